Background: an optimization exercise with open tools, aiming at small area, a short achievable clock period and few clock cycles per item. Do not read the settings as production practice.
Where RTL was checked, it was by simulation tests only, not by an equivalence proof against the original.
Runs are listed by start time; runs that overlapped did not see each other's results, and the first one shown may already differ from the original design.
The series may have gaps, and a smaller design here may also do less where the tests do not look.
Function not checked in run 7: the RTL went through the layout flow alone.
No activity file was given, so power comes from the tool's default toggle rates.

===== design/flow/run.sh =====
#!/bin/bash
# synth_recipe.tcl (not shown) runs the flow's synth.tcl, then flattens the netlist and writes it again
# the make line also repeats each setting of config.mk as NAME=value (left out here)
make -C /OpenROAD-flow-scripts/flow DESIGN_CONFIG=/design/flow/config.mk WORK_HOME=/design/flow/orfs CLKGATE_MAP_FILE= SYNTH_SCRIPT=/design/flow/synth_recipe.tcl finish

===== design/flow/config.mk =====
export PLATFORM = sky130hd
export DESIGN_NAME = acq_core
export DESIGN_NICKNAME = acq_core
export VERILOG_FILES = /design/flow/design.v
export SDC_FILE = /design/flow/constraint.sdc
export NUM_CORES = 4
export LEC_CHECK = 0
export CAP_MARGIN = 20
export CORE_MARGIN = 2
export CORE_UTILIZATION = 40
export SLEW_MARGIN = 20

===== design/flow/constraint.sdc =====
create_clock -name core_clock -period 15.0 [get_ports {clk}]
set_input_delay 3.0000 -clock core_clock [delete_from_list [all_inputs] [get_ports {clk}]]
set_output_delay 3.0000 -clock core_clock [all_outputs]
set_load 0.01 [all_outputs]

===== design/flow/design.v =====
module acq_core (
    input             clk,
    input             rst,           
    input             cmd_valid,
    output            cmd_ready,
    input      [31:0] cmd_data,
    output reg        done,
    output reg        rpt_valid,
    output reg [15:0] rpt_loc,
    output reg [3:0]  rpt_kind,
    output reg [15:0] rpt_extra,
    output reg [3:0]  res_kind,
    output reg [15:0] res_loc,
    output reg [15:0] res_extra,
    output reg [7:0]  res_value,
    output     [71:0] buf_bytes,
    output reg        td_c_sign,
    output reg [7:0]  td_c_whole,
    output reg [3:0]  td_c_frac,
    output reg        td_f_sign,
    output reg [7:0]  td_f_whole,
    output reg [3:0]  td_f_frac,
    output reg        log_verbose
);
    localparam [7:0] OP_BUF_LOAD     = 8'h01;
    localparam [7:0] OP_CRC_COMPUTE  = 8'h02;
    localparam [7:0] OP_CRC_VALIDATE = 8'h03;
    localparam [7:0] OP_SET_LOGGING  = 8'h04;
    localparam [7:0] OP_TD_DECODE    = 8'h20;
    localparam [7:0] OP_TD_C_TO_F    = 8'h21;
    localparam [3:0] K_NONE         = 4'd0;
    localparam [3:0] K_CHECKSUM     = 4'd7;
    localparam [3:0] K_RES_MISMATCH = 4'd8;
    localparam [3:0] K_SP_CORRUPT   = 4'd9;
    localparam [3:0] K_ILLEGAL      = 4'd11;
    localparam [2:0] S_IDLE     = 3'd0;
    localparam [2:0] S_DECODE   = 3'd1;
    localparam [2:0] S_SIMPLE   = 3'd2;    
    localparam [2:0] S_CRC      = 3'd3;    
    localparam [2:0] S_CRC_END  = 3'd4;
    localparam [2:0] S_TD_CHECK = 3'd5;
    localparam [2:0] S_FAHR     = 3'd6;
    reg [2:0]  state;
    reg [31:0] cmd;
    reg [7:0]  bufr [0:8];
    wire [7:0] op  = cmd[31:24];
    wire [7:0] opa = cmd[23:16];
    wire [7:0] opb = cmd[15:8];
    wire       opg = cmd[0];
    genvar gi;
    generate
        for (gi = 0; gi < 9; gi = gi + 1) begin : g_buf
            assign buf_bytes[8*gi +: 8] = bufr[gi];
        end
    endgenerate
    assign cmd_ready = (state == S_IDLE);
    function [7:0] crc8_byte(input [7:0] crc_in, input [7:0] b);
        integer i;
        reg [7:0] r;
        begin
            r = crc_in;
            for (i = 0; i < 8; i = i + 1) begin
                if (r[0] ^ b[i])
                    r = (r >> 1) ^ 8'h8C;
                else
                    r = r >> 1;
            end
            crc8_byte = r;
        end
    endfunction
    function [7:0] res_cfg(input [1:0] r);
        case (r)
            2'd0: res_cfg = 8'h1F;
            2'd1: res_cfg = 8'h3F;
            2'd2: res_cfg = 8'h5F;
            default: res_cfg = 8'h7F;
        endcase
    endfunction
    function [3:0] res_mask(input [1:0] r);
        case (r)
            2'd0: res_mask = 4'h8;
            2'd1: res_mask = 4'hC;
            2'd2: res_mask = 4'hE;
            default: res_mask = 4'hF;
        endcase
    endfunction
    function [3:0] pos_frac(input [3:0] i);
        case (i)
            4'd0: pos_frac = 4'd0;   4'd1: pos_frac = 4'd1;
            4'd2: pos_frac = 4'd1;   4'd3: pos_frac = 4'd2;
            4'd4: pos_frac = 4'd3;   4'd5: pos_frac = 4'd3;
            4'd6: pos_frac = 4'd4;   4'd7: pos_frac = 4'd4;
            4'd8: pos_frac = 4'd5;   4'd9: pos_frac = 4'd6;
            4'd10: pos_frac = 4'd6;  4'd11: pos_frac = 4'd7;
            4'd12: pos_frac = 4'd8;  4'd13: pos_frac = 4'd8;
            4'd14: pos_frac = 4'd9;  default: pos_frac = 4'd9;
        endcase
    endfunction
    function [3:0] neg_frac(input [3:0] i);
        case (i)
            4'd0: neg_frac = 4'd9;   4'd1: neg_frac = 4'd9;
            4'd2: neg_frac = 4'd8;   4'd3: neg_frac = 4'd7;
            4'd4: neg_frac = 4'd7;   4'd5: neg_frac = 4'd6;
            4'd6: neg_frac = 4'd6;   4'd7: neg_frac = 4'd5;
            4'd8: neg_frac = 4'd4;   4'd9: neg_frac = 4'd4;
            4'd10: neg_frac = 4'd3;  4'd11: neg_frac = 4'd3;
            4'd12: neg_frac = 4'd2;  4'd13: neg_frac = 4'd1;
            4'd14: neg_frac = 4'd1;  default: neg_frac = 4'd0;
        endcase
    endfunction
    reg legal;
    always @(*) begin
        legal = 1'b0;
        if (cmd[7:1] == 7'd0) begin
            case (op)
                OP_BUF_LOAD:     legal = (opa <= 8'd8) && !opg;
                OP_CRC_COMPUTE:  legal = (opa >= 8'd1) && (opa <= 8'd9) && (opb == 8'd0) && !opg;
                OP_CRC_VALIDATE: legal = ((opa == 8'd7) || (opa == 8'd8)) && (opb == 8'd0) && !opg;
                OP_SET_LOGGING:  legal = (opa <= 8'd1) && (opb == 8'd0) && !opg;
                OP_TD_DECODE:    legal = (opa <= 8'd3) && (opb == 8'd0) && !opg;
                OP_TD_C_TO_F:    legal = (opa <= 8'd127) && (opb <= 8'd9);
                default:         legal = 1'b0;
            endcase
        end
    end
    reg [7:0] crc;
    reg [3:0] crc_idx;
    wire [7:0] crc_next = crc8_byte(crc, bufr[crc_idx]);
    wire [1:0] dec_r    = opa[1:0];
    wire [7:0] dec_cfg  = res_cfg(dec_r);
    wire [3:0] dec_fi   = bufr[0][3:0] & res_mask(dec_r);
    wire [7:0] dec_w    = {bufr[1][3:0], bufr[0][7:4]};
    wire       dec_sign = dec_w[7];
    wire [7:0] dec_whole = dec_sign ? ~dec_w : dec_w;
    wire [3:0] dec_frac  = dec_sign ? neg_frac(dec_fi) : pos_frac(dec_fi);
    reg        cv_sign;
    reg [7:0]  cv_whole;
    reg [3:0]  cv_frac;
    reg        cv_write_c;       
    wire [10:0] c10_mag = cv_whole * 4'd10 + cv_frac;
    wire signed [15:0] f_n = cv_sign ? (16'sd1600 - 16'sd9 * $signed({5'd0, c10_mag}))
                                     : (16'sd1600 + 16'sd9 * $signed({5'd0, c10_mag}));
    wire        f_neg = f_n < 0;
    wire [15:0] f_abs = f_neg ? -f_n : f_n;
    wire [15:0] f_whole = f_abs / 16'd50;
    wire [15:0] f_rem   = f_abs % 16'd50;
    wire [15:0] f_tenth = f_rem / 16'd5;
    integer k;
    always @(posedge clk) begin
        if (rst) begin
            state       <= S_IDLE;
            cmd         <= 32'd0;
            done        <= 1'b0;
            rpt_valid   <= 1'b0;
            rpt_loc     <= 16'd0;
            rpt_kind    <= 4'd0;
            rpt_extra   <= 16'd0;
            res_kind    <= 4'd0;
            res_loc     <= 16'd0;
            res_extra   <= 16'd0;
            res_value   <= 8'd0;
            for (k = 0; k < 9; k = k + 1)
                bufr[k] <= 8'd0;
            td_c_sign   <= 1'b0;
            td_c_whole  <= 8'd0;
            td_c_frac   <= 4'd0;
            td_f_sign   <= 1'b0;
            td_f_whole  <= 8'd0;
            td_f_frac   <= 4'd0;
            log_verbose <= 1'b0;
            crc         <= 8'd0;
            crc_idx     <= 4'd0;
            cv_sign     <= 1'b0;
            cv_whole    <= 8'd0;
            cv_frac     <= 4'd0;
            cv_write_c  <= 1'b0;
        end else begin
            done      <= 1'b0;
            rpt_valid <= 1'b0;
            case (state)
                S_IDLE: begin
                    if (cmd_valid) begin
                        cmd   <= cmd_data;
                        state <= S_DECODE;
                    end
                end
                S_DECODE: begin
                    if (!legal) begin
                        res_kind  <= K_ILLEGAL;
                        res_loc   <= 16'hFF00 | {8'd0, op};
                        res_extra <= cmd[15:0];
                        rpt_valid <= 1'b1;
                        rpt_kind  <= K_ILLEGAL;
                        rpt_loc   <= 16'hFF00 | {8'd0, op};
                        rpt_extra <= cmd[15:0];
                        done      <= 1'b1;
                        state     <= S_IDLE;
                    end else begin
                        if (log_verbose) begin
                            rpt_valid <= 1'b1;
                            rpt_kind  <= K_NONE;
                            rpt_loc   <= {op, 8'd0};
                            rpt_extra <= cmd[15:0];
                        end
                        case (op)
                            OP_CRC_COMPUTE, OP_CRC_VALIDATE: begin
                                crc     <= 8'd0;
                                crc_idx <= 4'd0;
                                state   <= S_CRC;
                            end
                            OP_TD_DECODE: state <= S_TD_CHECK;
                            OP_TD_C_TO_F: begin
                                cv_sign    <= opg;
                                cv_whole   <= opa;
                                cv_frac    <= opb[3:0];
                                cv_write_c <= 1'b0;
                                state      <= S_FAHR;
                            end
                            default: state <= S_SIMPLE;
                        endcase
                    end
                end
                S_SIMPLE: begin
                    if (op == OP_BUF_LOAD)
                        bufr[opa[3:0]] <= opb;
                    else
                        log_verbose <= opa[0];
                    res_kind  <= K_NONE;
                    res_loc   <= 16'd0;
                    res_extra <= 16'd0;
                    done      <= 1'b1;
                    state     <= S_IDLE;
                end
                S_CRC: begin
                    crc     <= crc_next;
                    crc_idx <= crc_idx + 4'd1;
                    if ({4'd0, crc_idx} == opa - 8'd1)
                        state <= S_CRC_END;
                end
                S_CRC_END: begin
                    res_value <= crc;
                    if (op == OP_CRC_VALIDATE && crc != bufr[opa[3:0]]) begin
                        res_kind  <= K_CHECKSUM;
                        res_loc   <= 16'h0301;
                        res_extra <= {crc, bufr[opa[3:0]]};
                        rpt_valid <= 1'b1;
                        rpt_kind  <= K_CHECKSUM;
                        rpt_loc   <= 16'h0301;
                        rpt_extra <= {crc, bufr[opa[3:0]]};
                    end else begin
                        res_kind  <= K_NONE;
                        res_loc   <= 16'd0;
                        res_extra <= 16'd0;
                    end
                    done  <= 1'b1;
                    state <= S_IDLE;
                end
                S_TD_CHECK: begin
                    if (bufr[4] != dec_cfg) begin
                        res_kind  <= K_RES_MISMATCH;
                        res_loc   <= 16'h2001;
                        res_extra <= {bufr[4], dec_cfg};
                        rpt_valid <= 1'b1;
                        rpt_kind  <= K_RES_MISMATCH;
                        rpt_loc   <= 16'h2001;
                        rpt_extra <= {bufr[4], dec_cfg};
                        done      <= 1'b1;
                        state     <= S_IDLE;
                    end else if (bufr[5] != 8'hFF || bufr[7] != 8'h10) begin
                        res_kind  <= K_SP_CORRUPT;
                        res_loc   <= 16'h2002;
                        res_extra <= {bufr[5], bufr[7]};
                        rpt_valid <= 1'b1;
                        rpt_kind  <= K_SP_CORRUPT;
                        rpt_loc   <= 16'h2002;
                        rpt_extra <= {bufr[5], bufr[7]};
                        done      <= 1'b1;
                        state     <= S_IDLE;
                    end else begin
                        cv_sign    <= dec_sign;
                        cv_whole   <= dec_whole;
                        cv_frac    <= dec_frac;
                        cv_write_c <= 1'b1;
                        state      <= S_FAHR;
                    end
                end
                S_FAHR: begin
                    if (cv_write_c) begin
                        td_c_sign  <= cv_sign;
                        td_c_whole <= cv_whole;
                        td_c_frac  <= cv_frac;
                    end
                    td_f_sign  <= f_neg;
                    td_f_whole <= f_whole[7:0];
                    td_f_frac  <= f_tenth[3:0];
                    res_kind   <= K_NONE;
                    res_loc    <= 16'd0;
                    res_extra  <= 16'd0;
                    done       <= 1'b1;
                    state      <= S_IDLE;
                end
                default: state <= S_IDLE;
            endcase
        end
    end
endmodule

==> results_dict.tcl, run 1 <==
set metrics [dict create \
    outcome "complete, no violations" \
    yosys.area.top_type "edfxtp_1" \
    gp_congestion 0.974 \
    finClkSkew_ps 20.3 \
    dp_hpwl_um 48700 \
    ys.flop_type "dfxtp_1" \
    dieArea_um2 50600 \
    regArea_um2 7270 \
    p_sw_share_pct 25.3 \
    rows 80 \
    cts-htree-levels 2 \
    synth_area_leaders "edfxtp_1 (20%), dfxtp_1 (18%), mux4_2 (9.2%), a21oi_1 (5.4%), nand2_1 (4.5%)" \
    root_buffer "clkbuf_16" \
    seq_power_share_pct 45.4 \
    diodes 0 \
    p_leak_nw 8.02 \
    ys_async_sr_fraction_pct 0 \
    dp.cells 2770 \
    syn_area_um2 19500 \
    synth_seq_cells 299 \
    timing.final.crit_period_ps 13860 \
    viasPerCell 6.11 \
    switching_power_mw 0.505 \
    grt_max_degree 80 \
    portBuffers 216 \
    fmax_ghz 0.0721 \
    syn_inst 2057 \
    initial_utilization_pct 40.7 \
    layout.nets 2278 \
    worstSetupPathType "reg2reg" \
    arrival_ps 14330 \
    yosysUniqueCellTypes 130 \
    dp_slack_ps 710 \
    antenna_found_initial 1 \
    io_pins 217 \
    cts_setup_buffers 0 \
    post-route-util_pct 48.6 \
    overflow 0 \
    final_cell_area_um2 23300 \
    drt_wl_total_um 67100 \
    end_kind "flip-flop" \
    final.setup.tns_ps 0 \
    fin_hold_ws_ps 452 \
    cts_buffer_depth 3 \
    dr.pass1.iters 7 \
    synth_nets 2142 \
    grt_pass1_wl_um 102000 \
    cts_tree "built" \
    intPower_mw 1.49 \
    hold_violations 0 \
    setup_viol_count_final 0 \
    synth_top_area_share_pct 19.7 \
    cp_slowest_cell "xor2_2" \
    cts_hold_buffers 0 \
    final_layout_size_suffix_gt1_share_pct 12.7 \
    fillers 4455 \
    dpl_cell_area_um2 22000 \
    core_region_area_um2 47900 \
    worst_pin_slew_ps 1150 \
    grt_pass1_vias 16572 \
    worst_slack_ps 1140 \
    rsz0062_at_grt "no" \
    relSlewSlack_pct 23.2 \
    powerDensity_nw_per_um2 85.5 \
    synth_area_per_cell_um2 9.48 \
    fin_total_pwr_mw 1.99 \
    worstSkewPairLatency_ps 560 \
    cp_max_fo 12 \
    finalMaxSlewViolations 0 \
    hp-class "reg2reg" \
    clk_pin_slew_ps 60 \
    vias 17304 \
    pwr-share-clk_pct 45.1 \
    multi_input_area_um2 11600 \
    ant_nets 0 \
    syn2layout_area_growth_pct 19.4 \
    cp_common_cell "ha_1" \
    cts_sinks 299 \
    drtIter0Drc 1725 \
    startpoint_type "flip-flop" \
    max-cap-violations 0 \
    ys_seq_area_share_pct 37.3 \
    cpPeakStageDelay_ps 520 \
    synth_edf_count 128 \
    peakVddDrop_v 0.0000730 \
    final_cells 2834 \
    ctsResizeCount 0 \
    die_h_um 225 \
    cp.required_ps 15470 \
    yosysWarningCount 1 \
    cts-buffers-inserted 36 \
    p_comb_share_pct 9.6 \
    wl_per_cell_um 23.7 \
    period_share_pct 92.4 \
    grt_use_total_pct 26.2 \
    fp.dieW_um 225 \
    drc 0 \
]
-- flip-flops by register name (all words and copies together), names as in the netlist, 3 cells and up, named ones only --
name	count
cv_frac	4
res_value	8
td_c_frac	4
td_f_frac	4
crc_idx	4
res_kind	3
rpt_kind	4
td_f_whole	8
state	3
cmd	32
res_loc	10
rpt_loc	16
rpt_extra	16
bufr	128
res_extra	16
crc	8
cv_whole	8
td_c_whole	8
-- power by group through the flow --
stage | Sequential (mW) | Clock [mW] | Combinational, mW
2_1_floorplan | 0.907 | 0 | 0.109
3_3_place_gp | 0.920 | 0 | 0.187
3_5_place_dp | 0.920 | 0 | 0.189
4_1_cts | 0.903 | 0.913 | 0.190
5_1_grt | 0.905 | 0.943 | 0.204
6_report | 0.904 | 0.897 | 0.191
-- cell usage after synthesis (all sizes together), types with 40 or more instances --
master and number:
xnor2 73, nor2 223, o21ai 59, ha 47, mux4 80, buf 40
nor3 43, nand2 235, dfxtp 171, edfxtp 128, a21oi 216, clkbuf 100
a211oi 48, and2 93
-- cells in the final DEF (no fill, tap or decap), types with 8 or more instances in the layout --
cell	netlist	final
a311oi_1	11	11
edfxtp_1	128	128
ha_1	47	47
clkbuf_16	0	38
and3_1	13	13
a211oi_1	43	43
a31oi_1	11	11
xnor2_1	71	70
nor2_1	221	221
a21oi_1	211	210
nor2b_1	13	13
o21ai_1	13	12
nor4_1	17	16
nor3_1	39	39
buf_4	14	22
o22ai_1	8	8
o21a_1	15	15
nand2_1	233	233
nand2b_1	14	14
nand3_1	32	32
clkdlybuf4s50_1	0	215
a211o_1	9	9
xor2_1	28	26
inv_1	28	28
o21ai_0	42	42
mux4_2	80	80
and2_1	89	89
a21o_1	12	12
dfxtp_1	171	168
nor3b_1	9	8
a22oi_1	18	18
mux2i_1	14	14
o211ai_1	15	15
nand4_1	15	15
or2_2	19	19
o32ai_1	10	9
-- worst paths after layout --
kind / startpoint / to / slack [ps] / cells past startpoint
min: td_f_frac[1] / td_f_frac[1] / 450 / 2
min reg2reg: td_f_frac[1] / td_f_frac[1] / 450 / 2
max reg2reg: cv_whole[1] / td_f_frac[0] / 1140 / 52
max: cv_whole[1] / td_f_frac[0] / 1140 / 52
-- kinds of logic (layout without fill, tap and decap cells) --
family,Yosys count,after routing,share of synthesized area [%]
flip-flops,299,299,37.3
AO/OA/AOI/OAI,553,553,20.3
XOR/XNOR,105,105,4.99
multiplexers,104,104,10.7
buffers and inverters,169,331,3.79
adder cells (fa/ha/maj),50,50,3.32
AND/OR/NAND/NOR,777,777,19.6
-- cell type report --
| type | instances | area share (%) |
|---|---|---|
| clock buffer | 46 | 4.34 |
| clock inverter | 18 | 0.800 |
| inverter | 29 | 0.467 |
| multi-input combinational | 1589 | 49.9 |
| sequential | 299 | 31.2 |
| tap | 615 | 3.30 |
| timing repair buffer | 238 | 10.0 |
-- layer usage --
| layer | part of all wire, % | vias up | wire (um) | global-route usage [%] |
|---|---|---|---|---|
| met5 | 0 | - | 0 | 0 |
| met4 | 3.1 | 0 | 2110 | 8.74 |
| met3 | 6.8 | 118 | 4570 | 3.71 |
| met2 | 48 | 717 | 32300 | 43.9 |
| met1 | 42 | 8544 | 28100 | 34.6 |
| li1 | - | 7925 | - | - |
-- worst max-delay path, delay by kind of cell, from the launching register on --
| kind | cells | cell delay (ps) |
|---|---|---|
| compound gates | 23 | 6100 |
| flops | 1 | 430 |
| buf+inv | 2 | 150 |
| xor+xnor | 3 | 940 |
| simple gates | 17 | 4110 |
| fa+ha+maj | 7 | 2000 |
Testbench counts, summed over its fixed seeds: cycles 16,887, commands 4,434.
==> run 2: changes to the inputs <==
==> design/flow/design.v (replaced) <==
module acq_core (
    input             clk,
    input             rst,           
    input             cmd_valid,
    output            cmd_ready,
    input      [31:0] cmd_data,
    output reg        done,
    output reg        rpt_valid,
    output     [15:0] rpt_loc,
    output     [3:0]  rpt_kind,
    output     [15:0] rpt_extra,
    output reg [3:0]  res_kind,
    output     [15:0] res_loc,
    output     [15:0] res_extra,
    output reg [7:0]  res_value,
    output     [71:0] buf_bytes,
    output reg        td_c_sign,
    output reg [7:0]  td_c_whole,
    output reg [3:0]  td_c_frac,
    output reg        td_f_sign,
    output reg [7:0]  td_f_whole,
    output reg [3:0]  td_f_frac,
    output reg        log_verbose
);
    localparam [7:0] OP_BUF_LOAD     = 8'h01;
    localparam [7:0] OP_CRC_COMPUTE  = 8'h02;
    localparam [7:0] OP_CRC_VALIDATE = 8'h03;
    localparam [7:0] OP_SET_LOGGING  = 8'h04;
    localparam [7:0] OP_TD_DECODE    = 8'h20;
    localparam [7:0] OP_TD_C_TO_F    = 8'h21;
    localparam [3:0] K_NONE         = 4'd0;
    localparam [3:0] K_CHECKSUM     = 4'd7;
    localparam [3:0] K_RES_MISMATCH = 4'd8;
    localparam [3:0] K_SP_CORRUPT   = 4'd9;
    localparam [3:0] K_ILLEGAL      = 4'd11;
    localparam [1:0] S_IDLE = 2'd0;      
    localparam [1:0] S_REC2 = 2'd1;      
    localparam [1:0] S_CRCW = 2'd2;      
    localparam [1:0] S_FAHR = 2'd3;      
    reg [1:0]  state;
    reg [71:0] buf_r;
    wire [7:0] bufr [0:8];
    reg [7:0]  c_op;
    reg [6:0]  c_a;
    reg [15:0] c_lo;
    reg        c_trace;       
    genvar gi;
    generate
        for (gi = 0; gi < 9; gi = gi + 1) begin : g_buf
            assign bufr[gi] = buf_r[8*gi +: 8];
        end
    endgenerate
    assign buf_bytes = buf_r;
    assign cmd_ready = (state == S_IDLE);
    wire accept = cmd_valid && (state == S_IDLE);
    function [7:0] crc8_byte(input [7:0] crc_in, input [7:0] b);
        integer i;
        reg [7:0] r;
        begin
            r = crc_in;
            for (i = 0; i < 8; i = i + 1) begin
                if (r[0] ^ b[i])
                    r = (r >> 1) ^ 8'h8C;
                else
                    r = r >> 1;
            end
            crc8_byte = r;
        end
    endfunction
    function [7:0] res_cfg(input [1:0] r);
        res_cfg = {1'b0, r, 5'h1F};
    endfunction
    function [3:0] res_mask(input [1:0] r);
        res_mask = {1'b1, r != 2'd0, r[1], r == 2'd3};
    endfunction
    function [3:0] pos_frac(input [3:0] i);
        case (i)
            4'd0: pos_frac = 4'd0;   4'd1: pos_frac = 4'd1;
            4'd2: pos_frac = 4'd1;   4'd3: pos_frac = 4'd2;
            4'd4: pos_frac = 4'd3;   4'd5: pos_frac = 4'd3;
            4'd6: pos_frac = 4'd4;   4'd7: pos_frac = 4'd4;
            4'd8: pos_frac = 4'd5;   4'd9: pos_frac = 4'd6;
            4'd10: pos_frac = 4'd6;  4'd11: pos_frac = 4'd7;
            4'd12: pos_frac = 4'd8;  4'd13: pos_frac = 4'd8;
            4'd14: pos_frac = 4'd9;  default: pos_frac = 4'd9;
        endcase
    endfunction
    function [3:0] neg_frac(input [3:0] i);
        case (i)
            4'd0: neg_frac = 4'd9;   4'd1: neg_frac = 4'd9;
            4'd2: neg_frac = 4'd8;   4'd3: neg_frac = 4'd7;
            4'd4: neg_frac = 4'd7;   4'd5: neg_frac = 4'd6;
            4'd6: neg_frac = 4'd6;   4'd7: neg_frac = 4'd5;
            4'd8: neg_frac = 4'd4;   4'd9: neg_frac = 4'd4;
            4'd10: neg_frac = 4'd3;  4'd11: neg_frac = 4'd3;
            4'd12: neg_frac = 4'd2;  4'd13: neg_frac = 4'd1;
            4'd14: neg_frac = 4'd1;  default: neg_frac = 4'd0;
        endcase
    endfunction
    function [7:0] div5(input [6:0] w);
        case (w)
            7'd0: div5 = {5'd0, 3'd0};
            7'd1: div5 = {5'd0, 3'd1};
            7'd2: div5 = {5'd0, 3'd2};
            7'd3: div5 = {5'd0, 3'd3};
            7'd4: div5 = {5'd0, 3'd4};
            7'd5: div5 = {5'd1, 3'd0};
            7'd6: div5 = {5'd1, 3'd1};
            7'd7: div5 = {5'd1, 3'd2};
            7'd8: div5 = {5'd1, 3'd3};
            7'd9: div5 = {5'd1, 3'd4};
            7'd10: div5 = {5'd2, 3'd0};
            7'd11: div5 = {5'd2, 3'd1};
            7'd12: div5 = {5'd2, 3'd2};
            7'd13: div5 = {5'd2, 3'd3};
            7'd14: div5 = {5'd2, 3'd4};
            7'd15: div5 = {5'd3, 3'd0};
            7'd16: div5 = {5'd3, 3'd1};
            7'd17: div5 = {5'd3, 3'd2};
            7'd18: div5 = {5'd3, 3'd3};
            7'd19: div5 = {5'd3, 3'd4};
            7'd20: div5 = {5'd4, 3'd0};
            7'd21: div5 = {5'd4, 3'd1};
            7'd22: div5 = {5'd4, 3'd2};
            7'd23: div5 = {5'd4, 3'd3};
            7'd24: div5 = {5'd4, 3'd4};
            7'd25: div5 = {5'd5, 3'd0};
            7'd26: div5 = {5'd5, 3'd1};
            7'd27: div5 = {5'd5, 3'd2};
            7'd28: div5 = {5'd5, 3'd3};
            7'd29: div5 = {5'd5, 3'd4};
            7'd30: div5 = {5'd6, 3'd0};
            7'd31: div5 = {5'd6, 3'd1};
            7'd32: div5 = {5'd6, 3'd2};
            7'd33: div5 = {5'd6, 3'd3};
            7'd34: div5 = {5'd6, 3'd4};
            7'd35: div5 = {5'd7, 3'd0};
            7'd36: div5 = {5'd7, 3'd1};
            7'd37: div5 = {5'd7, 3'd2};
            7'd38: div5 = {5'd7, 3'd3};
            7'd39: div5 = {5'd7, 3'd4};
            7'd40: div5 = {5'd8, 3'd0};
            7'd41: div5 = {5'd8, 3'd1};
            7'd42: div5 = {5'd8, 3'd2};
            7'd43: div5 = {5'd8, 3'd3};
            7'd44: div5 = {5'd8, 3'd4};
            7'd45: div5 = {5'd9, 3'd0};
            7'd46: div5 = {5'd9, 3'd1};
            7'd47: div5 = {5'd9, 3'd2};
            7'd48: div5 = {5'd9, 3'd3};
            7'd49: div5 = {5'd9, 3'd4};
            7'd50: div5 = {5'd10, 3'd0};
            7'd51: div5 = {5'd10, 3'd1};
            7'd52: div5 = {5'd10, 3'd2};
            7'd53: div5 = {5'd10, 3'd3};
            7'd54: div5 = {5'd10, 3'd4};
            7'd55: div5 = {5'd11, 3'd0};
            7'd56: div5 = {5'd11, 3'd1};
            7'd57: div5 = {5'd11, 3'd2};
            7'd58: div5 = {5'd11, 3'd3};
            7'd59: div5 = {5'd11, 3'd4};
            7'd60: div5 = {5'd12, 3'd0};
            7'd61: div5 = {5'd12, 3'd1};
            7'd62: div5 = {5'd12, 3'd2};
            7'd63: div5 = {5'd12, 3'd3};
            7'd64: div5 = {5'd12, 3'd4};
            7'd65: div5 = {5'd13, 3'd0};
            7'd66: div5 = {5'd13, 3'd1};
            7'd67: div5 = {5'd13, 3'd2};
            7'd68: div5 = {5'd13, 3'd3};
            7'd69: div5 = {5'd13, 3'd4};
            7'd70: div5 = {5'd14, 3'd0};
            7'd71: div5 = {5'd14, 3'd1};
            7'd72: div5 = {5'd14, 3'd2};
            7'd73: div5 = {5'd14, 3'd3};
            7'd74: div5 = {5'd14, 3'd4};
            7'd75: div5 = {5'd15, 3'd0};
            7'd76: div5 = {5'd15, 3'd1};
            7'd77: div5 = {5'd15, 3'd2};
            7'd78: div5 = {5'd15, 3'd3};
            7'd79: div5 = {5'd15, 3'd4};
            7'd80: div5 = {5'd16, 3'd0};
            7'd81: div5 = {5'd16, 3'd1};
            7'd82: div5 = {5'd16, 3'd2};
            7'd83: div5 = {5'd16, 3'd3};
            7'd84: div5 = {5'd16, 3'd4};
            7'd85: div5 = {5'd17, 3'd0};
            7'd86: div5 = {5'd17, 3'd1};
            7'd87: div5 = {5'd17, 3'd2};
            7'd88: div5 = {5'd17, 3'd3};
            7'd89: div5 = {5'd17, 3'd4};
            7'd90: div5 = {5'd18, 3'd0};
            7'd91: div5 = {5'd18, 3'd1};
            7'd92: div5 = {5'd18, 3'd2};
            7'd93: div5 = {5'd18, 3'd3};
            7'd94: div5 = {5'd18, 3'd4};
            7'd95: div5 = {5'd19, 3'd0};
            7'd96: div5 = {5'd19, 3'd1};
            7'd97: div5 = {5'd19, 3'd2};
            7'd98: div5 = {5'd19, 3'd3};
            7'd99: div5 = {5'd19, 3'd4};
            7'd100: div5 = {5'd20, 3'd0};
            7'd101: div5 = {5'd20, 3'd1};
            7'd102: div5 = {5'd20, 3'd2};
            7'd103: div5 = {5'd20, 3'd3};
            7'd104: div5 = {5'd20, 3'd4};
            7'd105: div5 = {5'd21, 3'd0};
            7'd106: div5 = {5'd21, 3'd1};
            7'd107: div5 = {5'd21, 3'd2};
            7'd108: div5 = {5'd21, 3'd3};
            7'd109: div5 = {5'd21, 3'd4};
            7'd110: div5 = {5'd22, 3'd0};
            7'd111: div5 = {5'd22, 3'd1};
            7'd112: div5 = {5'd22, 3'd2};
            7'd113: div5 = {5'd22, 3'd3};
            7'd114: div5 = {5'd22, 3'd4};
            7'd115: div5 = {5'd23, 3'd0};
            7'd116: div5 = {5'd23, 3'd1};
            7'd117: div5 = {5'd23, 3'd2};
            7'd118: div5 = {5'd23, 3'd3};
            7'd119: div5 = {5'd23, 3'd4};
            7'd120: div5 = {5'd24, 3'd0};
            7'd121: div5 = {5'd24, 3'd1};
            7'd122: div5 = {5'd24, 3'd2};
            7'd123: div5 = {5'd24, 3'd3};
            7'd124: div5 = {5'd24, 3'd4};
            7'd125: div5 = {5'd25, 3'd0};
            7'd126: div5 = {5'd25, 3'd1};
            7'd127: div5 = {5'd25, 3'd2};
            default: div5 = 8'd0;
        endcase
    endfunction
    function [6:0] dm10(input [2:0] b, input [3:0] f);
        case ({b, f})
            7'd0: dm10 = {3'd0, 4'd0};
            7'd1: dm10 = {3'd0, 4'd1};
            7'd2: dm10 = {3'd0, 4'd3};
            7'd3: dm10 = {3'd0, 4'd5};
            7'd4: dm10 = {3'd0, 4'd7};
            7'd5: dm10 = {3'd0, 4'd9};
            7'd6: dm10 = {3'd1, 4'd0};
            7'd7: dm10 = {3'd1, 4'd2};
            7'd8: dm10 = {3'd1, 4'd4};
            7'd9: dm10 = {3'd1, 4'd6};
            7'd16: dm10 = {3'd0, 4'd8};
            7'd17: dm10 = {3'd0, 4'd9};
            7'd18: dm10 = {3'd1, 4'd1};
            7'd19: dm10 = {3'd1, 4'd3};
            7'd20: dm10 = {3'd1, 4'd5};
            7'd21: dm10 = {3'd1, 4'd7};
            7'd22: dm10 = {3'd1, 4'd8};
            7'd23: dm10 = {3'd2, 4'd0};
            7'd24: dm10 = {3'd2, 4'd2};
            7'd25: dm10 = {3'd2, 4'd4};
            7'd32: dm10 = {3'd1, 4'd6};
            7'd33: dm10 = {3'd1, 4'd7};
            7'd34: dm10 = {3'd1, 4'd9};
            7'd35: dm10 = {3'd2, 4'd1};
            7'd36: dm10 = {3'd2, 4'd3};
            7'd37: dm10 = {3'd2, 4'd5};
            7'd38: dm10 = {3'd2, 4'd6};
            7'd39: dm10 = {3'd2, 4'd8};
            7'd40: dm10 = {3'd3, 4'd0};
            7'd41: dm10 = {3'd3, 4'd2};
            7'd48: dm10 = {3'd2, 4'd4};
            7'd49: dm10 = {3'd2, 4'd5};
            7'd50: dm10 = {3'd2, 4'd7};
            7'd51: dm10 = {3'd2, 4'd9};
            7'd52: dm10 = {3'd3, 4'd1};
            7'd53: dm10 = {3'd3, 4'd3};
            7'd54: dm10 = {3'd3, 4'd4};
            7'd55: dm10 = {3'd3, 4'd6};
            7'd56: dm10 = {3'd3, 4'd8};
            7'd57: dm10 = {3'd4, 4'd0};
            7'd64: dm10 = {3'd3, 4'd2};
            7'd65: dm10 = {3'd3, 4'd3};
            7'd66: dm10 = {3'd3, 4'd5};
            7'd67: dm10 = {3'd3, 4'd7};
            7'd68: dm10 = {3'd3, 4'd9};
            7'd69: dm10 = {3'd4, 4'd1};
            7'd70: dm10 = {3'd4, 4'd2};
            7'd71: dm10 = {3'd4, 4'd4};
            7'd72: dm10 = {3'd4, 4'd6};
            7'd73: dm10 = {3'd4, 4'd8};
            default: dm10 = 7'd0;
        endcase
    endfunction
    wire [7:0] i_op = cmd_data[31:24];
    wire [7:0] i_a  = cmd_data[23:16];
    wire [7:0] i_b  = cmd_data[15:8];
    wire       i_g  = cmd_data[0];
    wire       i_z0 = (cmd_data[7:1] == 7'd0);
    wire       i_b0 = (i_b == 8'd0);
    wire is_load = (i_op == OP_BUF_LOAD);
    wire is_crcc = (i_op == OP_CRC_COMPUTE);
    wire is_crcv = (i_op == OP_CRC_VALIDATE);
    wire is_slog = (i_op == OP_SET_LOGGING);
    wire is_tdd  = (i_op == OP_TD_DECODE);
    wire is_c2f  = (i_op == OP_TD_C_TO_F);
    wire ok_load = is_load && i_z0 && !i_g && (i_a <= 8'd8);
    wire ok_crcc = is_crcc && i_z0 && !i_g && i_b0 && (i_a >= 8'd1) && (i_a <= 8'd9);
    wire ok_crcv = is_crcv && i_z0 && !i_g && i_b0 && ((i_a == 8'd7) || (i_a == 8'd8));
    wire ok_slog = is_slog && i_z0 && !i_g && i_b0 && (i_a <= 8'd1);
    wire ok_tdd  = is_tdd  && i_z0 && !i_g && i_b0 && (i_a <= 8'd3);
    wire ok_c2f  = is_c2f  && i_z0 && !i_a[7] && (i_b <= 8'd9);
    wire ok_crc  = ok_crcc || ok_crcv;
    wire legal   = ok_load || ok_crc || ok_slog || ok_tdd || ok_c2f;
    reg [7:0] crc_run;
    reg [3:0] eng_pos;
    reg  [7:0] eng_byte;
    always @(*) begin
        case (eng_pos)
            4'd0: eng_byte = bufr[0];
            4'd1: eng_byte = bufr[1];
            4'd2: eng_byte = bufr[2];
            4'd3: eng_byte = bufr[3];
            4'd4: eng_byte = bufr[4];
            4'd5: eng_byte = bufr[5];
            4'd6: eng_byte = bufr[6];
            4'd7: eng_byte = bufr[7];
            default: eng_byte = bufr[8];
        endcase
    end
    wire [7:0] crc_step = crc8_byte(crc_run & {8{eng_pos != 4'd0}}, eng_byte);
    wire wr_buf = accept && ok_load;
    wire crc_now = (eng_pos == i_a[3:0]);
    wire eng_restart = (wr_buf && (i_a[3:0] <= eng_pos)) ||
                       (accept && ok_crc && (eng_pos > i_a[3:0]));
    wire [7:0] cmp_byte_i = i_a[3] ? bufr[8] : bufr[7];
    wire [7:0] cmp_byte_c = c_a[3] ? bufr[8] : bufr[7];
    wire [1:0] dec_r     = i_a[1:0];
    wire       cfg_bad   = (bufr[4] != res_cfg(dec_r));
    wire       sp_bad    = (bufr[5] != 8'hFF) || (bufr[7] != 8'h10);
    wire [3:0] dec_fi    = bufr[0][3:0] & res_mask(dec_r);
    wire [7:0] dec_w     = {bufr[1][3:0], bufr[0][7:4]};
    wire       dec_sign  = dec_w[7];
    wire [7:0] dec_whole = dec_sign ? ~dec_w : dec_w;
    wire [3:0] dec_frac  = dec_sign ? neg_frac(dec_fi) : pos_frac(dec_fi);
    wire       fc_c2f  = c_op[0];    
    wire       fs      = fc_c2f ? c_lo[0]     : td_c_sign;
    wire [6:0] fw      = fc_c2f ? c_a         : td_c_whole[6:0];
    wire [3:0] ff      = fc_c2f ? c_lo[11:8]  : td_c_frac;
    wire [7:0] f_ab    = div5(fw);
    wire [4:0] f_a     = f_ab[7:3];
    wire [2:0] f_b     = f_ab[2:0];
    wire [6:0] f_yr    = dm10(f_b, ff);
    wire [3:0] f_r     = f_yr[3:0];
    wire [7:0] f_p     = {f_a, 3'b000} + f_a + f_b + f_yr[6:4];
    wire       f_e     = (ff != 4'd0) && (ff != 4'd5);    
    wire [7:0] f_sub   = f_p - 8'd32;
    wire       f_big   = (f_p >= 8'd32);
    wire       f_re    = (f_r != 4'd0) || f_e;
    wire       f_neg   = fs && f_big;
    wire [7:0] f_whole = !fs ? f_p + 8'd32 : f_big ? f_sub : f_re ? ~f_sub : -f_sub;
    wire [3:0] f_tenth = (!fs || f_big) ? f_r : f_re ? 4'd10 - f_r - f_e : 4'd0;
    wire k_ill = res_kind[3] & res_kind[1];             
    wire k_crc = res_kind[2];                           
    wire k_cfg = res_kind[3] & !res_kind[1] & !res_kind[0];   
    wire k_sp  = res_kind[3] & !res_kind[1] & res_kind[0];    
    assign res_loc = k_ill ? {8'hFF, c_op} :
                     k_crc ? 16'h0301 :
                     k_cfg ? 16'h2001 :
                     k_sp  ? 16'h2002 : 16'h0000;
    assign res_extra = k_ill ? c_lo :
                       k_crc ? {res_value, cmp_byte_c} :
                       k_cfg ? {bufr[4], res_cfg(c_a[1:0])} :
                       k_sp  ? {bufr[5], bufr[7]} : 16'h0000;
    assign rpt_loc   = c_trace ? {c_op, 8'h00} : res_loc;
    assign rpt_kind  = c_trace ? K_NONE : res_kind;
    assign rpt_extra = c_trace ? c_lo : res_extra;
    integer k;
    always @(posedge clk) begin
        if (rst) begin
            state       <= S_IDLE;
            done        <= 1'b0;
            rpt_valid   <= 1'b0;
            res_kind    <= 4'd0;
            res_value   <= 8'd0;
            buf_r       <= 72'd0;
            td_c_sign   <= 1'b0;
            td_c_whole  <= 8'd0;
            td_c_frac   <= 4'd0;
            td_f_sign   <= 1'b0;
            td_f_whole  <= 8'd0;
            td_f_frac   <= 4'd0;
            log_verbose <= 1'b0;
            eng_pos     <= 4'd0;
        end else begin
            done      <= 1'b0;
            rpt_valid <= 1'b0;
            if (eng_restart) begin
                eng_pos <= 4'd0;
            end else if (eng_pos != 4'd9) begin
                crc_run <= crc_step;
                eng_pos <= eng_pos + 4'd1;
            end
            case (state)
                S_IDLE: begin
                    if (cmd_valid) begin
                        c_op <= i_op;
                        c_a  <= i_a[6:0];
                        c_lo <= cmd_data[15:0];
                        if (!legal) begin
                            res_kind  <= K_ILLEGAL;
                            rpt_valid <= 1'b1;
                            c_trace   <= 1'b0;
                            done      <= 1'b1;
                        end else begin
                            rpt_valid <= log_verbose;
                            c_trace   <= 1'b1;
                            res_kind  <= K_NONE;
                            if (ok_load) begin
                                for (k = 0; k < 9; k = k + 1)
                                    if (i_a[3:0] == k)
                                        buf_r[8*k +: 8] <= i_b;
                                done <= 1'b1;
                            end
                            if (ok_slog) begin
                                log_verbose <= i_a[0];
                                done <= 1'b1;
                            end
                            if (ok_crc) begin
                                if (crc_now) begin
                                    res_value <= crc_run;
                                    if (ok_crcv && crc_run != cmp_byte_i) begin
                                        res_kind <= K_CHECKSUM;
                                        if (log_verbose) begin
                                            state <= S_REC2;
                                        end else begin
                                            rpt_valid <= 1'b1;
                                            c_trace   <= 1'b0;
                                            done      <= 1'b1;
                                        end
                                    end else begin
                                        done <= 1'b1;
                                    end
                                end else begin
                                    state <= S_CRCW;
                                end
                            end
                            if (ok_tdd) begin
                                if (cfg_bad || sp_bad) begin
                                    res_kind <= cfg_bad ? K_RES_MISMATCH : K_SP_CORRUPT;
                                    if (log_verbose) begin
                                        state <= S_REC2;
                                    end else begin
                                        rpt_valid <= 1'b1;
                                        c_trace   <= 1'b0;
                                        done      <= 1'b1;
                                    end
                                end else begin
                                    td_c_sign  <= dec_sign;
                                    td_c_whole <= dec_whole;
                                    td_c_frac  <= dec_frac;
                                    state      <= S_FAHR;
                                end
                            end
                            if (ok_c2f)
                                state <= S_FAHR;
                        end
                    end
                end
                S_REC2: begin
                    rpt_valid <= 1'b1;
                    c_trace   <= 1'b0;
                    done      <= 1'b1;
                    state     <= S_IDLE;
                end
                S_CRCW: begin
                    if (eng_pos == c_a[3:0]) begin
                        res_value <= crc_run;
                        if (c_op[0] && crc_run != cmp_byte_c) begin
                            res_kind  <= K_CHECKSUM;
                            rpt_valid <= 1'b1;
                            c_trace   <= 1'b0;
                        end
                        done  <= 1'b1;
                        state <= S_IDLE;
                    end
                end
                S_FAHR: begin
                    td_f_sign  <= f_neg;
                    td_f_whole <= f_whole;
                    td_f_frac  <= f_tenth;
                    done       <= 1'b1;
                    state      <= S_IDLE;
                end
            endcase
        end
    end
endmodule
==> run 2 against run 1 <==
Net effect: still clean on timing, DRC and antenna; first-iteration DRC count fell by 44%; sequential power is 44% lower; worst setup slack better by 6700 ps; combinational power rose by 54%; critical endpoint is now td_f_frac[3].
==> results_dict.tcl, run 2 <==
set metrics [dict create \
    outcome "complete, no violations" \
    max-cap-violations 0 \
    cp.required_ps 15350 \
    cts_tree "built" \
    cpPeakStageDelay_ps 580 \
    worstSetupPathType "reg2reg" \
    hold_violations 0 \
    cts_setup_buffers 0 \
    syn2layout_area_growth_pct 24.8 \
    ctsResizeCount 0 \
    core_region_area_um2 28600 \
    syn_inst 1391 \
    cts_hold_buffers 0 \
    cts_sinks 158 \
    layout.nets 1609 \
    rsz0062_at_grt "no" \
    largestRegisters "buf_r (72), c_lo (16)" \
    cts-htree-levels 4 \
    layout_common_cells "clkdlybuf4s50_1 (214), nor2_1 (187), dfxtp_1 (118)" \
    relSlewSlack_pct 28.6 \
    period_share_pct 48.0 \
    worstSkewPairLatency_ps 450 \
    cp_max_fo 15 \
    arrival_ps 7550 \
    portBuffers 215 \
    clk_pin_slew_ps 70 \
    die_h_um 174 \
    initial_utilization_pct 40.5 \
    fmax_ghz 0.139 \
    synth_area_per_cell_um2 8.34 \
    final_common_cell "clkdlybuf4s50_1" \
    ant_nets 0 \
    ys_seq_area_share_pct 30.7 \
    setup_viol_count_final 0 \
    gp_congestion 0.974 \
    synth_area_leaders "dfxtp_1 (20%), edfxtp_1 (10%), mux2i_1 (10%), nor2_1 (6.1%), ha_1 (4.4%)" \
    final_layout_size_suffix_gt1_share_pct 6.87 \
    largest_reg_flops 72 \
    synth_edf_count 40 \
    syn_area_um2 11600 \
    yosysUniqueCellTypes 79 \
    viasPerCell 5.95 \
    drtIter0Drc 974 \
    ys.flop_type "dfxtp_1" \
    root_buffer "clkbuf_16" \
    finClkSkew_ps 19.3 \
    dr.pass1.iters 6 \
    grt_max_degree 85 \
    synth_seq_cells 158 \
    fillers 2743 \
    yosysWarningCount 1 \
    holdPathStages 2 \
    drc 0 \
    grt_use_total_pct 27.4 \
    yosys.area.top_type "dfxtp_1" \
    peakVddDrop_v 0.0000674 \
    antenna_found_initial 2 \
    vias 11478 \
    grt_pass1_wl_um 64900 \
    overflow 0 \
    io_pins 217 \
    synth_top_area_share_pct 20.4 \
    startpoint_type "flip-flop" \
    drt_wl_total_um 42600 \
    ys_top_cells_by_count "nor2_1 (188), dfxtp_1 (118), mux2i_1 (116), nand2_1 (103), a21oi_1 (79)" \
    timing.final.crit_period_ps 7190 \
    end_kind "flip-flop" \
    cts_buffer_depth 2 \
    wl_per_cell_um 22.1 \
    cts-buffers-inserted 17 \
    dp_hpwl_um 30700 \
    yosysMostFrequentCell "nor2_1" \
    dieArea_um2 30400 \
    hp-class "reg2reg" \
    reg2reg_depth 27 \
    synth_nets 1471 \
    fp.dieW_um 174 \
    final.setup.tns_ps 0 \
    p_leak_nw 5.28 \
    cp_slowest_cell "a2111oi_0" \
    rows 62 \
    finalMaxSlewViolations 0 \
    ys_async_sr_fraction_pct 0 \
    largest-register "buf_r" \
    worst_pin_slew_ps 1070 \
    post-route-util_pct 50.5 \
    cp_common_cell "inv_1" \
    powerDensity_nw_per_um2 87.3 \
    grt_pass1_vias 10988 \
    fin_total_pwr_mw 1.26 \
]
## run 2: critical path, delay by kind of cell, from the launching register on
family                     cells  cell delay, ps
adders and majority gates      4            1320
DFF                            1             550
buffers and inverters          6             780
AOI/OAI and AO/OA             10            2050
muxes                          2             630
xor gates and xnor gates       1             320
and+or+nand+nor                4            1450
## run 2: area by class of cell
type | instances | area [um2] | share of cell area (%)
Antenna cell | 2 | 5.00 | 0.0346
Clock buffer | 17 | 425 | 2.94
Clock inverter | 15 | 204 | 1.41
Inverter | 45 | 169 | 1.17
Multi-Input combinational cell | 1080 | 7380 | 51.0
Sequential cell | 158 | 3560 | 24.6
Tap cell | 384 | 480 | 3.32
Timing Repair Buffer | 227 | 2240 | 15.5
## run 2: cells by family (layout without fill, tap and decap cells)
logic type / Yosys count / count (layout) / share of synthesized area (%)
compound gates: 357 / 357 / 20.8
xor+xnor: 66 / 66 / 4.99
fa+ha+maj: 45 / 45 / 5.11
buf+inv: 153 / 304 / 5.77
flops: 158 / 158 / 30.7
mux: 158 / 158 / 14.5
other cells: 1 / 3 / 0.0323
simple gates: 453 / 453 / 18.1
## run 2: path summary, 6_finish.rpt
path,start,to,slack (ps)
hold / removal,td_f_frac[2],td_f_frac[2],480
hold reg to reg,td_f_frac[2],td_f_frac[2],480
setup reg to reg,c_a[1],td_f_frac[3],7810
setup / recovery,c_a[1],td_f_frac[3],7810
## run 2: where the power goes
group          internal, mW  total (mW)  switching (mW)
logic                 0.127       0.295           0.168
clock network         0.232       0.466           0.234
registers             0.466       0.502          0.0362
total                 0.825        1.26           0.438
## run 2: layer usage
| layer | vias to the layer above | share of wire, % | global-route usage [%] | wire, um |
|---|---|---|---|---|
| met5 | - | 0 | 0 | 0 |
| met4 | 0 | 3.0 | 9.17 | 1260 |
| met3 | 77 | 7.5 | 3.81 | 3190 |
| met2 | 515 | 45 | 43.3 | 19100 |
| met1 | 5536 | 45 | 38.3 | 19100 |
| li1 | 5350 | - | - | - |
## run 2: stage by stage
stage	area [um2]	hold slack [ps]	worst slack (ps)	std cells
5_1_grt	14500	523	6970	1928
4_1_cts	14400	480	7680	1925
3_5_place_dp	13800	466	7710	1893
6_report	14500	477	7810	1928
2_1_floorplan	11600	466	8200	1391
3_3_place_gp	13800	465	7770	1893
Testbench counts for the RTL of run 2, summed over its fixed seeds: cycles 4,873, commands 4,434.
==> run 3: changes to the inputs <==
==> design/flow/design.v (replaced) <==
module acq_core (
    input             clk,
    input             rst,           
    input             cmd_valid,
    output            cmd_ready,
    input      [31:0] cmd_data,
    output reg        done,
    output reg        rpt_valid,
    output     [15:0] rpt_loc,
    output     [3:0]  rpt_kind,
    output     [15:0] rpt_extra,
    output reg [3:0]  res_kind,
    output     [15:0] res_loc,
    output     [15:0] res_extra,
    output reg [7:0]  res_value,
    output     [71:0] buf_bytes,
    output reg        td_c_sign,
    output reg [7:0]  td_c_whole,
    output reg [3:0]  td_c_frac,
    output reg        td_f_sign,
    output reg [7:0]  td_f_whole,
    output reg [3:0]  td_f_frac,
    output reg        log_verbose
);
    localparam [7:0] OP_BUF_LOAD     = 8'h01;
    localparam [7:0] OP_CRC_COMPUTE  = 8'h02;
    localparam [7:0] OP_CRC_VALIDATE = 8'h03;
    localparam [7:0] OP_SET_LOGGING  = 8'h04;
    localparam [7:0] OP_TD_DECODE    = 8'h20;
    localparam [7:0] OP_TD_C_TO_F    = 8'h21;
    localparam [3:0] K_NONE         = 4'd0;
    localparam [3:0] K_CHECKSUM     = 4'd7;
    localparam [3:0] K_RES_MISMATCH = 4'd8;
    localparam [3:0] K_SP_CORRUPT   = 4'd9;
    localparam [3:0] K_ILLEGAL      = 4'd11;
    localparam [1:0] S_IDLE = 2'd0;      
    localparam [1:0] S_REC2 = 2'd1;      
    localparam [1:0] S_CRCW = 2'd2;      
    localparam [1:0] S_FAHR = 2'd3;      
    reg [1:0]  state;
    reg [71:0] buf_r;
    wire [7:0] bufr [0:8];
    reg [7:0]  c_op;
    reg [3:0]  c_a;
    reg [15:0] c_lo;
    reg        c_trace;       
    genvar gi;
    generate
        for (gi = 0; gi < 9; gi = gi + 1) begin : g_buf
            assign bufr[gi] = buf_r[8*gi +: 8];
        end
    endgenerate
    assign buf_bytes = buf_r;
    assign cmd_ready = (state == S_IDLE);
    wire accept = cmd_valid && (state == S_IDLE);
    function [7:0] crc8_byte(input [7:0] crc_in, input [7:0] b);
        integer i;
        reg [7:0] r;
        begin
            r = crc_in;
            for (i = 0; i < 8; i = i + 1) begin
                if (r[0] ^ b[i])
                    r = (r >> 1) ^ 8'h8C;
                else
                    r = r >> 1;
            end
            crc8_byte = r;
        end
    endfunction
    function [7:0] res_cfg(input [1:0] r);
        res_cfg = {1'b0, r, 5'h1F};
    endfunction
    function [3:0] res_mask(input [1:0] r);
        res_mask = {1'b1, r != 2'd0, r[1], r == 2'd3};
    endfunction
    localparam [1023:0] DIV5_T = 1024'hcac9c8c4c3c2c1c0bcbbbab9b8b4b3b2b1b0acabaaa9a8a4a3a2a1a09c9b9a999894939291908c8b8a898884838281807c7b7a797874737271706c6b6a696864636261605c5b5a595854535251504c4b4a494844434241403c3b3a393834333231302c2b2a292824232221201c1b1a191814131211100c0b0a09080403020100;
    localparam [895:0] DM10_T = 896'h00000000000000000000000000000000000000000000000000000000000000000000000000000000000000000000002446890a0b96ed59b2000000000020386cd19b1529d2a40000000000193050992a34264b96000000000012224060b95264448800000000000b1424404870a0c080;
    localparam [63:0] POS_T = 64'h9988766544332110;
    localparam [63:0] NEG_T = 64'h0112334456677899;
    function [3:0] pos_frac(input [3:0] i);
        pos_frac = POS_T[4*i +: 4];
    endfunction
    function [3:0] neg_frac(input [3:0] i);
        neg_frac = NEG_T[4*i +: 4];
    endfunction
    function [7:0] div5(input [6:0] w);
        div5 = DIV5_T[8*w +: 8];
    endfunction
    function [6:0] dm10(input [2:0] b, input [3:0] f);
        dm10 = DM10_T[7*{b, f} +: 7];
    endfunction
    wire [7:0] i_op = cmd_data[31:24];
    wire [7:0] i_a  = cmd_data[23:16];
    wire [7:0] i_b  = cmd_data[15:8];
    wire       i_g  = cmd_data[0];
    wire       i_z0 = (cmd_data[7:1] == 7'd0);
    wire       i_b0 = (i_b == 8'd0);
    wire is_load = (i_op == OP_BUF_LOAD);
    wire is_crcc = (i_op == OP_CRC_COMPUTE);
    wire is_crcv = (i_op == OP_CRC_VALIDATE);
    wire is_slog = (i_op == OP_SET_LOGGING);
    wire is_tdd  = (i_op == OP_TD_DECODE);
    wire is_c2f  = (i_op == OP_TD_C_TO_F);
    wire ok_load = is_load && i_z0 && !i_g && (i_a <= 8'd8);
    wire ok_crcc = is_crcc && i_z0 && !i_g && i_b0 && (i_a >= 8'd1) && (i_a <= 8'd9);
    wire ok_crcv = is_crcv && i_z0 && !i_g && i_b0 && ((i_a == 8'd7) || (i_a == 8'd8));
    wire ok_slog = is_slog && i_z0 && !i_g && i_b0 && (i_a <= 8'd1);
    wire ok_tdd  = is_tdd  && i_z0 && !i_g && i_b0 && (i_a <= 8'd3);
    wire ok_c2f  = is_c2f  && i_z0 && !i_a[7] && (i_b <= 8'd9);
    wire ok_crc  = ok_crcc || ok_crcv;
    wire legal   = ok_load || ok_crc || ok_slog || ok_tdd || ok_c2f;
    reg [7:0] crc_run;
    reg [3:0] eng_pos;
    reg  [7:0] eng_byte;
    always @(*) begin
        case (eng_pos)
            4'd0: eng_byte = bufr[0];
            4'd1: eng_byte = bufr[1];
            4'd2: eng_byte = bufr[2];
            4'd3: eng_byte = bufr[3];
            4'd4: eng_byte = bufr[4];
            4'd5: eng_byte = bufr[5];
            4'd6: eng_byte = bufr[6];
            4'd7: eng_byte = bufr[7];
            default: eng_byte = bufr[8];
        endcase
    end
    wire [7:0] crc_step = crc8_byte(crc_run & {8{eng_pos != 4'd0}}, eng_byte);
    wire wr_buf = accept && ok_load;
    wire crc_now = (eng_pos == i_a[3:0]);
    wire eng_restart = (wr_buf && (i_a[3:0] <= eng_pos)) ||
                       (accept && ok_crc && (eng_pos > i_a[3:0]));
    wire       crc_ne     = (crc_step != 8'd0);
    wire [7:0] cmp_byte_c = c_a[3] ? bufr[8] : bufr[7];
    wire       cfg_bad   = (bufr[4] != res_cfg(i_a[1:0]));
    wire       sp_bad    = (bufr[5] != 8'hFF) || (bufr[7] != 8'h10);
    wire [3:0] dec_fi    = bufr[0][3:0] & res_mask(bufr[4][6:5]);
    wire [7:0] dec_w     = {bufr[1][3:0], bufr[0][7:4]};
    wire       dec_sign  = dec_w[7];
    wire [6:0] dec_whole = dec_sign ? ~dec_w[6:0] : dec_w[6:0];
    wire [3:0] dec_frac  = dec_sign ? neg_frac(dec_fi) : pos_frac(dec_fi);
    reg        cel_s;
    reg [6:0]  cel_w;
    reg [3:0]  cel_f;
    reg        cel_ok;        
    wire       fs      = cel_s;
    wire [6:0] fw      = cel_w;
    wire [3:0] ff      = cel_f;
    wire [7:0] f_ab    = div5(fw);
    wire [4:0] f_a     = f_ab[7:3];
    wire [2:0] f_b     = f_ab[2:0];
    wire [6:0] f_yr    = dm10(f_b, ff);
    wire [3:0] f_r     = f_yr[3:0];
    wire [7:0] f_p     = {f_a, 3'b000} + f_a + f_b + f_yr[6:4];
    wire       f_e     = (ff != 4'd0) && (ff != 4'd5);    
    wire [7:0] f_sub   = f_p - 8'd32;
    wire       f_big   = (f_p >= 8'd32);
    wire       f_re    = (f_r != 4'd0) || f_e;
    wire       f_neg   = fs && f_big;
    wire [7:0] f_whole = !fs ? f_p + 8'd32 : f_big ? f_sub : f_re ? ~f_sub : -f_sub;
    wire [3:0] f_tenth = (!fs || f_big) ? f_r : f_re ? 4'd10 - f_r - f_e : 4'd0;
    wire k_ill = res_kind[3] & res_kind[1];             
    wire k_crc = res_kind[2];                           
    wire k_cfg = res_kind[3] & !res_kind[1] & !res_kind[0];   
    wire k_sp  = res_kind[3] & !res_kind[1] & res_kind[0];    
    assign res_loc = k_ill ? {8'hFF, c_op} :
                     k_crc ? 16'h0301 :
                     k_cfg ? 16'h2001 :
                     k_sp  ? 16'h2002 : 16'h0000;
    assign res_extra = k_ill ? c_lo :
                       k_crc ? {res_value, cmp_byte_c} :
                       k_cfg ? {bufr[4], res_cfg(c_a[1:0])} :
                       k_sp  ? {bufr[5], bufr[7]} : 16'h0000;
    assign rpt_loc   = c_trace ? {c_op, 8'h00} : res_loc;
    assign rpt_kind  = c_trace ? K_NONE : res_kind;
    assign rpt_extra = c_trace ? c_lo : res_extra;
    integer k;
    always @(posedge clk) begin
        if (accept && ok_c2f) begin
            cel_s <= i_g;
            cel_w <= i_a[6:0];
            cel_f <= i_b[3:0];
        end else begin
            cel_s <= dec_sign;
            cel_w <= dec_whole;
            cel_f <= dec_frac;
        end
        cel_ok <= !rst && !(accept && (ok_load || ok_c2f));
    end
    wire [7:0] buf_wdata = i_b & {8{!rst}};
    always @(posedge clk) begin
        for (k = 0; k < 9; k = k + 1)
            if (rst || (wr_buf && i_a[3:0] == k))
                buf_r[8*k +: 8] <= buf_wdata;
    end
    always @(posedge clk) begin
        if (rst) begin
            state       <= S_IDLE;
            done        <= 1'b0;
            rpt_valid   <= 1'b0;
            res_kind    <= 4'd0;
            res_value   <= 8'd0;
            td_c_sign   <= 1'b0;
            td_c_whole  <= 8'd0;
            td_c_frac   <= 4'd0;
            td_f_sign   <= 1'b0;
            td_f_whole  <= 8'd0;
            td_f_frac   <= 4'd0;
            log_verbose <= 1'b0;
            eng_pos     <= 4'd0;
        end else begin
            done      <= 1'b0;
            rpt_valid <= 1'b0;
            if (eng_restart) begin
                eng_pos <= 4'd0;
            end else if (eng_pos != 4'd9) begin
                crc_run <= crc_step;
                eng_pos <= eng_pos + 4'd1;
            end
            case (state)
                S_IDLE: begin
                    if (cmd_valid) begin
                        c_op <= i_op;
                        c_a  <= i_a[3:0];
                        c_lo <= cmd_data[15:0];
                        if (!legal) begin
                            res_kind  <= K_ILLEGAL;
                            rpt_valid <= 1'b1;
                            c_trace   <= 1'b0;
                            done      <= 1'b1;
                        end else begin
                            rpt_valid <= log_verbose;
                            c_trace   <= 1'b1;
                            res_kind  <= K_NONE;
                            if (ok_load) begin
                                done <= 1'b1;
                            end
                            if (ok_slog) begin
                                log_verbose <= i_a[0];
                                done <= 1'b1;
                            end
                            if (ok_crc) begin
                                if (crc_now) begin
                                    res_value <= crc_run;
                                    if (ok_crcv && crc_ne) begin
                                        res_kind <= K_CHECKSUM;
                                        if (log_verbose) begin
                                            state <= S_REC2;
                                        end else begin
                                            rpt_valid <= 1'b1;
                                            c_trace   <= 1'b0;
                                            done      <= 1'b1;
                                        end
                                    end else begin
                                        done <= 1'b1;
                                    end
                                end else begin
                                    state <= S_CRCW;
                                end
                            end
                            if (ok_tdd) begin
                                if (cfg_bad || sp_bad) begin
                                    res_kind <= cfg_bad ? K_RES_MISMATCH : K_SP_CORRUPT;
                                    if (log_verbose) begin
                                        state <= S_REC2;
                                    end else begin
                                        rpt_valid <= 1'b1;
                                        c_trace   <= 1'b0;
                                        done      <= 1'b1;
                                    end
                                end else if (cel_ok) begin
                                    td_c_sign  <= cel_s;
                                    td_c_whole <= {1'b0, cel_w};
                                    td_c_frac  <= cel_f;
                                    td_f_sign  <= f_neg;
                                    td_f_whole <= f_whole;
                                    td_f_frac  <= f_tenth;
                                    done       <= 1'b1;
                                end else begin
                                    state      <= S_FAHR;
                                end
                            end
                            if (ok_c2f)
                                state <= S_FAHR;
                        end
                    end
                end
                S_REC2: begin
                    rpt_valid <= 1'b1;
                    c_trace   <= 1'b0;
                    done      <= 1'b1;
                    state     <= S_IDLE;
                end
                S_CRCW: begin
                    if (eng_pos == c_a[3:0]) begin
                        res_value <= crc_run;
                        if (c_op[0] && crc_ne) begin
                            res_kind  <= K_CHECKSUM;
                            rpt_valid <= 1'b1;
                            c_trace   <= 1'b0;
                        end
                        done  <= 1'b1;
                        state <= S_IDLE;
                    end
                end
                S_FAHR: begin
                    if (!c_op[0]) begin
                        td_c_sign  <= cel_s;
                        td_c_whole <= {1'b0, cel_w};
                        td_c_frac  <= cel_f;
                    end
                    td_f_sign  <= f_neg;
                    td_f_whole <= f_whole;
                    td_f_frac  <= f_tenth;
                    done       <= 1'b1;
                    state      <= S_IDLE;
                end
            endcase
        end
    end
endmodule
==> design/flow/flow/run.sh (new file) <==
#!/bin/bash
# The standard layout, with the port buffers made of the smallest buffer cell
# instead of the delay buffer ORFS picks by default.
set -euo pipefail
export BUFFER_PORTS_ARGS="-buffer_cell sky130_fd_sc_hd__buf_1"
bash standard.sh > standard.log 2>&1
==> design/flow/standard.sh (new file) <==
#!/bin/bash
# synth_recipe.tcl (not shown) runs the flow's synth.tcl, then flattens the netlist and writes it again
# the make line also repeats each setting of config.mk as NAME=value (left out here)
make -C /OpenROAD-flow-scripts/flow DESIGN_CONFIG=/design/flow/config.mk WORK_HOME=/design/flow/orfs CLKGATE_MAP_FILE= SYNTH_SCRIPT=/design/flow/synth_recipe.tcl "${@:-finish}"
removed: design/flow/run.sh
==> run 3 against run 2 <==
Net effect: still clean on timing, DRC and antenna; worst setup slack gained 320 ps; sequential share of layout area increased by 11 points; clock power about the same; flip-flop and latch count rose by 10; critical path type unchanged.
==> results_dict.tcl, run 3 <==
set metrics [dict create \
    rows 60 \
    yosys.area.top_type "edfxtp_1" \
    worstSkewPairLatency_ps 450 \
    cts_sinks 168 \
    layout.nets 1439 \
    worst_slack_ps 8120 \
    largest_reg_flops 72 \
    reg2reg_depth 24 \
    finalMaxSlewViolations 0 \
    arrival_ps 7220 \
    cp.required_ps 15350 \
    cts-buffers-inserted 17 \
    grt_use_total_pct 25.5 \
    dieArea_um2 29000 \
    final_layout_size_suffix_gt1_share_pct 8.60 \
    startpoint_type "flip-flop" \
    grt_max_degree 54 \
    root_buffer "clkbuf_16" \
    synth_area_per_cell_um2 9.23 \
    overflow 0 \
    synth_edf_count 109 \
    initial_utilization_pct 40.9 \
    worst_pin_slew_ps 1080 \
    layout_common_cells "buf_1 (214), nand2_1 (114), nor2_1 (110)" \
    cts_buffer_depth 2 \
    cts_hold_buffers 0 \
    hold_violations 0 \
    largestRegisters "buf_r (72), c_lo (16)" \
    grt_pass1_vias 9349 \
    setup_viol_count_final 0 \
    ant_nets 0 \
    fin_total_pwr_mw 1.80 \
    peakVddDrop_v 0.0000818 \
    end_kind "flip-flop" \
    fin_hold_ws_ps 454 \
    holdPathStages 2 \
    cts_tree "built" \
    fmax_ghz 0.145 \
    final_common_cell "buf_1" \
    finClkSkew_ps 13.5 \
    ys_async_sr_fraction_pct 0 \
    dr.pass1.iters 9 \
    drtIter0Drc 1115 \
    worstSetupPathType "reg2reg" \
    timing.final.crit_period_ps 6880 \
    rsz0062_at_grt "no" \
    cts_setup_buffers 0 \
    antenna_found_initial 2 \
    cts-htree-levels 4 \
    period_share_pct 45.8 \
    gp_congestion 0.901 \
    dp_hpwl_um 27900 \
    wl_per_cell_um 21.9 \
    yosysWarningCount 1 \
    dp_slack_ps 8210 \
    synth_seq_cells 168 \
    p_leak_nw 4.64 \
    syn_area_um2 11100 \
    drt_wl_total_um 37600 \
    max-cap-violations 0 \
    cp_max_fo 15 \
    grt_pass1_wl_um 56400 \
    ys_seq_area_share_pct 40.3 \
    syn2layout_area_growth_pct 14.2 \
    yosysMostFrequentCell "nand2_1" \
    synth_nets 1278 \
    drc 0 \
    synth_area_leaders "edfxtp_1 (30%), dfxtp_1 (11%), ha_1 (4.5%), nand2_1 (3.9%), nor2_1 (3.8%)" \
    io_pins 217 \
    hp-class "reg2reg" \
    die_h_um 170 \
    relSlewSlack_pct 27.8 \
    vias 10286 \
    portBuffers 215 \
    fp.dieW_um 170 \
    outcome "complete, no violations" \
    ys.flop_type "edfxtp_1" \
    syn_inst 1198 \
    ctsResizeCount 0 \
    core_region_area_um2 27000 \
    largest-register "buf_r" \
    ys_top_cells_by_count "nand2_1 (114), nor2_1 (111), edfxtp_1 (109), a21oi_1 (71), o21ai_0 (66)" \
    viasPerCell 6.00 \
    clk_pin_slew_ps 80 \
    final.setup.tns_ps 0 \
    yosysUniqueCellTypes 104 \
    synth_top_area_share_pct 29.6 \
    powerDensity_nw_per_um2 143 \
]
## run 3: stage by stage
stage               util [%]  cells  instance area (um2)
global route            46.7   1713                12600
finish                  46.8   1715                12600
CTS                     46.7   1713                12600
detailed placement      44.4   1681                12000
floorplan                  -   1198                11100
global placement        44.4   1681                12000
## run 3: cell families after synthesis
| group | Yosys count | share of synthesized area [%] |
|---|---|---|
| AO/OA/AOI/OAI | 330 | 21.0 |
| multiplexers | 61 | 6.24 |
| XOR/XNOR | 42 | 3.46 |
| AND/OR/NAND/NOR | 410 | 17.9 |
| adder cells (fa/ha/maj) | 46 | 5.52 |
| other | 1 | 0.0339 |
| buffers and inverters | 140 | 5.58 |
| flip-flops | 168 | 40.3 |
## run 3: cell type report
cell class / count / area (um2)
clock inverter: 15 / 209
antenna: 2 / 5.00
clock buffer: 17 / 425
tap: 341 / 427
inverter: 54 / 203
multi-input combinational: 890 / 6010
sequential: 168 / 4450
timing repair buffer: 228 / 906
fill: 2604 / 14400
## run 3: power by group
part	switching (mW)	internal [mW]	leakage, nW	total, mW
clock network	0.236	0.231	0.303	0.467
registers	0.0582	0.550	1.53	0.608
logic	0.454	0.273	2.80	0.728
total	0.748	1.05	4.64	1.80
## run 3: critical path, cell delays in order, from the launching register on
cell and delay (ps):
dfxtp_1 540, inv_1 160, ha_1 330, nand2b_1 240
o221a_2 250, o21ai_0 280, o2111ai_2 260, nor2_2 480
inv_2 250, a2111oi_0 580, a311oi_1 110, a21oi_1 190
fa_1 440, ha_1 220, inv_1 70, fa_1 250
nor2b_1 60, o21ai_0 190, a21boi_0 140, o21bai_1 170
xnor2_1 140, nor3_1 320, nand2_1 370, or3_1 450
a311oi_1 290
## run 3: layer usage
| layer | track usage [%] | wire (um) | share of wire [%] |
|---|---|---|---|
| met3 | 5.00 | 3060 | 8.2 |
| met4 | 6.91 | 857 | 2.3 |
| met2 | 39.9 | 17200 | 46 |
| met1 | 36.0 | 16500 | 44 |
| met5 | 0 | 0 | 0 |
## run 3: final timing paths
path | from | end | slack [ps]
worst max-delay path | cel_w[1] | td_f_whole[0] | 8120
worst min-delay path | td_c_whole[6] | td_c_whole[6] | 450
worst max register to register | cel_w[1] | td_f_whole[0] | 8120
worst min register to register | td_c_whole[6] | td_c_whole[6] | 450
Testbench counts for the RTL of run 3, summed over its fixed seeds: cycles 4,583, commands 4,434.
==> run 4: changes to the inputs <==
--- a/design/flow/design.v
+++ b/design/flow/design.v
@@ -76,3 +76,3 @@
     localparam [1023:0] DIV5_T = 1024'hcac9c8c4c3c2c1c0bcbbbab9b8b4b3b2b1b0acabaaa9a8a4a3a2a1a09c9b9a999894939291908c8b8a898884838281807c7b7a797874737271706c6b6a696864636261605c5b5a595854535251504c4b4a494844434241403c3b3a393834333231302c2b2a292824232221201c1b1a191814131211100c0b0a09080403020100;
-    localparam [895:0] DM10_T = 896'h00000000000000000000000000000000000000000000000000000000000000000000000000000000000000000000002446890a0b96ed59b2000000000020386cd19b1529d2a40000000000193050992a34264b96000000000012224060b95264448800000000000b1424404870a0c080;
+    localparam [1023:0] Y2_T = 1024'h0000000000000000000000000000000000000000000000000000000000000000000000000000000000000000000000000000000000008886848281797775737200000000000070686664636159575554000000000000525048464543413937360000000000003432302827252321191800000000000016141210090705030100;
     localparam [63:0] POS_T = 64'h9988766544332110;
@@ -88,4 +88,4 @@
     endfunction
-    function [6:0] dm10(input [2:0] b, input [3:0] f);
-        dm10 = DM10_T[7*{b, f} +: 7];
+    function [7:0] y2(input [2:0] b, input [3:0] f);
+        y2 = Y2_T[8*{b, f} +: 8];
     endfunction
@@ -142,14 +142,16 @@
     reg        cel_s;
-    reg [6:0]  cel_w;
+    reg [4:0]  cel_a;
+    reg [2:0]  cel_b;
     reg [3:0]  cel_f;
     reg        cel_ok;        
+    wire       cel_ld  = cmd_valid && (i_op == OP_TD_C_TO_F);    
+    wire [6:0] cel_win = cel_ld ? i_a[6:0] : dec_whole;
+    wire [7:0] cel_ab  = div5(cel_win);
     wire       fs      = cel_s;
-    wire [6:0] fw      = cel_w;
     wire [3:0] ff      = cel_f;
-    wire [7:0] f_ab    = div5(fw);
-    wire [4:0] f_a     = f_ab[7:3];
-    wire [2:0] f_b     = f_ab[2:0];
-    wire [6:0] f_yr    = dm10(f_b, ff);
+    wire [4:0] f_a     = cel_a;
+    wire [2:0] f_b     = cel_b;
+    wire [7:0] f_yr    = y2(f_b, ff);
     wire [3:0] f_r     = f_yr[3:0];
-    wire [7:0] f_p     = {f_a, 3'b000} + f_a + f_b + f_yr[6:4];
+    wire [7:0] f_p     = {f_a, 3'b000} + f_a + f_yr[7:4];
     wire       f_e     = (ff != 4'd0) && (ff != 4'd5);    
@@ -178,12 +180,7 @@
     always @(posedge clk) begin
-        if (accept && ok_c2f) begin
-            cel_s <= i_g;
-            cel_w <= i_a[6:0];
-            cel_f <= i_b[3:0];
-        end else begin
-            cel_s <= dec_sign;
-            cel_w <= dec_whole;
-            cel_f <= dec_frac;
-        end
-        cel_ok <= !rst && !(accept && (ok_load || ok_c2f));
+        cel_s  <= cel_ld ? i_g : dec_sign;
+        cel_a  <= cel_ab[7:3];
+        cel_b  <= cel_ab[2:0];
+        cel_f  <= cel_ld ? i_b[3:0] : dec_frac;
+        cel_ok <= !rst && !(accept && ok_load) && !cel_ld;
     end
@@ -271,5 +268,5 @@
                                 end else if (cel_ok) begin
-                                    td_c_sign  <= cel_s;
-                                    td_c_whole <= {1'b0, cel_w};
-                                    td_c_frac  <= cel_f;
+                                    td_c_sign  <= dec_sign;
+                                    td_c_whole <= {1'b0, dec_whole};
+                                    td_c_frac  <= dec_frac;
                                     td_f_sign  <= f_neg;
@@ -307,5 +304,5 @@
                     if (!c_op[0]) begin
-                        td_c_sign  <= cel_s;
-                        td_c_whole <= {1'b0, cel_w};
-                        td_c_frac  <= cel_f;
+                        td_c_sign  <= dec_sign;
+                        td_c_whole <= {1'b0, dec_whole};
+                        td_c_frac  <= dec_frac;
                     end
--- a/design/flow/config.mk
+++ b/design/flow/config.mk
@@ -9,3 +9,3 @@
 export CORE_MARGIN = 2
-export CORE_UTILIZATION = 40
+export CORE_UTILIZATION = 65
 export SLEW_MARGIN = 20
==> run 4 against run 3 <==
Net effect: non-clock buffer count shrank 1; largest cell class unchanged; still clean on timing, DRC and antenna; critical path type is now in2reg; fmax rose by 17%; synthesized area decreased by 1.9%; critical path depth down 14; highest routed layer unchanged; clock skew grew 0.91 ps; largest power group is now sequential cells; worst hold slack improved by 4.3 ps; die area is 39% lower.
==> results_dict.tcl, run 4 <==
set metrics [dict create \
    ys_top_cells_by_count "nand2_1 (115), edfxtp_1 (109), nor2_1 (101), a21oi_1 (74), dfxtp_1 (60)" \
    core_region_area_um2 16500 \
    portBuffers 215 \
    worst_slack_ps 9130 \
    largest_reg_flops 72 \
    outcome "complete, no violations" \
    synth_top_area_share_pct 30.2 \
    finClkSkew_ps 14.4 \
    drc 0 \
    syn_inst 1133 \
    grt_pass1_wl_um 50100 \
    dp_hpwl_um 23700 \
    viasPerCell 6.46 \
    end_kind "flip-flop" \
    fillers 1257 \
    cts_setup_buffers 0 \
    crit_chain "buf_1 > nor4_4 > nand4_4 > mux2_2 > clkinv_1 > ha_1 > mux2_1 > mux4_2 > o211ai_1 > a21boi_1" \
    post-route-util_pct 74.6 \
    worstSkewPairLatency_ps 440 \
    hp-start "td_f_whole[2]" \
    relSlewSlack_pct 22.7 \
    io_pins 217 \
    rrSetupSlack_ps 10540 \
    syn2layout_area_growth_pct 13.2 \
    p_leak_nw 4.51 \
    yosys.area.top_type "edfxtp_1" \
    worstSetupPathType "in2reg" \
    ctsResizeCount 0 \
    fmax_ghz 0.170 \
    yosysUniqueCellTypes 99 \
    regArea_um2 4470 \
    timing.final.crit_period_ps 5870 \
    grt_use_total_pct 36.3 \
    largest-register "buf_r" \
    vias 9879 \
    overflow 0 \
    final_layout_size_suffix_gt1_share_pct 9.32 \
    cts_hold_buffers 0 \
    arrival_ps 6250 \
    grt_max_degree 52 \
    cts_sinks 169 \
    crit_buf_inv 2 \
    holdPathStages 2 \
    cp_max_fo 18 \
    dieArea_um2 17700 \
    cp_slowest_cell "nor4_4" \
    powerDensity_nw_per_um2 140 \
    drtIter0Drc 1077 \
    dp_slack_ps 8720 \
    ys_seq_area_share_pct 41.2 \
    largestRegisters "buf_r (72), c_lo (16)" \
    yosysWarningCount 1 \
    root_buffer "clkbuf_16" \
    grt_pass1_vias 8929 \
    rows 47 \
    startpoint_type "primary input" \
    layout.nets 1377 \
    diodes 0 \
    drt_wl_total_um 32500 \
    rsz0062_at_grt "no" \
    wl_per_cell_um 21.2 \
    max-cap-violations 0 \
    ys_async_sr_fraction_pct 0 \
    min_to "td_f_whole[2]" \
    synth_seq_cells 169 \
    peakVddDrop_v 0.0000965 \
    antenna_found_initial 0 \
    hold_violations 0 \
    yosysMostFrequentCell "nand2_1" \
    ys.flop_type "edfxtp_1" \
    cts-buffers-inserted 17 \
    cpLargestDelayFamily "multiplexers" \
    cp.required_ps 15380 \
    gp_congestion 0.979 \
    reg2reg_to "td_f_frac[3]" \
    cts_buffer_depth 2 \
    cts-htree-levels 4 \
    finalMaxSlewViolations 0 \
    synth_edf_count 109 \
    hp-class "reg2reg" \
    final_common_cell "buf_1" \
    fp.dieW_um 133 \
    setup_viol_count_final 0 \
    initial_utilization_pct 65.9 \
    synth_area_per_cell_um2 9.58 \
    reg2reg_from "cel_f[2]" \
    worst_pin_slew_ps 1160 \
    cpPeakStageDelay_ps 480 \
    final.setup.tns_ps 0 \
    cts_tree "built" \
    ant_nets 0 \
    period_share_pct 39.2 \
    synth_nets 1214 \
    multi_input_area_um2 5840 \
    reg2reg_depth 18 \
    layout_common_cells "buf_1 (214), nand2_1 (115), edfxtp_1 (109)" \
    syn_area_um2 10900 \
    clk_pin_slew_ps 80 \
    synth_area_leaders "edfxtp_1 (30%), dfxtp_1 (11%), ha_1 (5.0%), nand2_1 (4.0%), mux2_2 (3.9%)" \
    die_h_um 133 \
    dr.pass1.iters 7 \
]
## run 4: power breakdown
group	internal, mW	leakage (nW)	switching, mW
clock network	0.259	0.312	0.218
registers	0.558	1.54	0.0659
logic	0.255	2.66	0.360
total	1.07	4.51	0.644
## run 4: stage by stage
step / power (mW) / hold slack [ps] / area, um2 / instances
6_report: 1.72 / 458 / 12300 / 1529
5_1_grt: 1.80 / 479 / 12300 / 1529
4_1_cts: 1.71 / 461 / 12300 / 1529
3_5_place_dp: 1.23 / 451 / 11600 / 1497
3_3_place_gp: 1.22 / 441 / 11600 / 1497
2_1_floorplan: 1.09 / 476 / 10900 / 1133
## run 4: cell type report
cell class | count | share of cell area [%]
Clock inverter | 15 | 1.85
Multi-Input combinational cell | 843 | 47.5
Inverter | 38 | 1.16
Tap cell | 220 | 2.24
Clock buffer | 17 | 3.46
Timing Repair Buffer | 227 | 7.31
Sequential cell | 169 | 36.4
## run 4: metal layers
| layer | track usage [%] | vias to the layer above | wire length, um |
|---|---|---|---|
| met2 | 56.4 | 648 | 14600 |
| met4 | 12.6 | 0 | 945 |
| met3 | 6.81 | 84 | 3290 |
| met1 | 51.5 | 4627 | 13600 |
| met5 | 0 | - | 0 |
| li1 | - | 4520 | - |
## run 4: kinds of logic (layout without fill, tap and decap cells)
| family | after synthesis | count (layout) | share of synthesized area (%) |
|---|---|---|---|
| flops | 169 | 169 | 41.2 |
| xor+xnor | 47 | 47 | 4.35 |
| other cells | 1 | 1 | 0.0346 |
| compound gates | 304 | 304 | 19.5 |
| mux | 70 | 70 | 7.13 |
| buf+inv | 121 | 297 | 5.02 |
| simple gates | 375 | 375 | 17.2 |
| fa+ha+maj | 46 | 46 | 5.51 |
## run 4: worst max-delay path by stage
| stage | startpoint | to | slack [ps] | cells after the start |
|---|---|---|---|---|
| 2_1_floorplan | cmd_data[28] | cel_b[0] | 9360 | 9 |
| 3_3_place_gp | cmd_data[28] | cel_b[0] | 8810 | 10 |
| 3_5_place_dp | cmd_data[28] | cel_b[0] | 8720 | 10 |
| 4_1_cts | res_kind[3] | rpt_extra[4] | 8990 | 6 |
| 5_1_grt | cmd_data[28] | cel_b[0] | 8930 | 10 |
| 6_report | cmd_data[28] | cel_b[0] | 9130 | 10 |
## run 4: worst reg2reg max path: cells and delay by family (launching register included)
family | cells | cell delay (ps)
compound gates | 7 | 1350
fa+ha+maj | 3 | 560
buf+inv | 2 | 340
flops | 1 | 900
simple gates | 6 | 1230
Testbench counts for the RTL of run 4, summed over its fixed seeds: cycles 4,583, commands 4,434.
==> run 5: changes to the inputs <==
--- a/design/flow/config.mk
+++ b/design/flow/config.mk
@@ -10,2 +10,3 @@
 export CORE_UTILIZATION = 65
+export CTS_BUF_LIST = sky130_fd_sc_hd__clkbuf_4 sky130_fd_sc_hd__clkbuf_8
 export SLEW_MARGIN = 20
==> run 5 against run 4 <==
Net effect: cell count unchanged; highest routed layer unchanged; non-clock buffer count unchanged; wire length shrank 0.11%; critical path depth unchanged; flip-flop and latch count is the same.
==> results_dict.tcl, run 5 <==
set metrics [dict create \
    grt_pass1_vias 8933 \
    vias 9918 \
    cts_sinks 169 \
    synth_edf_count 109 \
    yosys.area.top_type "edfxtp_1" \
    p_comb_share_pct 38.4 \
    synth_seq_cells 169 \
    crit_buf_inv 2 \
    syn2layout_area_growth_pct 11.4 \
    dp_slack_ps 8720 \
    overflow 0 \
    cpPeakStageDelay_ps 470 \
    worstSetupPathType "in2reg" \
    switching_power_mw 0.634 \
    layout_common_cells "buf_1 (214), nand2_1 (115), edfxtp_1 (109)" \
    fmax_ghz 0.172 \
    synth_area_leaders "edfxtp_1 (30%), dfxtp_1 (11%), ha_1 (5.0%), nand2_1 (4.0%), mux2_2 (3.9%)" \
    diodes 0 \
    post-route-util_pct 73.4 \
    io_pins 217 \
    grt_use_total_pct 36.4 \
    cts_buffer_depth 2 \
    ys_top_cells_by_count "nand2_1 (115), edfxtp_1 (109), nor2_1 (101), a21oi_1 (74), dfxtp_1 (60)" \
    yosysUniqueCellTypes 99 \
    max-cap-violations 0 \
    drc 0 \
    grt_pass1_wl_um 50200 \
    yosysWarningCount 1 \
    worstSkewPairLatency_ps 480 \
    syn_area_um2 10900 \
    clk_pin_slew_ps 110 \
    startpoint_type "primary input" \
    arrival_ps 6240 \
    p_leak_nw 4.42 \
    largest-register "buf_r" \
    cts_setup_buffers 0 \
    final_cell_area_um2 12100 \
    setup_viol_count_final 0 \
    grt_max_degree 52 \
    fin_total_pwr_mw 1.61 \
    cpLargestDelayFamily "multiplexers" \
    intPower_mw 0.974 \
    cp_slowest_cell "nor4_4" \
    gp_congestion 0.979 \
    timing.final.crit_period_ps 5810 \
    ys_async_sr_fraction_pct 0 \
    core_region_area_um2 16500 \
    viasPerCell 6.49 \
    ant_nets 0 \
    dp.cells 1497 \
    cts_tree "built" \
    initial_utilization_pct 65.9 \
    worst_slack_ps 9190 \
    relSlewSlack_pct 23.2 \
    seq_power_share_pct 38.8 \
    ys.flop_type "edfxtp_1" \
    rows 47 \
    dieArea_um2 17700 \
    root_buffer "clkbuf_8" \
    hold_violations 0 \
    dp_hpwl_um 23700 \
    p_sw_share_pct 39.4 \
    cts-htree-levels 4 \
    crit_chain "buf_1 > nor4_4 > nand4_4 > mux2_2 > clkinv_1 > ha_1 > mux2_1 > mux4_2 > o211ai_1 > a21boi_1" \
    drtIter0Drc 1028 \
    finClkSkew_ps 25.7 \
    synth_area_per_cell_um2 9.58 \
    period_share_pct 38.8 \
    peakVddDrop_v 0.0000895 \
    cts-buffers-inserted 17 \
    ys_seq_area_share_pct 41.2 \
    final_layout_size_suffix_gt1_share_pct 9.32 \
    drt_wl_total_um 32400 \
    cp.required_ps 15420 \
    dpl_cell_area_um2 11600 \
    layout.nets 1377 \
    largestRegisters "buf_r (72), c_lo (16)" \
    portBuffers 215 \
    powerDensity_nw_per_um2 133 \
    outcome "complete, no violations" \
    final_cells 1529 \
    finalMaxSlewViolations 0 \
    synth_nets 1214 \
    largest_reg_flops 72 \
    antenna_found_initial 0 \
    syn_inst 1133 \
    wl_per_cell_um 21.2 \
    ctsResizeCount 0 \
    end_kind "flip-flop" \
    die_h_um 133 \
    rsz0062_at_grt "no" \
    final.setup.tns_ps 0 \
    yosysMostFrequentCell "nand2_1" \
    fin_hold_ws_ps 463 \
    worst_pin_slew_ps 1120 \
    synth_top_area_share_pct 30.2 \
    cts_hold_buffers 0 \
    hp-class "reg2reg" \
    fp.dieW_um 133 \
    final_common_cell "buf_1" \
    dr.pass1.iters 5 \
    pwr-share-clk_pct 22.8 \
    cp_max_fo 18 \
]
-- run 5: cell counts after synthesis --
No cell type changed its count.
-- run 5: final timing paths --
kind	depth (start not counted)	slack [ps]	endpoint	start
setup / recovery	10	9190	cel_b[0]	cmd_data[28]
hold / removal	2	460	td_f_whole[2]	td_f_whole[2]
setup reg to reg	18	10510	td_f_frac[3]	cel_f[2]
hold reg to reg	2	460	td_f_whole[2]	td_f_whole[2]
-- run 5: tightest hold or removal path, stage by stage (launching register included) --
cell	delay, ps
dfxtp_1	320
nand2_1	50
a21oi_1	50
-- run 5: kinds of logic (layout without fill, tap and decap cells) --
group,count (synthesis),in the layout,share of synthesized area [%]
multiplexers,70,70,7.13
buffers and inverters,121,297,5.02
AND/OR/NAND/NOR,375,375,17.2
XOR/XNOR,47,47,4.35
flip-flops,169,169,41.2
AO/OA/AOI/OAI,304,304,19.5
adder cells (fa/ha/maj),46,46,5.51
other,1,1,0.0346
-- run 5: routing by layer --
| metal | track usage [%] | part of all wire, % | up-vias | routed length, um |
|---|---|---|---|---|
| met4 | 10.0 | 2.1 | 0 | 693 |
| met5 | 0 | 0 | - | 0 |
| met2 | 56.8 | 46 | 654 | 14900 |
| li1 | - | - | 4527 | - |
| met3 | 6.96 | 10 | 64 | 3330 |
| met1 | 52.4 | 42 | 4673 | 13500 |
-- run 5: layout make-up --
cell class                      instances  area, um2
Clock buffer                           17        234
Clock inverter                         15        228
Tap cell                              220        275
Timing Repair Buffer                  227        898
Sequential cell                       169       4470
Inverter                               38        143
Fill cell                            1295       4370
Multi-Input combinational cell        843       5840
-- run 5: power groups by stage --
stage	clock, mW	combinational (mW)	sequential (mW)
6_report	0.366	0.618	0.624
5_1_grt	0.381	0.678	0.629
4_1_cts	0.365	0.609	0.621
3_5_place_dp	0	0.602	0.631
3_3_place_gp	0	0.589	0.631
2_1_floorplan	0	0.487	0.601
==> run 6: changes to the inputs <==
==> design/flow/flow/run.sh (replaced) <==
#!/bin/bash
# The standard layout, with two changes to how it is made:
# - the port buffers are the smallest buffer cell instead of the delay buffer
#   ORFS picks by default;
# - timing repair works towards a setup slack of 9.5 ns at the 15 ns clock,
#   so that it also sizes the paths that already meet 15 ns.
set -euo pipefail
export BUFFER_PORTS_ARGS="-buffer_cell sky130_fd_sc_hd__buf_1"
export SETUP_SLACK_MARGIN=9.5
bash standard.sh > standard.log 2>&1
==> run 6 against run 5 <==
Net effect: worst setup slack better by 320 ps; sequential share of layout area fell by 0.070 points; die area unchanged; total power fell by 4.1%; critical path depth is 2 lower.
==> results_dict.tcl, run 6 <==
set metrics [dict create \
    outcome "complete, no violations" \
    clk_pin_slew_ps 90 \
    synthAdderAreaFrac_pct 5.51 \
    syn_area_um2 10900 \
    max-cap-violations 0 \
    p_comb_share_pct 39.9 \
    reg2reg_depth 18 \
    core_region_area_um2 16500 \
    hp-class "reg2reg" \
    intPower_mw 0.936 \
    peakVddDrop_v 0.0000722 \
    layout.nets 1383 \
    powerDensity_nw_per_um2 127 \
    grt_pass1_wl_um 49000 \
    post-route-util_pct 73.7 \
    largest-register "buf_r" \
    regArea_um2 4480 \
    routedLengthMet1_um 13600 \
    cp.required_ps 15100 \
    cts_tree "built" \
    syn2layout_area_growth_pct 11.9 \
    p_sw_share_pct 39.3 \
    drc 0 \
    final.setup.tns_ps 0 \
    drt_wl_total_um 32300 \
    arrival_ps 5590 \
    final_layout_size_suffix_gt1_share_pct 10.9 \
    yosys-mux-area-fraction_pct 7.13 \
    grt_use_total_pct 35.7 \
    synth-compound-area-share_pct 19.5 \
    fmax_ghz 0.182 \
    synth_edf_count 109 \
    setup_viol_count_final 0 \
    fillers 1273 \
    yosysWarningCount 1 \
    overflow 0 \
    cp_max_fo 11 \
    cts_hold_buffers 0 \
    worstSetupPathType "in2reg" \
    wl_per_cell_um 21.1 \
    cts-buffers-inserted 17 \
    antenna_found_initial 0 \
    yosysMostFrequentCell "nand2_1" \
    synth_nets 1214 \
    synthSimpleGateAreaFrac_pct 17.2 \
    synth_xor_area_share_pct 4.35 \
    io_pins 217 \
    timing.final.crit_period_ps 5490 \
    hp-start "td_f_sign" \
    min_to "td_f_sign" \
    root_buffer "clkbuf_8" \
    reg2reg_to "td_f_frac[3]" \
    dr_wl_met3_um 3590 \
    syn_inst 1133 \
    yosys.area.top_type "edfxtp_1" \
    dr.pass1.iters 9 \
    vias 9865 \
    dieArea_um2 17700 \
    switching_power_mw 0.607 \
    maxUsedRoutingLayer "met4" \
    worstSkewPairLatency_ps 460 \
    synth_area_per_cell_um2 9.58 \
    cts-htree-levels 4 \
    fp.dieW_um 133 \
    period_share_pct 36.6 \
    ys_top_cells_by_count "nand2_1 (115), edfxtp_1 (109), nor2_1 (101), a21oi_1 (74), dfxtp_1 (60)" \
    synth_seq_cells 169 \
    ant_nets 0 \
    yosysUniqueCellTypes 99 \
    rrSetupSlack_ps 10410 \
    pwr-share-clk_pct 19.4 \
    grt_pass1_vias 8659 \
    synth_comb_area_leader "compound AO/OA/AOI/OAI gates" \
    largest_reg_flops 72 \
    seq_power_share_pct 40.6 \
    synth_top_area_share_pct 30.2 \
    worst_pin_slew_ps 1120 \
    reg2reg_from "cel_f[1]" \
    viasPerCell 6.43 \
    ys_async_sr_fraction_pct 0 \
    layout_common_cells "buf_1 (214), nand2_1 (112), edfxtp_1 (109)" \
    rows 47 \
    diodes 0 \
    cts_sinks 169 \
    cts_buffer_depth 2 \
    die_h_um 133 \
    drtIter0Drc 1037 \
    final_common_cell "buf_1" \
    hold_violations 0 \
    grt_max_degree 52 \
    ys_seq_area_share_pct 41.2 \
    wl_met2_um 14400 \
    finalMaxSlewViolations 0 \
    finClkSkew_ps 15.9 \
    end_kind "flip-flop" \
    relSlewSlack_pct 23.1 \
    ys.flop_type "edfxtp_1" \
    gp_congestion 0.982 \
    rsz0062_at_grt "yes" \
    multi_input_area_um2 5920 \
    portBuffers 215 \
    holdPathStages 2 \
    largestRegisters "buf_r (72), c_lo (16)" \
    p_leak_nw 4.43 \
    synth_area_leaders "edfxtp_1 (30%), dfxtp_1 (11%), ha_1 (5.0%), nand2_1 (4.0%), mux2_2 (3.9%)" \
    startpoint_type "primary input" \
    initial_utilization_pct 65.9 \
    dp_hpwl_um 23800 \
]
## run 6: cell counts after synthesis
Identical to the previous run, type by type.
## run 6: final cells by class
type,count,area share (%)
Multi-Input combinational cell,843,48.8
Timing Repair Buffer,233,7.93
Clock inverter,13,0.907
Sequential cell,169,36.9
Inverter,38,1.20
Clock buffer,18,1.99
Tap cell,220,2.27
## run 6: power groups by stage
stage / Clock (mW) / Sequential, mW / Combinational, mW
final: 0.300 / 0.626 / 0.616
after global routing: 0.319 / 0.629 / 0.675
after CTS: 0.302 / 0.623 / 0.605
after detailed placement: 0 / 0.634 / 0.599
after global placement: 0 / 0.634 / 0.589
after floorplan: 0 / 0.601 / 0.487
## run 6: routing by layer
metal  track usage [%]  vias up
met1              52.5     4601
met3              7.00       64
li1                  -     4537
met2              54.2      663
met5                 0        -
met4              10.4        0
## run 6: worst max-delay path, stage by stage
cell and delay [ps]:
buf_1 260, or2_2 400, o21ai_0 260, nand3_1 140, or3_1 440, nor2_1 240
nand3_1 220, o21ai_1 630
## run 6: repair_timing
action | CTS | global route
gates resized for setup | 14 | 17
setup buffers | 7 | 1
endpoints found under the setup margin | 118 | 104
endpoints found under the hold margin | 0 | 0
pin swaps | 2 | 1
## run 6: how the worst max path moves through the flow
stage | cells past startpoint | start | to
after floorplan | 9 | cmd_data[28] | cel_b[0]
after global placement | 9 | cmd_data[28] | cel_b[0]
after detailed placement | 9 | cmd_data[28] | cel_b[0]
after CTS | 8 | cmd_data[17] | buf_r[63]
after global routing | 8 | cmd_data[16] | buf_r[17]
final | 8 | cmd_data[16] | buf_r[53]
## run 6: metrics by stage
| stage | hold slack (ps) | total power [mW] | instances | area [um2] | setup WS, ps |
|---|---|---|---|---|---|
| 4_1_cts | 456 | 1.53 | 1532 | 12100 | 9370 |
| 3_5_place_dp | 445 | 1.23 | 1494 | 11600 | 8810 |
| 6_report | 459 | 1.54 | 1534 | 12100 | 9510 |
| 2_1_floorplan | 476 | 1.09 | 1133 | 10900 | 9530 |
| 5_1_grt | 488 | 1.62 | 1534 | 12100 | 9340 |
| 3_3_place_gp | 440 | 1.22 | 1494 | 11600 | 8900 |
## run 6: cells by family (layout without fill, tap and decap cells)
group / Yosys count / count (layout)
simple gates: 375 / 375
compound gates: 304 / 304
flops: 169 / 169
buf+inv: 121 / 302
mux: 70 / 70
xor+xnor: 47 / 47
fa+ha+maj: 46 / 46
other cells: 1 / 1
==> run 7: changes to the inputs <==
--- a/design/flow/design.v
+++ b/design/flow/design.v
@@ -35,7 +35,8 @@
     localparam [3:0] K_ILLEGAL      = 4'd11;
-    localparam [1:0] S_IDLE = 2'd0;      
-    localparam [1:0] S_REC2 = 2'd1;      
-    localparam [1:0] S_CRCW = 2'd2;      
-    localparam [1:0] S_FAHR = 2'd3;      
-    reg [1:0]  state;
+    localparam [2:0] S_IDLE = 3'd0;      
+    localparam [2:0] S_REC2 = 3'd1;      
+    localparam [2:0] S_CRCW = 3'd2;      
+    localparam [2:0] S_FAHR = 3'd3;      
+    localparam [2:0] S_CLD  = 3'd4;      
+    reg [2:0]  state;
     reg [71:0] buf_r;
@@ -43,3 +44,3 @@
     reg [7:0]  c_op;
-    reg [3:0]  c_a;
+    reg [6:0]  c_a;
     reg [15:0] c_lo;
@@ -146,5 +147,7 @@
     reg        cel_ok;        
-    wire       cel_ld  = cmd_valid && (i_op == OP_TD_C_TO_F);    
-    wire [6:0] cel_win = cel_ld ? i_a[6:0] : dec_whole;
+    wire       cel_ld  = (state == S_CLD);    
+    wire [6:0] cel_win = cel_ld ? c_a : dec_whole;
     wire [7:0] cel_ab  = div5(cel_win);
+    wire       cel_sin = cel_ld ? c_lo[0] : dec_sign;
+    wire [3:0] cel_fin = cel_ld ? c_lo[11:8] : dec_frac;
     wire       fs      = cel_s;
@@ -180,6 +183,6 @@
     always @(posedge clk) begin
-        cel_s  <= cel_ld ? i_g : dec_sign;
+        cel_s  <= cel_sin;
         cel_a  <= cel_ab[7:3];
         cel_b  <= cel_ab[2:0];
-        cel_f  <= cel_ld ? i_b[3:0] : dec_frac;
+        cel_f  <= cel_fin;
         cel_ok <= !rst && !(accept && ok_load) && !cel_ld;
@@ -220,3 +223,3 @@
                         c_op <= i_op;
-                        c_a  <= i_a[3:0];
+                        c_a  <= i_a[6:0];
                         c_lo <= cmd_data[15:0];
@@ -280,3 +283,3 @@
                             if (ok_c2f)
-                                state <= S_FAHR;
+                                state <= S_CLD;
                         end
@@ -284,2 +287,5 @@
                 end
+                S_CLD: begin
+                    state <= S_FAHR;
+                end
                 S_REC2: begin
==> design/flow/flow/run.sh (replaced) <==
#!/bin/bash
# The standard layout, with the port buffers made of the smallest buffer cell
# instead of the delay buffer ORFS picks by default.
set -euo pipefail
export BUFFER_PORTS_ARGS="-buffer_cell sky130_fd_sc_hd__buf_1"
bash standard.sh > standard.log 2>&1
==> run 7 against run 6 <==
Net effect: fmax fell by 14%; combinational power rose by 1%; synthesized cell count rose by 0.88%; global-route usage barely moved; non-clock buffer count fell by 10; synthesized area rose by 0.63%; clock power rose by 17%; total power rose by 4.5%; critical endpoint is now rpt_extra[4]; register-to-register slack got worse by 320 ps; die area rose by 0.61%; largest power group unchanged.
==> results_dict.tcl, run 7 <==
set metrics [dict create \
    gp_congestion 0.978 \
    grt_max_degree 53 \
    dieArea_um2 17900 \
    synth_nets 1220 \
    grt_pass1_wl_um 49100 \
    cts_sinks 173 \
    worst_pin_slew_ps 1020 \
    diodes 0 \
    worstSetupPathType "reg2out" \
    yosysWarningCount 1 \
    antenna_found_initial 0 \
    grt_use_total_pct 35.8 \
    ys_async_sr_fraction_pct 0 \
    end_kind "primary output" \
    rsz0062_at_grt "no" \
    yosys.area.top_type "edfxtp_1" \
    drtIter0Drc 1226 \
    final.setup.tns_ps 0 \
    root_buffer "clkbuf_8" \
    grt_pass1_vias 8687 \
    final_layout_size_suffix_gt1_share_pct 8.43 \
    drc 0 \
    io_pins 217 \
    setup_viol_count_final 0 \
    peakVddDrop_v 0.0000863 \
    syn_inst 1143 \
    portBuffers 215 \
    largest_reg_flops 72 \
    syn_area_um2 10900 \
    layout.nets 1380 \
    finalMaxSlewViolations 0 \
    ant_nets 0 \
    finClkSkew_ps 14.4 \
    arrival_ps 3420 \
    dp_slack_ps 8880 \
    synth_seq_cells 173 \
    ys.flop_type "edfxtp_1" \
    fin_total_pwr_mw 1.61 \
    cts-htree-levels 4 \
    largest-register "buf_r" \
    p_leak_nw 4.37 \
    period_share_pct 42.8 \
    synth_edf_count 112 \
    drt_wl_total_um 32400 \
    hp-start "td_f_whole[5]" \
    yosysUniqueCellTypes 93 \
    die_h_um 134 \
    fmax_ghz 0.156 \
    ctsResizeCount 0 \
    cp_max_fo 13 \
    dr.pass1.iters 7 \
    syn2layout_area_growth_pct 10.6 \
    hp-class "reg2reg" \
    rows 47 \
    cts_buffer_depth 2 \
    yosysMostFrequentCell "nor2_1" \
    layout_common_cells "buf_1 (214), nor2_1 (115), edfxtp_1 (112)" \
    outcome "complete, no violations" \
    dpl_cell_area_um2 11600 \
    largestRegisters "buf_r (72), c_lo (16)" \
    relSlewSlack_pct 31.7 \
    vias 9896 \
    fp.dieW_um 134 \
    reg2reg_from "cel_f[1]" \
    max-cap-violations 0 \
    overflow 0 \
    cp-startpoint "res_kind[3]" \
    final_cell_area_um2 12100 \
    core_region_area_um2 16500 \
    hold_violations 0 \
    worstSkewPairLatency_ps 470 \
    synth_area_per_cell_um2 9.55 \
    dp_hpwl_um 24100 \
    ys_seq_area_share_pct 42.0 \
    ys_top_cells_by_count "nor2_1 (116), edfxtp_1 (112), nand2_1 (106), a21oi_1 (65), dfxtp_1 (61)" \
    timing.final.crit_period_ps 6420 \
    cts_hold_buffers 0 \
    initial_utilization_pct 66.1 \
    final_common_cell "buf_1" \
    powerDensity_nw_per_um2 133 \
    viasPerCell 6.44 \
    synth_top_area_share_pct 30.8 \
    cp.required_ps 12000 \
    clk_pin_slew_ps 110 \
    startpoint_type "flip-flop" \
    cts_setup_buffers 0 \
    worst_slack_ps 8580 \
    synth_area_leaders "edfxtp_1 (31%), dfxtp_1 (11%), ha_1 (4.5%), nor2_1 (4.0%), nand2_1 (3.6%)" \
    cts-buffers-inserted 17 \
    cts_tree "built" \
    wl_per_cell_um 21.1 \
]
-- run 7: through the flow --
| step | hold slack (ps) | utilization [%] | std cells |
|---|---|---|---|
| after floorplan | 476 | - | 1143 |
| after global placement | 445 | 70.4 | 1503 |
| after detailed placement | 451 | 70.4 | 1503 |
| after CTS | 466 | 73.0 | 1535 |
| after global routing | 506 | 73.1 | 1536 |
| final | 471 | 73.1 | 1536 |
-- run 7: report_power, final --
part / total, mW / internal, mW / switching (mW)
Combinational: 0.623 / 0.253 / 0.371
Sequential: 0.636 / 0.571 / 0.0649
Clock: 0.352 / 0.157 / 0.195
Total: 1.61 / 0.981 / 0.630
-- run 7: area by class of cell --
type                    instances  area (um2)
well taps                     220         275
flip-flops and latches        173        4580
fillers                      1291        4450
clock buffers                  17         234
clock inverters                15         184
multi-input cells             846        5770
inverters                      42         158
repair buffers                223         876
-- run 7: path summary, 6_finish.rpt --
check             endpoint  slack, ps  cells past startpoint
max           rpt_extra[4]       8580                     10
max reg2reg  td_f_whole[0]      10090                     19
min          td_f_whole[5]        470                      2
min reg2reg  td_f_whole[5]        470                      2
-- run 7: per-layer routing --
| layer | routed length, um | up-vias | track usage [%] |
|---|---|---|---|
| met2 | 14700 | 672 | 55.0 |
| met5 | 0 | - | 0 |
| met1 | 13000 | 4601 | 50.6 |
| met3 | 3670 | 87 | 7.23 |
| li1 | - | 4536 | - |
| met4 | 990 | 0 | 12.7 |
-- run 7: worst max-delay path, cell delays in order, from the launching register on --
cell and delay, ps:
dfxtp_1 600, nand2b_1 290, nor3_1 840, nor2_1 100, nand2_1 100, o21ai_0 200, o21ai_0 220, nand2_1 80
o31ai_1 120, mux2_2 220, buf_1 160
-- run 7: cell families after synthesis --
logic type,count (synthesis),share of synthesized area (%)
adder cells (fa/ha/maj),42,5.02
buffers and inverters,124,5.32
other,1,0.0343
flip-flops,173,42.0
AND/OR/NAND/NOR,398,18.0
multiplexers,61,6.19
XOR/XNOR,49,4.41
AO/OA/AOI/OAI,295,19.1
==> run 8: changes to the inputs <==
--- a/design/flow/design.v
+++ b/design/flow/design.v
@@ -11,3 +11,3 @@
     output     [15:0] rpt_extra,
-    output reg [3:0]  res_kind,
+    output     [3:0]  res_kind,
     output     [15:0] res_loc,
@@ -17,3 +17,3 @@
     output reg        td_c_sign,
-    output reg [7:0]  td_c_whole,
+    output     [7:0]  td_c_whole,
     output reg [3:0]  td_c_frac,
@@ -35,2 +35,7 @@
     localparam [3:0] K_ILLEGAL      = 4'd11;
+    localparam [3:0] R_NONE = 4'b0000;
+    localparam [3:0] R_ILL  = 4'b1000;
+    localparam [3:0] R_CRC  = 4'b0100;
+    localparam [3:0] R_CFG  = 4'b0010;
+    localparam [3:0] R_SP   = 4'b0001;
     localparam [2:0] S_IDLE = 3'd0;      
@@ -41,2 +46,4 @@
     reg [2:0]  state;
+    reg [3:0]  rk;            
+    reg [6:0]  td_c_w;        
     reg [71:0] buf_r;
@@ -166,6 +173,8 @@
     wire [3:0] f_tenth = (!fs || f_big) ? f_r : f_re ? 4'd10 - f_r - f_e : 4'd0;
-    wire k_ill = res_kind[3] & res_kind[1];             
-    wire k_crc = res_kind[2];                           
-    wire k_cfg = res_kind[3] & !res_kind[1] & !res_kind[0];   
-    wire k_sp  = res_kind[3] & !res_kind[1] & res_kind[0];    
+    wire k_ill = rk[3];    
+    wire k_crc = rk[2];    
+    wire k_cfg = rk[1];    
+    wire k_sp  = rk[0];    
+    assign res_kind   = {k_ill | k_cfg | k_sp, k_crc, k_ill | k_crc, k_ill | k_crc | k_sp};
+    assign td_c_whole = {1'b0, td_c_w};
     assign res_loc = k_ill ? {8'hFF, c_op} :
@@ -200,6 +209,6 @@
             rpt_valid   <= 1'b0;
-            res_kind    <= 4'd0;
+            rk          <= R_NONE;
             res_value   <= 8'd0;
             td_c_sign   <= 1'b0;
-            td_c_whole  <= 8'd0;
+            td_c_w      <= 7'd0;
             td_c_frac   <= 4'd0;
@@ -226,3 +235,3 @@
                         if (!legal) begin
-                            res_kind  <= K_ILLEGAL;
+                            rk        <= R_ILL;
                             rpt_valid <= 1'b1;
@@ -233,3 +242,3 @@
                             c_trace   <= 1'b1;
-                            res_kind  <= K_NONE;
+                            rk        <= R_NONE;
                             if (ok_load) begin
@@ -245,3 +254,3 @@
                                     if (ok_crcv && crc_ne) begin
-                                        res_kind <= K_CHECKSUM;
+                                        rk <= R_CRC;
                                         if (log_verbose) begin
@@ -262,3 +271,3 @@
                                 if (cfg_bad || sp_bad) begin
-                                    res_kind <= cfg_bad ? K_RES_MISMATCH : K_SP_CORRUPT;
+                                    rk <= cfg_bad ? R_CFG : R_SP;
                                     if (log_verbose) begin
@@ -270,12 +279,14 @@
                                     end
-                                end else if (cel_ok) begin
+                                end else begin
                                     td_c_sign  <= dec_sign;
-                                    td_c_whole <= {1'b0, dec_whole};
+                                    td_c_w     <= dec_whole;
                                     td_c_frac  <= dec_frac;
-                                    td_f_sign  <= f_neg;
-                                    td_f_whole <= f_whole;
-                                    td_f_frac  <= f_tenth;
-                                    done       <= 1'b1;
-                                end else begin
-                                    state      <= S_FAHR;
+                                    if (cel_ok) begin
+                                        td_f_sign  <= f_neg;
+                                        td_f_whole <= f_whole;
+                                        td_f_frac  <= f_tenth;
+                                        done       <= 1'b1;
+                                    end else begin
+                                        state      <= S_FAHR;
+                                    end
                                 end
@@ -300,3 +311,3 @@
                         if (c_op[0] && crc_ne) begin
-                            res_kind  <= K_CHECKSUM;
+                            rk        <= R_CRC;
                             rpt_valid <= 1'b1;
@@ -309,7 +320,2 @@
                 S_FAHR: begin
-                    if (!c_op[0]) begin
-                        td_c_sign  <= dec_sign;
-                        td_c_whole <= {1'b0, dec_whole};
-                        td_c_frac  <= dec_frac;
-                    end
                     td_f_sign  <= f_neg;
==> design/flow/flow/run.sh (replaced) <==
#!/bin/bash
# The standard layout, with two changes to how it is made:
# - the port buffers are the smallest buffer cell instead of the delay buffer
#   ORFS picks by default;
# - timing repair works towards a setup slack of 9.5 ns at the 15 ns clock,
#   so that it also sizes the paths that already meet 15 ns.
set -euo pipefail
export BUFFER_PORTS_ARGS="-buffer_cell sky130_fd_sc_hd__buf_1"
export SETUP_SLACK_MARGIN=9.5
bash standard.sh > standard.log 2>&1
==> run 8 against run 7 <==
Net effect: fmax up 18%; die area down 0.61%; via count down 0.11%; largest cell class unchanged.
==> results_dict.tcl, run 8 <==
set metrics [dict create \
    drt_wl_total_um 32700 \
    portBuffers 215 \
    grt_pass1_wl_um 49700 \
    fin_hold_ws_ps 503 \
    relSlewSlack_pct 32.7 \
    die_h_um 133 \
    post-route-util_pct 73.2 \
    ant_nets 0 \
    drc 0 \
    synth_seq_cells 173 \
    grt_use_total_pct 36.1 \
    hp-class "reg2reg" \
    seq_power_share_pct 40.6 \
    cp.required_ps 12000 \
    dr.pass1.iters 6 \
    final_cells 1503 \
    io_pins 217 \
    wl_per_cell_um 21.8 \
    initial_utilization_pct 65.9 \
    timing.final.crit_period_ps 5420 \
    grt_pass1_vias 8947 \
    gp_congestion 0.974 \
    peakVddDrop_v 0.0000722 \
    diodes 0 \
    antenna_found_initial 1 \
    rsz0062_at_grt "yes" \
    holdPathStages 2 \
    cts_buffer_depth 2 \
    crit_buf_inv 2 \
    largest_reg_flops 72 \
    cp_slowest_cell "a221o_1" \
    vias 9885 \
    final.setup.tns_ps 0 \
    grt_max_degree 55 \
    p_leak_nw 4.32 \
    arrival_ps 2420 \
    syn2layout_area_growth_pct 11.1 \
    outcome "complete, no violations" \
    synth_edf_count 112 \
    setup_viol_count_final 0 \
    yosysUniqueCellTypes 91 \
    powerDensity_nw_per_um2 130 \
    fp.dieW_um 133 \
    pwr-share-clk_pct 21.5 \
    drtIter0Drc 1161 \
    ys_async_sr_fraction_pct 0 \
    cts-buffers-inserted 17 \
    layout.nets 1346 \
    rows 47 \
    synth_nets 1179 \
    yosys.area.top_type "edfxtp_1" \
    max-cap-violations 0 \
    reg2reg_depth 15 \
    period_share_pct 36.1 \
    cpPeakStageDelay_ps 410 \
    end_kind "primary output" \
    hold_violations 0 \
    cp.depth 7 \
    cts_tree "built" \
    dieArea_um2 17700 \
    ys.flop_type "edfxtp_1" \
    finClkSkew_ps 21.7 \
    synth_area_per_cell_um2 9.84 \
    clk_pin_slew_ps 100 \
    startpoint_type "flip-flop" \
    cts_sinks 173 \
    synth_top_area_share_pct 31.0 \
    fmax_ghz 0.184 \
    switching_power_mw 0.623 \
    overflow 0 \
    root_buffer "clkbuf_8" \
    synth_area_leaders "edfxtp_1 (31%), dfxtp_1 (11%), ha_1 (4.4%), mux2i_1 (4.1%), nor2_1 (3.4%)" \
    largest-register "buf_r" \
    worst_pin_slew_ps 1010 \
    dp.cells 1471 \
    largestRegisters "buf_r (72), c_lo (16)" \
    core_region_area_um2 16500 \
    p_comb_share_pct 37.9 \
    ys_seq_area_share_pct 42.2 \
    viasPerCell 6.58 \
    syn_area_um2 10900 \
    yosysMostFrequentCell "edfxtp_1" \
    finalMaxSlewViolations 0 \
    dp_hpwl_um 23800 \
    crit_chain "buf_6 > or2_2 > nor2b_4 > o21bai_1 > a221o_1 > mux2_2 > buf_1" \
    worstSetupPathType "reg2out" \
    cts_hold_buffers 0 \
    yosysWarningCount 1 \
    final_layout_size_suffix_gt1_share_pct 9.04 \
    p_sw_share_pct 39.9 \
    ys_top_cells_by_count "edfxtp_1 (112), nor2_1 (97), nand2_1 (85), a21oi_1 (62), dfxtp_1 (61)" \
    worstSkewPairLatency_ps 500 \
    cts_setup_buffers 0 \
    syn_inst 1103 \
    cpLargestDelayFamily "compound AO/OA/AOI/OAI gates" \
    cp_max_fo 30 \
    final_common_cell "buf_1" \
    layout_common_cells "buf_1 (212), edfxtp_1 (112), nor2_1 (96)" \
    cts-htree-levels 4 \
    intPower_mw 0.939 \
]
[run 8: what timing repair did]
action	CTS	global route
resized for setup	7	4
endpoints found under the setup margin	34	40
cloned	0	0
[run 8: through the flow]
stage	setup slack, ps	cell area, um2	total power, mW
after CTS	9560	12000	1.55
after detailed placement	8810	11600	1.22
after floorplan	9670	10900	1.08
after global routing	9450	12100	1.65
final	9580	12100	1.56
after global placement	9070	11600	1.21
[run 8: power groups by stage]
stage | clock (mW) | sequential [mW] | combinational, mW
floorplan | 0 | 0.611 | 0.471
global placement | 0 | 0.641 | 0.573
detailed placement | 0 | 0.641 | 0.584
CTS | 0.334 | 0.631 | 0.585
global route | 0.349 | 0.639 | 0.660
finish | 0.336 | 0.634 | 0.592
[run 8: final timing paths]
check	from	slack [ps]	to
setup / recovery	rk[2]	9580	rpt_extra[6]
hold / removal	td_f_whole[3]	500	td_f_whole[3]
hold reg to reg	td_f_whole[3]	500	td_f_whole[3]
setup reg to reg	cel_f[2]	9830	td_f_whole[7]
[run 8: area by class of cell]
cell class                      instances  area (um2)
Fill cell                            1248        4410
Clock buffer                           18         241
Sequential cell                       173        4590
Tap cell                              220         275
Clock inverter                         14         161
Timing Repair Buffer                  227         905
Inverter                               38         143
Multi-Input combinational cell        813        5750
[run 8: cells by family after synthesis]
logic type	share of synthesized area, %
simple gates	16.3
xor+xnor	3.07
mux	7.38
fa+ha+maj	4.93
flops	42.2
other cells	0.0346
compound gates	20.8
buf+inv	5.25
[run 8: worst min-delay path, delay by kind of cell (launching register included)]
| family | cells | cell delay, ps |
|---|---|---|
| AO/OA/AOI/OAI | 1 | 50 |
| flip-flops | 1 | 320 |
| AND/OR/NAND/NOR | 1 | 90 |
[run 8: layer usage]
layer / GRT usage, % / up-vias / routed length [um]
met5: 0 / - / 11
met4: 15.1 / 2 / 1580
met3: 6.96 / 121 / 3680
met2: 57.9 / 690 / 14900
met1: 48.6 / 4597 / 12600
li1: - / 4475 / -
Testbench counts for the RTL of run 8, summed over its fixed seeds: cycles 4,631, commands 4,434.
==> run 9: changes to the inputs <==
--- a/design/flow/design.v
+++ b/design/flow/design.v
@@ -53,3 +53,5 @@
     reg [15:0] c_lo;
-    reg        c_trace;       
+    reg        p_t, p_i, p_c, p_f, p_s;
+    reg [3:0]  rk_n;
+    reg        tr_n;
     genvar gi;
@@ -111,7 +113,17 @@
     wire is_c2f  = (i_op == OP_TD_C_TO_F);
-    wire ok_load = is_load && i_z0 && !i_g && (i_a <= 8'd8);
-    wire ok_crcc = is_crcc && i_z0 && !i_g && i_b0 && (i_a >= 8'd1) && (i_a <= 8'd9);
-    wire ok_crcv = is_crcv && i_z0 && !i_g && i_b0 && ((i_a == 8'd7) || (i_a == 8'd8));
-    wire ok_slog = is_slog && i_z0 && !i_g && i_b0 && (i_a <= 8'd1);
-    wire ok_tdd  = is_tdd  && i_z0 && !i_g && i_b0 && (i_a <= 8'd3);
+    wire i_zg0   = i_z0 && !i_g;
+    wire i_ahi0  = (i_a[7:4] == 4'd0);
+    wire [3:0] i_al = i_a[3:0];
+    wire [9:0] i_ak;
+    genvar ki;
+    generate
+        for (ki = 0; ki < 10; ki = ki + 1) begin : g_ak
+            assign i_ak[ki] = (i_al == ki);
+        end
+    endgenerate
+    wire ok_load = is_load && i_zg0 && i_ahi0 && (i_al <= 4'd8);
+    wire ok_crcc = is_crcc && i_zg0 && i_b0 && i_ahi0 && (i_al != 4'd0) && (i_al <= 4'd9);
+    wire ok_crcv = is_crcv && i_zg0 && i_b0 && i_ahi0 && (i_ak[7] || i_ak[8]);
+    wire ok_slog = is_slog && i_zg0 && i_b0 && i_ahi0 && (i_al[3:1] == 3'd0);
+    wire ok_tdd  = is_tdd  && i_zg0 && i_b0 && i_ahi0 && (i_al[3:2] == 2'd0);
     wire ok_c2f  = is_c2f  && i_z0 && !i_a[7] && (i_b <= 8'd9);
@@ -179,13 +191,20 @@
     assign td_c_whole = {1'b0, td_c_w};
-    assign res_loc = k_ill ? {8'hFF, c_op} :
-                     k_crc ? 16'h0301 :
-                     k_cfg ? 16'h2001 :
-                     k_sp  ? 16'h2002 : 16'h0000;
-    assign res_extra = k_ill ? c_lo :
-                       k_crc ? {res_value, cmp_byte_c} :
-                       k_cfg ? {bufr[4], res_cfg(c_a[1:0])} :
-                       k_sp  ? {bufr[5], bufr[7]} : 16'h0000;
-    assign rpt_loc   = c_trace ? {c_op, 8'h00} : res_loc;
-    assign rpt_kind  = c_trace ? K_NONE : res_kind;
-    assign rpt_extra = c_trace ? c_lo : res_extra;
+    assign res_loc   = ({16{k_ill}} & {8'hFF, c_op}) |
+                       ({16{k_crc}} & 16'h0301) |
+                       ({16{k_cfg}} & 16'h2001) |
+                       ({16{k_sp}}  & 16'h2002);
+    assign res_extra = ({16{k_ill}} & c_lo) |
+                       ({16{k_crc}} & {res_value, cmp_byte_c}) |
+                       ({16{k_cfg}} & {bufr[4], res_cfg(c_a[1:0])}) |
+                       ({16{k_sp}}  & {bufr[5], bufr[7]});
+    assign rpt_loc   = ({16{p_t}} & {c_op, 8'h00}) |
+                       ({16{p_i}} & {8'hFF, c_op}) |
+                       ({16{p_c}} & 16'h0301) |
+                       ({16{p_f}} & 16'h2001) |
+                       ({16{p_s}} & 16'h2002);
+    assign rpt_kind  = {p_i | p_f | p_s, p_c, p_i | p_c, p_i | p_c | p_s};
+    assign rpt_extra = ({16{p_t | p_i}} & c_lo) |
+                       ({16{p_c}} & {res_value, cmp_byte_c}) |
+                       ({16{p_f}} & {bufr[4], res_cfg(c_a[1:0])}) |
+                       ({16{p_s}} & {bufr[5], bufr[7]});
     integer k;
@@ -199,5 +218,6 @@
     wire [7:0] buf_wdata = i_b & {8{!rst}};
+    wire       wr_go     = accept && is_load && i_zg0 && i_ahi0;
     always @(posedge clk) begin
         for (k = 0; k < 9; k = k + 1)
-            if (rst || (wr_buf && i_a[3:0] == k))
+            if (rst || (wr_go && i_ak[k]))
                 buf_r[8*k +: 8] <= buf_wdata;
@@ -210,2 +230,7 @@
             rk          <= R_NONE;
+            p_t         <= 1'b0;
+            p_i         <= 1'b0;
+            p_c         <= 1'b0;
+            p_f         <= 1'b0;
+            p_s         <= 1'b0;
             res_value   <= 8'd0;
@@ -222,2 +247,4 @@
             rpt_valid <= 1'b0;
+            rk_n = rk;
+            tr_n = p_t;
             if (eng_restart) begin
@@ -235,5 +262,5 @@
                         if (!legal) begin
-                            rk        <= R_ILL;
+                            rk_n        = R_ILL;
                             rpt_valid <= 1'b1;
-                            c_trace   <= 1'b0;
+                            tr_n   = 1'b0;
                             done      <= 1'b1;
@@ -241,4 +268,4 @@
                             rpt_valid <= log_verbose;
-                            c_trace   <= 1'b1;
-                            rk        <= R_NONE;
+                            tr_n   = 1'b1;
+                            rk_n        = R_NONE;
                             if (ok_load) begin
@@ -254,3 +281,3 @@
                                     if (ok_crcv && crc_ne) begin
-                                        rk <= R_CRC;
+                                        rk_n = R_CRC;
                                         if (log_verbose) begin
@@ -259,3 +286,3 @@
                                             rpt_valid <= 1'b1;
-                                            c_trace   <= 1'b0;
+                                            tr_n   = 1'b0;
                                             done      <= 1'b1;
@@ -271,3 +298,3 @@
                                 if (cfg_bad || sp_bad) begin
-                                    rk <= cfg_bad ? R_CFG : R_SP;
+                                    rk_n = cfg_bad ? R_CFG : R_SP;
                                     if (log_verbose) begin
@@ -276,3 +303,3 @@
                                         rpt_valid <= 1'b1;
-                                        c_trace   <= 1'b0;
+                                        tr_n   = 1'b0;
                                         done      <= 1'b1;
@@ -303,3 +330,3 @@
                     rpt_valid <= 1'b1;
-                    c_trace   <= 1'b0;
+                    tr_n   = 1'b0;
                     done      <= 1'b1;
@@ -311,5 +338,5 @@
                         if (c_op[0] && crc_ne) begin
-                            rk        <= R_CRC;
+                            rk_n        = R_CRC;
                             rpt_valid <= 1'b1;
-                            c_trace   <= 1'b0;
+                            tr_n   = 1'b0;
                         end
@@ -327,2 +354,8 @@
             endcase
+            rk      <= rk_n;
+            p_t     <= tr_n;
+            p_i     <= !tr_n && rk_n[3];
+            p_c     <= !tr_n && rk_n[2];
+            p_f     <= !tr_n && rk_n[1];
+            p_s     <= !tr_n && rk_n[0];
         end
==> run 9 against run 8 <==
Net effect: flip-flop and latch count increased by 4; global-route usage grew 1.9 points; worst setup slack gained 100 ps; design area is 1.6% higher; clock-buffer cell count fell by 1; wire length up 5.6%; combinational power increased by 6.1%; fmax rose by 1.9%; synthesized cell count grew 7.3%; synthesized area up 1.7%; clock power barely moved.
==> results_dict.tcl, run 9 <==
set metrics [dict create \
    ys_top_cells_by_count "nand2_1 (150), edfxtp_1 (111), nor2_1 (85), dfxtp_1 (66), clkbuf_1 (63)" \
    drtIter0Drc 1186 \
    syn_area_um2 11000 \
    cts-buffers-inserted 17 \
    die_h_um 134 \
    worstSetupPathType "in2reg" \
    holdPathStages 2 \
    yosysMostFrequentCell "nand2_1" \
    yosys.area.top_type "edfxtp_1" \
    relSlewSlack_pct 24.9 \
    synth_edf_count 111 \
    synth_nets 1259 \
    drc 0 \
    startpoint_type "primary input" \
    yosysUniqueCellTypes 88 \
    worst_pin_slew_ps 1120 \
    ys.flop_type "edfxtp_1" \
    cts_sinks 177 \
    final.setup.tns_ps 0 \
    outcome "complete, no violations" \
    cts-htree-levels 4 \
    ant_nets 0 \
    min_to "td_c_w[2]" \
    initial_utilization_pct 66.5 \
    finClkSkew_ps 22.0 \
    max-cap-violations 0 \
    fp.dieW_um 134 \
    portBuffers 215 \
    core_region_area_um2 16600 \
    arrival_ps 5710 \
    cts_hold_buffers 0 \
    cp.required_ps 15390 \
    wl_per_cell_um 22.1 \
    dr.pass1.iters 6 \
    fmax_ghz 0.188 \
    layout.nets 1405 \
    synth_top_area_share_pct 30.2 \
    timing.final.crit_period_ps 5320 \
    gp_congestion 0.935 \
    setup_viol_count_final 0 \
    hp-start "td_c_w[2]" \
    rrSetupSlack_ps 10140 \
    syn2layout_area_growth_pct 11.0 \
    cts_tree "built" \
    p_leak_nw 4.50 \
    vias 10371 \
    grt_pass1_wl_um 52600 \
    largest_reg_flops 72 \
    synth_area_leaders "edfxtp_1 (30%), dfxtp_1 (12%), nand2_1 (5.1%), ha_1 (4.3%), nor2_1 (2.9%)" \
    fin_total_pwr_mw 1.62 \
    grt_use_total_pct 38.0 \
    reg2reg_depth 14 \
    hold_violations 0 \
    peakVddDrop_v 0.0000721 \
    grt_max_degree 72 \
    ys_async_sr_fraction_pct 0 \
    powerDensity_nw_per_um2 132 \
    worstSkewPairLatency_ps 490 \
    largest-register "buf_r" \
    root_buffer "clkbuf_8" \
    synth_seq_cells 177 \
    yosysWarningCount 1 \
    reg2reg_to "td_f_whole[2]" \
    syn_inst 1183 \
    rsz0062_at_grt "no" \
    ys_seq_area_share_pct 42.2 \
    drt_wl_total_um 34500 \
    overflow 0 \
    final_common_cell "buf_1" \
    period_share_pct 35.5 \
    io_pins 217 \
    diodes 0 \
    reg2reg_from "cel_f[2]" \
    clk_pin_slew_ps 100 \
    cts_buffer_depth 2 \
    grt_pass1_vias 9263 \
    layout_common_cells "buf_1 (214), nand2_1 (150), edfxtp_1 (111)" \
    end_kind "flip-flop" \
    viasPerCell 6.64 \
    dp_hpwl_um 24900 \
    antenna_found_initial 0 \
    rows 47 \
    cp_max_fo 5 \
    hp-class "reg2reg" \
    fillers 1271 \
    synth_area_per_cell_um2 9.33 \
    final_layout_size_suffix_gt1_share_pct 6.78 \
    finalMaxSlewViolations 0 \
    dieArea_um2 18000 \
    largestRegisters "buf_r (72), c_lo (16)" \
]
run 9: power breakdown:
part / total (mW) / internal (mW) / switching (mW) / leakage [nW]
registers: 0.656 / 0.584 / 0.0716 / 1.60
clock network: 0.337 / 0.129 / 0.208 / 0.207
logic: 0.628 / 0.255 / 0.373 / 2.69
total: 1.62 / 0.968 / 0.652 / 4.50
run 9: layout make-up:
type | count | area [um2] | share of cell area, %
timing repair buffer | 225 | 896 | 7.31
inverter | 34 | 128 | 1.04
sequential | 177 | 4650 | 38.0
multi-input combinational | 874 | 5880 | 48.0
clock inverter | 15 | 188 | 1.53
tap | 220 | 275 | 2.25
clock buffer | 17 | 234 | 1.91
run 9: metal layers:
| layer | wire length (um) | GRT usage (%) | up-vias |
|---|---|---|---|
| met3 | 3900 | 6.76 | 104 |
| met2 | 15900 | 60.1 | 729 |
| met1 | 13200 | 51.1 | 4861 |
| li1 | - | - | 4677 |
| met4 | 1540 | 17.8 | 0 |
| met5 | 0 | 0 | - |
run 9: worst max path at each step:
| stage | slack [ps] | from | end |
|---|---|---|---|
| floorplan | 9650 | cmd_data[18] | res_value[0] |
| global placement | 8710 | cmd_data[13] | td_f_whole[7] |
| detailed placement | 8510 | cmd_data[13] | td_f_whole[7] |
| CTS | 9520 | cmd_data[16] | td_f_whole[7] |
| global route | 9500 | cmd_data[16] | td_f_whole[1] |
| finish | 9680 | cmd_data[0] | p_c |
run 9: cell families after synthesis:
| kind of cell | count (synthesis) | share of synthesized area (%) |
|---|---|---|
| other cells | 1 | 0.0340 |
| simple gates | 416 | 18.6 |
| fa+ha+maj | 41 | 4.85 |
| mux | 45 | 4.39 |
| flops | 177 | 42.2 |
| buf+inv | 133 | 5.21 |
| xor+xnor | 48 | 3.81 |
| compound gates | 322 | 20.9 |
run 9: stage by stage:
stage                     util (%)  instance area [um2]  worst slack (ps)  hold WS, ps  cells
final                         73.9                12300              9680          458   1562
after global routing          73.9                12300              9500          480   1562
after CTS                     73.5                12200              9520          459   1558
after detailed placement      70.7                11700              8510          445   1524
after global placement        70.7                11700              8710          440   1524
after floorplan                  -                11000              9650          459   1183
run 9: critical path, stage by stage:
cell and delay (ps):
buf_1 80, or4_1 650, or2_1 310, or2_2 300
nor3_1 460, nand3b_1 200, a221o_1 450, a311oi_2 260
run 9: timing repair:
action / 4_1_cts / 5_1_grt
endpoints found under the setup margin: 21 / 23
gates resized for setup: 5 / 3
gates cloned: 1 / 0
pin swaps: 1 / 2
setup buffers: 1 / 4
Testbench counts for the RTL of run 9, summed over its fixed seeds: cycles 4,631, commands 4,434.
==> run 10: changes to the inputs <==
--- a/design/flow/design.v
+++ b/design/flow/design.v
@@ -53,5 +53,3 @@
     reg [15:0] c_lo;
-    reg        p_t, p_i, p_c, p_f, p_s;
-    reg [3:0]  rk_n;
-    reg        tr_n;
+    reg        c_trace;       
     genvar gi;
@@ -191,20 +189,13 @@
     assign td_c_whole = {1'b0, td_c_w};
-    assign res_loc   = ({16{k_ill}} & {8'hFF, c_op}) |
-                       ({16{k_crc}} & 16'h0301) |
-                       ({16{k_cfg}} & 16'h2001) |
-                       ({16{k_sp}}  & 16'h2002);
-    assign res_extra = ({16{k_ill}} & c_lo) |
-                       ({16{k_crc}} & {res_value, cmp_byte_c}) |
-                       ({16{k_cfg}} & {bufr[4], res_cfg(c_a[1:0])}) |
-                       ({16{k_sp}}  & {bufr[5], bufr[7]});
-    assign rpt_loc   = ({16{p_t}} & {c_op, 8'h00}) |
-                       ({16{p_i}} & {8'hFF, c_op}) |
-                       ({16{p_c}} & 16'h0301) |
-                       ({16{p_f}} & 16'h2001) |
-                       ({16{p_s}} & 16'h2002);
-    assign rpt_kind  = {p_i | p_f | p_s, p_c, p_i | p_c, p_i | p_c | p_s};
-    assign rpt_extra = ({16{p_t | p_i}} & c_lo) |
-                       ({16{p_c}} & {res_value, cmp_byte_c}) |
-                       ({16{p_f}} & {bufr[4], res_cfg(c_a[1:0])}) |
-                       ({16{p_s}} & {bufr[5], bufr[7]});
+    assign res_loc = k_ill ? {8'hFF, c_op} :
+                     k_crc ? 16'h0301 :
+                     k_cfg ? 16'h2001 :
+                     k_sp  ? 16'h2002 : 16'h0000;
+    assign res_extra = k_ill ? c_lo :
+                       k_crc ? {res_value, cmp_byte_c} :
+                       k_cfg ? {bufr[4], res_cfg(c_a[1:0])} :
+                       k_sp  ? {bufr[5], bufr[7]} : 16'h0000;
+    assign rpt_loc   = c_trace ? {c_op, 8'h00} : res_loc;
+    assign rpt_kind  = c_trace ? K_NONE : res_kind;
+    assign rpt_extra = c_trace ? c_lo : res_extra;
     integer k;
@@ -230,7 +221,2 @@
             rk          <= R_NONE;
-            p_t         <= 1'b0;
-            p_i         <= 1'b0;
-            p_c         <= 1'b0;
-            p_f         <= 1'b0;
-            p_s         <= 1'b0;
             res_value   <= 8'd0;
@@ -247,4 +233,2 @@
             rpt_valid <= 1'b0;
-            rk_n = rk;
-            tr_n = p_t;
             if (eng_restart) begin
@@ -262,5 +246,5 @@
                         if (!legal) begin
-                            rk_n        = R_ILL;
+                            rk        <= R_ILL;
                             rpt_valid <= 1'b1;
-                            tr_n   = 1'b0;
+                            c_trace   <= 1'b0;
                             done      <= 1'b1;
@@ -268,4 +252,4 @@
                             rpt_valid <= log_verbose;
-                            tr_n   = 1'b1;
-                            rk_n        = R_NONE;
+                            c_trace   <= 1'b1;
+                            rk        <= R_NONE;
                             if (ok_load) begin
@@ -281,3 +265,3 @@
                                     if (ok_crcv && crc_ne) begin
-                                        rk_n = R_CRC;
+                                        rk <= R_CRC;
                                         if (log_verbose) begin
@@ -286,3 +270,3 @@
                                             rpt_valid <= 1'b1;
-                                            tr_n   = 1'b0;
+                                            c_trace   <= 1'b0;
                                             done      <= 1'b1;
@@ -298,3 +282,3 @@
                                 if (cfg_bad || sp_bad) begin
-                                    rk_n = cfg_bad ? R_CFG : R_SP;
+                                    rk <= cfg_bad ? R_CFG : R_SP;
                                     if (log_verbose) begin
@@ -303,3 +287,3 @@
                                         rpt_valid <= 1'b1;
-                                        tr_n   = 1'b0;
+                                        c_trace   <= 1'b0;
                                         done      <= 1'b1;
@@ -330,3 +314,3 @@
                     rpt_valid <= 1'b1;
-                    tr_n   = 1'b0;
+                    c_trace   <= 1'b0;
                     done      <= 1'b1;
@@ -338,5 +322,5 @@
                         if (c_op[0] && crc_ne) begin
-                            rk_n        = R_CRC;
+                            rk        <= R_CRC;
                             rpt_valid <= 1'b1;
-                            tr_n   = 1'b0;
+                            c_trace   <= 1'b0;
                         end
@@ -354,8 +338,2 @@
             endcase
-            rk      <= rk_n;
-            p_t     <= tr_n;
-            p_i     <= !tr_n && rk_n[3];
-            p_c     <= !tr_n && rk_n[2];
-            p_f     <= !tr_n && rk_n[1];
-            p_s     <= !tr_n && rk_n[0];
         end
--- a/design/flow/config.mk
+++ b/design/flow/config.mk
@@ -10,3 +10,3 @@
 export CORE_UTILIZATION = 65
-export CTS_BUF_LIST = sky130_fd_sc_hd__clkbuf_4 sky130_fd_sc_hd__clkbuf_8
+export CTS_BUF_LIST = sky130_fd_sc_hd__clkbuf_8 sky130_fd_sc_hd__clkbuf_16
 export SLEW_MARGIN = 20
==> run 10 against run 9 <==
Net effect: still clean on timing, DRC and antenna; core utilization grew 2.2 points; via count shrank 4.1%; wire length shrank 3.7%; clock power grew 38%; design area shrank 0.68%; critical path type unchanged.
==> results_dict.tcl, run 10 <==
set metrics [dict create \
    reg2reg_depth 21 \
    final.setup.tns_ps 0 \
    syn_inst 1124 \
    fp.dieW_um 133 \
    yosysUniqueCellTypes 92 \
    p_comb_share_pct 49.0 \
    dp_hpwl_um 23900 \
    ys_seq_area_share_pct 42.7 \
    synth_top_area_share_pct 31.3 \
    arrival_ps 5750 \
    p_sw_share_pct 43.7 \
    die_h_um 133 \
    layout.nets 1358 \
    fin_total_pwr_mw 2.33 \
    finalMaxSlewViolations 0 \
    largest_reg_flops 72 \
    root_buffer "clkbuf_16" \
    reg2reg_from "cel_f[3]" \
    relSlewSlack_pct 33.7 \
    yosysWarningCount 1 \
    cts-htree-levels 4 \
    largestRegisters "buf_r (72), c_lo (16)" \
    hold_violations 0 \
    setup_viol_count_final 0 \
    seq_power_share_pct 31.0 \
    max-cap-violations 0 \
    fmax_ghz 0.184 \
    synth_area_per_cell_um2 9.56 \
    grt_pass1_vias 9072 \
    final_layout_size_suffix_gt1_share_pct 8.50 \
    worstSkewPairLatency_ps 450 \
    startpoint_type "primary input" \
    dpl_cell_area_um2 11500 \
    wl_per_cell_um 22.0 \
    ys_top_cells_by_count "edfxtp_1 (112), nand2_1 (97), nor2_1 (95), a21oi_1 (62), dfxtp_1 (61)" \
    yosys.area.top_type "edfxtp_1" \
    core_region_area_um2 16000 \
    cts_tree "built" \
    rows 46 \
    finClkSkew_ps 14.1 \
    hp-class "reg2reg" \
    syn_area_um2 10700 \
    worstSetupPathType "in2reg" \
    ant_nets 0 \
    rrSetupSlack_ps 10250 \
    reg2reg_to "td_f_whole[7]" \
    outcome "complete, no violations" \
    viasPerCell 6.59 \
    cp-startpoint "cmd_data[25]" \
    switching_power_mw 1.02 \
    grt_pass1_wl_um 50400 \
    io_pins 217 \
    layout_common_cells "buf_1 (213), edfxtp_1 (112), nand2_1 (97)" \
    dr.pass1.iters 6 \
    yosys-mux-area-fraction_pct 5.81 \
    grt_use_total_pct 37.0 \
    synthSimpleGateAreaFrac_pct 17.2 \
    cp_max_fo 8 \
    cts-buffers-inserted 17 \
    vias 9948 \
    gp_congestion 0.953 \
    crit_end "state[1]" \
    synth_comb_area_leader "compound AO/OA/AOI/OAI gates" \
    period_share_pct 36.1 \
    pwr-share-clk_pct 20.0 \
    yosysMostFrequentCell "edfxtp_1" \
    cp.required_ps 15330 \
    overflow 0 \
    cts_buffer_depth 2 \
    post-route-util_pct 76.0 \
    cts_sinks 173 \
    drtIter0Drc 982 \
    synth_area_leaders "edfxtp_1 (31%), dfxtp_1 (11%), ha_1 (4.5%), nand2_1 (3.4%), a211oi_1 (3.4%)" \
    worst_slack_ps 9580 \
    rsz0062_at_grt "no" \
    synth_seq_cells 173 \
    synth_nets 1201 \
    synthAdderAreaFrac_pct 5.20 \
    antenna_found_initial 0 \
    syn2layout_area_growth_pct 13.3 \
    dp_slack_ps 9090 \
    worst_pin_slew_ps 969 \
    drt_wl_total_um 33300 \
    synth-compound-area-share_pct 20.1 \
    ys_async_sr_fraction_pct 0 \
    portBuffers 215 \
    drc 0 \
    final_cell_area_um2 12200 \
    ys.flop_type "edfxtp_1" \
    intPower_mw 1.31 \
    diodes 0 \
    synth_edf_count 112 \
    largest-register "buf_r" \
    cts_setup_buffers 0 \
    powerDensity_nw_per_um2 191 \
    dieArea_um2 17600 \
    final_common_cell "buf_1" \
    synth_xor_area_share_pct 3.75 \
    clk_pin_slew_ps 70 \
    end_kind "flip-flop" \
    timing.final.crit_period_ps 5420 \
    peakVddDrop_v 0.000140 \
    grt_max_degree 55 \
    p_leak_nw 4.37 \
    initial_utilization_pct 67.1 \
]
[run 10: cell types whose count changed in the layout (fill, tap and decap cells not counted), sizes merged, moves of 7 or more]
cell	before	now
nand2	150	97
a211oi	22	49
a222oi	16	1
nand3	34	22
a21o	25	14
mux2	17	27
nor2	86	95
a22oi	40	48
a31oi	18	11
nor3	20	27
[run 10: area by class of cell]
| class | count | area, um2 |
|---|---|---|
| Clock inverter | 15 | 219 |
| Fill cell | 1172 | 3830 |
| Clock buffer | 17 | 425 |
| Timing Repair Buffer | 226 | 908 |
| Multi-Input combinational cell | 829 | 5630 |
| Sequential cell | 173 | 4590 |
| Inverter | 34 | 128 |
| Tap cell | 216 | 270 |
[run 10: per-layer routing]
| layer | wire [um] | global-route usage (%) |
|---|---|---|
| met5 | 0 | 0 |
| met4 | 1420 | 16.1 |
| met3 | 3700 | 8.05 |
| met2 | 15500 | 59.4 |
| met1 | 12700 | 48.6 |
[run 10: worst min-delay path by stage]
stage,startpoint,to,slack [ps],cells after the start
after floorplan,td_f_whole[2],td_f_whole[2],480,2
after global placement,td_c_w[1],td_c_w[1],440,2
after detailed placement,td_c_w[1],td_c_w[1],450,2
after CTS,td_c_w[1],td_c_w[1],460,2
after global routing,td_f_whole[5],td_f_whole[5],490,2
final,td_c_w[1],td_c_w[1],460,2
[run 10: cells by family (layout without fill, tap and decap cells)]
logic type / after synthesis / count (layout)
other: 1 / 1
and+or+nand+nor: 361 / 361
buffers and inverters: 122 / 292
muxes: 59 / 59
DFF: 173 / 173
xor gates and xnor gates: 46 / 46
adders and majority gates: 43 / 43
AOI/OAI and AO/OA: 319 / 319
[run 10: critical path: stages]
cell and delay [ps]:
buf_1 170, or4b_2 730, nor4_1 800, a2111oi_0 300
o31a_1 370, nor4_1 270, nor3_1 100
[run 10: power by group through the flow]
stage	Sequential, mW	Clock (mW)	Combinational (mW)
4_1_cts	0.717	0.464	1.12
3_3_place_gp	0.726	0	1.08
3_5_place_dp	0.726	0	1.11
2_1_floorplan	0.687	0	0.880
5_1_grt	0.729	0.482	1.24
6_report	0.723	0.465	1.14
[run 10: timing repair]
action	in CTS	in global routing
hold buffers	0	0
hold endpoints to repair	0	0
gates resized for setup	4	9
setup endpoints to repair	13	23
[run 10: stage by stage]
stage	cells	hold slack, ps
4_1_cts	1510	463
5_1_grt	1510	486
2_1_floorplan	1124	476
3_5_place_dp	1478	455
6_report	1510	464
3_3_place_gp	1478	439
Testbench counts for the RTL of run 10, summed over its fixed seeds: cycles 4,631, commands 4,434.
==> run 11: changes to the inputs <==
--- a/design/flow/design.v
+++ b/design/flow/design.v
@@ -111,17 +111,7 @@
     wire is_c2f  = (i_op == OP_TD_C_TO_F);
-    wire i_zg0   = i_z0 && !i_g;
-    wire i_ahi0  = (i_a[7:4] == 4'd0);
-    wire [3:0] i_al = i_a[3:0];
-    wire [9:0] i_ak;
-    genvar ki;
-    generate
-        for (ki = 0; ki < 10; ki = ki + 1) begin : g_ak
-            assign i_ak[ki] = (i_al == ki);
-        end
-    endgenerate
-    wire ok_load = is_load && i_zg0 && i_ahi0 && (i_al <= 4'd8);
-    wire ok_crcc = is_crcc && i_zg0 && i_b0 && i_ahi0 && (i_al != 4'd0) && (i_al <= 4'd9);
-    wire ok_crcv = is_crcv && i_zg0 && i_b0 && i_ahi0 && (i_ak[7] || i_ak[8]);
-    wire ok_slog = is_slog && i_zg0 && i_b0 && i_ahi0 && (i_al[3:1] == 3'd0);
-    wire ok_tdd  = is_tdd  && i_zg0 && i_b0 && i_ahi0 && (i_al[3:2] == 2'd0);
+    wire ok_load = is_load && i_z0 && !i_g && (i_a <= 8'd8);
+    wire ok_crcc = is_crcc && i_z0 && !i_g && i_b0 && (i_a >= 8'd1) && (i_a <= 8'd9);
+    wire ok_crcv = is_crcv && i_z0 && !i_g && i_b0 && ((i_a == 8'd7) || (i_a == 8'd8));
+    wire ok_slog = is_slog && i_z0 && !i_g && i_b0 && (i_a <= 8'd1);
+    wire ok_tdd  = is_tdd  && i_z0 && !i_g && i_b0 && (i_a <= 8'd3);
     wire ok_c2f  = is_c2f  && i_z0 && !i_a[7] && (i_b <= 8'd9);
@@ -209,6 +199,5 @@
     wire [7:0] buf_wdata = i_b & {8{!rst}};
-    wire       wr_go     = accept && is_load && i_zg0 && i_ahi0;
     always @(posedge clk) begin
         for (k = 0; k < 9; k = k + 1)
-            if (rst || (wr_go && i_ak[k]))
+            if (rst || (wr_buf && i_a[3:0] == k))
                 buf_r[8*k +: 8] <= buf_wdata;
--- a/design/flow/config.mk
+++ b/design/flow/config.mk
@@ -9,3 +9,3 @@
 export CORE_MARGIN = 2
-export CORE_UTILIZATION = 65
+export CORE_UTILIZATION = 80
 export CTS_BUF_LIST = sky130_fd_sc_hd__clkbuf_8 sky130_fd_sc_hd__clkbuf_16
==> run 11 against run 10 <==
Net effect: the flow now stops in 5_1_grt; synthesized cell count fell by 1.9%; synthesized area rose by 1.0%.
==> results_dict.tcl, run 11 <==
set metrics [dict create \
    outcome "stopped before the end" \
    stop_stage "5_1_grt" \
    error_line "[ERROR GRT-0232] Routing congestion too high. Check the congestion heatmap in the GUI." \
    grt_max_degree 55 \
    synth_edf_count 112 \
    dp_hpwl_um 25200 \
    synth_area_leaders "edfxtp_1 (31%), dfxtp_1 (11%), ha_1 (4.4%), mux2i_1 (4.1%), nor2_1 (3.4%)" \
    ys.flop_type "edfxtp_1" \
    yosys.area.top_type "edfxtp_1" \
    portBuffers 215 \
    worst_endpoint "buf_r[22]$_DFFE_PP_/DE" \
    cts-htree-levels 4 \
    overflow 7 \
    grt_use_total_pct 79.7 \
    root_buffer "clkbuf_16" \
    synth_seq_cells 173 \
    io_pins 217 \
    antenna_found_initial 4 \
    yosysUniqueCellTypes 91 \
    ys_async_sr_fraction_pct 0 \
    synth_nets 1179 \
    yosysWarningCount 1 \
    initial_utilization_pct 81.9 \
    cts_setup_buffers 0 \
    ys_seq_area_share_pct 42.2 \
    synth_top_area_share_pct 31.0 \
    cts-buffers-inserted 17 \
    cts_buffer_depth 2 \
    rows 42 \
    syn_area_um2 10900 \
    gp_congestion 1.04 \
    fp.dieW_um 120 \
    synth_area_per_cell_um2 9.84 \
    cts_sinks 173 \
    die_h_um 120 \
    syn_inst 1103 \
    worst-ep-kind "register input" \
    ys_top_cells_by_count "edfxtp_1 (112), nor2_1 (97), nand2_1 (85), a21oi_1 (62), dfxtp_1 (61)" \
    yosysMostFrequentCell "edfxtp_1" \
]
## run 11: cell count changes after synthesis, moves of 8 or more
cell / change
nand2_1: -12
clkbuf_1: -22
o21a_1: +8
mux2i_1: +12
a211oi_1: -23
## run 11: worst max path at each step
stage | to | slack, ps | startpoint | cells after the start
floorplan | buf_r[0] | 9670 | cmd_data[0] | 6
global placement | buf_r[21] | 9090 | cmd_data[0] | 7
detailed placement | buf_r[17] | 8930 | cmd_data[0] | 7
CTS | buf_r[22] | 9460 | cmd_data[0] | 7
## run 11: kinds of logic after synthesis
logic type               synth area share (%)
buffers and inverters                    5.25
multiplexers                             7.38
adder cells (fa/ha/maj)                  4.93
XOR/XNOR                                 3.07
other                                  0.0346
AND/OR/NAND/NOR                          16.3
flip-flops                               42.2
AO/OA/AOI/OAI                            20.8
## run 11: routing by layer
layer | GRT overflow | GRT usage [%]
met1 | 0 | 79.3
met2 | 3 | 93.6
met3 | 0 | 69.2
met4 | 4 | 78.3
met5 | 0 | 27.6
## run 11: power groups by stage
stage / Clock, mW / Sequential (mW) / Combinational [mW]
2_1_floorplan: 0 / 0.611 / 0.471
3_3_place_gp: 0 / 0.638 / 0.559
3_5_place_dp: 0 / 0.642 / 0.581
4_1_cts: 0.451 / 0.635 / 0.619
## run 11: repair_timing
item                                    CTS
endpoints found under the setup margin   58
cloned                                    0
gates resized for setup                  11
hold buffers                              0
## run 11: per-stage QoR
stage	area, um2	std cells	hold slack, ps	worst slack [ps]
after global placement	11500	1424	470	9090
after detailed placement	11500	1424	487	8930
after floorplan	10900	1103	461	9670
after CTS	12200	1456	502	9460
Testbench counts for the RTL of run 11, summed over its fixed seeds: cycles 4,631, commands 4,434.
==> run 12: changes to the inputs <==
==> design/flow/flow/run.sh (replaced) <==
#!/bin/bash
# The standard layout, with two changes to how it is made:
# - the port buffers are the smallest buffer cell instead of the delay buffer
#   ORFS picks by default;
# - timing repair works towards a setup slack of 10.2 ns at the 15 ns clock,
#   so that it also sizes the paths that already meet 15 ns, by resizing
#   and pin swaps only.
set -euo pipefail
export BUFFER_PORTS_ARGS="-buffer_cell sky130_fd_sc_hd__buf_1"
export SETUP_SLACK_MARGIN=10.2
export SETUP_MOVE_SEQUENCE=unbuffer,sizeup,swap
bash standard.sh > standard.log 2>&1
--- a/design/flow/config.mk
+++ b/design/flow/config.mk
@@ -9,3 +9,3 @@
 export CORE_MARGIN = 2
-export CORE_UTILIZATION = 80
+export CORE_UTILIZATION = 65
 export CTS_BUF_LIST = sky130_fd_sc_hd__clkbuf_8 sky130_fd_sc_hd__clkbuf_16
==> run 12 against run 11 <==
Net effect: now clean on timing, DRC and antenna; synthesized cell count is the same; synthesized area is the same.
==> results_dict.tcl, run 12 <==
set metrics [dict create \
    antenna_found_initial 0 \
    timing.final.crit_period_ps 5280 \
    arrival_ps 2280 \
    hold_violations 0 \
    intPower_mw 1.04 \
    dr_wl_met3_um 3620 \
    io_pins 217 \
    p_sw_share_pct 38.3 \
    ys_async_sr_fraction_pct 0 \
    final_common_cell "buf_1" \
    syn2layout_area_growth_pct 18.0 \
    final.setup.tns_ps 0 \
    rows 47 \
    fin_total_pwr_mw 1.69 \
    portBuffers 215 \
    synth_area_per_cell_um2 9.84 \
    drt_wl_total_um 34100 \
    wl_met2_um 15800 \
    grt_pass1_vias 9113 \
    die_h_um 133 \
    largest_reg_flops 72 \
    startpoint_type "flip-flop" \
    powerDensity_nw_per_um2 132 \
    root_buffer "clkbuf_16" \
    drtIter0Drc 1043 \
    maxUsedRoutingLayer "met4" \
    overflow 0 \
    layout.nets 1344 \
    pwr-share-clk_pct 26.0 \
    ys.flop_type "edfxtp_1" \
    finClkSkew_ps 13.8 \
    syn_area_um2 10900 \
    grt_pass1_wl_um 51400 \
    rsz0062_at_grt "yes" \
    p_comb_share_pct 36.4 \
    yosysWarningCount 1 \
    gp_congestion 0.974 \
    cts-htree-levels 4 \
    layout_common_cells "buf_1 (171), edfxtp_1 (112), nor2_1 (88)" \
    syn_inst 1103 \
    relSlewSlack_pct 25.5 \
    ant_nets 0 \
    finalMaxSlewViolations 0 \
    p_leak_nw 4.69 \
    fp.dieW_um 133 \
    fmax_ghz 0.189 \
    core_region_area_um2 16500 \
    dieArea_um2 17700 \
    synth_nets 1179 \
    cts_buffer_depth 2 \
    vias 9911 \
    synth_edf_count 112 \
    grt_use_total_pct 37.6 \
    synth_top_area_share_pct 31.0 \
    yosysUniqueCellTypes 91 \
    cts_tree "built" \
    seq_power_share_pct 37.6 \
    cts_sinks 173 \
    yosysMostFrequentCell "edfxtp_1" \
    synth_area_leaders "edfxtp_1 (31%), dfxtp_1 (11%), ha_1 (4.4%), mux2i_1 (4.1%), nor2_1 (3.4%)" \
    yosys.area.top_type "edfxtp_1" \
    initial_utilization_pct 65.9 \
    worstSetupPathType "reg2out" \
    peakVddDrop_v 0.0000958 \
    wl_per_cell_um 22.7 \
    drc 0 \
    grt_max_degree 55 \
    routedLengthMet1_um 13100 \
    viasPerCell 6.60 \
    max-cap-violations 0 \
    switching_power_mw 0.648 \
    dp_hpwl_um 24200 \
    ys_top_cells_by_count "edfxtp_1 (112), nor2_1 (97), nand2_1 (85), a21oi_1 (62), dfxtp_1 (61)" \
    worstSkewPairLatency_ps 440 \
    cts-buffers-inserted 17 \
    worst_pin_slew_ps 1110 \
    outcome "complete, no violations" \
    end_kind "primary output" \
    ys_seq_area_share_pct 42.2 \
    clk_pin_slew_ps 70 \
    period_share_pct 35.2 \
    setup_viol_count_final 0 \
    final_layout_size_suffix_gt1_share_pct 16.7 \
    diodes 0 \
    largestRegisters "buf_r (72), c_lo (16)" \
    synth_seq_cells 173 \
    dr.pass1.iters 5 \
    cp_max_fo 10 \
    cts_hold_buffers 0 \
    cp.required_ps 12000 \
    largest-register "buf_r" \
    hp-class "reg2reg" \
]
## run 12: cell counts after synthesis
No cell type changed its count.
## run 12: worst paths after layout
| path | from | to | slack, ps | cells past startpoint |
|---|---|---|---|---|
| min | td_f_whole[6] | td_f_whole[6] | 490 | 2 |
| max | c_a[3] | rpt_extra[0] | 9720 | 5 |
| max reg2reg | cel_f[1] | td_f_whole[7] | 10120 | 15 |
| min reg2reg | td_f_whole[6] | td_f_whole[6] | 490 | 2 |
## run 12: final cells by class
| type | instances | area (um2) |
|---|---|---|
| inverters | 38 | 143 |
| repair buffers | 225 | 1050 |
| multi-input cells | 813 | 6150 |
| well taps | 220 | 275 |
| fillers | 1145 | 3670 |
| clock buffers | 17 | 425 |
| flip-flops and latches | 173 | 4600 |
| clock inverters | 15 | 164 |
## run 12: routing by layer
layer / GRT usage (%) / vias up
met2: 60.4 / 690
li1: - / 4472
met5: 0 / -
met1: 50.4 / 4646
met3: 6.58 / 103
met4: 16.8 / 0
## run 12: power groups by stage
| stage | Combinational (mW) | Sequential, mW | Clock, mW |
|---|---|---|---|
| global placement | 0.576 | 0.640 | 0 |
| floorplan | 0.473 | 0.611 | 0 |
| detailed placement | 0.586 | 0.641 | 0 |
| CTS | 0.597 | 0.630 | 0.442 |
| global route | 0.672 | 0.639 | 0.461 |
| finish | 0.615 | 0.636 | 0.440 |
## run 12: cell families after synthesis
group / synth area share (%)
mux: 7.38
flops: 42.2
other cells: 0.0346
fa+ha+maj: 4.93
buf+inv: 5.25
xor+xnor: 3.07
compound gates: 20.8
simple gates: 16.3
## run 12: critical path: stages, from the launching register on
cell and delay, ps:
edfxtp_1 770, mux2i_2 320, a211oi_2 130, a21o_1 210, mux2_4 290, buf_6 120
## run 12: stage by stage
stage	std cells	instance area (um2)	setup WS, ps	utilization (%)	hold slack [ps]
after floorplan	1103	11000	9790	-	461
after global placement	1469	11700	9240	71.3	472
after detailed placement	1469	11700	9140	71.3	477
after CTS	1501	12600	9800	76.6	493
after global routing	1501	12800	9690	77.7	516
final	1501	12800	9720	77.7	492
## run 12: what timing repair did
action                                 CTS  global route
endpoints found under the hold margin    0             0
pin swaps                               25            16
gates resized for setup                 90            69
setup endpoints to repair              130           192
setup buffers                            0             0
gates cloned                             0             0
==> run 13: changes to the inputs <==
--- a/design/flow/design.v
+++ b/design/flow/design.v
@@ -111,7 +111,17 @@
     wire is_c2f  = (i_op == OP_TD_C_TO_F);
-    wire ok_load = is_load && i_z0 && !i_g && (i_a <= 8'd8);
-    wire ok_crcc = is_crcc && i_z0 && !i_g && i_b0 && (i_a >= 8'd1) && (i_a <= 8'd9);
-    wire ok_crcv = is_crcv && i_z0 && !i_g && i_b0 && ((i_a == 8'd7) || (i_a == 8'd8));
-    wire ok_slog = is_slog && i_z0 && !i_g && i_b0 && (i_a <= 8'd1);
-    wire ok_tdd  = is_tdd  && i_z0 && !i_g && i_b0 && (i_a <= 8'd3);
+    wire i_zg0   = i_z0 && !i_g;
+    wire i_ahi0  = (i_a[7:4] == 4'd0);
+    wire [3:0] i_al = i_a[3:0];
+    wire [9:0] i_ak;
+    genvar ki;
+    generate
+        for (ki = 0; ki < 10; ki = ki + 1) begin : g_ak
+            assign i_ak[ki] = (i_al == ki);
+        end
+    endgenerate
+    wire ok_load = is_load && i_zg0 && i_ahi0 && (i_al <= 4'd8);
+    wire ok_crcc = is_crcc && i_zg0 && i_b0 && i_ahi0 && (i_al != 4'd0) && (i_al <= 4'd9);
+    wire ok_crcv = is_crcv && i_zg0 && i_b0 && i_ahi0 && (i_ak[7] || i_ak[8]);
+    wire ok_slog = is_slog && i_zg0 && i_b0 && i_ahi0 && (i_al[3:1] == 3'd0);
+    wire ok_tdd  = is_tdd  && i_zg0 && i_b0 && i_ahi0 && (i_al[3:2] == 2'd0);
     wire ok_c2f  = is_c2f  && i_z0 && !i_a[7] && (i_b <= 8'd9);
@@ -167,7 +177,9 @@
     wire       f_e     = (ff != 4'd0) && (ff != 4'd5);    
-    wire [7:0] f_sub   = f_p - 8'd32;
-    wire       f_big   = (f_p >= 8'd32);
+    wire [2:0] f_hi    = f_p[7:5];
+    wire [4:0] f_lo    = f_p[4:0];
+    wire       f_big   = (f_hi != 3'd0);
     wire       f_re    = (f_r != 4'd0) || f_e;
     wire       f_neg   = fs && f_big;
-    wire [7:0] f_whole = !fs ? f_p + 8'd32 : f_big ? f_sub : f_re ? ~f_sub : -f_sub;
+    wire [5:0] f_nlo   = {1'b0, ~f_lo} + {5'd0, !f_re};
+    wire [7:0] f_whole = !fs ? {f_hi + 3'd1, f_lo} : f_big ? {f_hi - 3'd1, f_lo} : {2'b00, f_nlo};
     wire [3:0] f_tenth = (!fs || f_big) ? f_r : f_re ? 4'd10 - f_r - f_e : 4'd0;
@@ -199,5 +211,6 @@
     wire [7:0] buf_wdata = i_b & {8{!rst}};
+    wire       wr_go     = accept && is_load && i_zg0 && i_ahi0;
     always @(posedge clk) begin
         for (k = 0; k < 9; k = k + 1)
-            if (rst || (wr_buf && i_a[3:0] == k))
+            if (rst || (wr_go && i_ak[k]))
                 buf_r[8*k +: 8] <= buf_wdata;
==> design/flow/flow/run.sh (replaced) <==
#!/bin/bash
# The standard layout, with two changes to how it is made:
# - the port buffers are the smallest buffer cell instead of the delay buffer
#   ORFS picks by default;
# - timing repair works towards a setup slack of 9.5 ns at the 15 ns clock,
#   so that it also sizes the paths that already meet 15 ns.
set -euo pipefail
export BUFFER_PORTS_ARGS="-buffer_cell sky130_fd_sc_hd__buf_1"
export SETUP_SLACK_MARGIN=9.5
bash standard.sh > standard.log 2>&1
--- a/design/flow/config.mk
+++ b/design/flow/config.mk
@@ -10,3 +10,3 @@
 export CORE_UTILIZATION = 65
-export CTS_BUF_LIST = sky130_fd_sc_hd__clkbuf_8 sky130_fd_sc_hd__clkbuf_16
+export CTS_BUF_LIST = sky130_fd_sc_hd__clkbuf_4 sky130_fd_sc_hd__clkbuf_8
 export SLEW_MARGIN = 20
==> run 13 against run 12 <==
Net effect: worst hold slack worse by 7.3 ps; cell count stayed put; clock power fell by 23%; critical path depth stayed put; sequential power is 6.8% higher; core utilization down 2.4 points; total power grew 17%; still clean on timing, DRC and antenna.
==> results_dict.tcl, run 13 <==
set metrics [dict create \
    cts-htree-levels 4 \
    yosysWarningCount 1 \
    clk_pin_slew_ps 100 \
    portBuffers 215 \
    synth_edf_count 112 \
    final_layout_size_suffix_gt1_share_pct 9.43 \
    fp.dieW_um 132 \
    grt_pass1_wl_um 49300 \
    final.setup.tns_ps 0 \
    yosysUniqueCellTypes 84 \
    p_sw_share_pct 42.4 \
    rows 46 \
    finClkSkew_ps 20.2 \
    grt_max_degree 52 \
    grt_pass1_vias 8809 \
    synthSimpleGateAreaFrac_pct 15.3 \
    synth_area_leaders "edfxtp_1 (32%), dfxtp_1 (11%), ha_1 (4.7%), mux2_2 (3.7%), mux2i_1 (3.4%)" \
    synth_xor_area_share_pct 4.21 \
    reg2reg_depth 22 \
    dp_hpwl_um 23200 \
    cts_sinks 173 \
    pwr-share-clk_pct 17.1 \
    cts_buffer_depth 2 \
    peakVddDrop_v 0.000140 \
    grt_use_total_pct 36.1 \
    syn_area_um2 10600 \
    end_kind "primary output" \
    fillers 1211 \
    setup_viol_count_final 0 \
    fin_hold_ws_ps 485 \
    arrival_ps 2420 \
    initial_utilization_pct 66.7 \
    synth_area_per_cell_um2 9.69 \
    gp_congestion 1.01 \
    period_share_pct 36.1 \
    largestRegisters "buf_r (72), c_lo (16)" \
    largest-register "buf_r" \
    relSlewSlack_pct 24.2 \
    wl_per_cell_um 21.3 \
    final_common_cell "buf_1" \
    cts_hold_buffers 0 \
    cts-buffers-inserted 17 \
    holdPathStages 2 \
    layout.nets 1348 \
    rsz0062_at_grt "no" \
    ys.flop_type "edfxtp_1" \
    powerDensity_nw_per_um2 164 \
    core_region_area_um2 15900 \
    reg2reg_from "cel_f[1]" \
    largest_reg_flops 72 \
    finalMaxSlewViolations 0 \
    antenna_found_initial 1 \
    cp.required_ps 12000 \
    syn_inst 1097 \
    worstSetupPathType "reg2out" \
    ys_async_sr_fraction_pct 0 \
    synth_top_area_share_pct 31.6 \
    viasPerCell 6.50 \
    drc 0 \
    vias 9750 \
    synth_seq_cells 173 \
    synth_nets 1175 \
    synth_comb_area_leader "compound AO/OA/AOI/OAI gates" \
    hold_violations 0 \
    rrSetupSlack_ps 10360 \
    io_pins 217 \
    ys_top_cells_by_count "edfxtp_1 (112), nand2_1 (94), nor2_1 (86), o21ai_0 (67), a21oi_1 (65)" \
    reg2reg_to "td_f_whole[5]" \
    cts_tree "built" \
    die_h_um 132 \
    cp_max_fo 13 \
    seq_power_share_pct 34.4 \
    intPower_mw 1.13 \
    hp-class "reg2reg" \
    p_comb_share_pct 48.5 \
    startpoint_type "flip-flop" \
    ant_nets 0 \
    worst_pin_slew_ps 1130 \
    fmax_ghz 0.184 \
    yosys-mux-area-fraction_pct 7.31 \
    dr.pass1.iters 5 \
    timing.final.crit_period_ps 5420 \
    drtIter0Drc 1015 \
    outcome "complete, no violations" \
    synth-compound-area-share_pct 20.0 \
    overflow 0 \
    yosysMostFrequentCell "edfxtp_1" \
    worstSkewPairLatency_ps 490 \
    layout_common_cells "buf_1 (213), edfxtp_1 (112), nand2_1 (94)" \
    p_leak_nw 4.39 \
    switching_power_mw 0.837 \
    min_to "td_f_frac[1]" \
    root_buffer "clkbuf_8" \
    syn2layout_area_growth_pct 13.0 \
    synthAdderAreaFrac_pct 5.27 \
    hp-start "td_f_frac[1]" \
    ys_seq_area_share_pct 43.1 \
    max-cap-violations 0 \
    dieArea_um2 17400 \
    drt_wl_total_um 32000 \
    yosys.area.top_type "edfxtp_1" \
]
[run 13: changes by cell type after synthesis, sizes merged, moves of 7 or more]
cell	delta
o311ai	-8
o21a	-8
xnor2	+8
clkbuf	+22
buf	-18
a22oi	-8
o21ai	+9
nor2	-11
nand2	+9
mux2i	-8
a211oi	+7
[run 13: how the worst max path moves through the flow]
| stage | cells after the start | start | endpoint | slack, ps |
|---|---|---|---|---|
| finish | 5 | rk[1] | rpt_extra[5] | 9580 |
| detailed placement | 10 | cmd_data[13] | td_f_frac[0] | 8650 |
| global route | 10 | cmd_data[2] | td_f_frac[0] | 9510 |
| floorplan | 5 | cmd_data[0] | buf_r[32] | 9420 |
| global placement | 10 | cmd_data[13] | td_f_frac[0] | 8740 |
| CTS | 8 | cmd_data[17] | crc_run[2] | 9500 |
[run 13: timing repair]
item                                    4_1_cts  5_1_grt
pin swaps                                     0        1
setup buffers                                 0        3
endpoints found under the setup margin       35       41
gates resized for setup                       8        9
cloned                                        0        1
[run 13: power by group through the flow]
stage	registers, mW	logic [mW]	clock network [mW]
floorplan	0.652	0.757	0
global placement	0.687	0.907	0
detailed placement	0.687	0.929	0
CTS	0.676	0.939	0.336
global route	0.685	1.04	0.355
finish	0.679	0.955	0.337
[run 13: metal layers]
metal / wire length [um] / track usage (%)
met4: 1070 / 13.0
met1: 13200 / 51.0
met3: 3630 / 9.03
met5: 0 / 0
met2: 14100 / 54.1
[run 13: critical path, cell delays in order, from the launching register on]
cell,delay (ps)
dfxtp_2,550
nor2b_1,480
a22oi_1,160
o21ai_0,340
mux2_2,250
buf_1,150
[run 13: per-stage QoR]
step | total power [mW] | cells | cell area, um2 | utilization (%) | setup WS (ps)
after CTS | 1.95 | 1495 | 11900 | 74.8 | 9500
after floorplan | 1.41 | 1097 | 10600 | - | 9420
after global routing | 2.08 | 1500 | 12000 | 75.3 | 9510
after global placement | 1.59 | 1463 | 11500 | 72.0 | 8740
final | 1.97 | 1501 | 12000 | 75.4 | 9580
after detailed placement | 1.62 | 1463 | 11500 | 72.0 | 8650
[run 13: kinds of logic after synthesis]
group,Yosys count
buf+inv,118
other cells,1
simple gates,326
flops,173
xor+xnor,47
compound gates,317
fa+ha+maj,43
mux,72
[run 13: final cells by class]
cell class / count / area (um2) / area share, %
well taps: 216 / 270 / 2.25
clock buffers: 17 / 234 / 1.95
clock inverters: 15 / 183 / 1.52
diodes: 2 / 5.00 / 0.0417
multi-input cells: 807 / 5640 / 46.9
repair buffers: 236 / 967 / 8.05
flip-flops and latches: 173 / 4590 / 38.2
inverters: 35 / 131 / 1.09
Testbench counts for the RTL of run 13, summed over its fixed seeds: cycles 4,631, commands 4,434.
==> run 14: changes to the inputs <==
--- a/design/flow/config.mk
+++ b/design/flow/config.mk
@@ -9,3 +9,3 @@
 export CORE_MARGIN = 2
-export CORE_UTILIZATION = 65
+export CORE_UTILIZATION = 72
 export CTS_BUF_LIST = sky130_fd_sc_hd__clkbuf_4 sky130_fd_sc_hd__clkbuf_8
==> run 14 against run 13 <==
Net effect: worst hold slack better by 15 ps; wire length up 3.0%; worst setup slack better by 24 ps; via count up 2.7%; die area down 9.4%; clock-buffer cell count unchanged; largest cell class unchanged; highest routed layer unchanged.
==> results_dict.tcl, run 14 <==
set metrics [dict create \
    cpPeakStageDelay_ps 470 \
    syn2layout_area_growth_pct 13.0 \
    rows 44 \
    cts_sinks 173 \
    synth_edf_count 112 \
    io_pins 217 \
    die_h_um 126 \
    fin_hold_ws_ps 500 \
    finClkSkew_ps 19.6 \
    powerDensity_nw_per_um2 168 \
    cp.depth 7 \
    timing.final.crit_period_ps 5400 \
    grt_max_degree 52 \
    clk_pin_slew_ps 100 \
    cts-buffers-inserted 17 \
    worstSkewPairLatency_ps 490 \
    crit_chain "nor2b_1 > nor3b_1 > buf_4 > o21ai_0 > o211ai_1 > mux2_2 > buf_1" \
    largestRegisters "buf_r (72), c_lo (16)" \
    grt_pass1_wl_um 50800 \
    synth_area_per_cell_um2 9.69 \
    overflow 0 \
    ys_seq_area_share_pct 43.1 \
    holdPathStages 2 \
    synth_area_leaders "edfxtp_1 (32%), dfxtp_1 (11%), ha_1 (4.7%), mux2_2 (3.7%), mux2i_1 (3.4%)" \
    fp.dieW_um 126 \
    root_buffer "clkbuf_8" \
    initial_utilization_pct 73.4 \
    dr.pass1.iters 6 \
    viasPerCell 6.81 \
    grt_use_total_pct 40.9 \
    portBuffers 215 \
    ant_nets 0 \
    antenna_found_initial 1 \
    reg2reg_to "c_trace" \
    yosysUniqueCellTypes 84 \
    yosysWarningCount 1 \
    end_kind "primary output" \
    final_common_cell "buf_1" \
    syn_area_um2 10600 \
    peakVddDrop_v 0.000133 \
    drtIter0Drc 1318 \
    reg2reg_from "eng_pos[0]" \
    cp.required_ps 12000 \
    cts_buffer_depth 2 \
    cpLargestDelayFamily "simple AND/OR/NAND/NOR gates" \
    cts_tree "built" \
    setup_viol_count_final 0 \
    yosysMostFrequentCell "edfxtp_1" \
    hp-class "reg2reg" \
    p_leak_nw 4.44 \
    yosys.area.top_type "edfxtp_1" \
    fillers 886 \
    startpoint_type "flip-flop" \
    synth_seq_cells 173 \
    dp_hpwl_um 23700 \
    syn_inst 1097 \
    wl_per_cell_um 22.4 \
    core_region_area_um2 14500 \
    cp_slowest_cell "dfxtp_2" \
    fmax_ghz 0.185 \
    ys_top_cells_by_count "edfxtp_1 (112), nand2_1 (94), nor2_1 (86), o21ai_0 (67), a21oi_1 (65)" \
    largest-register "buf_r" \
    rrSetupSlack_ps 10310 \
    final_layout_size_suffix_gt1_share_pct 9.26 \
    period_share_pct 36.0 \
    ys_async_sr_fraction_pct 0 \
    cts_hold_buffers 0 \
    finalMaxSlewViolations 0 \
    worstSetupPathType "reg2out" \
    min_to "td_f_sign" \
    final.setup.tns_ps 0 \
    worst_pin_slew_ps 1100 \
    max-cap-violations 0 \
    vias 10018 \
    grt_pass1_vias 9133 \
    dieArea_um2 15800 \
    largest_reg_flops 72 \
    arrival_ps 2400 \
    hp-start "td_f_sign" \
    ys.flop_type "edfxtp_1" \
    gp_congestion 1.01 \
    hold_violations 0 \
    outcome "complete, no violations" \
    drt_wl_total_um 33000 \
    cts-htree-levels 4 \
    drc 0 \
    cp_max_fo 9 \
    relSlewSlack_pct 26.3 \
    synth_nets 1175 \
    synth_top_area_share_pct 31.6 \
    layout.nets 1350 \
    fin_total_pwr_mw 2.02 \
    rsz0062_at_grt "no" \
    crit_buf_inv 2 \
    layout_common_cells "buf_1 (213), edfxtp_1 (112), nand2_1 (94)" \
    reg2reg_depth 11 \
]
[run 14: routing by layer]
metal  share of wire [%]  GRT usage (%)  wire (um)
met1                  38           56.6      12600
met3                  12           9.71       4020
met5                   0              0          0
met2                  47           64.6      15400
met4                 2.8           12.8        926
[run 14: layout make-up]
class,instances,area [um2],share of cell area [%]
diodes,2,5.00,0.0416
repair buffers,238,998,8.31
flip-flops and latches,173,4590,38.2
clock inverters,15,230,1.92
inverters,35,131,1.09
well taps,184,230,1.92
clock buffers,17,234,1.95
multi-input cells,807,5600,46.6
[run 14: where the power goes]
group | internal, mW | total, mW | switching, mW
Clock | 0.148 | 0.361 | 0.213
Combinational | 0.402 | 0.978 | 0.576
Sequential | 0.605 | 0.681 | 0.0756
Total | 1.16 | 2.02 | 0.864
[run 14: how the worst max path moves through the flow]
| stage | startpoint | to | slack (ps) |
|---|---|---|---|
| 3_3_place_gp | cmd_data[12] | td_f_frac[0] | 8810 |
| 2_1_floorplan | cmd_data[0] | buf_r[32] | 9420 |
| 6_report | rk[0] | rpt_extra[7] | 9600 |
| 5_1_grt | cmd_data[16] | crc_run[2] | 9470 |
| 3_5_place_dp | cmd_data[12] | td_f_frac[0] | 8630 |
| 4_1_cts | cmd_data[1] | td_f_frac[2] | 9520 |
[run 14: stage by stage]
stage               util, %  std cells  cell area [um2]  setup WS (ps)
finish                 83.0       1471            12000           9600
global route           83.0       1470            12000           9470
CTS                    82.4       1465            11900           9520
detailed placement     79.1       1433            11400           8630
global placement       79.1       1433            11400           8810
floorplan                 -       1097            10600           9420
[run 14: cells by family (layout without fill, tap and decap cells)]
group,after synthesis,after routing,share of synthesized area (%)
xor gates and xnor gates,47,47,4.21
AOI/OAI and AO/OA,317,318,20.0
DFF,173,173,43.1
and+or+nand+nor,326,326,15.3
adders and majority gates,43,43,5.27
muxes,72,72,7.31
other,1,3,0.0353
buffers and inverters,118,305,4.78
[run 14: timing repair]
item                       4_1_cts  5_1_grt
gates resized for setup          4        9
pin swaps                        0        1
cloned                           0        1
setup endpoints to repair       22       40
setup buffers                    0        3
[run 14: worst min-delay path, cell delays in order (launching register included)]
cell and delay (ps):
dfxtp_1 330, nand2b_1 70, a21oi_1 60
==> run 15: changes to the inputs <==
==> design/flow/design.v: back to that of run 9 <==
==> design/flow/flow/run.sh (replaced) <==
#!/bin/bash
# The standard layout, with two changes to how it is made:
# - the port buffers are the smallest buffer cell instead of the delay buffer
#   ORFS picks by default;
# - timing repair works towards a setup slack of 9.8 ns at the 15 ns clock,
#   so that it also sizes the paths that already meet 15 ns.
set -euo pipefail
export BUFFER_PORTS_ARGS="-buffer_cell sky130_fd_sc_hd__buf_1"
export SETUP_SLACK_MARGIN=9.8
bash standard.sh > standard.log 2>&1
--- a/design/flow/config.mk
+++ b/design/flow/config.mk
@@ -9,4 +9,4 @@
 export CORE_MARGIN = 2
-export CORE_UTILIZATION = 72
-export CTS_BUF_LIST = sky130_fd_sc_hd__clkbuf_4 sky130_fd_sc_hd__clkbuf_8
+export CORE_UTILIZATION = 65
+export CTS_BUF_LIST = sky130_fd_sc_hd__clkbuf_8 sky130_fd_sc_hd__clkbuf_16
 export SLEW_MARGIN = 20
==> run 15 against run 14 <==
Net effect: critical path depth up 3; design area up 4.9%; register-to-register slack worse by 80 ps; wire length up 7.1%; die area up 14%; synthesized cell count up 7.8%; combinational power down 35%; core utilization down 7.0 points.
==> results_dict.tcl, run 15 <==
set metrics [dict create \
    outcome "complete, no violations" \
    period_share_pct 34.3 \
    synth_top_area_share_pct 30.2 \
    cpLargestDelayFamily "simple AND/OR/NAND/NOR gates" \
    largestRegisters "buf_r (72), c_lo (16)" \
    routedLengthMet1_um 13300 \
    reg2reg_to "td_f_whole[2]" \
    fmax_ghz 0.194 \
    dr_wl_met3_um 4250 \
    yosysWarningCount 1 \
    cp_slowest_cell "a2111oi_4" \
    wl_per_cell_um 22.5 \
    yosys.area.top_type "edfxtp_1" \
    layout_common_cells "buf_1 (210), nand2_1 (150), edfxtp_1 (111)" \
    drt_wl_total_um 35300 \
    dieArea_um2 18000 \
    worst_slack_ps 9860 \
    ys.flop_type "edfxtp_1" \
    cpPeakStageDelay_ps 470 \
    cp_max_fo 8 \
    arrival_ps 5450 \
    cts_buffer_depth 2 \
    hp-class "reg2reg" \
    synth_nets 1259 \
    relSlewSlack_pct 24.2 \
    cp.required_ps 15300 \
    largest_reg_flops 72 \
    rrSetupSlack_ps 10230 \
    holdPathStages 2 \
    max-cap-violations 0 \
    layout.nets 1411 \
    rows 47 \
    end_kind "flip-flop" \
    largest-register "buf_r" \
    portBuffers 215 \
    crit_chain "buf_1 > nor4_2 > nand4_1 > a2111oi_4 > a2111o_1 > a21oi_4 > nor3_4 > and2_4 > mux2i_1 > nor2_1" \
    clk_pin_slew_ps 80 \
    cts_tree "built" \
    synth_seq_cells 177 \
    reg2reg_from "cel_f[1]" \
    synth_area_per_cell_um2 9.33 \
    die_h_um 134 \
    dp_slack_ps 8910 \
    synth_edf_count 111 \
    yosysMostFrequentCell "nand2_1" \
    cts-buffers-inserted 17 \
    gp_congestion 0.947 \
    setup_viol_count_final 0 \
    finClkSkew_ps 14.2 \
    antenna_found_initial 0 \
    viasPerCell 6.61 \
    grt_use_total_pct 38.2 \
    hp-start "td_c_frac[0]" \
    fin_hold_ws_ps 469 \
    ys_top_cells_by_count "nand2_1 (150), edfxtp_1 (111), nor2_1 (85), dfxtp_1 (66), clkbuf_1 (63)" \
    min_to "td_c_frac[0]" \
    powerDensity_nw_per_um2 139 \
    ys_seq_area_share_pct 42.2 \
    grt_pass1_wl_um 52800 \
    syn_inst 1183 \
    reg2reg_depth 19 \
    worst_pin_slew_ps 1130 \
    wl_met2_um 16000 \
    hold_violations 0 \
    synth_area_leaders "edfxtp_1 (30%), dfxtp_1 (12%), nand2_1 (5.1%), ha_1 (4.3%), nor2_1 (2.9%)" \
    crit_buf_inv 1 \
    syn_area_um2 11000 \
    final.setup.tns_ps 0 \
    fin_total_pwr_mw 1.75 \
    diodes 0 \
    yosysUniqueCellTypes 88 \
    final_layout_size_suffix_gt1_share_pct 8.53 \
    vias 10367 \
    worstSkewPairLatency_ps 450 \
    fillers 1242 \
    startpoint_type "primary input" \
    drtIter0Drc 950 \
    initial_utilization_pct 66.5 \
    fp.dieW_um 134 \
    final_common_cell "buf_1" \
    cts_sinks 177 \
    post-route-util_pct 76.0 \
    cts-htree-levels 4 \
    syn2layout_area_growth_pct 14.3 \
    rsz0062_at_grt "no" \
    grt_pass1_vias 9324 \
    timing.final.crit_period_ps 5140 \
    io_pins 217 \
    ys_async_sr_fraction_pct 0 \
    root_buffer "clkbuf_16" \
    grt_max_degree 72 \
    peakVddDrop_v 0.0000924 \
    ant_nets 0 \
    worstSetupPathType "in2reg" \
    maxUsedRoutingLayer "met4" \
    dp_hpwl_um 24800 \
    dr.pass1.iters 8 \
    overflow 0 \
    core_region_area_um2 16600 \
    p_leak_nw 4.67 \
    finalMaxSlewViolations 0 \
    drc 0 \
]
[run 15: where the power goes]
group	leakage [nW]	internal (mW)	total [mW]	switching [mW]
Sequential	1.60	0.585	0.657	0.0727
Clock	0.304	0.230	0.459	0.230
Combinational	2.77	0.257	0.637	0.380
Total	4.67	1.07	1.75	0.682
[run 15: timing repair]
item | in CTS | in global routing
gates resized for setup | 9 | 15
gates cloned | 1 | 1
pin swaps | 3 | 5
setup endpoints to repair | 37 | 31
setup buffers | 2 | 8
hold buffers | 0 | 0
[run 15: worst register-to-register path, cell delays in order (launching register included)]
cell and delay (ps):
dfxtp_1 590, ha_1 480, o22ai_1 120, a221o_1 340
a21oi_1 130, a311oi_1 70, nor2_1 140, ha_1 160
ha_1 160, inv_1 50, fa_1 400, nor2b_1 130
o21a_1 120, nor2_1 80, or3_1 410, a31oi_2 580
o21ai_0 260, xor2_1 200, mux2i_1 150, nor2_1 50
[run 15: cell type report]
cell class | count | area, um2 | area share (%)
clock buffers | 17 | 425 | 3.37
clock inverters | 15 | 204 | 1.62
inverters | 34 | 128 | 1.01
multi-input cells | 874 | 5950 | 47.2
flip-flops and latches | 177 | 4660 | 36.9
well taps | 220 | 275 | 2.18
repair buffers | 231 | 967 | 7.67
[run 15: routing by layer]
| metal | vias up | GRT usage, % |
|---|---|---|
| li1 | 4691 | - |
| met1 | 4801 | 50.7 |
| met2 | 749 | 59.2 |
| met3 | 126 | 8.92 |
| met4 | 0 | 18.8 |
| met5 | - | 0 |
[run 15: through the flow]
| step | std cells | cell area, um2 |
|---|---|---|
| finish | 1568 | 12600 |
| global route | 1568 | 12600 |
| CTS | 1559 | 12500 |
| detailed placement | 1524 | 11800 |
| global placement | 1524 | 11800 |
| floorplan | 1183 | 11100 |
[run 15: kinds of logic (layout without fill, tap and decap cells)]
family	after synthesis	in the layout	share of synthesized area (%)
adders and majority gates	41	41	4.85
muxes	45	45	4.39
other	1	1	0.0340
AOI/OAI and AO/OA	322	323	20.9
and+or+nand+nor	416	416	18.6
buffers and inverters	133	297	5.21
DFF	177	177	42.2
xor gates and xnor gates	48	48	3.81
[run 15: worst max path at each step]
stage,from,endpoint,slack (ps),cells after the start
floorplan,cmd_data[0],res_value[0],9810,10
global placement,cmd_data[16],td_f_whole[7],9000,10
detailed placement,cmd_data[16],td_f_whole[7],8910,10
CTS,cmd_data[13],res_value[7],9820,10
global route,cmd_data[13],res_value[7],9780,10
finish,cmd_data[8],res_value[7],9860,10
Testbench counts for the RTL of run 15, summed over its fixed seeds: cycles 4,631, commands 4,434.
==> run 16: changes to the inputs <==
==> design/flow/design.v: back to that of run 13 <==
==> run 16 against run 15 <==
Net effect: fmax about the same; largest cell class unchanged; cell count fell by 3.8%; non-clock buffer count up 13; clock-buffer cell count did not move; flip-flop and latch count is 4 lower; worst hold slack improved by 24 ps; register-to-register slack improved by 30 ps; critical endpoint is now rpt_extra[5]; via count shrank 3.8%.
==> results_dict.tcl, run 16 <==
set metrics [dict create \
    worstSetupPathType "reg2out" \
    dr.pass1.iters 6 \
    initial_utilization_pct 66.7 \
    seq_power_share_pct 31.6 \
    ys_async_sr_fraction_pct 0 \
    dp.cells 1459 \
    synth_top_area_share_pct 31.6 \
    largest-register "buf_r" \
    holdPathStages 2 \
    regArea_um2 4600 \
    multi_input_area_um2 5810 \
    antenna_found_initial 1 \
    fp.dieW_um 132 \
    clk_pin_slew_ps 70 \
    crit_chain "nor2b_4 > nor3b_4 > buf_4 > a22oi_1 > o21ai_0 > mux2_2 > buf_1" \
    reg2reg_from "cel_f[1]" \
    startpoint_type "flip-flop" \
    largestRegisters "buf_r (72), c_lo (16)" \
    powerDensity_nw_per_um2 172 \
    fmax_ghz 0.195 \
    syn_inst 1097 \
    cts-buffers-inserted 17 \
    rows 46 \
    cts_tree "built" \
    synth_area_per_cell_um2 9.69 \
    portBuffers 215 \
    ys.flop_type "edfxtp_1" \
    final_common_cell "buf_1" \
    p_sw_share_pct 41.8 \
    cts_buffer_depth 2 \
    largest_reg_flops 72 \
    synth_area_leaders "edfxtp_1 (32%), dfxtp_1 (11%), ha_1 (4.7%), mux2_2 (3.7%), mux2i_1 (3.4%)" \
    hold_violations 0 \
    finalMaxSlewViolations 0 \
    relSlewSlack_pct 32.6 \
    ant_nets 0 \
    final.setup.tns_ps 0 \
    pwr-share-clk_pct 21.7 \
    yosysUniqueCellTypes 84 \
    peakVddDrop_v 0.000146 \
    cp_slowest_cell "dfxtp_4" \
    switching_power_mw 0.901 \
    syn2layout_area_growth_pct 17.6 \
    overflow 0 \
    grt_pass1_wl_um 51500 \
    dieArea_um2 17400 \
    worst_pin_slew_ps 1000 \
    synth_edf_count 112 \
    setup_viol_count_final 0 \
    final_cells 1508 \
    max-cap-violations 0 \
    grt_use_total_pct 37.8 \
    cpLargestDelayFamily "simple AND/OR/NAND/NOR gates" \
    intPower_mw 1.25 \
    hp-class "reg2reg" \
    cts_sinks 173 \
    period_share_pct 34.3 \
    cp_max_fo 9 \
    timing.final.crit_period_ps 5140 \
    finClkSkew_ps 22.3 \
    die_h_um 132 \
    io_pins 217 \
    min_to "td_f_frac[2]" \
    vias 9974 \
    core_region_area_um2 15900 \
    syn_area_um2 10600 \
    cp.required_ps 12000 \
    yosysMostFrequentCell "edfxtp_1" \
    cpPeakStageDelay_ps 410 \
    worstSkewPairLatency_ps 450 \
    drt_wl_total_um 34300 \
    arrival_ps 2140 \
    root_buffer "clkbuf_16" \
    layout.nets 1356 \
    grt_pass1_vias 8986 \
    rrSetupSlack_ps 10260 \
    p_leak_nw 4.58 \
    fillers 1074 \
    wl_per_cell_um 22.7 \
    reg2reg_to "td_f_whole[5]" \
    grt_max_degree 52 \
    synth_nets 1175 \
    rsz0062_at_grt "yes" \
    cts-htree-levels 4 \
    yosysWarningCount 1 \
    layout_common_cells "buf_1 (212), edfxtp_1 (112), nand2_1 (94)" \
    final_layout_size_suffix_gt1_share_pct 11.2 \
    ys_seq_area_share_pct 43.1 \
    end_kind "primary output" \
    yosys.area.top_type "edfxtp_1" \
    outcome "complete, no violations" \
    p_comb_share_pct 46.8 \
    drc 0 \
    reg2reg_depth 22 \
    dp_hpwl_um 23500 \
    ys_top_cells_by_count "edfxtp_1 (112), nand2_1 (94), nor2_1 (86), o21ai_0 (67), a21oi_1 (65)" \
    hp-start "td_f_frac[2]" \
    crit_buf_inv 2 \
    synth_seq_cells 173 \
    drtIter0Drc 1331 \
    viasPerCell 6.61 \
    gp_congestion 1.02 \
]
run 16: changes by cell type in the layout (fill, tap and decap cells not counted), moves of 6 or more:
cell and delta:
a211oi_1 +12, mux2_2 +19, a222oi_1 -15, mux2i_1 +10
a221oi_1 -6, nand3_1 -16, buf_4 +11, nand2_1 -56
a21o_1 -8, a21oi_1 +9, dfxtp_1 -7, o21ai_0 +14
a31oi_1 -6
run 16: final cells by class:
class / instances / area share, %
antenna: 1 / 0.0200
clock inverter: 15 / 1.55
sequential: 173 / 36.8
inverter: 35 / 1.05
tap: 216 / 2.16
multi-input combinational: 807 / 46.5
timing repair buffer: 244 / 8.59
clock buffer: 17 / 3.40
run 16: worst max path at each step:
stage | end | depth (start not counted) | from
after detailed placement | td_f_frac[2] | 10 | cmd_data[13]
after floorplan | buf_r[0] | 7 | cmd_data[0]
after global placement | td_f_frac[0] | 10 | cmd_data[13]
after CTS | td_f_whole[1] | 10 | cmd_data[2]
after global routing | td_f_whole[5] | 11 | cmd_data[2]
final | rpt_extra[5] | 7 | rk[0]
run 16: through the flow:
| step | worst slack [ps] | total power, mW | util, % | hold WS [ps] | cell area, um2 |
|---|---|---|---|---|---|
| final | 9860 | 2.15 | 78.4 | 493 | 12500 |
| after global routing | 9760 | 2.25 | 78.4 | 519 | 12500 |
| after CTS | 9720 | 2.11 | 77.5 | 486 | 12400 |
| after detailed placement | 8650 | 1.62 | 72.0 | 475 | 11500 |
| after global placement | 8770 | 1.60 | 72.0 | 461 | 11500 |
| after floorplan | 9590 | 1.41 | - | 482 | 10700 |
run 16: cells by family (layout without fill, tap and decap cells):
family / Yosys count / in the layout / synth area share [%]
flip-flops: 173 / 173 / 43.1
adder cells (fa/ha/maj): 43 / 43 / 5.27
multiplexers: 72 / 72 / 7.31
AO/OA/AOI/OAI: 317 / 318 / 20.0
AND/OR/NAND/NOR: 326 / 326 / 15.3
buffers and inverters: 118 / 311 / 4.78
XOR/XNOR: 47 / 47 / 4.21
other: 1 / 2 / 0.0353
run 16: routing by layer:
metal | wire [um] | global-route usage, % | vias up
met1 | 13300 | 52.5 | 4625
met5 | 0 | 0 | -
met3 | 4280 | 9.19 | 95
met2 | 15500 | 58.6 | 797
li1 | - | - | 4457
met4 | 1160 | 12.5 | 0
run 16: timing repair:
action,CTS,global route
hold buffers,0,0
resized for setup,29,17
gates cloned,1,0
setup endpoints to repair,117,127
pin swaps,5,3
setup buffers,9,6
run 16: worst reg2reg max path: cells and delay by family, from the launching register on:
family                   cells  cell delay, ps
AO/OA/AOI/OAI                7            1020
XOR/XNOR                     1             190
adder cells (fa/ha/maj)      5            1500
buffers and inverters        3             250
flip-flops                   1             610
AND/OR/NAND/NOR              6            1110
run 16: power groups by stage:
stage / clock network, mW / registers [mW] / logic, mW
floorplan: 0 / 0.652 / 0.758
global placement: 0 / 0.687 / 0.909
detailed placement: 0 / 0.687 / 0.933
CTS: 0.465 / 0.676 / 0.968
global route: 0.484 / 0.684 / 1.08
finish: 0.467 / 0.680 / 1.01
Testbench counts for the RTL of run 16, summed over its fixed seeds: cycles 4,631, commands 4,434.
==> run 17: changes to the inputs <==
==> design/flow/design.v: back to that of run 9 <==
==> design/flow/flow/run.sh (replaced) <==
#!/bin/bash
# The standard layout, with two changes to how it is made:
# - the port buffers are the smallest buffer cell instead of the delay buffer
#   ORFS picks by default;
# - timing repair works towards a setup slack of 10.0 ns at the 15 ns clock,
#   so that it also sizes the paths that already meet 15 ns.
set -euo pipefail
export BUFFER_PORTS_ARGS="-buffer_cell sky130_fd_sc_hd__buf_1"
export SETUP_SLACK_MARGIN=10.0
bash standard.sh > standard.log 2>&1
==> run 17 against run 16 <==
Net effect: combinational power is 36% lower; flip-flop and latch count is 4 higher; clock-buffer cell count stayed put; wire length is 3.2% higher; first-iteration DRC count is 18% lower; die area is 3.6% higher; global-route usage is 0.69 points higher; critical path type is now in2reg; largest power group is now sequential cells.
==> results_dict.tcl, run 17 <==
set metrics [dict create \
    outcome "complete, no violations" \
    overflow 0 \
    cp_slowest_cell "or4_4" \
    fp.dieW_um 134 \
    fin_hold_ws_ps 468 \
    worstSetupPathType "in2reg" \
    largest_reg_flops 72 \
    largest-register "buf_r" \
    final_layout_size_suffix_gt1_share_pct 11.6 \
    ys_seq_area_share_pct 42.2 \
    drtIter0Drc 1096 \
    vias 10400 \
    yosysMostFrequentCell "nand2_1" \
    maxUsedRoutingLayer "met4" \
    yosysUniqueCellTypes 88 \
    grt_max_degree 72 \
    synth_area_leaders "edfxtp_1 (30%), dfxtp_1 (12%), nand2_1 (5.1%), ha_1 (4.3%), nor2_1 (2.9%)" \
    initial_utilization_pct 66.5 \
    timing.final.crit_period_ps 5040 \
    dr.pass1.iters 7 \
    worstSkewPairLatency_ps 440 \
    intPower_mw 1.07 \
    antenna_found_initial 1 \
    fmax_ghz 0.199 \
    ys_async_sr_fraction_pct 0 \
    grt_use_total_pct 38.5 \
    cts_hold_buffers 0 \
    die_h_um 134 \
    hp-class "reg2reg" \
    worst_pin_slew_ps 1070 \
    dp_hpwl_um 25000 \
    cts_sinks 177 \
    pwr-share-clk_pct 25.9 \
    io_pins 217 \
    drt_wl_total_um 35400 \
    cts-buffers-inserted 17 \
    synth_seq_cells 177 \
    final_common_cell "buf_1" \
    drc 0 \
    cts_buffer_depth 2 \
    gp_congestion 0.974 \
    portBuffers 215 \
    rsz0062_at_grt "yes" \
    synth_edf_count 111 \
    synth_area_per_cell_um2 9.33 \
    wl_met2_um 16100 \
    largestRegisters "buf_r (72), c_lo (16)" \
    crit_chain "buf_1 > or4_4 > or2_4 > nor2_1 > a2111o_1 > a21oi_4 > a211oi_4 > buf_12 > buf_8 > buf_6 > nor2_2 > a211oi_2" \
    cp_max_fo 6 \
    dr_wl_met3_um 3940 \
    powerDensity_nw_per_um2 137 \
    period_share_pct 33.6 \
    layout.nets 1430 \
    grt_pass1_wl_um 53000 \
    syn_area_um2 11000 \
    core_region_area_um2 16600 \
    synth_nets 1259 \
    dieArea_um2 18000 \
    end_kind "flip-flop" \
    rows 47 \
    ys_top_cells_by_count "nand2_1 (150), edfxtp_1 (111), nor2_1 (85), dfxtp_1 (66), clkbuf_1 (63)" \
    finalMaxSlewViolations 0 \
    ys.flop_type "edfxtp_1" \
    peakVddDrop_v 0.0000954 \
    switching_power_mw 0.687 \
    syn_inst 1183 \
    startpoint_type "primary input" \
    yosysWarningCount 1 \
    viasPerCell 6.55 \
    relSlewSlack_pct 27.3 \
    fillers 1208 \
    yosys.area.top_type "edfxtp_1" \
    p_comb_share_pct 36.8 \
    setup_viol_count_final 0 \
    routedLengthMet1_um 13400 \
    arrival_ps 5400 \
    p_sw_share_pct 39.0 \
    ant_nets 0 \
    fin_total_pwr_mw 1.76 \
    cts-htree-levels 4 \
    p_leak_nw 4.80 \
    max-cap-violations 0 \
    clk_pin_slew_ps 80 \
    cts_tree "built" \
    cpPeakStageDelay_ps 570 \
    grt_pass1_vias 9384 \
    seq_power_share_pct 37.3 \
    layout_common_cells "buf_1 (207), nand2_1 (150), edfxtp_1 (111)" \
    syn2layout_area_growth_pct 17.0 \
    cp.required_ps 15360 \
    hold_violations 0 \
    final.setup.tns_ps 0 \
    final_cells 1588 \
    finClkSkew_ps 12.0 \
    dp.cells 1524 \
    wl_per_cell_um 22.3 \
    root_buffer "clkbuf_16" \
    synth_top_area_share_pct 30.2 \
]
==> run 17: cell count changes after synthesis, sizes merged, moves of 9 or more <==
| cell | previous run | this run |
|---|---|---|
| buf | 27 | 36 |
| a222oi | 1 | 16 |
| mux2i | 36 | 27 |
| nand3 | 20 | 34 |
| o21ai | 69 | 54 |
| a21oi | 65 | 56 |
| nand2 | 94 | 150 |
| mux2 | 35 | 17 |
| a211oi | 32 | 21 |
==> run 17: final timing paths <==
| check | from | end | slack (ps) | depth (start not counted) |
|---|---|---|---|---|
| worst min register to register | td_c_w[2] | td_c_w[2] | 470 | 2 |
| worst max register to register | cel_f[1] | td_f_whole[2] | 10420 | 19 |
| worst min-delay path | td_c_w[2] | td_c_w[2] | 470 | 2 |
| worst max-delay path | cmd_data[0] | td_f_whole[0] | 9960 | 12 |
==> run 17: cell type report <==
cell class | instances | area, um2 | share of cell area [%]
repair buffers | 250 | 1180 | 9.12
clock inverters | 15 | 200 | 1.55
well taps | 220 | 275 | 2.13
clock buffers | 17 | 425 | 3.30
inverters | 34 | 128 | 0.989
diodes | 1 | 2.50 | 0.0194
flip-flops and latches | 177 | 4660 | 36.1
multi-input cells | 874 | 6040 | 46.8
==> run 17: what timing repair did <==
item                                    CTS  global route
setup buffers                            14            16
endpoints found under the setup margin   86           112
resized for setup                        25            41
endpoints found under the hold margin     0             0
cloned                                    1             0
pin swaps                                14            17
==> run 17: cells by family after synthesis <==
| group | Yosys count | share of synthesized area (%) |
|---|---|---|
| AND/OR/NAND/NOR | 416 | 18.6 |
| AO/OA/AOI/OAI | 322 | 20.9 |
| flip-flops | 177 | 42.2 |
| buffers and inverters | 133 | 5.21 |
| XOR/XNOR | 48 | 3.81 |
| multiplexers | 45 | 4.39 |
| adder cells (fa/ha/maj) | 41 | 4.85 |
| other | 1 | 0.0340 |
==> run 17: critical path: cells and delay by family <==
| family | cells | cell delay (ps) |
|---|---|---|
| buffers and inverters | 4 | 480 |
| and+or+nand+nor | 4 | 1130 |
| AOI/OAI and AO/OA | 4 | 790 |
==> run 17: layer usage <==
layer | vias to the layer above | GRT usage, %
met4 | 0 | 19.9
li1 | 4721 | -
met2 | 695 | 59.9
met1 | 4877 | 50.7
met5 | - | 0
met3 | 107 | 8.69
==> run 17: metrics by stage <==
stage | worst slack, ps | utilization, % | instance area (um2)
after CTS | 9940 | 76.2 | 12600
final | 9960 | 77.8 | 12900
after floorplan | 9810 | - | 11100
after detailed placement | 8850 | 71.0 | 11800
after global placement | 8940 | 71.0 | 11800
after global routing | 9940 | 77.8 | 12900
==> run 17: power by group through the flow <==
| stage | clock network, mW | registers [mW] | logic (mW) |
|---|---|---|---|
| 2_1_floorplan | 0 | 0.630 | 0.502 |
| 3_3_place_gp | 0 | 0.664 | 0.604 |
| 3_5_place_dp | 0 | 0.665 | 0.621 |
| 4_1_cts | 0.454 | 0.654 | 0.632 |
| 5_1_grt | 0.473 | 0.663 | 0.713 |
| 6_report | 0.456 | 0.658 | 0.648 |
Testbench counts for the RTL of run 17, summed over its fixed seeds: cycles 4,631, commands 4,434.
==> run 18: changes to the inputs <==
==> design/flow/design.v: back to that of run 13 <==
==> run 18 against run 17 <==
Net effect: wire length shrank 3.2%; cell count decreased by 4.1%; still clean on timing, DRC and antenna; clock-buffer cell count unchanged; global-route usage fell by 0.64 points.
==> results_dict.tcl, run 18 <==
set metrics [dict create \
    outcome "complete, no violations" \
    layout.nets 1372 \
    max-cap-violations 0 \
    grt_pass1_wl_um 51700 \
    cts-buffers-inserted 17 \
    cp.required_ps 12000 \
    final.setup.tns_ps 0 \
    hold_violations 0 \
    fp.dieW_um 132 \
    cp-startpoint "c_a[3]" \
    hp-start "td_f_sign" \
    dieArea_um2 17400 \
    ant_nets 0 \
    drtIter0Drc 1234 \
    grt_pass1_vias 9116 \
    initial_utilization_pct 66.7 \
    antenna_found_initial 0 \
    viasPerCell 6.64 \
    cp_max_fo 10 \
    end_kind "primary output" \
    finalMaxSlewViolations 0 \
    rsz0062_at_grt "yes" \
    grt_max_degree 52 \
    cts_sinks 173 \
    finClkSkew_ps 17.2 \
    cts_tree "built" \
    fmax_ghz 0.199 \
    gp_congestion 0.979 \
    peakVddDrop_v 0.000162 \
    overflow 0 \
    rows 46 \
    worstSetupPathType "reg2out" \
    setup_viol_count_final 0 \
    vias 10108 \
    intPower_mw 1.26 \
    post-route-util_pct 80.5 \
    dp_hpwl_um 23800 \
    ys_top_cells_by_count "edfxtp_1 (112), nand2_1 (94), nor2_1 (86), o21ai_0 (67), a21oi_1 (65)" \
    synth_top_area_share_pct 31.6 \
    cts-htree-levels 4 \
    regArea_um2 4600 \
    period_share_pct 33.6 \
    dr.pass1.iters 6 \
    reg2reg_from "eng_pos[0]" \
    yosys.area.top_type "edfxtp_1" \
    p_leak_nw 4.77 \
    ys_async_sr_fraction_pct 0 \
    seq_power_share_pct 32.1 \
    p_comb_share_pct 46.8 \
    worst_pin_slew_ps 1160 \
    synth_nets 1175 \
    clk_pin_slew_ps 70 \
    cts_hold_buffers 0 \
    largest-register "buf_r" \
    final_cells 1523 \
    worstSkewPairLatency_ps 440 \
    dp.cells 1457 \
    final_common_cell "buf_1" \
    syn_inst 1097 \
    pwr-share-clk_pct 21.1 \
    core_region_area_um2 15900 \
    largestRegisters "buf_r (72), c_lo (16)" \
    timing.final.crit_period_ps 5030 \
    powerDensity_nw_per_um2 166 \
    root_buffer "clkbuf_16" \
    yosysWarningCount 1 \
    wl_per_cell_um 22.5 \
    portBuffers 215 \
    final_layout_size_suffix_gt1_share_pct 14.3 \
    ys.flop_type "edfxtp_1" \
    drt_wl_total_um 34300 \
    ys_seq_area_share_pct 43.1 \
    layout_common_cells "buf_1 (206), edfxtp_1 (112), nand2_1 (94)" \
    synth_seq_cells 173 \
    arrival_ps 2030 \
    syn_area_um2 10600 \
    drc 0 \
    synth_area_leaders "edfxtp_1 (32%), dfxtp_1 (11%), ha_1 (4.7%), mux2_2 (3.7%), mux2i_1 (3.4%)" \
    synth_edf_count 112 \
    die_h_um 132 \
    cts_buffer_depth 2 \
    multi_input_area_um2 5950 \
    syn2layout_area_growth_pct 20.6 \
    p_sw_share_pct 41.0 \
    grt_use_total_pct 37.9 \
    largest_reg_flops 72 \
    yosysUniqueCellTypes 84 \
    startpoint_type "flip-flop" \
    relSlewSlack_pct 21.7 \
    io_pins 217 \
    switching_power_mw 0.870 \
    synth_area_per_cell_um2 9.69 \
    diodes 0 \
    hp-class "reg2reg" \
    fillers 1027 \
    yosysMostFrequentCell "edfxtp_1" \
]
==> run 18: changes by cell type after synthesis, moves of 8 or more <==
cell      delta
o21ai_0     +16
nand3_1     -14
buf_2        -8
a222oi_1    -15
a21oi_1      +9
mux2i_1      +9
a21o_1       -8
nand2_1     -56
mux2_2      +19
a211oi_1    +12
==> run 18: metrics by stage <==
stage	instance area, um2	total power [mW]	setup WS, ps	hold slack, ps
3_5_place_dp	11600	1.63	8810	472
4_1_cts	12500	2.08	9930	481
6_report	12800	2.13	9970	476
3_3_place_gp	11600	1.60	8830	453
2_1_floorplan	10800	1.41	9790	482
5_1_grt	12800	2.23	9900	503
==> run 18: worst paths after layout <==
kind | end | slack [ps] | cells after the start
worst max-delay path | rpt_extra[5] | 9970 | 6
worst min-delay path | td_f_sign | 480 | 2
worst max register to register | c_trace | 10360 | 11
worst min register to register | td_f_sign | 480 | 2
==> run 18: cell type report <==
| class | instances | area share [%] |
|---|---|---|
| clock inverter | 15 | 1.37 |
| sequential | 173 | 35.8 |
| multi-input combinational | 807 | 46.4 |
| timing repair buffer | 260 | 9.98 |
| clock buffer | 17 | 3.32 |
| tap | 216 | 2.11 |
| inverter | 35 | 1.02 |
==> run 18: worst max-delay path, cell delays in order, from the launching register on <==
cell and delay [ps]:
edfxtp_1 380, buf_12 150, mux2_2 340, a22oi_1 230
o21ai_1 110, mux2_2 270, buf_1 130
==> run 18: power groups by stage <==
stage	combinational, mW	clock (mW)	sequential (mW)
after floorplan	0.762	0	0.652
after global placement	0.908	0	0.687
after detailed placement	0.937	0	0.688
after CTS	0.953	0.451	0.676
after global routing	1.08	0.468	0.687
final	0.994	0.450	0.682
==> run 18: per-layer routing <==
metal / share of wire [%] / vias up / GRT usage [%]
met4: 3.7 / 0 / 13.2
met5: 0 / - / 0
li1: - / 4489 / -
met2: 45 / 810 / 58.5
met3: 12 / 115 / 9.73
met1: 39 / 4694 / 52.1
==> run 18: repair_timing <==
action,CTS,global route
pin swaps,5,7
gates resized for setup,30,43
setup endpoints to repair,143,113
gates cloned,2,1
setup buffers,16,15
==> run 18: kinds of logic after synthesis <==
logic type | share of synthesized area [%]
fa+ha+maj | 5.27
other cells | 0.0353
xor+xnor | 4.21
mux | 7.31
flops | 43.1
compound gates | 20.0
simple gates | 15.3
buf+inv | 4.78
Testbench counts for the RTL of run 18, summed over its fixed seeds: cycles 4,631, commands 4,434.
==> run 19: changes to the inputs <==
--- a/design/flow/design.v
+++ b/design/flow/design.v
@@ -44,3 +44,2 @@
     localparam [2:0] S_FAHR = 3'd3;      
-    localparam [2:0] S_CLD  = 3'd4;      
     reg [2:0]  state;
@@ -164,7 +163,7 @@
     reg        cel_ok;        
-    wire       cel_ld  = (state == S_CLD);    
-    wire [6:0] cel_win = cel_ld ? c_a : dec_whole;
+    wire       cel_ld  = cmd_valid && (i_op == OP_TD_C_TO_F);    
+    wire [6:0] cel_win = cel_ld ? i_a[6:0] : dec_whole;
     wire [7:0] cel_ab  = div5(cel_win);
-    wire       cel_sin = cel_ld ? c_lo[0] : dec_sign;
-    wire [3:0] cel_fin = cel_ld ? c_lo[11:8] : dec_frac;
+    wire       cel_sin = cel_ld ? i_g : dec_sign;
+    wire [3:0] cel_fin = cel_ld ? i_b[3:0] : dec_frac;
     wire       fs      = cel_s;
@@ -307,3 +306,3 @@
                             if (ok_c2f)
-                                state <= S_CLD;
+                                state <= S_FAHR;
                         end
@@ -311,5 +310,2 @@
                 end
-                S_CLD: begin
-                    state <= S_FAHR;
-                end
                 S_REC2: begin
==> design/flow/flow/run.sh (replaced) <==
#!/bin/bash
# The standard layout, with two changes to how it is made:
# - the port buffers are the smallest buffer cell instead of the delay buffer
#   ORFS picks by default;
# - timing repair works towards a setup slack of 9.8 ns at the 15 ns clock,
#   so that it also sizes the paths that already meet 15 ns.
set -euo pipefail
export BUFFER_PORTS_ARGS="-buffer_cell sky130_fd_sc_hd__buf_1"
export SETUP_SLACK_MARGIN=9.8
bash standard.sh > standard.log 2>&1
==> run 19 against run 18 <==
Net effect: fmax fell by 1.8%; clock power rose by 3%; highest routed layer unchanged; non-clock buffer count fell by 24.
==> results_dict.tcl, run 19 <==
set metrics [dict create \
    grt_use_total_pct 37.4 \
    yosysUniqueCellTypes 92 \
    drt_wl_total_um 33800 \
    final_common_cell "buf_1" \
    gp_congestion 1.01 \
    yosysWarningCount 1 \
    fin_hold_ws_ps 496 \
    finClkSkew_ps 15.3 \
    cp_slowest_cell "edfxtp_1" \
    relSlewSlack_pct 31.6 \
    crit_chain "a22oi_1 > nor2_1 > a21oi_1 > o21ai_0 > mux2_2 > buf_1" \
    fp.dieW_um 133 \
    fillers 1181 \
    largestRegisters "buf_r (72), c_lo (16)" \
    synth_area_per_cell_um2 9.82 \
    finalMaxSlewViolations 0 \
    rsz0062_at_grt "yes" \
    antenna_found_initial 0 \
    ys_seq_area_share_pct 41.5 \
    outcome "complete, no violations" \
    synth_nets 1182 \
    cp_max_fo 4 \
    crit_buf_inv 1 \
    cts_tree "built" \
    pwr-share-clk_pct 26.7 \
    hold_violations 0 \
    final.setup.tns_ps 0 \
    largest_reg_flops 72 \
    die_h_um 133 \
    startpoint_type "flip-flop" \
    dp_hpwl_um 24700 \
    p_comb_share_pct 37.1 \
    switching_power_mw 0.661 \
    timing.final.crit_period_ps 5130 \
    cpPeakStageDelay_ps 530 \
    setup_viol_count_final 0 \
    drtIter0Drc 1291 \
    cpLargestDelayFamily "compound AO/OA/AOI/OAI gates" \
    syn_area_um2 10800 \
    portBuffers 215 \
    ant_nets 0 \
    dr.pass1.iters 7 \
    cts-htree-levels 4 \
    cts_buffer_depth 2 \
    syn_inst 1104 \
    ys_async_sr_fraction_pct 0 \
    initial_utilization_pct 65.8 \
    synth_area_leaders "edfxtp_1 (30%), dfxtp_1 (11%), ha_1 (4.6%), mux2i_1 (4.1%), nor2_1 (3.3%)" \
    p_sw_share_pct 38.0 \
    p_leak_nw 4.64 \
    arrival_ps 2130 \
    seq_power_share_pct 36.1 \
    root_buffer "clkbuf_16" \
    diodes 0 \
    worstSetupPathType "reg2out" \
    viasPerCell 6.53 \
    core_region_area_um2 16500 \
    dieArea_um2 17700 \
    cp.required_ps 12000 \
    overflow 0 \
    wl_per_cell_um 22.4 \
    yosys.area.top_type "edfxtp_1" \
    clk_pin_slew_ps 70 \
    layout.nets 1353 \
    grt_pass1_vias 8822 \
    intPower_mw 1.08 \
    powerDensity_nw_per_um2 139 \
    fmax_ghz 0.195 \
    worst_pin_slew_ps 1000 \
    io_pins 217 \
    cts_sinks 170 \
    synth_top_area_share_pct 30.2 \
    peakVddDrop_v 0.0000925 \
    hp-class "reg2reg" \
    vias 9841 \
    rows 47 \
    grt_max_degree 67 \
    largest-register "buf_r" \
    synth_edf_count 109 \
    yosysMostFrequentCell "edfxtp_1" \
    end_kind "primary output" \
    grt_pass1_wl_um 50900 \
    ys_top_cells_by_count "edfxtp_1 (109), nor2_1 (95), nand2_1 (78), o21ai_0 (62), dfxtp_1 (61)" \
    max-cap-violations 0 \
    ys.flop_type "edfxtp_1" \
    worstSkewPairLatency_ps 440 \
    period_share_pct 34.2 \
    drc 0 \
    multi_input_area_um2 5910 \
    cts-buffers-inserted 17 \
    regArea_um2 4510 \
    final_layout_size_suffix_gt1_share_pct 12.2 \
    syn2layout_area_growth_pct 15.1 \
    layout_common_cells "buf_1 (209), edfxtp_1 (109), nor2_1 (92)" \
    cts_hold_buffers 0 \
    synth_seq_cells 170 \
]
-- run 19: cell count changes in the layout (fill, tap and decap cells not counted), sizes merged, moves of 6 or more --
cell and delta:
a211oi -6, nand3 -7, a21oi -13, o21ai -7, mux2i +10, xnor2 -6, buf -20, nand2 -16
nand2b +7, nor3 +8, a31o +9, nor2 +8
-- run 19: final timing paths --
check                 start      endpoint  slack [ps]  cells past startpoint
setup / recovery  buf_r[33]  rpt_extra[9]        9870                      6
hold / removal    td_f_sign     td_f_sign         500                      2
setup reg to reg   cel_f[1]  td_f_frac[3]       10220                     18
hold reg to reg   td_f_sign     td_f_sign         500                      2
-- run 19: cell type report --
class / count / area share (%)
clock buffers: 17 / 3.41
clock inverters: 15 / 1.64
inverters: 39 / 1.19
multi-input cells: 811 / 47.3
flip-flops and latches: 170 / 36.1
well taps: 220 / 2.21
repair buffers: 236 / 8.09
-- run 19: worst min-delay path: cells and delay by family, from the launching register on --
family | cells | cell delay, ps
and+or+nand+nor | 1 | 70
AOI/OAI and AO/OA | 1 | 60
DFF | 1 | 320
-- run 19: repair_timing --
item	CTS	global route
gates cloned	2	0
setup buffers	9	4
pin swaps	2	4
setup endpoints to repair	54	44
resized for setup	14	18
-- run 19: routing by layer --
metal	global-route usage (%)	routed length [um]	part of all wire [%]
met5	0	0	0
met4	13.8	1210	3.6
met3	7.12	4100	12
met2	56.0	14800	44
met1	54.5	13700	41
-- run 19: power groups by stage --
stage	combinational [mW]	sequential (mW)	clock (mW)
floorplan	0.489	0.604	0
global placement	0.609	0.635	0
detailed placement	0.622	0.636	0
CTS	0.633	0.625	0.466
global route	0.706	0.633	0.483
finish	0.646	0.629	0.465
-- run 19: logic make-up after synthesis --
family,count (synthesis),share of synthesized area (%)
AOI/OAI and AO/OA,299,19.6
buffers and inverters,125,5.23
other,1,0.0346
xor gates and xnor gates,44,3.83
and+or+nand+nor,343,16.6
DFF,170,41.5
muxes,79,8.06
adders and majority gates,43,5.17
-- run 19: metrics by stage --
step / total power, mW / instance area, um2 / cells / worst slack [ps] / util, %
after floorplan: 1.09 / 10900 / 1104 / 9800 / -
after global placement: 1.24 / 11600 / 1461 / 9100 / 70.6
after detailed placement: 1.26 / 11600 / 1461 / 8980 / 70.6
after CTS: 1.72 / 12400 / 1504 / 9780 / 75.3
after global routing: 1.82 / 12500 / 1508 / 9690 / 75.8
final: 1.74 / 12500 / 1508 / 9870 / 75.8
Testbench counts for the RTL of run 19, summed over its fixed seeds: cycles 4,583, commands 4,434.
==> run 20: changes to the inputs <==
--- a/design/flow/design.v
+++ b/design/flow/design.v
@@ -44,2 +44,3 @@
     localparam [2:0] S_FAHR = 3'd3;      
+    localparam [2:0] S_CLD  = 3'd4;      
     reg [2:0]  state;
@@ -163,7 +164,7 @@
     reg        cel_ok;        
-    wire       cel_ld  = cmd_valid && (i_op == OP_TD_C_TO_F);    
-    wire [6:0] cel_win = cel_ld ? i_a[6:0] : dec_whole;
+    wire       cel_ld  = (state == S_CLD);    
+    wire [6:0] cel_win = cel_ld ? c_a : dec_whole;
     wire [7:0] cel_ab  = div5(cel_win);
-    wire       cel_sin = cel_ld ? i_g : dec_sign;
-    wire [3:0] cel_fin = cel_ld ? i_b[3:0] : dec_frac;
+    wire       cel_sin = cel_ld ? c_lo[0] : dec_sign;
+    wire [3:0] cel_fin = cel_ld ? c_lo[11:8] : dec_frac;
     wire       fs      = cel_s;
@@ -306,3 +307,3 @@
                             if (ok_c2f)
-                                state <= S_FAHR;
+                                state <= S_CLD;
                         end
@@ -310,2 +311,5 @@
                 end
+                S_CLD: begin
+                    state <= S_FAHR;
+                end
                 S_REC2: begin
--- a/design/flow/config.mk
+++ b/design/flow/config.mk
@@ -9,3 +9,3 @@
 export CORE_MARGIN = 2
-export CORE_UTILIZATION = 65
+export CORE_UTILIZATION = 70
 export CTS_BUF_LIST = sky130_fd_sc_hd__clkbuf_8 sky130_fd_sc_hd__clkbuf_16
==> run 20 against run 19 <==
Net effect: worst setup slack got worse by 170 ps; flip-flop and latch count increased by 3; total power increased by 24%; still clean; combinational power increased by 56%; via count increased by 4.0%; fmax decreased by 3.2%; first-iteration DRC count increased by 22%; clock skew decreased by 1.6 ps; sequential power increased by 8.3%; core utilization increased by 7.5 points; highest routed layer unchanged.
==> results_dict.tcl, run 20 <==
set metrics [dict create \
    peakVddDrop_v 0.000138 \
    ys_async_sr_fraction_pct 0 \
    yosysUniqueCellTypes 84 \
    overflow 0 \
    synthSimpleGateAreaFrac_pct 15.3 \
    yosys-mux-area-fraction_pct 7.31 \
    hp-class "reg2reg" \
    synth_area_leaders "edfxtp_1 (32%), dfxtp_1 (11%), ha_1 (4.7%), mux2_2 (3.7%), mux2i_1 (3.4%)" \
    finClkSkew_ps 13.7 \
    root_buffer "clkbuf_16" \
    ant_nets 0 \
    synthAdderAreaFrac_pct 5.27 \
    diodes 0 \
    arrival_ps 5380 \
    grt_use_total_pct 41.0 \
    synth_nets 1175 \
    drc 0 \
    yosysWarningCount 1 \
    die_h_um 127 \
    dr.pass1.iters 8 \
    wl_per_cell_um 23.5 \
    synth-compound-area-share_pct 20.0 \
    cts-buffers-inserted 17 \
    startpoint_type "primary input" \
    largestRegisters "buf_r (72), c_lo (16)" \
    syn_inst 1097 \
    layout.nets 1363 \
    cts_sinks 173 \
    yosys.area.top_type "edfxtp_1" \
    relSlewSlack_pct 20.7 \
    ys.flop_type "edfxtp_1" \
    cts_hold_buffers 0 \
    rows 45 \
    cp_max_fo 13 \
    drt_wl_total_um 34900 \
    ys_top_cells_by_count "edfxtp_1 (112), nand2_1 (94), nor2_1 (86), o21ai_0 (67), a21oi_1 (65)" \
    io_pins 217 \
    antenna_found_initial 0 \
    final_common_cell "buf_1" \
    hold_violations 0 \
    fmax_ghz 0.189 \
    viasPerCell 6.89 \
    grt_pass1_wl_um 51200 \
    cts_tree "built" \
    vias 10233 \
    synth_edf_count 112 \
    worstSkewPairLatency_ps 450 \
    worst_pin_slew_ps 1180 \
    cp.required_ps 15090 \
    synth_seq_cells 173 \
    fp.dieW_um 127 \
    worstSetupPathType "in2reg" \
    timing.final.crit_period_ps 5290 \
    grt_max_degree 52 \
    ys_seq_area_share_pct 43.1 \
    synth_top_area_share_pct 31.6 \
    dieArea_um2 16200 \
    final_layout_size_suffix_gt1_share_pct 11.6 \
    largest_reg_flops 72 \
    core_region_area_um2 15000 \
    dp_hpwl_um 23300 \
    powerDensity_nw_per_um2 173 \
    p_leak_nw 4.65 \
    fin_hold_ws_ps 478 \
    end_kind "flip-flop" \
    rsz0062_at_grt "yes" \
    grt_pass1_vias 9182 \
    yosysMostFrequentCell "edfxtp_1" \
    cts_buffer_depth 2 \
    portBuffers 215 \
    outcome "complete, no violations" \
    finalMaxSlewViolations 0 \
    cts-htree-levels 4 \
    setup_viol_count_final 0 \
    layout_common_cells "buf_1 (211), edfxtp_1 (112), nand2_1 (94)" \
    final.setup.tns_ps 0 \
    period_share_pct 35.3 \
    drtIter0Drc 1581 \
    synth_area_per_cell_um2 9.69 \
    syn2layout_area_growth_pct 17.7 \
    largest-register "buf_r" \
    synth_comb_area_leader "compound AO/OA/AOI/OAI gates" \
    gp_congestion 0.994 \
    initial_utilization_pct 70.7 \
    max-cap-violations 0 \
    clk_pin_slew_ps 70 \
    synth_xor_area_share_pct 4.21 \
    syn_area_um2 10600 \
    fillers 899 \
]
[run 20: cell types whose count changed in the layout (fill, tap and decap cells not counted), moves of 6 or more]
cell      delta
nand2b_1     -6
mux2_2       +6
nor3_1       -7
a31o_2       -9
xnor2_1      +7
mux2i_1      -8
a21oi_1     +13
nor2_1       -7
a211oi_1    +11
buf_4       +11
nand2_1     +16
[run 20: worst paths after layout]
path | start | endpoint | slack (ps) | depth (start not counted)
max | cmd_data[17] | crc_run[2] | 9710 | 8
min | td_f_sign | td_f_sign | 480 | 2
max reg2reg | cel_f[1] | td_f_whole[5] | 10130 | 22
min reg2reg | td_f_sign | td_f_sign | 480 | 2
[run 20: critical path: stages]
cell and delay [ps]:
buf_2 340, inv_1 210, ha_1 370, nor2b_1 150
o21a_1 170, o21ai_0 390, a32oi_4 260, nor2_2 480
[run 20: cell families (layout without fill, tap and decap cells)]
| family | after synthesis | count (layout) |
|---|---|---|
| AO/OA/AOI/OAI | 317 | 318 |
| buffers and inverters | 118 | 318 |
| AND/OR/NAND/NOR | 326 | 326 |
| flip-flops | 173 | 173 |
| multiplexers | 72 | 72 |
| XOR/XNOR | 47 | 47 |
| other | 1 | 1 |
| adder cells (fa/ha/maj) | 43 | 43 |
[run 20: layout make-up]
cell class	count	area, um2	share of cell area [%]
inverter	35	131	1.05
multi-input combinational	807	5770	46.1
timing repair buffer	251	1150	9.21
sequential	173	4590	36.7
clock inverter	15	206	1.65
tap	188	235	1.88
clock buffer	17	425	3.40
[run 20: metrics by stage]
stage / power (mW) / std cells / setup WS (ps) / area (um2) / util (%)
after floorplan: 1.41 / 1097 / 9590 / 10700 / -
after global placement: 1.59 / 1432 / 8770 / 11500 / 76.2
after detailed placement: 1.62 / 1432 / 8640 / 11500 / 76.2
after CTS: 2.11 / 1472 / 9620 / 12300 / 81.9
after global routing: 2.25 / 1486 / 9700 / 12500 / 83.3
final: 2.16 / 1486 / 9710 / 12500 / 83.3
[run 20: what timing repair did]
action | in CTS | in global routing
setup endpoints to repair | 104 | 112
resized for setup | 25 | 19
gates cloned | 1 | 0
pin swaps | 4 | 2
setup buffers | 7 | 14
[run 20: where the power goes]
part	internal (mW)	switching, mW	leakage, nW
Clock	0.243	0.229	0.303
Combinational	0.409	0.600	2.77
Sequential	0.605	0.0760	1.58
[run 20: metal layers]
metal / up-vias / wire length (um) / track usage, %
li1: 4454 / - / -
met1: 4717 / 12700 / 54.3
met2: 889 / 16000 / 65.5
met3: 173 / 4580 / 10.1
met4: 0 / 1580 / 16.4
met5: - / 0 / 0
Testbench counts for the RTL of run 20, summed over its fixed seeds: cycles 4,631, commands 4,434.
==> run 21: changes to the inputs <==
--- a/design/flow/design.v
+++ b/design/flow/design.v
@@ -44,3 +44,2 @@
     localparam [2:0] S_FAHR = 3'd3;      
-    localparam [2:0] S_CLD  = 3'd4;      
     reg [2:0]  state;
@@ -164,7 +163,7 @@
     reg        cel_ok;        
-    wire       cel_ld  = (state == S_CLD);    
-    wire [6:0] cel_win = cel_ld ? c_a : dec_whole;
+    wire       cel_ld  = cmd_valid && (i_op == OP_TD_C_TO_F);    
+    wire [6:0] cel_win = cel_ld ? i_a[6:0] : dec_whole;
     wire [7:0] cel_ab  = div5(cel_win);
-    wire       cel_sin = cel_ld ? c_lo[0] : dec_sign;
-    wire [3:0] cel_fin = cel_ld ? c_lo[11:8] : dec_frac;
+    wire       cel_sin = cel_ld ? i_g : dec_sign;
+    wire [3:0] cel_fin = cel_ld ? i_b[3:0] : dec_frac;
     wire       fs      = cel_s;
@@ -307,3 +306,3 @@
                             if (ok_c2f)
-                                state <= S_CLD;
+                                state <= S_FAHR;
                         end
@@ -311,5 +310,2 @@
                 end
-                S_CLD: begin
-                    state <= S_FAHR;
-                end
                 S_REC2: begin
==> run 21 against run 20 <==
Net effect: still clean; combinational power shrank 36%; synthesized area grew 2.0%; synthesized cell count grew 0.64%; critical path depth shrank 2; clock power shrank 1%; clock skew shrank 2.4 ps; first-iteration DRC count grew 6.4%; worst setup slack gained 23 ps; core utilization shrank 0.96 points; design area shrank 0.41%; non-clock buffer count shrank 9; largest power group unchanged.
==> results_dict.tcl, run 21 <==
set metrics [dict create \
    fmax_ghz 0.190 \
    relSlewSlack_pct 32.7 \
    fillers 881 \
    yosysWarningCount 1 \
    dp_hpwl_um 24500 \
    switching_power_mw 0.664 \
    syn_area_um2 10800 \
    hp-class "reg2reg" \
    wl_per_cell_um 23.2 \
    grt_use_total_pct 40.5 \
    yosysMostFrequentCell "edfxtp_1" \
    cts_tree "built" \
    arrival_ps 2270 \
    dr.pass1.iters 10 \
    yosys.area.top_type "edfxtp_1" \
    hold_violations 0 \
    cts_buffer_depth 2 \
    rows 45 \
    root_buffer "clkbuf_16" \
    period_share_pct 35.1 \
    peakVddDrop_v 0.000106 \
    yosysUniqueCellTypes 92 \
    end_kind "primary output" \
    grt.met2_usage_pct 61.9 \
    use_met1_pct 56.7 \
    cts-buffers-inserted 17 \
    seq_power_share_pct 36.2 \
    io_pins 217 \
    worstSetupPathType "reg2out" \
    overflow 0 \
    antenna_found_initial 0 \
    layout.nets 1358 \
    syn2layout_area_growth_pct 15.0 \
    die_h_um 128 \
    setup_viol_count_final 0 \
    startpoint_type "flip-flop" \
    intPower_mw 1.08 \
    initial_utilization_pct 71.6 \
    cp.required_ps 12000 \
    synth_edf_count 109 \
    gp_congestion 0.974 \
    cts_sinks 170 \
    core_region_area_um2 15100 \
    cpPeakStageDelay_ps 550 \
    drtIter0Drc 1682 \
    worstSkewPairLatency_ps 440 \
    grt_pass1_wl_um 50700 \
    p_comb_share_pct 37.0 \
    synth_top_area_share_pct 30.2 \
    vias 10129 \
    ys_top_cells_by_count "edfxtp_1 (109), nor2_1 (95), nand2_1 (78), o21ai_0 (62), dfxtp_1 (61)" \
    drc 0 \
    max-cap-violations 0 \
    grt.busiest_layer "met2" \
    syn_inst 1104 \
    synth_nets 1182 \
    drt_wl_total_um 34400 \
    synth_seq_cells 170 \
    ys.flop_type "edfxtp_1" \
    cts_hold_buffers 0 \
    finalMaxSlewViolations 0 \
    rsz0062_at_grt "no" \
    cpLargestDelayFamily "compound AO/OA/AOI/OAI gates" \
    layout_common_cells "buf_1 (211), edfxtp_1 (109), nor2_1 (93)" \
    final_layout_size_suffix_gt1_share_pct 12.3 \
    final.setup.tns_ps 0 \
    fp.dieW_um 128 \
    grt_use_met3_pct 9.27 \
    p_leak_nw 4.66 \
    fin_total_pwr_mw 1.74 \
    cp_max_fo 4 \
    largest_reg_flops 72 \
    largest-register "buf_r" \
    worst_pin_slew_ps 983 \
    largestRegisters "buf_r (72), c_lo (16)" \
    outcome "complete, no violations" \
    grt_pass1_vias 8861 \
    timing.final.crit_period_ps 5270 \
    diodes 0 \
    ys_async_sr_fraction_pct 0 \
    portBuffers 215 \
    dieArea_um2 16500 \
    crit_buf_inv 1 \
    pwr-share-clk_pct 26.8 \
    grt_max_degree 67 \
    synth_area_leaders "edfxtp_1 (30%), dfxtp_1 (11%), ha_1 (4.6%), mux2i_1 (4.1%), nor2_1 (3.3%)" \
    crit_chain "a22oi_1 > nor2_1 > a21oi_1 > o21ai_0 > mux2_2 > buf_1" \
    ys_seq_area_share_pct 41.5 \
    p_sw_share_pct 38.1 \
    clk_pin_slew_ps 70 \
    viasPerCell 6.84 \
    powerDensity_nw_per_um2 140 \
    cts-htree-levels 4 \
    finClkSkew_ps 11.3 \
    ant_nets 0 \
    synth_area_per_cell_um2 9.82 \
    final_common_cell "buf_1" \
    cp_slowest_cell "edfxtp_1" \
]
==> run 21: cell types whose count changed after synthesis, sizes merged, moves of 6 or more <==
cell	before	now
nor3	17	25
nand2	94	78
xnor2	24	18
nand2b	10	17
a31o	0	9
a211oi	32	26
o21ai	69	62
nand3	20	13
nor2	87	95
a21oi	65	52
mux2i	36	46
==> run 21: layout make-up <==
type                       instances  area, um2  area share (%)
inverter                          39        149            1.19
clock buffer                      17        425            3.41
clock inverter                    14        199            1.60
timing repair buffer             242       1060            8.51
sequential                       170       4500            36.1
tap                              188        235            1.89
multi-input combinational        810       5890            47.3
==> run 21: worst paths after layout <==
kind | to | from | slack (ps) | cells past startpoint
worst max-delay path | rpt_extra[9] | buf_r[33] | 9730 | 6
worst min-delay path | td_f_sign | td_f_sign | 480 | 2
worst max register to register | td_f_frac[3] | cel_f[1] | 10150 | 22
worst min register to register | td_f_sign | td_f_sign | 480 | 2
==> run 21: cells by family after synthesis <==
group                      after synthesis  share of synthesized area, %
and+or+nand+nor                        343                          16.6
adders and majority gates               43                          5.17
other                                    1                        0.0346
xor gates and xnor gates                44                          3.83
muxes                                   79                          8.06
DFF                                    170                          41.5
buffers and inverters                  125                          5.23
AOI/OAI and AO/OA                      299                          19.6
==> run 21: power by group through the flow <==
stage / Sequential (mW) / Combinational [mW] / Clock [mW]
final: 0.631 / 0.645 / 0.467
after floorplan: 0.604 / 0.489 / 0
after CTS: 0.626 / 0.627 / 0.463
after global placement: 0.634 / 0.602 / 0
after global routing: 0.634 / 0.701 / 0.480
after detailed placement: 0.637 / 0.616 / 0
==> run 21: worst reg2reg max path: stages (launching register included) <==
cell and delay, ps:
dfxtp_1 580, ha_1 480, nor3_1 130, a21oi_1 190, nor3b_1 70, nor3_1 240
nor2_1 80, ha_1 290, ha_1 170, inv_1 60, fa_1 390, nor2b_1 130
o21ai_0 110, a21boi_0 180, o21ai_0 120, xor2_1 320, ha_1 250, and2_1 280
nand2_1 110, or2_2 270, o211ai_1 150, o21ai_0 100, nor2_1 110
==> run 21: through the flow <==
step	hold WS [ps]	cells	cell area (um2)	setup WS [ps]	util (%)
floorplan	482	1104	10900	9800	-
global placement	463	1429	11600	9140	76.5
detailed placement	468	1429	11600	9040	76.5
CTS	478	1472	12300	9810	81.5
global route	496	1480	12500	9730	82.3
finish	479	1480	12500	9730	82.3
==> run 21: repair_timing <==
| item | 4_1_cts | 5_1_grt |
|---|---|---|
| gates cloned | 1 | 1 |
| pin swaps | 1 | 2 |
| setup buffers | 11 | 7 |
| setup endpoints to repair | 54 | 50 |
| resized for setup | 10 | 17 |
==> run 21: metal layers <==
layer	part of all wire (%)	wire length, um
met4	3.9	1340
met1	38	13000
met3	13	4630
met5	0	0
met2	45	15400
Testbench counts for the RTL of run 21, summed over its fixed seeds: cycles 4,583, commands 4,434.
==> run 22: changes to the inputs <==
==> design/flow/flow/run.sh (replaced) <==
#!/bin/bash
# The standard layout, with two changes to how it is made:
# - the port buffers are the smallest buffer cell instead of the delay buffer
#   ORFS picks by default;
# - timing repair works towards a setup slack of 9.6 ns at the 15 ns clock,
#   so that it also sizes the paths that already meet 15 ns.
set -euo pipefail
export BUFFER_PORTS_ARGS="-buffer_cell sky130_fd_sc_hd__buf_1"
export SETUP_SLACK_MARGIN=9.6
bash standard.sh > standard.log 2>&1
--- a/design/flow/config.mk
+++ b/design/flow/config.mk
@@ -9,3 +9,3 @@
 export CORE_MARGIN = 2
-export CORE_UTILIZATION = 70
+export CORE_UTILIZATION = 65
 export CTS_BUF_LIST = sky130_fd_sc_hd__clkbuf_8 sky130_fd_sc_hd__clkbuf_16
==> run 22 against run 21 <==
Net effect: clock skew grew 1.0 ps; register-to-register slack lost 90 ps; worst hold slack lost 5.0 ps; synthesized cell count is the same; global-route usage shrank 4.2 points.
==> results_dict.tcl, run 22 <==
set metrics [dict create \
    outcome "complete, no violations" \
    syn_inst 1104 \
    portBuffers 215 \
    cp-startpoint "rk[0]" \
    cts_sinks 170 \
    fin_hold_ws_ps 474 \
    synth_area_leaders "edfxtp_1 (30%), dfxtp_1 (11%), ha_1 (4.6%), mux2i_1 (4.1%), nor2_1 (3.3%)" \
    vias 9777 \
    grt_max_degree 67 \
    relSlewSlack_pct 34.4 \
    ys_async_sr_fraction_pct 0 \
    reg2reg_depth 17 \
    dp_slack_ps 8670 \
    grt_use_total_pct 36.4 \
    synth_top_area_share_pct 30.2 \
    dieArea_um2 17700 \
    yosysWarningCount 1 \
    cts_buffer_depth 2 \
    dpl_cell_area_um2 11600 \
    antenna_found_initial 1 \
    hold_violations 0 \
    ant_nets 0 \
    largestRegisters "buf_r (72), c_lo (16)" \
    finClkSkew_ps 12.4 \
    gp_congestion 0.985 \
    diodes 0 \
    synth_edf_count 109 \
    initial_utilization_pct 65.8 \
    max-cap-violations 0 \
    cts-htree-levels 4 \
    worstSetupPathType "reg2out" \
    rrSetupSlack_ps 10060 \
    root_buffer "clkbuf_16" \
    rows 47 \
    rsz0062_at_grt "no" \
    clk_pin_slew_ps 70 \
    p_leak_nw 4.61 \
    cpPeakStageDelay_ps 440 \
    synth_area_per_cell_um2 9.82 \
    fp.dieW_um 133 \
    worst_pin_slew_ps 959 \
    reg2reg_to "td_f_frac[3]" \
    hp-class "reg2reg" \
    layout.nets 1354 \
    end_kind "primary output" \
    yosysUniqueCellTypes 92 \
    largest-register "buf_r" \
    overflow 0 \
    ys_seq_area_share_pct 41.5 \
    grt_pass1_vias 8629 \
    final_common_cell "buf_1" \
    dp_hpwl_um 24100 \
    dr.pass1.iters 6 \
    fmax_ghz 0.190 \
    cp.required_ps 12000 \
    ys_top_cells_by_count "edfxtp_1 (109), nor2_1 (95), nand2_1 (78), o21ai_0 (62), dfxtp_1 (61)" \
    yosys.area.top_type "edfxtp_1" \
    finalMaxSlewViolations 0 \
    cp_max_fo 9 \
    synth_nets 1182 \
    final_cell_area_um2 12400 \
    wl_per_cell_um 21.8 \
    worstSkewPairLatency_ps 440 \
    drt_wl_total_um 32900 \
    largest_reg_flops 72 \
    cts-buffers-inserted 17 \
    ys.flop_type "edfxtp_1" \
    grt_pass1_wl_um 49700 \
    period_share_pct 35.1 \
    peakVddDrop_v 0.0000935 \
    syn_area_um2 10800 \
    dp.cells 1463 \
    startpoint_type "flip-flop" \
    syn2layout_area_growth_pct 14.2 \
    final_cells 1509 \
    setup_viol_count_final 0 \
    layout_common_cells "buf_1 (211), edfxtp_1 (109), nor2_1 (93)" \
    drc 0 \
    synth_seq_cells 170 \
    viasPerCell 6.48 \
    io_pins 217 \
    cts_tree "built" \
    drtIter0Drc 1302 \
    final_layout_size_suffix_gt1_share_pct 11.2 \
    fillers 1204 \
    core_region_area_um2 16500 \
    timing.final.crit_period_ps 5260 \
    powerDensity_nw_per_um2 138 \
    arrival_ps 2260 \
    yosysMostFrequentCell "edfxtp_1" \
    worst_slack_ps 9740 \
    final.setup.tns_ps 0 \
    reg2reg_from "cel_f[3]" \
    die_h_um 133 \
    cp_slowest_cell "dfxtp_2" \
    crit_chain "nor2b_1 > nor2b_4 > a22oi_1 > o21ai_0 > mux2_2 > buf_1" \
    crit_end "rpt_extra[12]" \
]
-- run 22: changes by cell type in the layout (fill, tap and decap cells not counted), sizes merged --
cell,delta
bufinv,-1
clkinv,+1
clkinvlp,+1
buf,-4
-- run 22: worst min-delay path by stage --
stage	from	endpoint	slack (ps)	depth (start not counted)
finish	td_f_sign	td_f_sign	470	2
global route	td_f_sign	td_f_sign	510	2
CTS	td_f_sign	td_f_sign	480	2
detailed placement	td_f_sign	td_f_sign	470	2
global placement	td_f_sign	td_f_sign	460	2
floorplan	crc_run[1]	res_value[1]	480	2
-- run 22: area by class of cell --
cell class | instances | area, um2 | share of cell area (%)
clock buffers | 17 | 425 | 3.44
clock inverters | 15 | 196 | 1.59
inverters | 39 | 146 | 1.18
multi-input cells | 810 | 5840 | 47.2
flip-flops and latches | 170 | 4500 | 36.3
well taps | 220 | 275 | 2.22
repair buffers | 238 | 997 | 8.06
-- run 22: per-stage QoR --
stage | power, mW | util [%]
finish | 1.71 | 75.2
global placement | 1.23 | 70.3
detailed placement | 1.24 | 70.3
global route | 1.80 | 75.2
CTS | 1.70 | 74.6
floorplan | 1.09 | -
-- run 22: cell families (layout without fill, tap and decap cells) --
group | after synthesis | count (layout) | share of synthesized area (%)
and+or+nand+nor | 343 | 343 | 16.6
AOI/OAI and AO/OA | 299 | 300 | 19.6
DFF | 170 | 170 | 41.5
buffers and inverters | 125 | 309 | 5.23
muxes | 79 | 79 | 8.06
xor gates and xnor gates | 44 | 44 | 3.83
adders and majority gates | 43 | 43 | 5.17
other | 1 | 1 | 0.0346
-- run 22: worst max-delay path: cells and delay by family (launching register included) --
kind | cells | cell delay, ps
buffers and inverters | 1 | 170
DFF | 1 | 440
muxes | 1 | 230
and+or+nand+nor | 2 | 690
AOI/OAI and AO/OA | 2 | 290
-- run 22: timing repair --
action | 4_1_cts | 5_1_grt
cloned | 1 | 0
endpoints found under the hold margin | 0 | 0
endpoints found under the setup margin | 29 | 34
hold buffers | 0 | 0
pin swaps | 2 | 1
gates resized for setup | 6 | 10
setup buffers | 5 | 8
-- run 22: report_power, final --
group	switching (mW)	leakage, nW	total (mW)	internal, mW
Clock	0.217	0.297	0.459	0.242
Combinational	0.370	2.77	0.628	0.258
Sequential	0.0667	1.54	0.627	0.560
-- run 22: layer usage --
metal | share of wire (%) | wire length (um) | GRT usage [%]
met1 | 41 | 13400 | 52.7
met2 | 44 | 14500 | 54.7
met3 | 12 | 4020 | 8.33
met4 | 2.8 | 919 | 11.8
met5 | 0.030 | 10 | 0

## static timing again, ports no longer ideal
Ports are ideal in the flow. The routed layouts listed here were re-timed in OpenROAD. Step 1 sets driving cells, clkbuf_16 on the clock port and buf_2 on the other inputs (assumed; they add their load-dependent delay and slew). Step 2, shift: input delay + t, output delay - t, t = (earliest + latest rising clock arrival at the registers) / 2. This alone moves slack from input paths to output paths. a / b / c = no drivers / after step 1 / after step 2; a / b = the first two.
run	shift t [ns]	setup slack, ns	worst setup path after step 2	latest minus earliest clock arrival (ns)	slew at the worst register clock pin (ns)
run 1	0.605	1.137 / 1.137 / 1.137	register to register	0.022 / 0.022	0.07 / 0.07
run 2	0.489	7.806 / 7.806 / 7.806	register to register	0.019 / 0.020	0.09 / 0.09
run 3	0.492	8.125 / 8.125 / 8.125	register to register	0.014 / 0.014	0.08 / 0.08
run 4	0.474	9.127 / 9.142 / 8.668	input to register	0.015 / 0.016	0.08 / 0.08
run 5	0.510	9.185 / 9.154 / 8.689	input to register	0.026 / 0.026	0.11 / 0.11
run 6	0.492	9.506 / 9.519 / 9.027	input to register	0.016 / 0.016	0.10 / 0.10
run 7	0.513	8.578 / 8.534 / 8.789	input to register	0.018 / 0.018	0.11 / 0.11
run 8	0.530	9.580 / 9.537 / 9.130	input to register	0.023 / 0.023	0.12 / 0.12
run 9	0.523	9.682 / 9.702 / 9.179	input to register	0.022 / 0.022	0.12 / 0.12
run 10	0.492	9.578 / 9.572 / 9.113	input to register	0.017 / 0.017	0.08 / 0.08
run 12	0.480	9.719 / 9.672 / 9.288	input to register	0.014 / 0.014	0.08 / 0.08
run 13	0.524	9.580 / 9.538 / 9.184	input to register	0.021 / 0.021	0.12 / 0.12
run 14	0.525	9.604 / 9.563 / 9.083	input to register	0.020 / 0.020	0.12 / 0.12
run 15	0.488	9.859 / 9.822 / 9.392	input to register	0.015 / 0.015	0.08 / 0.08
run 16	0.482	9.860 / 9.814 / 9.395	input to register	0.022 / 0.022	0.09 / 0.09
run 17	0.487	9.963 / 9.991 / 9.504	input to register	0.012 / 0.012	0.08 / 0.08
run 18	0.473	9.965 / 9.923 / 9.563	input to register	0.017 / 0.018	0.08 / 0.08
run 19	0.481	9.874 / 9.827 / 9.399	input to register	0.016 / 0.016	0.07 / 0.07
run 20	0.488	9.705 / 9.700 / 9.212	input to register	0.014 / 0.014	0.08 / 0.08
run 21	0.485	9.728 / 9.681 / 9.345	input to register	0.014 / 0.014	0.08 / 0.08
run 22	0.479	9.740 / 9.694 / 9.296	input to register	0.014 / 0.013	0.08 / 0.08
After both steps every run listed still meets setup and hold. For run 14, which loses most, drivers alone change the setup slack by -0.041 ns; drivers and shift together by -0.521 ns.
